Context: an optimization exercise on an open-source flow, tuned for small area, a short achievable clock period and few clock cycles per item. The choices shown serve that exercise and are no tape-out recipe. Function was checked by simulation only, so behaviour that the tests miss may differ from the original. Order is by start time. A run may have started before the one above it ended, and the first run may already hold edits. The series may have gaps, and a smaller design here may also do less where the tests do not look. Power is estimated from default activity; no workload was simulated.

### design/flow/config.mk
export PLATFORM = sky130hd
export DESIGN_NAME = blink_quantizer
export DESIGN_NICKNAME = blink_quantizer
export VERILOG_FILES = /design/flow/design.v
export SDC_FILE = /design/flow/constraint.sdc
export NUM_CORES = 4
export LEC_CHECK = 0
export CAP_MARGIN = 20
export CORE_MARGIN = 2
export CORE_UTILIZATION = 40
export SLEW_MARGIN = 20
### design/flow/run.sh
#!/bin/bash
# synth_recipe.tcl (not shown) runs the flow's synth.tcl, then flattens the netlist and writes it again
# the make line also repeats each setting of config.mk as NAME=value (left out here)
make -C /OpenROAD-flow-scripts/flow DESIGN_CONFIG=/design/flow/config.mk WORK_HOME=/design/flow/orfs CLKGATE_MAP_FILE= SYNTH_SCRIPT=/design/flow/synth_recipe.tcl finish
### design/flow/design.v
module blink_quantizer (
    input  wire        clk,
    input  wire        rst,
    input  wire        req_valid,
    output wire        req_ready,
    input  wire [63:0] req_on_ms,
    input  wire [63:0] req_off_ms,
    output reg         resp_valid,
    output reg  [1:0]  resp_path,
    output reg  [6:0]  resp_num_steps,
    output reg  [7:0]  resp_on_code,
    output reg  [63:0] resp_on_ms,
    output reg  [63:0] resp_off_ms
);
    localparam [1:0] PATH_ALWAYS_ON = 2'd1;
    localparam [1:0] PATH_NEVER_ON  = 2'd2;
    localparam [1:0] PATH_GENERAL   = 2'd3;
    localparam [1:0] S_IDLE = 2'd0;
    localparam [1:0] S_DIV  = 2'd1;
    localparam [1:0] S_MUL  = 2'd2;
    reg [1:0]  state;
    reg [2:0]  bit_cnt;
    reg [64:0] sum_r;        
    reg [65:0] rem_r;        
    reg [7:0]  quot_r;       
    assign req_ready = (state == S_IDLE) && !resp_valid;
    wire        both_zero = (req_on_ms == 64'd0) && (req_off_ms == 64'd0);
    wire [63:0] on_sub    = both_zero ? 64'd500 : req_on_ms;
    wire [63:0] off_sub   = both_zero ? 64'd500 : req_off_ms;
    wire [65:0] rem_shift = {rem_r[64:0], 1'b0};
    wire        rem_ge    = rem_shift >= {1'b0, sum_r};
    wire [65:0] rem_next  = rem_ge ? (rem_shift - {1'b0, sum_r}) : rem_shift;
    wire [64:0] s_minus   = sum_r - 65'd129;           
    wire [57:0] steps_raw = s_minus[64:7] + 58'd1;     
    reg  [6:0]  num_steps;
    always @(*) begin
        if (sum_r <= 65'd256)
            num_steps = 7'd1;
        else if (steps_raw >= 58'd126)
            num_steps = 7'd126;
        else
            num_steps = steps_raw[6:0];
    end
    wire [14:0] period_ms  = {1'b0, num_steps, 7'd0} + 15'd256;
    wire [22:0] on_product = period_ms * quot_r;
    wire [14:0] actual_on  = on_product[22:8];
    wire [14:0] actual_off = period_ms - actual_on;
    always @(posedge clk) begin
        if (rst) begin
            state      <= S_IDLE;
            resp_valid <= 1'b0;
        end else begin
            resp_valid <= 1'b0;
            case (state)
                S_IDLE: begin
                    if (req_valid && req_ready) begin
                        if (off_sub == 64'd0) begin
                            resp_valid     <= 1'b1;
                            resp_path      <= PATH_ALWAYS_ON;
                            resp_num_steps <= 7'd0;
                            resp_on_code   <= 8'd0;
                            resp_on_ms     <= req_on_ms;
                            resp_off_ms    <= req_off_ms;
                        end else if (on_sub == 64'd0) begin
                            resp_valid     <= 1'b1;
                            resp_path      <= PATH_NEVER_ON;
                            resp_num_steps <= 7'd0;
                            resp_on_code   <= 8'd0;
                            resp_on_ms     <= req_on_ms;
                            resp_off_ms    <= req_off_ms;
                        end else begin
                            sum_r   <= {1'b0, on_sub} + {1'b0, off_sub};
                            rem_r   <= {2'b00, on_sub};
                            quot_r  <= 8'd0;
                            bit_cnt <= 3'd0;
                            state   <= S_DIV;
                        end
                    end
                end
                S_DIV: begin
                    rem_r   <= rem_next;
                    quot_r  <= {quot_r[6:0], rem_ge};
                    bit_cnt <= bit_cnt + 3'd1;
                    if (bit_cnt == 3'd7)
                        state <= S_MUL;
                end
                S_MUL: begin
                    resp_valid     <= 1'b1;
                    resp_path      <= PATH_GENERAL;
                    resp_num_steps <= num_steps;
                    resp_on_code   <= quot_r;
                    resp_on_ms     <= {49'd0, actual_on};
                    resp_off_ms    <= {49'd0, actual_off};
                    state          <= S_IDLE;
                end
                default: state <= S_IDLE;
            endcase
        end
    end
endmodule
### design/flow/constraint.sdc
create_clock -name core_clock -period 12.0 [get_ports {clk}]
set_input_delay 2.4000 -clock core_clock [delete_from_list [all_inputs] [get_ports {clk}]]
set_output_delay 2.4000 -clock core_clock [all_outputs]
set_load 0.01 [all_outputs]
==> results.py, run 1 <==
metrics = {
    "run_status": {
        "outcome": "no timing/DRC/antenna violations",
    },
    "routing": {
        "drt_wl_total_um": 89800,
        "vias": 22411,
        "wl_per_cell_um": 23.7,
        "final_antenna_net_count": 0,
        "dr.pass1.iters": 9,
        "drt_iter0_drc": 2331,
        "remaining_drc_errors": 0,
        "viasPerCell": 5.92,
    },
    "cts": {
        "cts.sink_count": 289,
        "cts_root_buf": "clkbuf_16",
        "clock_latency_ps": 570,
        "clkTransAtPathRegs_ps": 60,
        "clk_path_buf_depth": 3,
        "htree_num_levels": 2,
        "cts_buffers": 38,
        "post_cts_buffers": 0,
        "tritoncts": "built",
    },
    "yosys": {
        "avgSynthCellArea_um2": 8.96,
        "synth_area_leader_cell": "edfxtp_1",
        "ys.flop_type": "edfxtp_1",
        "async_reset_ff_share_pct": 0,
        "synth.net_count": 3130,
        "yosysWarnings": 1,
        "yosysSeqAreaShare_pct": 34.7,
        "synth.most_common_cell": "edfxtp_1",
        "synth_area_leaders": "edfxtp_1, ha_1, xnor2_1",
        "ys_ff_latch": 289,
        "ys_types": 94,
        "ys_top_cells_by_count": "edfxtp_1, nand2_1, o21ai_0, clkbuf_1, ha_1",
        "syn_area_mm2": 0.0250,
        "yosys.area.top_type_share_pct": 34.4,
        "syn_inst": 2784,
        "synth_edf_count": 286,
    },
    "critical_path": {
        "cp-start-kind": "flip-flop",
        "crit_path_frequent_cell": "fa_1",
        "reg2regPathDepth": 38,
        "r2r-start": "sum_r[1]",
        "cp_slowest_cell": "or3_1",
        "worstPathMaxFanout": 18,
        "ff2ff_setup_slack_ps": 600,
        "cpPeakStageDelay_ps": 570,
        "cp.required_ps": 12320,
        "path_class": "flip-flop to flip-flop",
        "end_kind": "flip-flop",
        "worst_ep_arrival_time_ps": 11710,
        "regToRegEndpoint": "resp_off_ms[14]",
    },
    "floorplanning": {
        "core_area_mm2": 0.0617,
        "io_pins": 278,
        "dieArea_mm2": 0.0644,
        "initial_core_util_pct": 40.4,
        "fp.dieH_um": 254,
        "num_rows": 91,
        "die_x_um": 254,
    },
    "pwr": {
        "p_seq_share_pct": 36.8,
        "swShare_pct": 32.6,
        "powerDensity_mw_per_mm2": 114,
        "netSwitchingPower_mw": 1.09,
        "leakage_nw": 11.7,
        "combPwrFrac_pct": 27.7,
        "p_int_mw": 2.26,
        "ir_drop_mv": 0.0930,
        "clkPwrFrac_pct": 35.6,
    },
    "placed_design": {
        "routabilityCongestion": 0.946,
        "hpwl_um": 71700,
        "io_buffer_count": 277,
    },
    "grt": {
        "grt_max_degree": 85,
        "grt_pass1_vias": 21317,
        "grt_overflow": 0,
        "grt_antenna_before_repair": 3,
        "grt_use_total_pct": 27.4,
        "grt_pass1_wl_um": 133000,
    },
    "sta": {
        "tns_ps": 0,
        "setup_viol": 0,
        "min_period_ps": 11400,
        "timing.final.crit_share_pct": 95.0,
        "final-hold-violation-count": 0,
        "rsz0062_at_grt": "false",
        "worst_clock_skew_ps": 24.0,
        "worstMarginPinSlew_ps": 1170,
        "relSlewSlack_pct": 21.4,
        "clock.fmax_ghz": 0.0877,
        "maxSlewViolCount": 0,
    },
    "final_layout": {
        "seq_area_mm2": 0.00865,
        "multiInputGateArea_mm2": 0.0149,
        "layout-drive-gt1-share_pct": 5.36,
        "syn2layout_area_growth_pct": 18.3,
        "finish.utilization_pct": 47.8,
        "final_nets": 3265,
        "fill_cells": 6023,
    },
    "min_path": {
        "worstHoldPathCells": 1,
        "hp-class": "flip-flop to flip-flop",
        "min_to": "bit_cnt[0]",
        "hp-start": "bit_cnt[0]",
    },
    "run": {
        "drv_cap": 0,
    },
}
==> registers in the layout, indices dropped and copies added, names as in the netlist <==
register	flops
bit_cnt	3
quot_r	8
rem_r	65
resp_num_steps	7
resp_off_ms	64
resp_on_code	8
resp_on_ms	64
resp_path	2
resp_valid	1
state	2
sum_r	65
==> how the worst max path moves through the flow <==
stage	from	end	slack, ps	depth (start not counted)
6_report	sum_r[1]	resp_off_ms[14]	600	38
5_1_grt	sum_r[1]	resp_off_ms[14]	8	39
4_1_cts	sum_r[1]	resp_off_ms[14]	580	37
3_5_place_dp	sum_r[1]	resp_off_ms[14]	610	40
3_3_place_gp	sum_r[1]	resp_off_ms[14]	730	38
2_1_floorplan	sum_r[1]	resp_off_ms[14]	1640	39
==> worst max-delay path, delay by kind of cell (launching register included) <==
| kind | cells | cell delay, ps |
|---|---|---|
| simple gates | 14 | 4080 |
| fa+ha+maj | 7 | 3030 |
| compound gates | 11 | 2440 |
| flops | 1 | 480 |
| buf+inv | 4 | 370 |
| xor+xnor | 1 | 370 |
| mux | 1 | 340 |
==> power by group through the flow <==
stage | sequential (mW) | clock, mW | combinational (mW)
final | 1.23 | 1.19 | 0.927
after floorplan | 1.23 | 0 | 0.631
after global routing | 1.24 | 1.24 | 1.01
after detailed placement | 1.25 | 0 | 0.903
after CTS | 1.23 | 1.21 | 0.909
after global placement | 1.25 | 0 | 0.895
==> cell usage in the layout (no fill, tap or decap), types with 27 or more instances in the layout <==
master / instances
clkdlybuf4s50_1: 277
nor3_1: 81
inv_1: 170
nand2_1: 237
or3_1: 29
nor2_1: 142
edfxtp_1: 286
mux2i_1: 54
a21o_1: 89
xor2_1: 52
a21oi_1: 165
nand3_1: 74
o21bai_1: 27
nand2b_1: 38
nor4_1: 56
o21ai_0: 191
fa_1: 38
nand4_1: 47
clkbuf_16: 38
xnor2_1: 127
buf_4: 27
ha_1: 177
nor2b_1: 115
and2_1: 42
==> per-layer routing <==
metal / track usage, % / share of wire [%]
met5: 0 / 0
met4: 6.99 / 2.5
met3: 5.33 / 8.9
met2: 39.6 / 42
met1: 41.5 / 47
==> cells by family (layout without fill, tap and decap cells) <==
logic type | Yosys count | in the layout | synth area share (%)
AOI/OAI and AO/OA | 691 | 691 | 18.1
xor gates and xnor gates | 179 | 179 | 6.28
adders and majority gates | 215 | 215 | 11.9
buffers and inverters | 382 | 546 | 5.98
DFF | 289 | 289 | 34.7
muxes | 64 | 64 | 2.62
other | 0 | 1 | 0
and+or+nand+nor | 964 | 964 | 20.5
==> area by class of cell <==
class	instances	area share [%]
multi-input cells	2113	50.5
flip-flops and latches	289	29.3
repair buffers	306	10.2
well taps	837	3.55
clock buffers	49	3.36
inverters	171	2.17
clock inverters	20	0.941
diodes	1	0.00848
==> repair_timing <==
item | in CTS | in global routing
resized for setup | 0 | 4
hold buffers | 0 | 0
setup endpoints to repair | 0 | 1
==> stage by stage <==
stage / instance area, um2 / setup WS [ps] / std cells / power, mW / hold WS (ps)
3_3_place_gp: 28200 / 727 / 3714 / 2.14 / 552
3_5_place_dp: 28200 / 614 / 3716 / 2.15 / 558
2_1_floorplan: 25000 / 1640 / 2784 / 1.86 / 503
5_1_grt: 29500 / 8.12 / 3785 / 3.49 / 595
4_1_cts: 29500 / 579 / 3785 / 3.35 / 566
6_report: 29500 / 602 / 3786 / 3.35 / 564
Testbench counts, summed over its fixed seeds: cycles 32,437, items 3,200.
==> inputs of run 2 (changes only) <==
==> design/flow/design.v (replaced) <==
module blink_quantizer #(
    parameter [8:0] BRK = 9'b1_0001_0001
) (
    input  wire        clk,
    input  wire        rst,
    input  wire        req_valid,
    output wire        req_ready,
    input  wire [63:0] req_on_ms,
    input  wire [63:0] req_off_ms,
    output wire        resp_valid,
    output wire [1:0]  resp_path,
    output wire [6:0]  resp_num_steps,
    output wire [7:0]  resp_on_code,
    output wire [63:0] resp_on_ms,
    output wire [63:0] resp_off_ms
);
    wire on_z   = ~|req_on_ms;
    wire off_z  = ~|req_off_ms;
    wire on_hi  = |req_on_ms[63:15];
    wire off_hi = |req_off_ms[63:15];
    wire p1     = off_z & ~on_z;             
    wire p2     = on_z & ~off_z;             
    wire gen    = ~(p1 | p2);                
    wire x_big  = ~|req_off_ms[63:56] && (req_on_ms[63:8] >= req_off_ms[55:0]);
    wire y_big  = ~|req_on_ms[63:56]  && (req_off_ms[63:8] >= req_on_ms[55:0]);
    wire wide   = on_hi | off_hi;
    wire to_w   = wide & ~(gen & (x_big | y_big));
    wire accept = req_valid & req_ready & ~rst;
    reg  [14:0] a_op, b_op;
    always @(*) begin
        if (on_z & off_z) begin
            a_op = 15'd500;   b_op = 15'd500;
        end else if (wide & x_big) begin
            a_op = 15'h7fff;  b_op = 15'd1;
        end else if (wide & y_big) begin
            a_op = 15'd1;     b_op = 15'h7fff;
        end else begin
            a_op = req_on_ms[14:0]; b_op = req_off_ms[14:0];
        end
    end
    genvar i;
    generate
        for (i = 0; i <= 8; i = i + 1) begin : P
            wire        v_c;
            wire [1:0]  pa_c;
            wire [15:0] s_c, r_c;
            wire [7:0]  q_c;
            wire        v_o;
            wire [1:0]  pa_o;
            wire [15:0] s_o, r_o;
            wire [7:0]  q_o;
            if (i == 0) begin : A
                assign v_c  = accept & ~to_w;
                assign pa_c = {~p1, ~p2};
                assign s_c  = {1'b0, a_op} + {1'b0, b_op};
                assign r_c  = {1'b0, a_op};
                assign q_c  = 8'd0;
            end else begin : R
                wire [16:0] t = {P[i-1].r_o, 1'b0} - {1'b0, P[i-1].s_o};
                wire        qb = ~t[16];
                assign v_c  = P[i-1].v_o;
                assign pa_c = P[i-1].pa_o;
                assign s_c  = P[i-1].s_o;
                assign r_c  = qb ? t[15:0] : {P[i-1].r_o[14:0], 1'b0};
                assign q_c  = {P[i-1].q_o[6:0], qb};
            end
            if (BRK[i]) begin : F
                reg        v_r;
                reg [1:0]  pa_r;
                reg [15:0] s_r, r_r;
                reg [7:0]  q_r;
                always @(posedge clk) begin
                    if (rst) v_r <= 1'b0;
                    else     v_r <= v_c;
                    pa_r <= pa_c;
                    s_r  <= s_c;
                    r_r  <= r_c;
                    q_r  <= q_c;
                end
                assign v_o = v_r; assign pa_o = pa_r; assign s_o = s_r;
                assign r_o = r_r; assign q_o = q_r;
            end else begin : W
                assign v_o = v_c; assign pa_o = pa_c; assign s_o = s_c;
                assign r_o = r_c; assign q_o = q_c;
            end
        end
    endgenerate
    reg        w_busy;
    reg [3:0]  w_cnt;
    reg [1:0]  w_pa;
    reg [64:0] w_r, w_s;
    reg [7:0]  w_q;
    wire [65:0] w_t  = {w_r, 1'b0} - {1'b0, w_s};
    wire        w_qb = ~w_t[65];
    wire        w_done = w_busy & (w_cnt == 4'd8);
    assign req_ready = ~w_busy;
    always @(posedge clk) begin
        if (rst) begin
            w_busy <= 1'b0;
        end else if (accept & to_w) begin
            w_busy <= 1'b1;
        end else if (w_done) begin
            w_busy <= 1'b0;
        end
        if (accept) begin
            w_cnt <= 4'd0;
            w_pa  <= {~p1, ~p2};
            w_r   <= {1'b0, req_on_ms};
            w_s   <= {1'b0, req_on_ms} + {1'b0, req_off_ms};
        end else begin
            w_cnt <= w_cnt + 4'd1;
            w_r   <= w_qb ? w_t[64:0] : {w_r[63:0], 1'b0};
            w_q   <= {w_q[6:0], w_qb};
        end
    end
    wire        o_gen = &o_pa;
    wire [1:0]  o_pa  = w_done ? w_pa : P[8].pa_o;
    wire [15:0] o_s   = w_done ? (&w_pa ? 16'h8000 : w_s[15:0]) : P[8].s_o;
    wire [7:0]  o_q   = w_done ? w_q : P[8].q_o;
    reg  [6:0]  steps;
    wire [15:0] s_m = o_s - 16'd129;
    always @(*) begin
        if (o_s <= 16'd256)        steps = 7'd1;
        else if (o_s > 16'd16256)  steps = 7'd126;
        else                       steps = s_m[13:7] + 7'd1;
    end
    wire [7:0]  mper = {1'b0, steps} + 8'd2;           
    wire [15:0] prod = mper * o_q;
    wire [14:0] act_on  = prod[15:1];
    wire [14:0] act_off = {mper, 7'd0} - act_on;
    wire hi_on  = w_done & (w_pa == 2'd1);
    wire hi_off = w_done & (w_pa == 2'd2);
    assign resp_valid     = w_done | P[8].v_o;
    assign resp_path      = o_pa;
    assign resp_num_steps = o_gen ? steps : 7'd0;
    assign resp_on_code   = o_gen ? o_q : 8'd0;
    assign resp_on_ms     = {hi_on  ? w_s[63:15] : 49'd0,
                             o_gen ? act_on  : (o_pa == 2'd1 ? o_s[14:0] : 15'd0)};
    assign resp_off_ms    = {hi_off ? w_s[63:15] : 49'd0,
                             o_gen ? act_off : (o_pa == 2'd2 ? o_s[14:0] : 15'd0)};
endmodule
==> run 2 against run 1 <==
- flip-flop and latch count down 44
- via count up 21%
- first-iteration DRC count down 18%
- area after synthesis up 14%
- core utilization about the same
- clock-buffer cell count down 15
- still clean
- cell count up 29%
- sequential share of layout area down 13 points
- cell area up 14%
- fmax down 0.39%
- routed wire length up 5.2%
==> results.py, run 2 <==
metrics = {
    "critical_path": {
        "end_kind": "output pin",
        "cp-start-kind": "flip-flop",
        "path_class": "flip-flop to output pin",
        "cp.required_ps": 9600,
        "worstPathMaxFanout": 6,
        "worst_ep_arrival_time_ps": 9040,
        "cp_slowest_cell": "fa_1",
        "cpPeakStageDelay_ps": 520,
    },
    "sta": {
        "timing.final.crit_share_pct": 95.3,
        "clock.fmax_ghz": 0.0874,
        "whs_ps": 325,
        "worst_clock_skew_ps": 19.9,
        "worstMarginPinSlew_ps": 1140,
        "final-hold-violation-count": 0,
        "maxSlewViolCount": 0,
        "relSlewSlack_pct": 23.3,
        "tns_ps": 0,
        "min_period_ps": 11440,
        "setup_viol": 0,
        "rsz0062_at_grt": "true",
    },
    "floorplanning": {
        "io_pins": 278,
        "core_area_mm2": 0.0704,
        "initial_core_util_pct": 40.6,
        "die_x_um": 271,
        "fp.dieH_um": 271,
        "dieArea_mm2": 0.0736,
        "num_rows": 97,
    },
    "grt": {
        "grt_pass1_wl_um": 145000,
        "grt_max_degree": 96,
        "grt_antenna_before_repair": 21,
        "grt_use_total_pct": 24.8,
        "grt_overflow": 0,
        "grt_pass1_vias": 25676,
    },
    "final_layout": {
        "fill_cells": 7090,
        "final_cell_mix": "ha_1, inv_1, a21oi_1",
        "layout-drive-gt1-share_pct": 5.11,
        "multiInputGateArea_mm2": 0.0213,
        "syn2layout_area_growth_pct": 18.0,
        "seq_area_mm2": 0.00566,
        "final_area_mm2": 0.0337,
        "final_nets": 4509,
        "finish.utilization_pct": 47.9,
        "reg.largest.list": "w_r (65), w_s (65), P.F.s_r (48)",
        "layout_commonest_cell": "ha_1",
    },
    "run": {
        "drv_cap": 0,
    },
    "cts": {
        "clk_path_buf_depth": 3,
        "tritoncts": "built",
        "clkTransAtPathRegs_ps": 70,
        "cts_root_buf": "clkbuf_16",
        "hold_buffers": 0,
        "cts.sink_count": 245,
        "htree_num_levels": 1,
        "clock_latency_ps": 590,
        "cts_buffers": 29,
    },
    "yosys": {
        "synth_area_leader_cell": "ha_1",
        "synth_edf_count": 75,
        "synth.most_common_cell": "ha_1",
        "yosysSeqAreaShare_pct": 19.8,
        "synth.net_count": 4257,
        "syn_inst": 3660,
        "syn_area_mm2": 0.0286,
        "async_reset_ff_share_pct": 0,
        "synth_area_leaders": "ha_1, dfxtp_1, edfxtp_1",
        "yosys.area.top_type_share_pct": 18.6,
        "ys_ff_latch": 245,
        "ys.flop_type": "dfxtp_1",
        "ys_top_cells_by_count": "ha_1, a21oi_1, inv_1, nor2_1, nand2_1",
        "avgSynthCellArea_um2": 7.80,
        "ys_types": 87,
        "yosysWarnings": 1,
    },
    "placed_design": {
        "hpwl_um": 76700,
        "placed_area_mm2": 0.0325,
        "routabilityCongestion": 0.973,
        "io_buffer_count": 277,
    },
    "routing": {
        "vias": 27027,
        "drt_wl_total_um": 94500,
        "remaining_drc_errors": 0,
        "final_antenna_net_count": 0,
        "drt_iter0_drc": 1904,
        "dr.max_layer_used": "met5",
        "dr.pass1.iters": 5,
        "wl_per_cell_um": 19.4,
        "met3_length_um": 6700,
        "m1WireLength_um": 42600,
        "viasPerCell": 5.54,
        "wl_met2_um": 42000,
    },
    "run_status": {
        "outcome": "no timing/DRC/antenna violations",
    },
    "min_path": {
        "hp-class": "flip-flop to flip-flop",
    },
}
[run 2: per-stage QoR]
stage / std cells / setup WS [ps]
floorplan: 3660 / 1090
global placement: 4812 / 399
detailed placement: 4812 / 229
CTS: 4868 / 108
global route: 4876 / -93.9
finish: 4880 / 558
[run 2: path summary, 6_finish.rpt]
path,start,endpoint,slack (ps),depth (start not counted)
setup reg to reg,P[0].F.s_r[2],P[4].F.r_r[10],840,47
hold reg to reg,P[0].F.pa_r[0],P[4].F.pa_r[0],330,0
setup / recovery,w_cnt[0],resp_off_ms[14],560,43
hold / removal,P[0].F.pa_r[0],P[4].F.pa_r[0],330,0
[run 2: final cells by class]
cell class / instances / share of cell area [%]
Clock inverter: 20 / 0.761
Antenna cell: 5 / 0.0371
Timing Repair Buffer: 331 / 9.44
Sequential cell: 245 / 16.8
Inverter: 350 / 3.91
Multi-Input combinational cell: 2955 / 63.2
Clock buffer: 34 / 2.40
Tap cell: 940 / 3.49
[run 2: worst max-delay path, delay by kind of cell (launching register included)]
family                     cells  cell delay [ps]
DFF                            1              330
and+or+nand+nor               10             1640
adders and majority gates      9             3120
xor gates and xnor gates       7             1110
buffers and inverters          6              560
muxes                          1              250
AOI/OAI and AO/OA             10             1430
[run 2: metal layers]
layer	vias to the layer above	GRT usage [%]
li1	13518	-
met1	12479	33.1
met2	805	40.3
met3	195	4.97
met4	30	7.98
met5	-	0
[run 2: repair_timing]
action                     4_1_cts  5_1_grt
setup buffers                    2        7
setup endpoints to repair        3        7
gates resized for setup          4       19
pin swaps                        1        7
[run 2: logic make-up (layout without fill, tap and decap cells)]
kind of cell | after synthesis | count (layout) | share of synthesized area (%)
other cells | 0 | 5 | 0
fa+ha+maj | 466 | 466 | 21.5
compound gates | 1075 | 1075 | 24.1
xor+xnor | 261 | 261 | 8.03
mux | 44 | 44 | 1.65
flops | 245 | 245 | 19.8
simple gates | 1109 | 1109 | 18.8
buf+inv | 460 | 735 | 6.10
Testbench counts for the RTL of run 2, summed over its fixed seeds: cycles 3,800, items 3,200.
Power of run 2 is not shown: default switching activity piles up to over one toggle a cycle in this logic, so the estimate is an artifact.
==> inputs of run 3 (changes only) <==
==> design/flow/design.v (replaced) <==
module blink_quantizer (
    input  wire        clk,
    input  wire        rst,
    input  wire        req_valid,
    output wire        req_ready,
    input  wire [63:0] req_on_ms,
    input  wire [63:0] req_off_ms,
    output wire        resp_valid,
    output wire [1:0]  resp_path,
    output wire [6:0]  resp_num_steps,
    output wire [7:0]  resp_on_code,
    output wire [63:0] resp_on_ms,
    output wire [63:0] resp_off_ms
);
    reg         v0, hi0;
    reg  [63:0] xr, yr;
    reg         w_busy;
    wire stall = v0 & hi0 & w_busy;    
    assign req_ready = ~stall;
    always @(posedge clk) begin
        if (rst)         v0 <= 1'b0;
        else if (~stall) v0 <= req_valid;
        if (~stall) begin
            hi0 <= |req_on_ms[63:15] | |req_off_ms[63:15];
            xr  <= req_on_ms;
            yr  <= req_off_ms;
        end
    end
    wire on_z   = ~|xr;
    wire off_z  = ~|yr;
    wire p1     = off_z & ~on_z;
    wire p2     = on_z & ~off_z;
    wire gen    = ~(p1 | p2);
    wire x_big  = ~|yr[63:56] && (xr[63:8] >= yr[55:0]);
    wire y_big  = ~|xr[63:56] && (yr[63:8] >= xr[55:0]);
    wire mid    = hi0 & gen & ~x_big & ~y_big;     
    wire go     = v0 & ~stall;                     
    wire w_go   = go & hi0 & (mid | ~gen);         
    reg  [14:0] a_op, b_op;
    always @(*) begin
        if (on_z & off_z) begin
            a_op = 15'd500;   b_op = 15'd500;
        end else if (hi0 & gen & x_big) begin
            a_op = 15'h7fff;  b_op = 15'd1;
        end else if (hi0 & gen & y_big) begin
            a_op = 15'd1;     b_op = 15'h7fff;
        end else begin
            a_op = xr[14:0];  b_op = yr[14:0];
        end
    end
    localparam [3:0] HOLD_OUT = 4'd10;    
    reg         w_div;
    reg  [3:0]  w_cnt;
    reg  [64:0] w_r, w_s;
    reg  [7:0]  w_q;
    wire [65:0] w_t  = {w_r, 1'b0} - {1'b0, w_s};
    wire        w_qb = ~w_t[65];
    always @(posedge clk) begin
        if (rst)
            w_busy <= 1'b0;
        else if (w_go)
            w_busy <= 1'b1;
        else if (w_div ? (w_cnt == 4'd8) : (w_cnt == HOLD_OUT))
            w_busy <= 1'b0;
        if (w_go) begin
            w_div <= mid;
            w_cnt <= 4'd0;
            w_r   <= {1'b0, xr};
            w_s   <= {1'b0, xr} + {1'b0, yr};
        end else begin
            w_cnt <= w_cnt + 4'd1;
            w_r   <= w_qb ? w_t[64:0] : {w_r[63:0], 1'b0};
            w_q   <= {w_q[6:0], w_qb};
        end
    end
    wire w_hold_out = w_busy & ~w_div & (w_cnt == HOLD_OUT);
    wire [6:0] e_steps;
    genvar i;
    generate
        for (i = 0; i <= 8; i = i + 1) begin : P
            wire        v_c;
            wire [1:0]  pa_c;
            wire [15:0] s_c, r_c;
            wire [7:0]  q_c;
            reg         v_r;
            reg  [1:0]  pa_r;
            reg  [15:0] s_r, r_r;
            reg  [7:0]  q_r;
            if (i == 0) begin : A
                assign v_c  = go;
                assign pa_c = mid ? 2'd0 : {~p1, ~p2};
                assign s_c  = mid ? 16'h8000 : {1'b0, a_op} + {1'b0, b_op};
                assign r_c  = {1'b0, a_op};
                assign q_c  = 8'd0;
            end else begin : R
                wire [16:0] t  = {P[i-1].r_r, 1'b0} - {1'b0, P[i-1].s_r};
                wire        qb = ~t[16];
                assign v_c  = P[i-1].v_r;
                assign pa_c = P[i-1].pa_r;
                assign s_c  = P[i-1].s_r;
                assign r_c  = qb ? t[15:0] : {P[i-1].r_r[14:0], 1'b0};
                assign q_c  = {P[i-1].q_r[6:0], qb};
            end
            always @(posedge clk) begin
                if (rst) v_r <= 1'b0;
                else     v_r <= v_c;
                pa_r <= pa_c;
                s_r  <= s_c;
                r_r  <= r_c;
                q_r  <= q_c;
            end
        end
    endgenerate
    reg  [7:0]  m_c;
    wire [15:0] s7  = P[7].s_r;
    wire [15:0] s_m = s7 - 16'd129;
    always @(*) begin
        if (s7 <= 16'd256)        m_c = 8'd3;
        else if (s7 > 16'd16256)  m_c = 8'd128;
        else                      m_c = {1'b0, s_m[13:7]} + 8'd3;
    end
    reg  [7:0]  m8;
    always @(posedge clk) m8 <= m_c;
    wire        ph   = ~|P[8].pa_r;
    wire [1:0]  pa8  = ph ? 2'd3 : P[8].pa_r;
    wire [7:0]  q8   = ph ? w_q : P[8].q_r;
    wire [15:0] prod = m8 * q8;
    wire        gen8 = &pa8;
    reg         mv;
    reg  [1:0]  mpa;
    reg  [7:0]  mm, mq;
    reg  [14:0] ma;
    always @(posedge clk) begin
        if (rst) mv <= 1'b0;
        else     mv <= P[8].v_r;
        mpa <= pa8;
        mm  <= m8;
        mq  <= q8;
        ma  <= gen8 ? prod[15:1] : P[8].s_r[14:0];
    end
    wire        mgen = &mpa;
    reg         ov;
    reg  [1:0]  opa;
    reg  [6:0]  ost;
    reg  [7:0]  oq;
    reg  [14:0] oon, ooff;
    always @(posedge clk) begin
        if (rst) ov <= 1'b0;
        else     ov <= mv;
        opa  <= mpa;
        ost  <= mgen ? mm[6:0] - 7'd2 : 7'd0;
        oq   <= mgen ? mq : 8'd0;
        oon  <= (mpa == 2'd2) ? 15'd0 : ma;
        ooff <= mgen ? {mm, 7'd0} - ma : (mpa == 2'd2 ? ma : 15'd0);
    end
    assign resp_valid     = ov;
    assign resp_path      = opa;
    assign resp_num_steps = ost;
    assign resp_on_code   = oq;
    assign resp_on_ms     = {(w_hold_out & opa == 2'd1) ? w_s[63:15] : 49'd0, oon};
    assign resp_off_ms    = {(w_hold_out & opa == 2'd2) ? w_s[63:15] : 49'd0, ooff};
endmodule
==> run 3 against run 2 <==
- still clean
- clock skew increased by 17 ps
- core utilization fell by 0.45 points
- hold slack worse by 24 ps
==> results.py, run 3 <==
metrics = {
    "critical_path": {
        "crit_family": "compound AO/OA/AOI/OAI gates",
        "cpPeakStageDelay_ps": 550,
        "path_buf_inv": 1,
        "path_class": "flip-flop to flip-flop",
        "end_kind": "flip-flop",
        "crit_path_frequent_cell": "o21ai_0",
        "cp-start-kind": "flip-flop",
        "cp.required_ps": 12500,
        "path_cells": "inv_1 > ha_1 > nand4_1 > or4_1 > or4_1 > o211ai_1 > nor4_1 > a211oi_1 > o21bai_1 > or2_2 > a21oi_1 > or2_2 > ha_1 > nor2b_1 > o21ai_0 > a21boi_0 > o21ai_0 > a21boi_0 > o21a_1 > nor2_1 > o21ai_0 > o41ai_1 > mux2i_1 > a21oi_1",
        "cp_slowest_cell": "or4_1",
        "worst_ep_arrival_time_ps": 6710,
        "cp_num_cells": 24,
        "reg2regPathDepth": 24,
        "worstPathMaxFanout": 21,
    },
    "floorplanning": {
        "die_x_um": 319,
        "fp.dieH_um": 319,
        "num_rows": 115,
        "core_area_mm2": 0.0983,
        "initial_core_util_pct": 40.4,
        "dieArea_mm2": 0.102,
        "io_pins": 278,
    },
    "yosys": {
        "ys_top_cells_by_count": "dfxtp_1, inv_1, ha_1, nand2_1, nor2_1",
        "synth.most_common_cell": "dfxtp_1",
        "ys_ff_latch": 697,
        "ys_types": 69,
        "yosysWarnings": 1,
        "ys.flop_type": "dfxtp_1",
        "avgSynthCellArea_um2": 9.35,
        "synth_area_leaders": "dfxtp_1, edfxtp_1, ha_1",
        "syn_area_mm2": 0.0397,
        "yosysSeqAreaShare_pct": 40.3,
        "yosys.area.top_type_share_pct": 24.9,
        "synth.net_count": 4851,
        "syn_inst": 4244,
        "synth_area_leader_cell": "dfxtp_1",
        "synth_edf_count": 203,
        "async_reset_ff_share_pct": 0,
    },
    "cts": {
        "clk_path_buf_depth": 3,
        "tritoncts": "built",
        "hold_buffers": 0,
        "cts.sink_count": 697,
        "clock_latency_ps": 660,
        "cts_buffers": 80,
        "post_cts_buffers": 0,
        "htree_num_levels": 3,
        "cts.repair.resized": 0,
        "clkTransAtPathRegs_ps": 60,
        "cts_root_buf": "clkbuf_16",
    },
    "grt": {
        "grt_pass1_vias": 31253,
        "grt.met3_usage_pct": 3.47,
        "grt_antenna_before_repair": 6,
        "grt_max_degree": 80,
        "busiest_layer": "met2",
        "grt_overflow": 0,
        "met2_usage_pct": 38.5,
        "grt_use_total_pct": 22.5,
        "grt_util_met1_pct": 28.5,
        "grt_pass1_wl_um": 179000,
    },
    "final_layout": {
        "syn2layout_area_growth_pct": 17.5,
        "layout_commonest_cell": "dfxtp_1",
        "seq_area_mm2": 0.0160,
        "largest-register": "P.s_r",
        "final_cell_count_no_fill": 5869,
        "final_nets": 5123,
        "final_cell_mix": "dfxtp_1, inv_1, ha_1",
        "largest_register_ffs": 143,
        "layout-drive-gt1-share_pct": 6.40,
        "multiInputGateArea_mm2": 0.0215,
        "reg.largest.list": "P.s_r (143), P.r_r (127)",
        "fill_cells": 9369,
    },
    "sta": {
        "rsz0062_at_grt": "false",
        "fin_ws_ps": 5790,
        "clock.fmax_ghz": 0.161,
        "setup_viol": 0,
        "worst_clock_skew_ps": 36.9,
        "maxSlewViolCount": 0,
        "min_period_ps": 6210,
        "whs_ps": 301,
        "worstMarginPinSlew_ps": 1050,
        "tns_ps": 0,
        "final-hold-violation-count": 0,
        "relSlewSlack_pct": 29.2,
        "timing.final.crit_share_pct": 51.8,
    },
    "routing": {
        "viasPerCell": 5.36,
        "dr.pass1.iters": 6,
        "remaining_drc_errors": 0,
        "final_antenna_net_count": 0,
        "drt_iter0_drc": 2168,
        "wl_per_cell_um": 19.9,
        "drt_wl_total_um": 117000,
        "vias": 31486,
    },
    "placed_design": {
        "pre_cts_ws_ps": 5890,
        "dpl.cell_count": 5721,
        "hpwl_um": 91600,
        "routabilityCongestion": 0.961,
        "io_buffer_count": 277,
    },
    "min_path": {
        "worstHoldPathCells": 0,
        "hp-class": "flip-flop to flip-flop",
    },
    "run_status": {
        "outcome": "no timing/DRC/antenna violations",
    },
    "run": {
        "drv_cap": 0,
    },
    "pwr": {
        "leakage_nw": 19.8,
        "ir_drop_mv": 0.138,
        "powerDensity_mw_per_mm2": 212,
        "power_mw": 9.89,
    },
}
==> run 3: logic make-up (layout without fill, tap and decap cells) <==
family | Yosys count | count (layout) | synth area share (%)
compound gates | 916 | 916 | 14.8
xor+xnor | 239 | 239 | 5.28
fa+ha+maj | 476 | 476 | 15.9
buf+inv | 571 | 908 | 5.53
flops | 697 | 697 | 40.3
mux | 110 | 110 | 3.08
other cells | 0 | 1 | 0
simple gates | 1235 | 1235 | 15.1
==> run 3: path summary, 6_finish.rpt <==
kind,end,from,slack [ps]
setup / recovery,P[0].s_r[14],xr[21],5790
hold reg to reg,P[6].q_r[4],P[5].q_r[3],300
setup reg to reg,P[0].s_r[14],xr[21],5790
hold / removal,P[6].q_r[4],P[5].q_r[3],300
==> run 3: where the power goes <==
group	total [mW]	internal (mW)	switching (mW)
Clock	2.58	1.54	1.04
Sequential	3.18	2.91	0.266
Combinational	4.13	1.82	2.31
Total	9.89	6.28	3.61
==> run 3: per-layer routing <==
metal	part of all wire [%]	wire [um]
met1	43	50000
met2	47	55100
met3	5.8	6820
met4	3.9	4510
met5	0.028	33
==> run 3: through the flow <==
step           area [um2]  utilization (%)
3_5_place_dp        43800             44.6
5_1_grt             46600             47.4
6_report            46600             47.4
2_1_floorplan       39700                -
3_3_place_gp        43800             44.6
4_1_cts             46600             47.4
==> run 3: layout make-up <==
cell class,count,share of cell area [%]
sequential,697,34.3
inverter,464,3.74
timing repair buffer,297,6.27
antenna,1,0.00537
multi-input combinational,2976,46.2
clock inverter,39,1.05
tap,1287,3.46
clock buffer,108,4.99
Testbench counts for the RTL of run 3, summed over its fixed seeds: cycles 3,548, items 3,200.
==> inputs of run 4 (changes only) <==
--- a/design/flow/design.v
+++ b/design/flow/design.v
@@ -33,48 +33,57 @@
     wire gen    = ~(p1 | p2);
     wire x_big  = ~|yr[63:56] && (xr[63:8] >= yr[55:0]);
     wire y_big  = ~|xr[63:56] && (yr[63:8] >= xr[55:0]);
-    wire mid    = hi0 & gen & ~x_big & ~y_big;     
-    wire go     = v0 & ~stall;                     
-    wire w_go   = go & hi0 & (mid | ~gen);         
-    reg  [14:0] a_op, b_op;
+    wire sat    = hi0 & gen & (x_big | y_big);         
+    wire mid    = hi0 & gen & ~x_big & ~y_big;         
+    wire go     = v0 & ~stall;                         
+    wire w_ld   = go & hi0;                            
+    wire [15:0] s_lo = {1'b0, xr[14:0]} + {1'b0, yr[14:0]};
+    reg  [15:0] s_in;
+    reg  [14:0] r_in;
     always @(*) begin
-        if (on_z & off_z) begin
-            a_op = 15'd500;   b_op = 15'd500;
-        end else if (hi0 & gen & x_big) begin
-            a_op = 15'h7fff;  b_op = 15'd1;
-        end else if (hi0 & gen & y_big) begin
-            a_op = 15'd1;     b_op = 15'h7fff;
-        end else begin
-            a_op = xr[14:0];  b_op = yr[14:0];
-        end
+        if (hi0 & gen)          s_in = 16'h8000;       
+        else if (on_z & off_z)  s_in = 16'd1000;
+        else                    s_in = s_lo;
+        if (on_z & off_z)       r_in = 15'd500;
+        else if (hi0)           r_in = {15{x_big}};    
+        else                    r_in = xr[14:0];
+        if (hi0 & y_big)        r_in[0] = 1'b1;
     end
     localparam [3:0] HOLD_OUT = 4'd10;    
     reg         w_div;
     reg  [3:0]  w_cnt;
-    reg  [64:0] w_r, w_s;
+    reg  [65:0] w_r;                      
+    reg  [64:0] w_s;
     reg  [7:0]  w_q;
-    wire [65:0] w_t  = {w_r, 1'b0} - {1'b0, w_s};
-    wire        w_qb = ~w_t[65];
+    reg         og1, og2;                 
+    reg         w_p1;
+    wire        w_neg = w_r[65];
+    wire [65:0] w_t   = {w_r[64:0], 1'b0} + ({1'b0, w_s} ^ {66{~w_neg}}) + {65'd0, ~w_neg};
     always @(posedge clk) begin
-        if (rst)
+        if (rst) begin
             w_busy <= 1'b0;
-        else if (w_go)
-            w_busy <= 1'b1;
-        else if (w_div ? (w_cnt == 4'd8) : (w_cnt == HOLD_OUT))
-            w_busy <= 1'b0;
-        if (w_go) begin
+            og1    <= 1'b0;
+            og2    <= 1'b0;
+        end else begin
+            if (w_ld & (mid | ~gen))
+                w_busy <= 1'b1;
+            else if (w_div ? (w_cnt == 4'd8) : (w_cnt == HOLD_OUT))
+                w_busy <= 1'b0;
+            og1 <= w_busy & ~w_div & (w_cnt == HOLD_OUT - 4'd1) & w_p1;
+            og2 <= w_busy & ~w_div & (w_cnt == HOLD_OUT - 4'd1) & ~w_p1;
+        end
+        if (w_ld) begin
             w_div <= mid;
             w_cnt <= 4'd0;
-            w_r   <= {1'b0, xr};
+            w_r   <= {2'b00, xr};
             w_s   <= {1'b0, xr} + {1'b0, yr};
+            w_p1  <= off_z;
         end else begin
             w_cnt <= w_cnt + 4'd1;
-            w_r   <= w_qb ? w_t[64:0] : {w_r[63:0], 1'b0};
-            w_q   <= {w_q[6:0], w_qb};
+            w_r   <= w_t;
+            w_q   <= {w_q[6:0], ~w_t[65]};
         end
     end
-    wire w_hold_out = w_busy & ~w_div & (w_cnt == HOLD_OUT);
-    wire [6:0] e_steps;
     genvar i;
     generate
         for (i = 0; i <= 8; i = i + 1) begin : P
@@ -89,8 +98,8 @@
             if (i == 0) begin : A
                 assign v_c  = go;
                 assign pa_c = mid ? 2'd0 : {~p1, ~p2};
-                assign s_c  = mid ? 16'h8000 : {1'b0, a_op} + {1'b0, b_op};
-                assign r_c  = {1'b0, a_op};
+                assign s_c  = s_in;
+                assign r_c  = {1'b0, r_in};
                 assign q_c  = 8'd0;
             end else begin : R
                 wire [16:0] t  = {P[i-1].r_r, 1'b0} - {1'b0, P[i-1].s_r};
@@ -124,21 +133,22 @@
     wire        ph   = ~|P[8].pa_r;
     wire [1:0]  pa8  = ph ? 2'd3 : P[8].pa_r;
     wire [7:0]  q8   = ph ? w_q : P[8].q_r;
-    wire [15:0] prod = m8 * q8;
     wire        gen8 = &pa8;
     reg         mv;
     reg  [1:0]  mpa;
-    reg  [7:0]  mm, mq;
-    reg  [14:0] ma;
+    reg  [7:0]  mm, mq;                   
+    reg  [11:0] pl, pu;
     always @(posedge clk) begin
         if (rst) mv <= 1'b0;
         else     mv <= P[8].v_r;
         mpa <= pa8;
-        mm  <= m8;
-        mq  <= q8;
-        ma  <= gen8 ? prod[15:1] : P[8].s_r[14:0];
+        {mm, mq} <= gen8 ? {m8, q8} : {1'b0, P[8].s_r[14:0]};
+        pl  <= m8 * q8[3:0];
+        pu  <= m8 * q8[7:4];
     end
     wire        mgen = &mpa;
+    wire [15:0] prod = {4'd0, pl} + {pu, 4'd0};
+    wire [16:0] offx = {1'b0, mm, 8'd0} + {1'b0, ~{4'd0, pl}} + {1'b0, ~{pu, 4'd0}} + 17'd3;
     reg         ov;
     reg  [1:0]  opa;
     reg  [6:0]  ost;
@@ -150,13 +160,13 @@
         opa  <= mpa;
         ost  <= mgen ? mm[6:0] - 7'd2 : 7'd0;
         oq   <= mgen ? mq : 8'd0;
-        oon  <= (mpa == 2'd2) ? 15'd0 : ma;
-        ooff <= mgen ? {mm, 7'd0} - ma : (mpa == 2'd2 ? ma : 15'd0);
+        oon  <= mgen ? prod[15:1] : (mpa == 2'd1 ? {mm[6:0], mq} : 15'd0);
+        ooff <= mgen ? offx[15:1] : (mpa == 2'd2 ? {mm[6:0], mq} : 15'd0);
     end
     assign resp_valid     = ov;
     assign resp_path      = opa;
     assign resp_num_steps = ost;
     assign resp_on_code   = oq;
-    assign resp_on_ms     = {(w_hold_out & opa == 2'd1) ? w_s[63:15] : 49'd0, oon};
-    assign resp_off_ms    = {(w_hold_out & opa == 2'd2) ? w_s[63:15] : 49'd0, ooff};
+    assign resp_on_ms     = {w_s[63:15] & {49{og1}}, oon};
+    assign resp_off_ms    = {w_s[63:15] & {49{og2}}, ooff};
 endmodule
==> run 4 against run 3 <==
- worst setup slack gained 910 ps
- first-iteration DRC count shrank 20%
- die area grew 0.63%
==> results.py, run 4 <==
metrics = {
    "final_layout": {
        "final_nets": 4912,
        "final_cell_count_no_fill": 5658,
        "largest_register_ffs": 143,
        "final_cell_mix": "dfxtp_1, ha_1, inv_1",
        "largest-register": "P.s_r",
        "syn2layout_area_growth_pct": 16.8,
        "reg.largest.list": "P.s_r (143), P.r_r (127), w_r (66)",
        "layout_commonest_cell": "dfxtp_1",
        "layout-drive-gt1-share_pct": 6.93,
    },
    "floorplanning": {
        "dieArea_mm2": 0.102,
        "fp.dieH_um": 320,
        "num_rows": 115,
        "core_area_mm2": 0.0987,
        "io_pins": 278,
        "initial_core_util_pct": 40.4,
        "die_x_um": 320,
    },
    "critical_path": {
        "worst_ep_arrival_time_ps": 2910,
        "reg2regPathDepth": 15,
        "end_kind": "output pin",
        "cp_slowest_cell": "edfxtp_1",
        "path_class": "flip-flop to output pin",
        "cp.required_ps": 9600,
        "cp-start-kind": "flip-flop",
        "path_cells": "nand3_4 > clkdlybuf4s50_1",
        "regToRegEndpoint": "w_r[40]",
        "ff2ff_setup_slack_ps": 7010,
        "worstPathMaxFanout": 50,
        "cpPeakStageDelay_ps": 760,
        "r2r-start": "w_r[65]",
    },
    "routing": {
        "vias": 29736,
        "dr.pass1.iters": 8,
        "final_antenna_net_count": 0,
        "wl_per_cell_um": 18.5,
        "remaining_drc_errors": 0,
        "drt_wl_total_um": 105000,
        "drt_iter0_drc": 1740,
        "viasPerCell": 5.26,
    },
    "yosys": {
        "ys.flop_type": "dfxtp_1",
        "syn_area_mm2": 0.0399,
        "synthXorXnorAreaFrac_pct": 7.55,
        "avgSynthCellArea_um2": 9.91,
        "synth_area_leaders": "dfxtp_1, edfxtp_1, ha_1",
        "synth.net_count": 4632,
        "synth.most_common_cell": "dfxtp_1",
        "synth_area_leader_cell": "dfxtp_1",
        "syn_inst": 4030,
        "yosys.area.top_type_share_pct": 25.3,
        "yosysWarnings": 1,
        "async_reset_ff_share_pct": 0,
        "synth_comb_area_leader": "adder cells",
        "ys_ff_latch": 709,
        "synth_compound_area_share_pct": 14.7,
        "synthSimpleGateAreaFrac_pct": 12.4,
        "ys_top_cells_by_count": "dfxtp_1, ha_1, inv_1, a21oi_1, xnor2_1",
        "synth.mux.area_fraction_pct": 4.41,
        "yosysSeqAreaShare_pct": 40.7,
        "synth-adder-area-share_pct": 15.5,
        "synth_edf_count": 204,
        "ys_types": 84,
    },
    "cts": {
        "clock_latency_ps": 650,
        "cts.sink_count": 709,
        "post_cts_buffers": 0,
        "hold_buffers": 0,
        "clk_path_buf_depth": 3,
        "cts_buffers": 79,
        "htree_num_levels": 3,
        "clkTransAtPathRegs_ps": 60,
        "cts_root_buf": "clkbuf_16",
        "tritoncts": "built",
        "cts.repair.resized": 0,
    },
    "sta": {
        "final-hold-violation-count": 0,
        "timing.final.crit_share_pct": 44.2,
        "rsz0062_at_grt": "false",
        "min_period_ps": 5310,
        "setup_viol": 0,
        "worst_clock_skew_ps": 33.5,
        "worstMarginPinSlew_ps": 1040,
        "relSlewSlack_pct": 30.3,
        "maxSlewViolCount": 0,
        "clock.fmax_ghz": 0.188,
        "tns_ps": 0,
    },
    "pwr": {
        "ir_drop_mv": 0.0992,
        "leakage_nw": 20.1,
        "powerDensity_mw_per_mm2": 192,
    },
    "placed_design": {
        "hpwl_um": 83300,
        "dpl.cell_count": 5516,
        "io_buffer_count": 277,
        "routabilityCongestion": 0.942,
    },
    "grt": {
        "grt_antenna_before_repair": 1,
        "grt_max_degree": 83,
        "grt_pass1_wl_um": 165000,
        "grt_pass1_vias": 29924,
        "grt_overflow": 0,
        "grt_use_total_pct": 20.3,
    },
    "min_path": {
        "worstHoldPathCells": 0,
        "min_to": "P[8].q_r[1]",
        "hp-start": "P[7].q_r[0]",
        "hp-class": "flip-flop to flip-flop",
    },
    "run": {
        "drv_cap": 0,
    },
    "run_status": {
        "outcome": "no timing/DRC/antenna violations",
    },
}
[run 4: cell count changes after synthesis, moves of 33 or more]
cell	change
a21o_1	+52
inv_1	-58
o21ai_0	-33
a31oi_1	-44
nor2_1	-97
nand2_1	-184
a21oi_1	+66
xnor2_1	+73
[run 4: kinds of logic (layout without fill, tap and decap cells)]
kind of cell	after synthesis	count (layout)
AND/OR/NAND/NOR	942	942
flip-flops	709	709
buffers and inverters	499	839
AO/OA/AOI/OAI	920	920
adder cells (fa/ha/maj)	471	471
XOR/XNOR	339	339
multiplexers	150	150
other	0	1
[run 4: power breakdown]
part / internal [mW] / total, mW / switching [mW] / leakage (nW)
Combinational: 1.57 / 3.58 / 2.01 / 12.6
Sequential: 2.77 / 2.99 / 0.219 / 6.17
Clock: 1.37 / 2.37 / 1.00 / 1.25
Total: 5.70 / 8.94 / 3.23 / 20.1
[run 4: critical path: cells and delay by family (launching register included)]
family,cells,cell delay (ps)
buffers and inverters,1,700
DFF,1,760
and+or+nand+nor,1,730
[run 4: layout make-up]
cell class / instances / area (um2)
sequential: 709 / 16200
antenna: 1 / 2.50
multi-input combinational: 2822 / 21800
timing repair buffer: 291 / 2880
clock buffer: 112 / 2290
fill: 9295 / 52100
inverter: 407 / 1530
tap: 1287 / 1610
clock inverter: 29 / 285
[run 4: per-layer routing]
metal,vias up,GRT usage (%),part of all wire [%]
li1,14703,-,-
met1,14030,27.0,45
met2,815,33.7,46
met3,188,2.69,5.2
met4,0,7.80,3.7
met5,-,0,0
[run 4: metrics by stage]
step	worst slack [ps]	utilization (%)	hold WS, ps	area, um2	total power, mW
4_1_cts	6640	47.2	322	46600	8.97
6_report	6690	47.2	315	46600	8.94
3_3_place_gp	7050	44.6	311	44000	6.55
5_1_grt	6560	47.2	326	46600	9.53
2_1_floorplan	5970	-	310	39900	5.70
3_5_place_dp	7020	44.6	312	44000	6.56
[run 4: how the worst max path moves through the flow]
stage	from	end	slack (ps)	depth (start not counted)
3_5_place_dp	w_r[65]	w_r[40]	7020	15
3_3_place_gp	w_r[65]	w_r[40]	7050	15
6_report	hi0	req_ready	6690	2
2_1_floorplan	hi0	req_ready	5970	2
4_1_cts	hi0	req_ready	6640	2
5_1_grt	hi0	req_ready	6560	2
Testbench counts for the RTL of run 4, summed over its fixed seeds: cycles 3,548, items 3,200.
==> inputs of run 5 (changes only) <==
--- a/design/flow/design.v
+++ b/design/flow/design.v
@@ -15,13 +15,17 @@
     reg         v0, hi0;
     reg  [63:0] xr, yr;
     reg         w_busy;
-    wire stall = v0 & hi0 & w_busy;    
+    reg         stall;
+    wire        w_busy_nx;
+    wire        hi_in  = |req_on_ms[63:15] | |req_off_ms[63:15];
+    wire        v0_nx  = ~rst & (stall ? v0 : req_valid);
+    wire        hi0_nx = stall ? hi0 : hi_in;
     assign req_ready = ~stall;
     always @(posedge clk) begin
-        if (rst)         v0 <= 1'b0;
-        else if (~stall) v0 <= req_valid;
+        v0    <= v0_nx;
+        stall <= v0_nx & hi0_nx & w_busy_nx;
         if (~stall) begin
-            hi0 <= |req_on_ms[63:15] | |req_off_ms[63:15];
+            hi0 <= hi_in;
             xr  <= req_on_ms;
             yr  <= req_off_ms;
         end
@@ -31,8 +35,18 @@
     wire p1     = off_z & ~on_z;
     wire p2     = on_z & ~off_z;
     wire gen    = ~(p1 | p2);
-    wire x_big  = ~|yr[63:56] && (xr[63:8] >= yr[55:0]);
-    wire y_big  = ~|xr[63:56] && (yr[63:8] >= xr[55:0]);
+    wire [15:0] xn, yn, xt, yt;
+    genvar g;
+    generate
+        for (g = 0; g < 16; g = g + 1) begin : NB
+            assign xn[g] = |xr[4*g+3:4*g];
+            assign yn[g] = |yr[4*g+3:4*g];
+            assign xt[g] = |xn[15:g];
+            assign yt[g] = |yn[15:g];
+        end
+    endgenerate
+    wire x_big  = |(xn[15:2] & ~yt[13:0]);
+    wire y_big  = |(yn[15:2] & ~xt[13:0]);
     wire sat    = hi0 & gen & (x_big | y_big);         
     wire mid    = hi0 & gen & ~x_big & ~y_big;         
     wire go     = v0 & ~stall;                         
@@ -59,16 +73,14 @@
     reg         w_p1;
     wire        w_neg = w_r[65];
     wire [65:0] w_t   = {w_r[64:0], 1'b0} + ({1'b0, w_s} ^ {66{~w_neg}}) + {65'd0, ~w_neg};
+    assign w_busy_nx = ~rst & ((w_ld & (mid | ~gen)) |
+                               (w_busy & ~(w_div ? (w_cnt == 4'd8) : (w_cnt == HOLD_OUT))));
     always @(posedge clk) begin
+        w_busy <= w_busy_nx;
         if (rst) begin
-            w_busy <= 1'b0;
             og1    <= 1'b0;
             og2    <= 1'b0;
         end else begin
-            if (w_ld & (mid | ~gen))
-                w_busy <= 1'b1;
-            else if (w_div ? (w_cnt == 4'd8) : (w_cnt == HOLD_OUT))
-                w_busy <= 1'b0;
             og1 <= w_busy & ~w_div & (w_cnt == HOLD_OUT - 4'd1) & w_p1;
             og2 <= w_busy & ~w_div & (w_cnt == HOLD_OUT - 4'd1) & ~w_p1;
         end
==> run 5 against run 4 <==
- still clean on timing, DRC and antenna
- non-clock buffer count rose by 7
- cell area shrank 5.5%
- routed wire length decreased by 12%
- first-iteration DRC count fell by 0.46%
- global-route usage decreased by 1.0 points
- cell count fell by 6.5%
==> results.py, run 5 <==
metrics = {
    "yosys": {
        "async_reset_ff_share_pct": 0,
        "yosysSeqAreaShare_pct": 43.8,
        "yosysWarnings": 1,
        "avgSynthCellArea_um2": 10.0,
        "ys.flop_type": "dfxtp_1",
        "ys_types": 78,
        "synth.net_count": 4199,
        "ys_top_cells_by_count": "dfxtp_1, ha_1, inv_1, a21oi_1, xnor2_1",
        "synth.most_common_cell": "dfxtp_1",
        "syn_area_mm2": 0.0371,
        "ys_ff_latch": 710,
        "syn_inst": 3709,
        "synth_edf_count": 203,
        "yosys.area.top_type_share_pct": 27.3,
        "synth_area_leader_cell": "dfxtp_1",
        "synth_area_leaders": "dfxtp_1, edfxtp_1, ha_1",
    },
    "cts": {
        "htree_num_levels": 3,
        "clkTransAtPathRegs_ps": 60,
        "clock_latency_ps": 640,
        "cts_root_buf": "clkbuf_16",
        "cts.sink_count": 710,
        "hold_buffers": 0,
        "cts.repair.resized": 0,
        "clk_path_buf_depth": 3,
        "post_cts_buffers": 0,
        "tritoncts": "built",
        "cts_buffers": 80,
    },
    "pwr": {
        "p_int_mw": 5.78,
        "clkPwrFrac_pct": 28.3,
        "powerDensity_mw_per_mm2": 203,
        "leakage_nw": 18.0,
        "swShare_pct": 35.2,
        "p_seq_share_pct": 33.0,
        "netSwitchingPower_mw": 3.14,
        "combPwrFrac_pct": 38.7,
        "power_mw": 8.92,
        "ir_drop_mv": 0.136,
    },
    "final_layout": {
        "syn2layout_area_growth_pct": 18.6,
        "antenna_cells": 0,
        "largest-register": "P.s_r",
        "reg.largest.list": "P.s_r (143), P.r_r (127), w_r (66)",
        "final_nets": 4473,
        "largest_register_ffs": 143,
        "layout-drive-gt1-share_pct": 6.89,
        "layout_commonest_cell": "dfxtp_1",
        "final_cell_mix": "dfxtp_1, ha_1, inv_1",
    },
    "run_status": {
        "outcome": "no timing/DRC/antenna violations",
    },
    "grt": {
        "grt_antenna_before_repair": 2,
        "grt_pass1_vias": 27363,
        "grt_max_degree": 82,
        "grt_use_total_pct": 19.3,
        "grt_overflow": 0,
        "grt_pass1_wl_um": 147000,
    },
    "routing": {
        "remaining_drc_errors": 0,
        "drt_iter0_drc": 1732,
        "met3_length_um": 4640,
        "dr.max_layer_used": "met5",
        "m1WireLength_um": 40500,
        "final_antenna_net_count": 0,
        "wl_per_cell_um": 17.4,
        "dr.pass1.iters": 6,
        "wl_met2_um": 43900,
        "drt_wl_total_um": 91900,
        "viasPerCell": 5.14,
        "vias": 27211,
    },
    "critical_path": {
        "worst_ep_arrival_time_ps": 5200,
        "end_kind": "flip-flop",
        "cp-start-kind": "flip-flop",
        "worstPathMaxFanout": 42,
        "ff2ff_setup_slack_ps": 7250,
        "cp.required_ps": 12450,
        "path_class": "flip-flop to flip-flop",
    },
    "sta": {
        "tns_ps": 0,
        "rsz0062_at_grt": "false",
        "setup_viol": 0,
        "timing.final.crit_share_pct": 39.5,
        "min_period_ps": 4750,
        "worst_clock_skew_ps": 33.0,
        "worstMarginPinSlew_ps": 1100,
        "relSlewSlack_pct": 25.8,
        "maxSlewViolCount": 0,
        "final-hold-violation-count": 0,
        "clock.fmax_ghz": 0.211,
    },
    "min_path": {
        "hp-class": "flip-flop to flip-flop",
    },
    "floorplanning": {
        "io_pins": 278,
        "num_rows": 111,
        "die_x_um": 309,
        "fp.dieH_um": 309,
        "initial_core_util_pct": 40.4,
        "core_area_mm2": 0.0918,
        "dieArea_mm2": 0.0953,
    },
    "placed_design": {
        "io_buffer_count": 277,
        "hpwl_um": 72500,
        "routabilityCongestion": 0.913,
    },
    "run": {
        "drv_cap": 0,
    },
}
## run 5: power by group through the flow
stage	sequential (mW)	clock, mW	combinational, mW
6_report	2.94	2.53	3.45
5_1_grt	2.97	2.69	3.85
4_1_cts	2.94	2.59	3.41
3_5_place_dp	2.99	0	3.38
3_3_place_gp	2.99	0	3.37
2_1_floorplan	2.91	0	2.61
## run 5: area by class of cell
type | instances | area [um2]
tap | 1243 | 1560
sequential | 710 | 16200
clock inverter | 35 | 440
inverter | 312 | 1180
timing repair buffer | 298 | 2930
clock buffer | 112 | 2330
fill | 8532 | 47800
multi-input combinational | 2581 | 19300
## run 5: worst paths after layout
check                end         from  cells past startpoint
max              w_r[48]      w_r[65]                     13
min          P[7].q_r[5]  P[6].q_r[4]                      0
max reg2reg      w_r[48]      w_r[65]                     13
min reg2reg  P[7].q_r[5]  P[6].q_r[4]                      0
## run 5: critical path, cell delays in order, from the launching register on
cell	delay [ps]
dfxtp_4	790
inv_1	100
ha_1	250
fa_1	440
a211oi_1	270
nor2_1	110
o31ai_1	620
a2111oi_0	220
or2_1	380
a21o_1	260
a21boi_0	530
o21ai_0	230
xnor2_1	180
a21oi_1	90
## run 5: cells by family (layout without fill, tap and decap cells)
group / after synthesis / after routing / share of synthesized area (%)
AO/OA/AOI/OAI: 836 / 836 / 14.4
XOR/XNOR: 334 / 334 / 7.88
adder cells (fa/ha/maj): 359 / 359 / 12.9
buffers and inverters: 418 / 757 / 4.29
flip-flops: 710 / 710 / 43.8
multiplexers: 135 / 135 / 3.94
AND/OR/NAND/NOR: 917 / 917 / 12.9
## run 5: metal layers
layer,vias up,GRT usage (%)
met1,12781,24.5
li1,13597,-
met5,-,0
met3,147,3.38
met4,4,6.36
met2,682,33.3
## run 5: metrics by stage
| stage | utilization, % | cells | setup WS (ps) | hold slack [ps] | instance area, um2 |
|---|---|---|---|---|---|
| 6_report | 48.0 | 5291 | 7250 | 320 | 44000 |
| 5_1_grt | 48.0 | 5291 | 6930 | 327 | 44000 |
| 4_1_cts | 47.9 | 5290 | 7250 | 323 | 44000 |
| 3_5_place_dp | 44.9 | 5143 | 7270 | 312 | 41200 |
| 3_3_place_gp | 44.9 | 5143 | 7270 | 311 | 41200 |
| 2_1_floorplan | - | 3709 | 6050 | 310 | 37100 |
Testbench counts for the RTL of run 5, summed over its fixed seeds: cycles 3,571, items 3,200.
==> inputs of run 6 (changes only) <==
--- a/design/flow/config.mk
+++ b/design/flow/config.mk
@@ -7,5 +7,5 @@
 export LEC_CHECK = 0
 export CAP_MARGIN = 20
 export CORE_MARGIN = 2
-export CORE_UTILIZATION = 40
+export CORE_UTILIZATION = 65
 export SLEW_MARGIN = 20
==> run 6 against run 5 <==
- cell count shrank 9.5%
- die area shrank 38%
- fmax fell by 8.3%
- power fell by 0.81%
- largest power group unchanged
==> results.py, run 6 <==
metrics = {
    "run_status": {
        "outcome": "no timing/DRC/antenna violations",
    },
    "placed_design": {
        "dpl.cell_count": 4655,
        "routabilityCongestion": 0.963,
        "hpwl_um": 74400,
        "pre_cts_ws_ps": 6710,
        "io_buffer_count": 277,
    },
    "critical_path": {
        "path_cells": "buf_4 > inv_1 > ha_1 > fa_1 > a211oi_1 > nor2_1 > o31ai_1 > a2111oi_0 > or2_1 > a2111o_1 > nand2_1 > o21bai_1 > a31oi_1 > xor2_1 > a21oi_1",
        "worst_ep_arrival_time_ps": 5640,
        "cpPeakStageDelay_ps": 660,
        "regToRegEndpoint": "w_r[62]",
        "cp.required_ps": 12470,
        "reg2regPathDepth": 15,
        "critPathCapture": "w_r[62]",
        "path_class": "flip-flop to flip-flop",
        "worstPathMaxFanout": 41,
        "ff2ff_setup_slack_ps": 6830,
        "r2r-start": "w_r[65]",
        "cp-start-kind": "flip-flop",
        "end_kind": "flip-flop",
        "cp_slowest_cell": "dfxtp_4",
        "startpoint": "w_r[65]",
    },
    "sta": {
        "relSlewSlack_pct": 17.9,
        "tns_ps": 0,
        "rsz0062_at_grt": "false",
        "min_period_ps": 5170,
        "fin_ws_ps": 6830,
        "worstMarginPinSlew_ps": 1220,
        "timing.final.crit_share_pct": 43.1,
        "maxSlewViolCount": 0,
        "worst_clock_skew_ps": 42.5,
        "setup_viol": 0,
        "whs_ps": 314,
        "clock.fmax_ghz": 0.193,
        "final-hold-violation-count": 0,
    },
    "yosys": {
        "synth_area_leader_cell": "dfxtp_1",
        "ys_top_cells_by_count": "dfxtp_1, ha_1, inv_1, a21oi_1, xnor2_1",
        "synth_edf_count": 203,
        "synth.most_common_cell": "dfxtp_1",
        "syn_area_mm2": 0.0371,
        "synth.net_count": 4199,
        "synth_area_leaders": "dfxtp_1, edfxtp_1, ha_1",
        "yosys.area.top_type_share_pct": 27.3,
        "avgSynthCellArea_um2": 10.0,
        "ys.flop_type": "dfxtp_1",
        "syn_inst": 3709,
        "ys_ff_latch": 710,
        "yosysWarnings": 1,
        "ys_types": 78,
        "async_reset_ff_share_pct": 0,
        "yosysSeqAreaShare_pct": 43.8,
    },
    "floorplanning": {
        "dieArea_mm2": 0.0590,
        "core_area_mm2": 0.0564,
        "num_rows": 87,
        "die_x_um": 243,
        "io_pins": 278,
        "fp.dieH_um": 243,
        "initial_core_util_pct": 65.8,
    },
    "grt": {
        "grt_pass1_vias": 29778,
        "grt_use_total_pct": 33.4,
        "grt_antenna_before_repair": 1,
        "grt_pass1_wl_um": 157000,
        "grt_overflow": 0,
        "grt_max_degree": 78,
    },
    "final_layout": {
        "layout-drive-gt1-share_pct": 6.55,
        "syn2layout_area_growth_pct": 16.3,
        "largest-register": "P.s_r",
        "largest_register_ffs": 143,
        "fill_cells": 3567,
        "seq_area_mm2": 0.0162,
        "final_nets": 4464,
        "layout_commonest_cell": "dfxtp_1",
        "final_cell_mix": "dfxtp_1, ha_1, inv_1",
        "multiInputGateArea_mm2": 0.0193,
        "final_cell_count_no_fill": 4789,
        "reg.largest.list": "P.s_r (143), P.r_r (127), w_r (66)",
    },
    "routing": {
        "viasPerCell": 6.02,
        "drt_iter0_drc": 2394,
        "final_antenna_net_count": 0,
        "remaining_drc_errors": 0,
        "wl_per_cell_um": 20.9,
        "dr.pass1.iters": 6,
        "vias": 28846,
        "drt_wl_total_um": 99900,
    },
    "pwr": {
        "powerDensity_mw_per_mm2": 205,
        "leakage_nw": 17.9,
        "ir_drop_mv": 0.167,
        "power_mw": 8.85,
    },
    "cts": {
        "clkTransAtPathRegs_ps": 60,
        "cts.repair.resized": 0,
        "post_cts_buffers": 0,
        "cts.sink_count": 710,
        "clock_latency_ps": 640,
        "hold_buffers": 0,
        "tritoncts": "built",
        "clk_path_buf_depth": 3,
        "cts_buffers": 73,
        "cts_root_buf": "clkbuf_16",
        "htree_num_levels": 3,
    },
    "run": {
        "drv_cap": 0,
    },
    "min_path": {
        "worstHoldPathCells": 0,
        "hp-class": "flip-flop to flip-flop",
    },
}
## run 6: worst min-delay path by stage
stage,start,end,slack (ps)
after floorplan,P[0].pa_r[0],P[1].pa_r[0],310
after global placement,P[2].pa_r[0],P[3].pa_r[0],310
after detailed placement,P[5].q_r[3],P[6].q_r[4],310
after CTS,P[6].q_r[2],P[7].q_r[3],320
after global routing,P[1].q_r,P[2].q_r[1],320
final,P[1].pa_r[1],P[2].pa_r[1],310
## run 6: where the power goes
| part | leakage (nW) | internal (mW) | total, mW | switching [mW] |
|---|---|---|---|---|
| clock | 1.25 | 1.43 | 2.40 | 0.974 |
| sequential | 6.18 | 2.76 | 2.94 | 0.179 |
| combinational | 10.4 | 1.48 | 3.50 | 2.02 |
## run 6: cells by family (layout without fill, tap and decap cells)
group | after synthesis | count (layout) | synth area share, %
multiplexers | 135 | 135 | 3.94
AND/OR/NAND/NOR | 917 | 917 | 12.9
buffers and inverters | 418 | 741 | 4.29
adder cells (fa/ha/maj) | 359 | 359 | 12.9
flip-flops | 710 | 710 | 43.8
XOR/XNOR | 334 | 334 | 7.88
AO/OA/AOI/OAI | 836 | 836 | 14.4
other | 0 | 1 | 0
## run 6: final cells by class
| cell class | count | share of cell area [%] |
|---|---|---|
| Antenna cell | 1 | 0.00580 |
| Clock buffer | 100 | 4.82 |
| Clock inverter | 33 | 1.16 |
| Inverter | 312 | 2.72 |
| Multi-Input combinational cell | 2581 | 44.7 |
| Sequential cell | 710 | 37.6 |
| Tap cell | 756 | 2.19 |
| Timing Repair Buffer | 296 | 6.75 |
## run 6: critical path, delay by kind of cell, from the launching register on
family,cells,cell delay (ps)
buffers and inverters,2,770
AO/OA/AOI/OAI,7,1960
adder cells (fa/ha/maj),2,690
AND/OR/NAND/NOR,3,690
XOR/XNOR,1,170
flip-flops,1,660
## run 6: metal layers
layer  routed length, um  track usage, %  part of all wire (%)
met1               39600            40.6                    40
met2               49400            59.3                    49
met5                   0               0                     0
met4                4240            14.2                   4.2
met3                6610            4.52                   6.6
## run 6: per-stage QoR
stage                     utilization [%]  cell area, um2
after CTS                            76.6           43200
final                                76.6           43200
after floorplan                         -           37100
after global placement               72.0           40600
after detailed placement             72.0           40600
after global routing                 76.6           43200
==> inputs of run 7 (changes only) <==
==> design/flow/design.v (replaced) <==
module blink_quantizer (
    input  wire        clk,
    input  wire        rst,
    input  wire        req_valid,
    output wire        req_ready,
    input  wire [63:0] req_on_ms,
    input  wire [63:0] req_off_ms,
    output wire        resp_valid,
    output wire [1:0]  resp_path,
    output wire [6:0]  resp_num_steps,
    output wire [7:0]  resp_on_code,
    output wire [63:0] resp_on_ms,
    output wire [63:0] resp_off_ms
);
    wire [15:0] xn, yn, xt, yt;
    genvar g;
    generate
        for (g = 0; g < 16; g = g + 1) begin : NB
            assign xn[g] = |req_on_ms[4*g+3:4*g];
            assign yn[g] = |req_off_ms[4*g+3:4*g];
            assign xt[g] = |xn[15:g];
            assign yt[g] = |yn[15:g];
        end
    endgenerate
    wire hi_in = |req_on_ms[63:15] | |req_off_ms[63:15];
    wire xb_in = |(xn[15:2] & ~yt[13:0]);       
    wire yb_in = |(yn[15:2] & ~xt[13:0]);       
    wire nw_in = hi_in & ~(xt[0] & yt[0] & (xb_in | yb_in));
    reg         v0, hi0, nw0, xz0, yz0, xb0, yb0;
    reg  [63:0] xr, yr;
    reg         w_busy;
    wire        w_busy_nx;
    reg         stall;
    wire        v0_nx  = ~rst & (stall ? v0 : req_valid);
    wire        nw0_nx = stall ? nw0 : nw_in;
    assign req_ready = ~stall;
    always @(posedge clk) begin
        v0    <= v0_nx;
        stall <= v0_nx & nw0_nx & w_busy_nx;
        if (~stall) begin
            hi0 <= hi_in;
            nw0 <= nw_in;
            xz0 <= ~xt[0];
            yz0 <= ~yt[0];
            xb0 <= xb_in;
            yb0 <= yb_in;
            xr  <= req_on_ms;
            yr  <= req_off_ms;
        end
    end
    wire p1   = yz0 & ~xz0;                      
    wire p2   = xz0 & ~yz0;                      
    wire gen  = ~(p1 | p2);
    wire mid  = nw0 & gen;                       
    wire go   = v0 & ~stall;                     
    wire w_ld = go & nw0;                        
    wire [15:0] s_lo = {1'b0, xr[14:0]} + {1'b0, yr[14:0]};
    reg  [15:0] s_in;
    reg  [14:0] r_in;
    always @(*) begin
        if (hi0 & gen)       s_in = 16'h8000;    
        else if (xz0 & yz0)  s_in = 16'd1000;
        else                 s_in = s_lo;
        if (xz0 & yz0)       r_in = 15'd500;
        else if (hi0)        r_in = {{14{xb0}}, xb0 | yb0};    
        else                 r_in = xr[14:0];
    end
    localparam [3:0] HOLD_OUT = 4'd10;    
    reg         w_div, w_p1, w_p2;
    reg  [3:0]  w_cnt;
    reg  [65:0] w_r;                      
    reg  [64:0] w_s;
    reg  [7:0]  w_q;                      
    reg         og1a, og1b, og2a, og2b;   
    wire [65:0] w_op = {1'b0, w_s} ^ {{33{w_q[0]}}, {33{~w_r[65]}}};
    wire [65:0] w_t  = {w_r[64:0], 1'b0} + w_op + {65'd0, w_q[0]};
    wire        w_it = ~w_cnt[3];         
    assign w_busy_nx = ~rst & (w_ld |
                               (w_busy & ~(w_div ? (w_cnt == 4'd8) : (w_cnt == HOLD_OUT))));
    wire hold_out_nx = w_busy & ~w_div & (w_cnt == HOLD_OUT - 4'd1);
    always @(posedge clk) begin
        w_busy <= w_busy_nx;
        og1a   <= ~rst & hold_out_nx & w_p1;
        og1b   <= ~rst & hold_out_nx & ~w_p2;
        og2a   <= ~rst & hold_out_nx & w_p2;
        og2b   <= ~rst & hold_out_nx & ~w_p1;
        if (w_ld) begin
            w_div <= gen;
            w_p1  <= p1;
            w_p2  <= ~p1;
            w_cnt <= 4'd0;
            w_r   <= {2'b00, xr};
            w_s   <= {1'b0, xr} + {1'b0, yr};
            w_q   <= 8'd1;
        end else begin
            w_cnt <= w_cnt + 4'd1;
            if (w_it) begin
                w_r <= w_t;
                w_q <= {w_q[6:0], ~w_t[65]};
            end
        end
    end
    generate
        for (g = 0; g <= 8; g = g + 1) begin : P
            wire        v_c;
            wire [1:0]  pa_c;
            wire [15:0] s_c, r_c;
            wire [7:0]  q_c;
            reg         v_r;
            reg  [1:0]  pa_r;
            reg  [15:0] s_r, r_r;
            reg  [7:0]  q_r;
            if (g == 0) begin : A
                assign v_c  = go;
                assign pa_c = mid ? 2'd0 : {~p1, ~p2};
                assign s_c  = s_in;
                assign r_c  = {1'b0, r_in};
                assign q_c  = 8'd0;
            end else begin : R
                wire [16:0] t  = {P[g-1].r_r, 1'b0} - {1'b0, P[g-1].s_r};
                wire        qb = ~t[16];
                assign v_c  = P[g-1].v_r;
                assign pa_c = P[g-1].pa_r;
                assign s_c  = P[g-1].s_r;
                assign r_c  = qb ? t[15:0] : {P[g-1].r_r[14:0], 1'b0};
                assign q_c  = {P[g-1].q_r[6:0], qb};
            end
            always @(posedge clk) begin
                if (rst) v_r <= 1'b0;
                else     v_r <= v_c;
                pa_r <= pa_c;
                s_r  <= s_c;
                r_r  <= r_c;
                q_r  <= q_c;
            end
        end
    endgenerate
    reg  [7:0]  m_c;
    wire [15:0] s7  = P[7].s_r;
    wire [15:0] s_m = s7 - 16'd129;
    always @(*) begin
        if (s7 <= 16'd256)        m_c = 8'd3;
        else if (s7 > 16'd16256)  m_c = 8'd128;
        else                      m_c = {1'b0, s_m[13:7]} + 8'd3;
    end
    reg  [7:0]  m8;
    always @(posedge clk) m8 <= m_c;
    wire [1:0]  pa8  = P[8].pa_r;
    wire [7:0]  q8   = P[8].q_r;
    reg         mv;
    reg  [1:0]  mpa;
    reg  [7:0]  mm, mq;                   
    reg  [11:0] pl, pu;
    always @(posedge clk) begin
        if (rst) mv <= 1'b0;
        else     mv <= P[8].v_r;
        mpa <= pa8;
        {mm, mq} <= (pa8[0] ^ pa8[1]) ? {1'b0, P[8].s_r[14:0]} : {m8, q8};
        pl  <= m8 * q8[3:0];
        pu  <= m8 * q8[7:4];
    end
    wire        mgen = &mpa;
    wire        mph  = ~|mpa;
    wire [15:0] prod = {4'd0, pl} + {pu, 4'd0};
    wire [16:0] offx = {1'b0, mm, 8'd0} + {1'b0, ~{4'd0, pl}} + {1'b0, ~{pu, 4'd0}} + 17'd3;
    wire [8:0]  wq_n = 9'd256 - {1'b0, w_q};
    reg         ov;
    reg  [1:0]  opa;
    reg  [6:0]  ost;
    reg  [7:0]  oq;
    reg  [14:0] oon, ooff;
    always @(posedge clk) begin
        if (rst) ov <= 1'b0;
        else     ov <= mv;
        if (mph) begin
            opa  <= 2'd3;
            ost  <= 7'd126;
            oq   <= w_q;
            oon  <= {1'b0, w_q, 6'd0};
            ooff <= {wq_n, 6'd0};
        end else begin
            opa  <= mpa;
            ost  <= mgen ? mm[6:0] - 7'd2 : 7'd0;
            oq   <= mgen ? mq : 8'd0;
            oon  <= mgen ? prod[15:1] : (mpa == 2'd1 ? {mm[6:0], mq} : 15'd0);
            ooff <= mgen ? offx[15:1] : (mpa == 2'd2 ? {mm[6:0], mq} : 15'd0);
        end
    end
    assign resp_valid     = ov;
    assign resp_path      = opa;
    assign resp_num_steps = ost;
    assign resp_on_code   = oq;
    assign resp_on_ms     = {w_s[63:39] & {25{og1b}}, w_s[38:15] & {24{og1a}}, oon};
    assign resp_off_ms    = {w_s[63:39] & {25{og2b}}, w_s[38:15] & {24{og2a}}, ooff};
endmodule
--- a/design/flow/config.mk
+++ b/design/flow/config.mk
@@ -7,5 +7,5 @@
 export LEC_CHECK = 0
 export CAP_MARGIN = 20
 export CORE_MARGIN = 2
-export CORE_UTILIZATION = 65
+export CORE_UTILIZATION = 40
 export SLEW_MARGIN = 20
==> run 7 against run 6 <==
- still clean on timing, DRC and antenna
- sequential share of layout area down 0.65 points
- hold slack about the same
- global-route usage down 14 points
- fmax shrank 3.4%
- cell count grew 15%
- cell area up 6.6%
- via count barely moved
- worst setup slack got worse by 180 ps
- routed wire length fell by 2.4%
- area after synthesis up 5.3%
- synthesized cell count increased by 5.4%
- largest power group unchanged
- highest routed layer is now met5
==> results.py, run 7 <==
metrics = {
    "final_layout": {
        "reg.largest.list": "P.s_r (143), P.r_r (127), w_r (66)",
        "final_nets": 4656,
        "final_cell_mix": "dfxtp_1, ha_1, inv_1",
        "final_cell_count_no_fill": 5512,
        "fill_cells": 9119,
        "layout-drive-gt1-share_pct": 8.24,
        "multiInputGateArea_mm2": 0.0204,
        "layout_commonest_cell": "dfxtp_1",
        "antenna_cells": 0,
        "largest-register": "P.s_r",
        "seq_area_mm2": 0.0170,
        "syn2layout_area_growth_pct": 17.8,
        "largest_register_ffs": 143,
    },
    "floorplanning": {
        "die_x_um": 317,
        "initial_core_util_pct": 40.4,
        "fp.dieH_um": 317,
        "dieArea_mm2": 0.100,
        "io_pins": 278,
        "num_rows": 114,
        "core_area_mm2": 0.0967,
    },
    "yosys": {
        "ys_ff_latch": 718,
        "yosys.area.top_type_share_pct": 23.2,
        "yosysSeqAreaShare_pct": 43.6,
        "ys_types": 96,
        "synth.most_common_cell": "dfxtp_1",
        "avgSynthCellArea_um2": 10.0,
        "ys_top_cells_by_count": "dfxtp_1, ha_1, inv_1, a21oi_1, edfxtp_1",
        "synth.net_count": 4398,
        "ys.flop_type": "dfxtp_1",
        "async_reset_ff_share_pct": 0,
        "syn_area_mm2": 0.0391,
        "synth_edf_count": 265,
        "yosysWarnings": 1,
        "syn_inst": 3910,
        "synth_area_leader_cell": "dfxtp_1",
        "synth_area_leaders": "dfxtp_1, edfxtp_1, ha_1",
    },
    "pwr": {
        "ir_drop_mv": 0.138,
        "powerDensity_mw_per_mm2": 275,
        "leakage_nw": 18.6,
        "power_mw": 12.7,
    },
    "routing": {
        "remaining_drc_errors": 0,
        "dr.pass1.iters": 5,
        "final_antenna_net_count": 0,
        "vias": 28857,
        "drt_wl_total_um": 97400,
        "drt_iter0_drc": 1709,
        "viasPerCell": 5.24,
        "wl_per_cell_um": 17.7,
    },
    "cts": {
        "clkTransAtPathRegs_ps": 60,
        "clock_latency_ps": 640,
        "cts.repair.resized": 0,
        "tritoncts": "built",
        "cts.sink_count": 718,
        "post_cts_buffers": 0,
        "cts_root_buf": "clkbuf_16",
        "clk_path_buf_depth": 3,
        "cts_buffers": 82,
        "htree_num_levels": 3,
        "hold_buffers": 0,
    },
    "grt": {
        "grt_antenna_before_repair": 3,
        "grt_max_degree": 72,
        "met2_usage_pct": 33.0,
        "grt_pass1_wl_um": 154000,
        "grt.met3_usage_pct": 3.49,
        "grt_use_total_pct": 19.3,
        "grt_overflow": 0,
        "busiest_layer": "met2",
        "grt_util_met1_pct": 24.7,
        "grt_pass1_vias": 28744,
    },
    "sta": {
        "relSlewSlack_pct": 31.8,
        "fin_ws_ps": 6640,
        "maxSlewViolCount": 0,
        "clock.fmax_ghz": 0.187,
        "setup_viol": 0,
        "final-hold-violation-count": 0,
        "worstMarginPinSlew_ps": 1020,
        "tns_ps": 0,
        "timing.final.crit_share_pct": 44.6,
        "min_period_ps": 5360,
        "worst_clock_skew_ps": 20.5,
        "rsz0062_at_grt": "false",
    },
    "min_path": {
        "hp-class": "flip-flop to flip-flop",
        "min_to": "P[5].pa_r[1]",
        "hp-start": "P[4].pa_r[1]",
        "worstHoldPathCells": 0,
    },
    "critical_path": {
        "r2r-start": "w_q[0]",
        "worst_ep_arrival_time_ps": 5900,
        "cp-start-kind": "input pin",
        "reg2regPathDepth": 13,
        "ff2ff_setup_slack_ps": 7600,
        "path_class": "input pin to flip-flop",
        "end_kind": "flip-flop",
        "regToRegEndpoint": "w_r[59]",
        "cp.required_ps": 12550,
        "worstPathMaxFanout": 3,
    },
    "placed_design": {
        "io_buffer_count": 277,
        "routabilityCongestion": 0.883,
        "dpl.cell_count": 5360,
        "pre_cts_ws_ps": 6000,
        "hpwl_um": 75400,
    },
    "run_status": {
        "outcome": "no timing/DRC/antenna violations",
    },
    "run": {
        "drv_cap": 0,
    },
}
==> run 7: cell types whose count changed in the layout (fill, tap and decap cells not counted), moves of 47 or more <==
| cell | before | now |
|---|---|---|
| edfxtp_1 | 203 | 265 |
| nand2_1 | 192 | 254 |
| nor2_1 | 176 | 235 |
| dfxtp_1 | 506 | 450 |
| xnor2_1 | 248 | 194 |
| nor2b_1 | 99 | 52 |
==> run 7: cells by family after synthesis <==
group           count (synthesis)  share of synthesized area, %
compound gates                887                          15.0
xor+xnor                      312                          7.05
fa+ha+maj                     357                          12.2
buf+inv                       424                          4.19
flops                         718                          43.6
mux                           149                          4.18
simple gates                 1063                          13.9
==> run 7: layout make-up <==
cell class / count / area share (%)
Clock inverter: 41 / 1.18
Tap cell: 1276 / 3.47
Timing Repair Buffer: 291 / 6.25
Sequential cell: 718 / 37.0
Inverter: 307 / 2.52
Clock buffer: 111 / 5.19
Multi-Input combinational cell: 2768 / 44.4
==> run 7: worst max-delay path: stages <==
cell,delay [ps]
clkdlybuf4s50_1,430
nor4_2,780
nand3_1,280
nor4b_1,690
nand3_1,230
nand2b_1,250
o2111ai_1,180
a221oi_1,100
o311a_1,350
or2_1,210
==> run 7: layer usage <==
metal  up-vias  share of wire (%)
met1     13633                 44
met2       702                 48
met3       167                5.3
li1      14351                  -
met5         -              0.025
met4         4                3.1
==> run 7: how the worst max path moves through the flow <==
| stage | startpoint | endpoint | slack, ps |
|---|---|---|---|
| 6_report | req_on_ms[57] | nw0 | 6640 |
| 5_1_grt | req_on_ms[57] | nw0 | 6580 |
| 4_1_cts | req_on_ms[57] | nw0 | 6690 |
| 3_5_place_dp | req_on_ms[57] | nw0 | 6000 |
| 3_3_place_gp | req_on_ms[57] | nw0 | 6020 |
| 2_1_floorplan | stall | w_div | 5670 |
==> run 7: power breakdown <==
part	leakage, nW	total (mW)	internal, mW	switching, mW
sequential	6.41	3.64	3.27	0.366
clock	1.43	2.68	1.63	1.05
combinational	10.8	6.34	2.86	3.49
total	18.6	12.7	7.76	4.90
==> run 7: through the flow <==
stage,utilization (%),instance area (um2),hold slack (ps)
3_3_place_gp,44.6,43100,311
4_1_cts,47.6,46000,309
5_1_grt,47.6,46000,321
2_1_floorplan,-,39100,310
3_5_place_dp,44.6,43100,312
6_report,47.6,46000,313
Testbench counts for the RTL of run 7, summed over its fixed seeds: cycles 3,381, items 3,200.
==> inputs of run 8 (changes only) <==
--- a/design/flow/design.v
+++ b/design/flow/design.v
@@ -12,61 +12,57 @@
     output wire [63:0] resp_on_ms,
     output wire [63:0] resp_off_ms
 );
+    reg         v0, hi0;
+    reg  [63:0] xr, yr;
+    reg         w_busy;
+    wire        w_busy_nx;
+    reg         stall;
+    wire        hi_in  = |req_on_ms[63:15] | |req_off_ms[63:15];
+    wire        v0_nx  = ~rst & (stall ? v0 : req_valid);
+    wire        hi0_nx = stall ? hi0 : hi_in;
+    assign req_ready = ~stall;
+    always @(posedge clk) begin
+        v0    <= v0_nx;
+        stall <= v0_nx & hi0_nx & w_busy_nx;
+        if (~stall) begin
+            hi0 <= hi_in;
+            xr  <= req_on_ms;
+            yr  <= req_off_ms;
+        end
+    end
+    wire on_z  = ~|xr;
+    wire off_z = ~|yr;
+    wire p1    = off_z & ~on_z;                  
+    wire p2    = on_z & ~off_z;                  
+    wire gen   = ~(p1 | p2);
     wire [15:0] xn, yn, xt, yt;
     genvar g;
     generate
         for (g = 0; g < 16; g = g + 1) begin : NB
-            assign xn[g] = |req_on_ms[4*g+3:4*g];
-            assign yn[g] = |req_off_ms[4*g+3:4*g];
+            assign xn[g] = |xr[4*g+3:4*g];
+            assign yn[g] = |yr[4*g+3:4*g];
             assign xt[g] = |xn[15:g];
             assign yt[g] = |yn[15:g];
         end
     endgenerate
-    wire hi_in = |req_on_ms[63:15] | |req_off_ms[63:15];
-    wire xb_in = |(xn[15:2] & ~yt[13:0]);       
-    wire yb_in = |(yn[15:2] & ~xt[13:0]);       
-    wire nw_in = hi_in & ~(xt[0] & yt[0] & (xb_in | yb_in));
-    reg         v0, hi0, nw0, xz0, yz0, xb0, yb0;
-    reg  [63:0] xr, yr;
-    reg         w_busy;
-    wire        w_busy_nx;
-    reg         stall;
-    wire        v0_nx  = ~rst & (stall ? v0 : req_valid);
-    wire        nw0_nx = stall ? nw0 : nw_in;
-    assign req_ready = ~stall;
-    always @(posedge clk) begin
-        v0    <= v0_nx;
-        stall <= v0_nx & nw0_nx & w_busy_nx;
-        if (~stall) begin
-            hi0 <= hi_in;
-            nw0 <= nw_in;
-            xz0 <= ~xt[0];
-            yz0 <= ~yt[0];
-            xb0 <= xb_in;
-            yb0 <= yb_in;
-            xr  <= req_on_ms;
-            yr  <= req_off_ms;
-        end
-    end
-    wire p1   = yz0 & ~xz0;                      
-    wire p2   = xz0 & ~yz0;                      
-    wire gen  = ~(p1 | p2);
-    wire mid  = nw0 & gen;                       
-    wire go   = v0 & ~stall;                     
-    wire w_ld = go & nw0;                        
-    wire [15:0] s_lo = {1'b0, xr[14:0]} + {1'b0, yr[14:0]};
+    wire x_big = |(xn[15:2] & ~yt[13:0]);
+    wire y_big = |(yn[15:2] & ~xt[13:0]);
+    wire mid   = hi0 & gen & ~x_big & ~y_big;    
+    wire go    = v0 & ~stall;                    
+    wire w_ld  = go & hi0;                       
+    wire [32:0] xy_lo = {1'b0, xr[31:0]} + {1'b0, yr[31:0]};
     reg  [15:0] s_in;
     reg  [14:0] r_in;
     always @(*) begin
-        if (hi0 & gen)       s_in = 16'h8000;    
-        else if (xz0 & yz0)  s_in = 16'd1000;
-        else                 s_in = s_lo;
-        if (xz0 & yz0)       r_in = 15'd500;
-        else if (hi0)        r_in = {{14{xb0}}, xb0 | yb0};    
-        else                 r_in = xr[14:0];
+        if (hi0 & gen)           s_in = 16'h8000;    
+        else if (on_z & off_z)   s_in = 16'd1000;
+        else                     s_in = xy_lo[15:0];
+        if (on_z & off_z)        r_in = 15'd500;
+        else if (hi0)            r_in = {{14{x_big}}, 1'b1};    
+        else                     r_in = xr[14:0];
     end
     localparam [3:0] HOLD_OUT = 4'd10;    
-    reg         w_div, w_p1, w_p2;
+    reg         w_div, w_p1, w_p2, w_c;
     reg  [3:0]  w_cnt;
     reg  [65:0] w_r;                      
     reg  [64:0] w_s;
@@ -74,8 +70,9 @@
     reg         og1a, og1b, og2a, og2b;   
     wire [65:0] w_op = {1'b0, w_s} ^ {{33{w_q[0]}}, {33{~w_r[65]}}};
     wire [65:0] w_t  = {w_r[64:0], 1'b0} + w_op + {65'd0, w_q[0]};
-    wire        w_it = ~w_cnt[3];         
-    assign w_busy_nx = ~rst & (w_ld |
+    wire        w_it = (w_cnt != 4'd0) & (~w_cnt[3] | (w_cnt == 4'd8));
+    wire [32:0] w_hi = {1'b0, w_r[63:32]} + {1'b0, w_s[63:32]} + {32'd0, w_c};
+    assign w_busy_nx = ~rst & ((w_ld & (mid | ~gen)) |
                                (w_busy & ~(w_div ? (w_cnt == 4'd8) : (w_cnt == HOLD_OUT))));
     wire hold_out_nx = w_busy & ~w_div & (w_cnt == HOLD_OUT - 4'd1);
     always @(posedge clk) begin
@@ -90,10 +87,13 @@
             w_p2  <= ~p1;
             w_cnt <= 4'd0;
             w_r   <= {2'b00, xr};
-            w_s   <= {1'b0, xr} + {1'b0, yr};
+            w_s   <= {1'b0, yr[63:32], xy_lo[31:0]};
+            w_c   <= xy_lo[32];
             w_q   <= 8'd1;
         end else begin
             w_cnt <= w_cnt + 4'd1;
+            if (w_cnt == 4'd0)
+                w_s[64:32] <= w_hi;
             if (w_it) begin
                 w_r <= w_t;
                 w_q <= {w_q[6:0], ~w_t[65]};
@@ -145,8 +145,8 @@
     end
     reg  [7:0]  m8;
     always @(posedge clk) m8 <= m_c;
-    wire [1:0]  pa8  = P[8].pa_r;
-    wire [7:0]  q8   = P[8].q_r;
+    wire [1:0]  pa8 = P[8].pa_r;
+    wire [7:0]  q8  = P[8].q_r;
     reg         mv;
     reg  [1:0]  mpa;
     reg  [7:0]  mm, mq;                   
==> run 8 against run 7 <==
- still clean
- first-iteration DRC count is 4.2% lower
- die area is 1.5% lower
- fmax is 8.4% higher
- non-clock buffer count is 1 higher
- register-to-register slack hardly changed
- clock skew is 4.6 ps higher
- clock power is 4% lower
- via count is 1.8% lower
- core utilization hardly changed
- clock-buffer cell count is 8 lower
- global-route usage hardly changed
- largest cell class unchanged
- largest power group unchanged
- highest routed layer unchanged
==> results.py, run 8 <==
metrics = {
    "final_layout": {
        "largest-register": "P.s_r",
        "antenna_cells": 0,
        "final_area_mm2": 0.0453,
        "layout_commonest_cell": "dfxtp_1",
        "final_nets": 4647,
        "reg.largest.list": "P.s_r (143), P.r_r (127), w_r (66)",
        "finish.utilization_pct": 47.6,
        "fill_cells": 8794,
        "final_cell_count_no_fill": 5485,
        "layout-drive-gt1-share_pct": 7.11,
        "final_cell_mix": "dfxtp_1, inv_1, ha_1",
        "largest_register_ffs": 143,
        "syn2layout_area_growth_pct": 17.7,
    },
    "pwr": {
        "clkPwrFrac_pct": 23.8,
        "powerDensity_mw_per_mm2": 240,
        "leakage_nw": 18.1,
        "power_mw": 10.9,
        "netSwitchingPower_mw": 4.16,
        "p_int_mw": 6.70,
        "p_seq_share_pct": 30.4,
        "combPwrFrac_pct": 45.9,
        "ir_drop_mv": 0.136,
        "swShare_pct": 38.3,
    },
    "sta": {
        "tns_ps": 0,
        "fin_ws_ps": 7060,
        "worst_clock_skew_ps": 25.0,
        "setup_viol": 0,
        "worstMarginPinSlew_ps": 1100,
        "clock.fmax_ghz": 0.202,
        "timing.final.crit_share_pct": 41.2,
        "min_period_ps": 4940,
        "whs_ps": 317,
        "relSlewSlack_pct": 26.5,
        "rsz0062_at_grt": "false",
        "maxSlewViolCount": 0,
        "final-hold-violation-count": 0,
    },
    "yosys": {
        "synth_comb_area_leader": "compound AO/OA/AOI/OAI gates",
        "synth_compound_area_share_pct": 14.4,
        "yosys.area.top_type_share_pct": 23.6,
        "ys_types": 94,
        "synth_area_leaders": "dfxtp_1, edfxtp_1, ha_1",
        "yosysSeqAreaShare_pct": 43.9,
        "synthXorXnorAreaFrac_pct": 6.76,
        "yosysWarnings": 1,
        "synth.most_common_cell": "dfxtp_1",
        "async_reset_ff_share_pct": 0,
        "synth.net_count": 4380,
        "syn_inst": 3889,
        "avgSynthCellArea_um2": 9.89,
        "synth.mux.area_fraction_pct": 3.69,
        "synthSimpleGateAreaFrac_pct": 14.4,
        "synth-adder-area-share_pct": 12.5,
        "synth_area_leader_cell": "dfxtp_1",
        "ys.flop_type": "dfxtp_1",
        "syn_area_mm2": 0.0385,
        "ys_ff_latch": 714,
        "ys_top_cells_by_count": "dfxtp_1, inv_1, ha_1, nor2_1, a21oi_1",
        "synth_edf_count": 260,
    },
    "floorplanning": {
        "num_rows": 113,
        "io_pins": 278,
        "fp.dieH_um": 314,
        "die_x_um": 314,
        "core_area_mm2": 0.0952,
        "dieArea_mm2": 0.0987,
        "initial_core_util_pct": 40.4,
    },
    "grt": {
        "grt_antenna_before_repair": 2,
        "grt_pass1_vias": 28315,
        "grt_util_met1_pct": 23.9,
        "grt_max_degree": 79,
        "grt_use_total_pct": 19.3,
        "grt_overflow": 0,
        "grt_pass1_wl_um": 152000,
        "grt.met3_usage_pct": 2.86,
        "met2_usage_pct": 34.5,
        "busiest_layer": "met2",
    },
    "critical_path": {
        "regToRegEndpoint": "w_r[60]",
        "cp.required_ps": 9600,
        "path_cells": "and2_1 > clkdlybuf4s50_1",
        "worst_ep_arrival_time_ps": 2540,
        "startpoint": "og2a",
        "reg2regPathDepth": 15,
        "path_buf_inv": 1,
        "path_class": "flip-flop to output pin",
        "r2r-start": "w_r[65]",
        "cp_slowest_cell": "dfxtp_1",
        "end_kind": "output pin",
        "cp-start-kind": "flip-flop",
        "cpPeakStageDelay_ps": 1040,
        "crit_family": "flip-flops",
        "ff2ff_setup_slack_ps": 7590,
        "worstPathMaxFanout": 24,
    },
    "placed_design": {
        "placed_area_mm2": 0.0425,
        "hpwl_um": 74700,
        "routabilityCongestion": 0.884,
        "io_buffer_count": 277,
        "pre_cts_ws_ps": 7420,
        "dpl.cell_count": 5340,
    },
    "routing": {
        "final_antenna_net_count": 0,
        "vias": 28344,
        "drt_iter0_drc": 1637,
        "remaining_drc_errors": 0,
        "drt_wl_total_um": 96100,
        "wl_per_cell_um": 17.5,
        "viasPerCell": 5.17,
        "dr.pass1.iters": 6,
    },
    "cts": {
        "cts.repair.resized": 0,
        "post_cts_buffers": 0,
        "tritoncts": "built",
        "cts_buffers": 79,
        "clock_latency_ps": 640,
        "cts_root_buf": "clkbuf_16",
        "clk_path_buf_depth": 3,
        "cts.sink_count": 714,
        "htree_num_levels": 3,
        "clkTransAtPathRegs_ps": 60,
        "hold_buffers": 0,
    },
    "run_status": {
        "outcome": "no timing/DRC/antenna violations",
    },
    "min_path": {
        "worstHoldPathCells": 0,
        "hp-start": "P[1].pa_r[1]",
        "min_to": "P[2].pa_r[1]",
        "hp-class": "flip-flop to flip-flop",
    },
    "run": {
        "drv_cap": 0,
    },
}
[run 8: worst max path at each step]
stage / slack [ps] / endpoint / cells past startpoint
5_1_grt: 6950 / resp_off_ms[15] / 2
3_3_place_gp: 7450 / stall / 8
3_5_place_dp: 7420 / stall / 8
2_1_floorplan: 6140 / w_r[0] / 5
4_1_cts: 6960 / resp_off_ms[15] / 2
6_report: 7060 / resp_off_ms[15] / 2
[run 8: per-layer routing]
| layer | vias to the layer above | wire length (um) |
|---|---|---|
| met5 | - | 13 |
| met4 | 2 | 2780 |
| met3 | 158 | 4150 |
| met2 | 595 | 47800 |
| met1 | 13415 | 41300 |
| li1 | 14174 | - |
[run 8: cell families (layout without fill, tap and decap cells)]
kind of cell    after synthesis  after routing
flops                       714            714
compound gates              868            868
fa+ha+maj                   360            360
buf+inv                     431            762
xor+xnor                    297            297
mux                         127            127
simple gates               1092           1092
[run 8: layout make-up]
type / count / area [um2] / share of cell area [%]
inverters: 325 / 1230 / 2.71
multi-input cells: 2744 / 19900 / 44.0
clock buffers: 103 / 2240 / 4.95
clock inverters: 42 / 543 / 1.20
flip-flops and latches: 714 / 16900 / 37.3
repair buffers: 292 / 2890 / 6.37
well taps: 1265 / 1580 / 3.49
[run 8: worst reg2reg max path: stages (launching register included)]
cell and delay (ps):
dfxtp_2 310, buf_4 500, xnor2_1 210, ha_1 250, fa_1 440, a211oi_2 250
nor2_1 90, o211a_1 220, o21a_1 220, o21bai_1 470, and4b_1 370, o31ai_4 140
and2_1 200, a211oi_2 230, xnor2_1 140, o21ai_0 80
[run 8: power by group through the flow]
stage | sequential [mW] | clock (mW) | combinational (mW)
6_report | 3.30 | 2.58 | 4.98
5_1_grt | 3.33 | 2.74 | 5.54
4_1_cts | 3.30 | 2.65 | 4.94
3_5_place_dp | 3.35 | 0 | 4.90
3_3_place_gp | 3.35 | 0 | 4.89
2_1_floorplan | 3.25 | 0 | 3.78
Testbench counts for the RTL of run 8, summed over its fixed seeds: cycles 3,571, items 3,200.
==> inputs of run 9 (changes only) <==
--- a/design/flow/design.v
+++ b/design/flow/design.v
@@ -17,8 +17,9 @@
     reg         w_busy;
     wire        w_busy_nx;
     reg         stall;
+    wire        go;
     wire        hi_in  = |req_on_ms[63:15] | |req_off_ms[63:15];
-    wire        v0_nx  = ~rst & (stall ? v0 : req_valid);
+    wire        v0_nx  = ~rst & (stall ? v0 & ~go : req_valid);
     wire        hi0_nx = stall ? hi0 : hi_in;
     assign req_ready = ~stall;
     always @(posedge clk) begin
@@ -48,8 +49,9 @@
     wire x_big = |(xn[15:2] & ~yt[13:0]);
     wire y_big = |(yn[15:2] & ~xt[13:0]);
     wire mid   = hi0 & gen & ~x_big & ~y_big;    
-    wire go    = v0 & ~stall;                    
-    wire w_ld  = go & hi0;                       
+    wire needw = hi0 & (mid | ~gen);             
+    assign go  = v0 & ~(stall & needw);          
+    wire w_ld  = go & hi0 & ~stall;              
     wire [32:0] xy_lo = {1'b0, xr[31:0]} + {1'b0, yr[31:0]};
     reg  [15:0] s_in;
     reg  [14:0] r_in;
==> design/flow/flow/run.sh (new file) <==
#!/bin/bash
# Layout flow: the standard flow (standard synthesis, floorplan, placement,
# CTS, routing, finish) unchanged, at the design's clock period and
# constraints, except that the resizer's setup repair after CTS and after
# global routing is asked to leave extra slack (SETUP_SLACK_MARGIN), so that
# the critical paths come out faster than the 12 ns constraint requires.
# The make output of the whole run goes to layout.log in this folder; ORFS
# keeps each tool's own log under orfs/logs/.
set -euo pipefail
MARGIN=${MARGIN:-8}
bash standard.sh SETUP_SLACK_MARGIN="$MARGIN" finish > layout.log 2>&1
test -f out/final.def
==> design/flow/standard.sh (new file) <==
#!/bin/bash
# synth_recipe.tcl (not shown) runs the flow's synth.tcl, then flattens the netlist and writes it again
# the make line also repeats each setting of config.mk as NAME=value (left out here)
make -C /OpenROAD-flow-scripts/flow DESIGN_CONFIG=/design/flow/config.mk WORK_HOME=/design/flow/orfs CLKGATE_MAP_FILE= SYNTH_SCRIPT=/design/flow/synth_recipe.tcl "${@:-finish}"
removed: design/flow/run.sh
==> run 9 against run 8 <==
- combinational power is 1% higher
- synthesized cell count is 1.8% lower
- clock power is 5% lower
- flip-flop and latch count stayed put
- via count is 1.6% higher
- register-to-register slack better by 550 ps
- fmax is 24% higher
- die area is 0.64% lower
- critical path type unchanged
- largest power group unchanged
==> results.py, run 9 <==
metrics = {
    "cts": {
        "hold_buffers": 0,
        "htree_num_levels": 3,
        "tritoncts": "built",
        "clock_latency_ps": 660,
        "clkTransAtPathRegs_ps": 60,
        "clk_path_buf_depth": 3,
        "cts.sink_count": 714,
        "cts_root_buf": "clkbuf_16",
        "cts_buffers": 80,
    },
    "final_layout": {
        "final_area_mm2": 0.0460,
        "final_nets": 4638,
        "layout-drive-gt1-share_pct": 11.8,
        "layout_commonest_cell": "dfxtp_1",
        "reg.largest.list": "P.s_r (143), P.r_r (127), w_r (66)",
        "finish.utilization_pct": 48.5,
        "final_cell_count_no_fill": 5477,
        "fill_cells": 8859,
        "syn2layout_area_growth_pct": 20.4,
        "largest_register_ffs": 143,
        "largest-register": "P.s_r",
        "final_cell_mix": "dfxtp_1, ha_1, a21oi_1",
    },
    "min_path": {
        "min_to": "P[3].q_r[2]",
        "hp-start": "P[2].q_r[1]",
        "hp-class": "flip-flop to flip-flop",
        "worstHoldPathCells": 0,
    },
    "sta": {
        "clock.fmax_ghz": 0.251,
        "relSlewSlack_pct": 31.5,
        "worstMarginPinSlew_ps": 1020,
        "min_period_ps": 3980,
        "setup_viol": 0,
        "maxSlewViolCount": 0,
        "whs_ps": 305,
        "tns_ps": 0,
        "rsz0062_at_grt": "true",
        "worst_clock_skew_ps": 33.3,
        "final-hold-violation-count": 0,
        "fin_ws_ps": 8020,
        "timing.final.crit_share_pct": 33.2,
    },
    "yosys": {
        "yosysSeqAreaShare_pct": 44.2,
        "synth_edf_count": 260,
        "ys_ff_latch": 714,
        "yosys.area.top_type_share_pct": 23.8,
        "synth_area_leaders": "dfxtp_1, edfxtp_1, ha_1",
        "synth_area_leader_cell": "dfxtp_1",
        "ys.flop_type": "dfxtp_1",
        "syn_inst": 3820,
        "syn_area_mm2": 0.0382,
        "avgSynthCellArea_um2": 10.0,
        "synth.most_common_cell": "dfxtp_1",
        "ys_top_cells_by_count": "dfxtp_1, ha_1, a21oi_1, nand2_1, inv_1",
        "ys_types": 82,
        "async_reset_ff_share_pct": 0,
        "synth.net_count": 4311,
        "yosysWarnings": 1,
    },
    "critical_path": {
        "reg2regPathDepth": 14,
        "crit_family": "buffers and inverters",
        "path_class": "flip-flop to output pin",
        "path_buf_inv": 3,
        "end_kind": "output pin",
        "cpPeakStageDelay_ps": 360,
        "crit_path_frequent_cell": "buf_12",
        "cp.required_ps": 9600,
        "worstPathMaxFanout": 6,
        "regToRegEndpoint": "w_r[62]",
        "path_cells": "buf_12 > buf_12 > and2_4 > buf_6",
        "worst_ep_arrival_time_ps": 1580,
        "cp_slowest_cell": "dfxtp_4",
        "cp-start-kind": "flip-flop",
        "cp_num_cells": 4,
        "ff2ff_setup_slack_ps": 8140,
        "r2r-start": "w_r[65]",
    },
    "routing": {
        "vias": 28796,
        "remaining_drc_errors": 0,
        "viasPerCell": 5.26,
        "wl_per_cell_um": 18.1,
        "dr.pass1.iters": 5,
        "met3_length_um": 5100,
        "wl_met2_um": 47900,
        "final_antenna_net_count": 0,
        "drt_iter0_drc": 1675,
        "m1WireLength_um": 43200,
        "drt_wl_total_um": 99300,
        "dr.max_layer_used": "met4",
    },
    "pwr": {
        "power_mw": 10.8,
        "ir_drop_mv": 0.137,
        "leakage_nw": 18.4,
        "powerDensity_mw_per_mm2": 235,
    },
    "grt": {
        "grt_antenna_before_repair": 4,
        "grt_pass1_wl_um": 154000,
        "grt_overflow": 0,
        "grt_use_total_pct": 19.7,
        "grt_pass1_vias": 28037,
        "grt_max_degree": 71,
    },
    "floorplanning": {
        "dieArea_mm2": 0.0981,
        "fp.dieH_um": 313,
        "initial_core_util_pct": 40.3,
        "die_x_um": 313,
        "core_area_mm2": 0.0949,
        "io_pins": 278,
        "num_rows": 113,
    },
    "placed_design": {
        "routabilityCongestion": 0.899,
        "io_buffer_count": 277,
        "placed_area_mm2": 0.0424,
        "pre_cts_ws_ps": 6890,
        "hpwl_um": 74600,
        "dpl.cell_count": 5273,
    },
    "run_status": {
        "outcome": "no timing/DRC/antenna violations",
    },
    "run": {
        "drv_cap": 0,
    },
}
[run 9: changes by cell type after synthesis, moves of 27 or more]
cell / change
xnor2_1: +34
a21oi_1: +27
o21ai_0: -35
nor2_1: -35
nand2_1: +32
inv_1: -55
[run 9: worst max path at each step]
stage	slack (ps)	from	endpoint
finish	8020	og1b	resp_on_ms[57]
global route	7940	xr[24]	stall
CTS	7940	stall	req_ready
detailed placement	6890	req_on_ms[30]	stall
global placement	6890	req_on_ms[30]	stall
floorplan	7770	stall	req_ready
[run 9: kinds of logic after synthesis]
kind of cell | Yosys count | share of synthesized area [%]
fa+ha+maj | 360 | 12.6
flops | 714 | 44.2
simple gates | 1065 | 13.9
xor+xnor | 327 | 7.59
compound gates | 833 | 13.8
buf+inv | 377 | 3.78
mux | 144 | 4.21
[run 9: final cells by class]
type	count	area, um2	area share, %
Antenna cell	2	5.00	0.0109
Clock buffer	113	2380	5.18
Inverter	266	1010	2.20
Tap cell	1265	1580	3.44
Sequential cell	714	16900	36.8
Timing Repair inverter	2	10.0	0.0218
Timing Repair Buffer	354	3520	7.64
Multi-Input combinational cell	2729	20300	44.1
Clock inverter	32	273	0.593
[run 9: power by group]
| group | leakage (nW) | total [mW] | switching, mW | internal, mW |
|---|---|---|---|---|
| combinational | 10.8 | 5.05 | 2.90 | 2.15 |
| sequential | 6.30 | 3.32 | 0.262 | 3.06 |
| clock | 1.31 | 2.45 | 1.02 | 1.43 |
[run 9: worst register-to-register path, stage by stage, from the launching register on]
cell	delay, ps
dfxtp_4	450
buf_6	180
buf_4	160
xnor2_1	80
ha_2	410
nand4_1	250
nor3_2	240
nand3_1	100
o32a_1	380
a2bb2oi_2	220
and3_1	250
o31a_1	370
o31ai_2	300
xnor2_1	140
o21ai_0	80
[run 9: timing repair]
item,CTS,global route
resized for setup,335,110
pin swaps,3,10
setup buffers,38,14
cloned,4,1
endpoints found under the setup margin,150,97
[run 9: metal layers]
layer | vias up | global-route usage [%]
met5 | - | 0
li1 | 14231 | -
met1 | 13652 | 25.1
met3 | 176 | 3.00
met4 | 0 | 6.46
met2 | 737 | 34.3
Testbench counts for the RTL of run 9, summed over its fixed seeds: cycles 3,422, items 3,200.
==> inputs of run 10 (changes only) <==
--- a/design/flow/design.v
+++ b/design/flow/design.v
@@ -53,18 +53,23 @@
     assign go  = v0 & ~(stall & needw);          
     wire w_ld  = go & hi0 & ~stall;              
     wire [32:0] xy_lo = {1'b0, xr[31:0]} + {1'b0, yr[31:0]};
-    reg  [15:0] s_in;
-    reg  [14:0] r_in;
+    wire [15:0] d_lo  = {1'b0, xr[14:0]} - {1'b0, yr[14:0]};
+    wire        q_lo  = ~d_lo[15];
+    reg  [15:0] s_in, r_in;
+    reg         q_in;
     always @(*) begin
-        if (hi0 & gen)           s_in = 16'h8000;    
-        else if (on_z & off_z)   s_in = 16'd1000;
-        else                     s_in = xy_lo[15:0];
-        if (on_z & off_z)        r_in = 15'd500;
-        else if (hi0)            r_in = {{14{x_big}}, 1'b1};    
-        else                     r_in = xr[14:0];
+        if (on_z & off_z) begin
+            s_in = 16'd1000;   q_in = 1'b1;   r_in = 16'd0;
+        end else if (hi0 & gen) begin
+            s_in = 16'h8000;   q_in = x_big;  r_in = x_big ? 16'h7ffe : 16'd2;
+        end else begin
+            s_in = xy_lo[15:0];
+            q_in = q_lo;
+            r_in = q_lo ? d_lo : {xr[14:0], 1'b0};
+        end
     end
-    localparam [3:0] HOLD_OUT = 4'd10;    
-    reg         w_div, w_p1, w_p2, w_c;
+    localparam [3:0] HOLD_OUT = 4'd9;     
+    reg         w_div, w_p1, w_p2;
     reg  [3:0]  w_cnt;
     reg  [65:0] w_r;                      
     reg  [64:0] w_s;
@@ -72,10 +77,10 @@
     reg         og1a, og1b, og2a, og2b;   
     wire [65:0] w_op = {1'b0, w_s} ^ {{33{w_q[0]}}, {33{~w_r[65]}}};
     wire [65:0] w_t  = {w_r[64:0], 1'b0} + w_op + {65'd0, w_q[0]};
-    wire        w_it = (w_cnt != 4'd0) & (~w_cnt[3] | (w_cnt == 4'd8));
-    wire [32:0] w_hi = {1'b0, w_r[63:32]} + {1'b0, w_s[63:32]} + {32'd0, w_c};
+    wire        w_it = ~w_cnt[3];         
+    wire [32:0] w_hi = {1'b0, xr[63:32]} + {1'b0, yr[63:32]} + {32'd0, xy_lo[32]};
     assign w_busy_nx = ~rst & ((w_ld & (mid | ~gen)) |
-                               (w_busy & ~(w_div ? (w_cnt == 4'd8) : (w_cnt == HOLD_OUT))));
+                               (w_busy & ~(w_div ? (w_cnt == 4'd7) : (w_cnt == HOLD_OUT))));
     wire hold_out_nx = w_busy & ~w_div & (w_cnt == HOLD_OUT - 4'd1);
     always @(posedge clk) begin
         w_busy <= w_busy_nx;
@@ -89,13 +94,10 @@
             w_p2  <= ~p1;
             w_cnt <= 4'd0;
             w_r   <= {2'b00, xr};
-            w_s   <= {1'b0, yr[63:32], xy_lo[31:0]};
-            w_c   <= xy_lo[32];
+            w_s   <= {w_hi, xy_lo[31:0]};
             w_q   <= 8'd1;
         end else begin
             w_cnt <= w_cnt + 4'd1;
-            if (w_cnt == 4'd0)
-                w_s[64:32] <= w_hi;
             if (w_it) begin
                 w_r <= w_t;
                 w_q <= {w_q[6:0], ~w_t[65]};
@@ -103,7 +105,7 @@
         end
     end
     generate
-        for (g = 0; g <= 8; g = g + 1) begin : P
+        for (g = 0; g <= 7; g = g + 1) begin : P
             wire        v_c;
             wire [1:0]  pa_c;
             wire [15:0] s_c, r_c;
@@ -116,8 +118,8 @@
                 assign v_c  = go;
                 assign pa_c = mid ? 2'd0 : {~p1, ~p2};
                 assign s_c  = s_in;
-                assign r_c  = {1'b0, r_in};
-                assign q_c  = 8'd0;
+                assign r_c  = r_in;
+                assign q_c  = {7'd0, q_in};
             end else begin : R
                 wire [16:0] t  = {P[g-1].r_r, 1'b0} - {1'b0, P[g-1].s_r};
                 wire        qb = ~t[16];
@@ -138,7 +140,7 @@
         end
     endgenerate
     reg  [7:0]  m_c;
-    wire [15:0] s7  = P[7].s_r;
+    wire [15:0] s7  = P[6].s_r;
     wire [15:0] s_m = s7 - 16'd129;
     always @(*) begin
         if (s7 <= 16'd256)        m_c = 8'd3;
@@ -147,17 +149,17 @@
     end
     reg  [7:0]  m8;
     always @(posedge clk) m8 <= m_c;
-    wire [1:0]  pa8 = P[8].pa_r;
-    wire [7:0]  q8  = P[8].q_r;
+    wire [1:0]  pa8 = P[7].pa_r;
+    wire [7:0]  q8  = P[7].q_r;
     reg         mv;
     reg  [1:0]  mpa;
     reg  [7:0]  mm, mq;                   
     reg  [11:0] pl, pu;
     always @(posedge clk) begin
         if (rst) mv <= 1'b0;
-        else     mv <= P[8].v_r;
+        else     mv <= P[7].v_r;
         mpa <= pa8;
-        {mm, mq} <= (pa8[0] ^ pa8[1]) ? {1'b0, P[8].s_r[14:0]} : {m8, q8};
+        {mm, mq} <= (pa8[0] ^ pa8[1]) ? {1'b0, P[7].s_r[14:0]} : {m8, q8};
         pl  <= m8 * q8[3:0];
         pu  <= m8 * q8[7:4];
     end
--- a/design/flow/config.mk
+++ b/design/flow/config.mk
@@ -8,4 +8,6 @@
 export CAP_MARGIN = 20
 export CORE_MARGIN = 2
 export CORE_UTILIZATION = 40
+export CTS_CLUSTER_DIAMETER = 100
+export CTS_CLUSTER_SIZE = 30
 export SLEW_MARGIN = 20
==> run 10 against run 9 <==
- sequential power decreased by 11%
- non-clock buffer count increased by 71
- still clean on timing, DRC and antenna
- critical path depth increased by 22
- combinational power decreased by 22%
- register-to-register slack got worse by 1400 ps
- largest power group unchanged
==> results.py, run 10 <==
metrics = {
    "final_layout": {
        "syn2layout_area_growth_pct": 20.1,
        "final_cell_mix": "dfxtp_1, ha_1, inv_1",
        "layout_commonest_cell": "dfxtp_1",
        "largest-register": "P.s_r",
        "final_area_mm2": 0.0436,
        "final_cell_count_no_fill": 5118,
        "layout-drive-gt1-share_pct": 15.7,
        "largest_register_ffs": 127,
        "final_nets": 4405,
        "reg.largest.list": "P.s_r (127), P.r_r (112), w_r (66)",
    },
    "grt": {
        "grt_use_total_pct": 19.2,
        "grt_pass1_vias": 26068,
        "grt_pass1_wl_um": 143000,
        "grt_overflow": 0,
        "grt_max_degree": 132,
        "grt_antenna_before_repair": 3,
    },
    "placed_design": {
        "dpl.cell_count": 4925,
        "placed_area_mm2": 0.0403,
        "routabilityCongestion": 0.874,
        "pre_cts_ws_ps": 6420,
        "hpwl_um": 68900,
        "io_buffer_count": 277,
    },
    "yosys": {
        "ys.flop_type": "dfxtp_1",
        "syn_area_mm2": 0.0363,
        "synth_area_leader_cell": "dfxtp_1",
        "yosysSeqAreaShare_pct": 44.6,
        "synth.most_common_cell": "dfxtp_1",
        "async_reset_ff_share_pct": 0,
        "yosysWarnings": 1,
        "ys_ff_latch": 679,
        "ys_top_cells_by_count": "dfxtp_1, ha_1, inv_1, edfxtp_1, a21oi_1",
        "ys_types": 88,
        "synth_area_leaders": "dfxtp_1, edfxtp_1, ha_1",
        "synth.net_count": 4036,
        "synth_edf_count": 260,
        "avgSynthCellArea_um2": 10.2,
        "syn_inst": 3548,
        "yosys.area.top_type_share_pct": 23.1,
    },
    "sta": {
        "clock.fmax_ghz": 0.190,
        "relSlewSlack_pct": 29.8,
        "tns_ps": 0,
        "min_period_ps": 5260,
        "rsz0062_at_grt": "true",
        "worst_clock_skew_ps": 30.0,
        "setup_viol": 0,
        "fin_ws_ps": 6740,
        "worstMarginPinSlew_ps": 1050,
        "maxSlewViolCount": 0,
        "final-hold-violation-count": 0,
        "timing.final.crit_share_pct": 43.8,
    },
    "critical_path": {
        "end_kind": "flip-flop",
        "cp-start-kind": "flip-flop",
        "path_class": "flip-flop to flip-flop",
        "worstPathMaxFanout": 6,
        "worst_ep_arrival_time_ps": 5670,
        "crit_path_frequent_cell": "o21ai_2",
        "cpPeakStageDelay_ps": 510,
        "cp_slowest_cell": "edfxtp_1",
        "cp.required_ps": 12420,
    },
    "pwr": {
        "p_int_mw": 5.14,
        "ir_drop_mv": 0.127,
        "swShare_pct": 37.6,
        "p_seq_share_pct": 35.7,
        "powerDensity_mw_per_mm2": 189,
        "clkPwrFrac_pct": 16.3,
        "leakage_nw": 17.8,
        "combPwrFrac_pct": 48.0,
        "netSwitchingPower_mw": 3.09,
    },
    "floorplanning": {
        "die_x_um": 305,
        "num_rows": 110,
        "fp.dieH_um": 305,
        "dieArea_mm2": 0.0932,
        "io_pins": 278,
        "initial_core_util_pct": 40.3,
        "core_area_mm2": 0.0900,
    },
    "routing": {
        "drt_wl_total_um": 94500,
        "viasPerCell": 5.18,
        "drt_iter0_drc": 1547,
        "vias": 26504,
        "remaining_drc_errors": 0,
        "dr.pass1.iters": 5,
        "final_antenna_net_count": 0,
        "wl_per_cell_um": 18.5,
    },
    "run": {
        "drv_cap": 0,
    },
    "cts": {
        "tritoncts": "built",
        "cts_root_buf": "clkbuf_16",
        "clock_latency_ps": 650,
        "htree_num_levels": 1,
        "clk_path_buf_depth": 3,
        "cts.sink_count": 679,
        "clkTransAtPathRegs_ps": 110,
        "hold_buffers": 0,
        "cts_buffers": 30,
    },
    "min_path": {
        "hp-class": "flip-flop to flip-flop",
    },
    "run_status": {
        "outcome": "no timing/DRC/antenna violations",
    },
}
## run 10: cell types whose count changed after synthesis, moves of 16 or more
cell / delta
nand3_1: -22
o211ai_1: -21
o21ai_0: +18
a21oi_1: -58
clkbuf_1: -27
xnor2_1: -25
nor2_1: -26
dfxtp_1: -35
nand2_1: -45
a21o_1: +25
o21ai_1: +16
inv_1: +16
a21boi_0: +16
nor3_1: -26
## run 10: final cells by class
cell class / instances / area, um2
antenna: 4 / 10.0
clock buffer: 41 / 918
clock inverter: 12 / 135
fill: 8358 / 46400
inverter: 283 / 1070
multi-input combinational: 2498 / 19700
sequential: 679 / 16200
tap: 1176 / 1470
timing repair buffer: 425 / 4040
## run 10: critical path, delay by kind of cell, from the launching register on
family | cells | cell delay [ps]
compound gates | 17 | 2830
xor+xnor | 1 | 70
fa+ha+maj | 2 | 720
buf+inv | 2 | 190
flops | 1 | 510
simple gates | 4 | 720
## run 10: power groups by stage
| stage | sequential (mW) | combinational [mW] | clock (mW) |
|---|---|---|---|
| 4_1_cts | 2.93 | 3.43 | 1.38 |
| 3_3_place_gp | 2.99 | 3.19 | 0 |
| 2_1_floorplan | 2.92 | 2.50 | 0 |
| 3_5_place_dp | 3.00 | 3.19 | 0 |
| 6_report | 2.94 | 3.95 | 1.34 |
| 5_1_grt | 2.96 | 4.30 | 1.45 |
## run 10: through the flow
step                      power (mW)  util (%)  hold WS (ps)
after floorplan                 5.42         -           310
after global placement          6.19      44.8           310
after detailed placement        6.19      44.8           312
after CTS                       7.74      47.0           323
after global routing            8.71      48.4           327
final                           8.23      48.5           320
## run 10: worst paths after layout
check | cells after the start | start | slack (ps) | to
max | 26 | xr[3] | 6740 | w_s[62]
min | 0 | P[2].q_r[2] | 320 | P[3].q_r[3]
max reg2reg | 26 | xr[3] | 6740 | w_s[62]
min reg2reg | 0 | P[2].q_r[2] | 320 | P[3].q_r[3]
## run 10: logic make-up (layout without fill, tap and decap cells)
kind of cell               after synthesis  after routing  synth area share, %
and+or+nand+nor                        914            914                 12.6
xor gates and xnor gates               306            306                 7.51
AOI/OAI and AO/OA                      777            777                 13.7
other                                    0              4                    0
buffers and inverters                  371            761                 4.12
adders and majority gates              357            357                 13.1
DFF                                    679            679                 44.6
muxes                                  144            144                 4.32
## run 10: what timing repair did
action,in CTS,in global routing
endpoints found under the hold margin,0,0
pin swaps,56,75
endpoints found under the setup margin,201,238
cloned,2,8
setup buffers,55,71
resized for setup,322,302
## run 10: layer usage
| layer | up-vias | track usage (%) | part of all wire [%] |
|---|---|---|---|
| met5 | - | 0 | 0 |
| met4 | 0 | 5.04 | 3.1 |
| met3 | 124 | 1.85 | 3.9 |
| met2 | 585 | 34.2 | 49 |
| met1 | 12650 | 24.7 | 44 |
| li1 | 13145 | - | - |
Testbench counts for the RTL of run 10, summed over its fixed seeds: cycles 3,396, items 3,200.
==> inputs of run 11 (changes only) <==
--- a/design/flow/design.v
+++ b/design/flow/design.v
@@ -52,7 +52,7 @@
     wire needw = hi0 & (mid | ~gen);             
     assign go  = v0 & ~(stall & needw);          
     wire w_ld  = go & hi0 & ~stall;              
-    wire [32:0] xy_lo = {1'b0, xr[31:0]} + {1'b0, yr[31:0]};
+    wire [64:0] xy    = {1'b0, xr} + {1'b0, yr};
     wire [15:0] d_lo  = {1'b0, xr[14:0]} - {1'b0, yr[14:0]};
     wire        q_lo  = ~d_lo[15];
     reg  [15:0] s_in, r_in;
@@ -63,7 +63,7 @@
         end else if (hi0 & gen) begin
             s_in = 16'h8000;   q_in = x_big;  r_in = x_big ? 16'h7ffe : 16'd2;
         end else begin
-            s_in = xy_lo[15:0];
+            s_in = xy[15:0];
             q_in = q_lo;
             r_in = q_lo ? d_lo : {xr[14:0], 1'b0};
         end
@@ -78,7 +78,6 @@
     wire [65:0] w_op = {1'b0, w_s} ^ {{33{w_q[0]}}, {33{~w_r[65]}}};
     wire [65:0] w_t  = {w_r[64:0], 1'b0} + w_op + {65'd0, w_q[0]};
     wire        w_it = ~w_cnt[3];         
-    wire [32:0] w_hi = {1'b0, xr[63:32]} + {1'b0, yr[63:32]} + {32'd0, xy_lo[32]};
     assign w_busy_nx = ~rst & ((w_ld & (mid | ~gen)) |
                                (w_busy & ~(w_div ? (w_cnt == 4'd7) : (w_cnt == HOLD_OUT))));
     wire hold_out_nx = w_busy & ~w_div & (w_cnt == HOLD_OUT - 4'd1);
@@ -94,7 +93,7 @@
             w_p2  <= ~p1;
             w_cnt <= 4'd0;
             w_r   <= {2'b00, xr};
-            w_s   <= {w_hi, xy_lo[31:0]};
+            w_s   <= xy;
             w_q   <= 8'd1;
         end else begin
             w_cnt <= w_cnt + 4'd1;
--- a/design/flow/config.mk
+++ b/design/flow/config.mk
@@ -9,5 +9,5 @@
 export CORE_MARGIN = 2
 export CORE_UTILIZATION = 40
 export CTS_CLUSTER_DIAMETER = 100
-export CTS_CLUSTER_SIZE = 30
+export CTS_CLUSTER_SIZE = 20
 export SLEW_MARGIN = 20
==> run 11 against run 10 <==
- critical path depth shrank 11
- worst setup slack gained 1200 ps
- sequential power is essentially flat
- synthesized cell count grew 4.7%
- non-clock buffer count shrank 68
- clock-buffer cell count grew 18
- critical endpoint is now stall
==> results.py, run 11 <==
metrics = {
    "critical_path": {
        "cp.required_ps": 12560,
        "reg2regPathDepth": 15,
        "regToRegEndpoint": "stall",
        "r2r-start": "yr[35]",
        "worst_ep_arrival_time_ps": 4660,
        "path_class": "flip-flop to flip-flop",
        "path_cells": "or4_4 > nor4b_4 > and4b_2 > nand2_2 > or4_4 > ha_4 > nand2_4 > buf_12 > a311o_1 > a211oi_2 > and3_4 > nand2b_4 > nand4_1 > a21oi_2 > and3_1",
        "crit_family": "simple AND/OR/NAND/NOR gates",
        "worstPathMaxFanout": 3,
        "cp-start-kind": "flip-flop",
        "path_buf_inv": 1,
        "cp_slowest_cell": "or4_4",
        "end_kind": "flip-flop",
        "cpPeakStageDelay_ps": 600,
        "ff2ff_setup_slack_ps": 7900,
        "crit_path_frequent_cell": "or4_4",
    },
    "routing": {
        "dr.pass1.iters": 7,
        "vias": 27762,
        "remaining_drc_errors": 0,
        "wl_per_cell_um": 18.8,
        "final_antenna_net_count": 0,
        "drt_wl_total_um": 99100,
        "drt_iter0_drc": 2048,
        "viasPerCell": 5.26,
    },
    "grt": {
        "grt_pass1_vias": 27022,
        "grt_overflow": 0,
        "grt_antenna_before_repair": 4,
        "grt_pass1_wl_um": 152000,
        "grt_use_total_pct": 20.3,
        "grt_max_degree": 73,
    },
    "floorplanning": {
        "core_area_mm2": 0.0919,
        "initial_core_util_pct": 40.5,
        "die_x_um": 309,
        "io_pins": 278,
        "fp.dieH_um": 309,
        "num_rows": 111,
        "dieArea_mm2": 0.0955,
    },
    "pwr": {
        "leakage_nw": 18.1,
        "netSwitchingPower_mw": 3.07,
        "p_int_mw": 5.00,
        "combPwrFrac_pct": 45.6,
        "ir_drop_mv": 0.116,
        "swShare_pct": 38.0,
        "p_seq_share_pct": 36.5,
        "powerDensity_mw_per_mm2": 184,
        "clkPwrFrac_pct": 17.9,
        "power_mw": 8.07,
    },
    "yosys": {
        "synth_edf_count": 260,
        "ys_ff_latch": 679,
        "synth_area_leaders": "dfxtp_1, edfxtp_1, ha_1",
        "synth.net_count": 4204,
        "synth_area_leader_cell": "dfxtp_1",
        "async_reset_ff_share_pct": 0,
        "yosysSeqAreaShare_pct": 43.5,
        "ys.flop_type": "dfxtp_1",
        "ys_types": 81,
        "ys_top_cells_by_count": "dfxtp_1, ha_1, inv_1, edfxtp_1, a21oi_1",
        "syn_inst": 3716,
        "yosys.area.top_type_share_pct": 22.5,
        "yosysWarnings": 1,
        "avgSynthCellArea_um2": 10.0,
        "synth.most_common_cell": "dfxtp_1",
        "syn_area_mm2": 0.0372,
    },
    "sta": {
        "fin_ws_ps": 7900,
        "worstMarginPinSlew_ps": 1030,
        "worst_clock_skew_ps": 49.7,
        "maxSlewViolCount": 0,
        "clock.fmax_ghz": 0.244,
        "tns_ps": 0,
        "rsz0062_at_grt": "true",
        "relSlewSlack_pct": 31.1,
        "final-hold-violation-count": 0,
        "min_period_ps": 4100,
        "setup_viol": 0,
        "timing.final.crit_share_pct": 34.2,
    },
    "cts": {
        "clkTransAtPathRegs_ps": 100,
        "cts_root_buf": "clkbuf_16",
        "tritoncts": "built",
        "htree_num_levels": 2,
        "clock_latency_ps": 620,
        "hold_buffers": 0,
        "cts.sink_count": 679,
        "clk_path_buf_depth": 3,
        "cts_buffers": 40,
    },
    "final_layout": {
        "syn2layout_area_growth_pct": 17.6,
        "seq_area_mm2": 0.0162,
        "largest-register": "P.s_r",
        "layout_commonest_cell": "dfxtp_1",
        "final_nets": 4502,
        "fill_cells": 8727,
        "layout-drive-gt1-share_pct": 8.38,
        "reg.largest.list": "P.s_r (127), P.r_r (112), w_r (66)",
        "final_cell_mix": "dfxtp_1, ha_1, inv_1",
        "largest_register_ffs": 127,
        "multiInputGateArea_mm2": 0.0202,
    },
    "placed_design": {
        "hpwl_um": 75700,
        "routabilityCongestion": 0.904,
        "io_buffer_count": 277,
        "pre_cts_ws_ps": 6760,
    },
    "min_path": {
        "worstHoldPathCells": 0,
        "hp-start": "P[5].q_r[2]",
        "min_to": "P[6].q_r[3]",
        "hp-class": "flip-flop to flip-flop",
    },
    "run": {
        "drv_cap": 0,
    },
    "run_status": {
        "outcome": "no timing/DRC/antenna violations",
    },
}
[run 11: changes by cell type after synthesis, moves of 12 or more]
cell / previous run / this run
a211oi_1: 14 / 29
a21boi_0: 30 / 15
a21o_1: 104 / 123
a21oi_1: 230 / 259
a31oi_1: 21 / 49
and2_1: 146 / 161
and3_1: 14 / 27
clkbuf_1: 57 / 86
mux2_2: 101 / 87
nand2_1: 227 / 248
nand3b_1: 1 / 13
nor2_1: 211 / 186
o21ai_1: 20 / 7
xor2_1: 104 / 129
[run 11: layout make-up]
type / count / area share [%]
Tap cell: 1243 / 3.55
Inverter: 277 / 2.39
Timing Repair Buffer: 357 / 8.18
Clock buffer: 59 / 2.60
Multi-Input combinational cell: 2659 / 46.1
Sequential cell: 679 / 37.1
Antenna cell: 4 / 0.0229
Clock inverter: 4 / 0.0915
[run 11: cells by family (layout without fill, tap and decap cells)]
logic type               Yosys count  in the layout  synth area share (%)
AND/OR/NAND/NOR                  979            980                  13.4
adder cells (fa/ha/maj)          357            357                  12.8
XOR/XNOR                         337            337                  7.99
flip-flops                       679            679                  43.5
other                              0              4                     0
multiplexers                     130            130                  3.86
buffers and inverters            379            697                  3.87
AO/OA/AOI/OAI                    855            855                  14.6
[run 11: worst max path at each step]
stage	startpoint	endpoint	cells after the start
after floorplan	stall	req_ready	1
after global placement	req_off_ms[16]	stall	6
after detailed placement	req_off_ms[16]	stall	6
after CTS	og1b	resp_on_ms[57]	3
after global routing	yr[35]	stall	15
final	yr[35]	stall	15
[run 11: per-stage QoR]
step	cell area [um2]	util (%)	hold slack, ps	instances
after floorplan	37300	-	310	3716
after global placement	41300	45.0	310	5152
after detailed placement	41400	45.0	312	5152
after CTS	43400	47.2	319	5268
after global routing	43800	47.6	325	5279
final	43800	47.6	317	5282
[run 11: per-layer routing]
layer / part of all wire (%) / GRT usage (%) / routed length (um) / vias to the layer above
li1: - / - / - / 13710
met1: 43 / 25.9 / 42400 / 13179
met2: 49 / 35.2 / 48200 / 738
met3: 5.4 / 2.64 / 5380 / 135
met4: 3.1 / 6.95 / 3080 / 0
met5: 0 / 0 / 0 / -
[run 11: power by group through the flow]
stage | combinational, mW | clock, mW | sequential [mW]
CTS | 3.54 | 1.48 | 2.94
global placement | 3.40 | 0 | 3.02
global route | 4.05 | 1.56 | 2.97
floorplan | 2.58 | 0 | 2.93
detailed placement | 3.40 | 0 | 3.02
finish | 3.68 | 1.44 | 2.94
[run 11: what timing repair did]
item	CTS	global route
setup buffers	50	9
endpoints found under the setup margin	190	94
resized for setup	183	84
pin swaps	15	11
cloned	3	1
Testbench counts for the RTL of run 11, summed over its fixed seeds: cycles 3,396, items 3,200.
==> inputs of run 12 (changes only) <==
--- a/design/flow/design.v
+++ b/design/flow/design.v
@@ -97,10 +97,9 @@
             w_q   <= 8'd1;
         end else begin
             w_cnt <= w_cnt + 4'd1;
-            if (w_it) begin
-                w_r <= w_t;
+            w_r   <= w_t;                 
+            if (w_it)
                 w_q <= {w_q[6:0], ~w_t[65]};
-            end
         end
     end
     generate
==> design/flow/flow/run.sh (replaced) <==
#!/bin/bash
# Layout flow: the standard flow (standard synthesis, floorplan, placement,
# CTS, routing, finish) at the design's clock period and constraints, with
# two changes to how the layout is made:
#  - the resizer's setup repair after CTS and after global routing is asked
#    to leave extra slack (SETUP_SLACK_MARGIN), so that the critical paths
#    come out faster than the 12 ns constraint requires;
#  - every input and output port still gets its own buffer, but the port
#    buffers start as the smallest buffer cell (the repair upsizes the ones
#    on critical paths).
# The make output of the whole run goes to layout.log in this folder; ORFS
# keeps each tool's own log under orfs/logs/.
set -euo pipefail
MARGIN=${MARGIN:-8}
bash standard.sh SETUP_SLACK_MARGIN="$MARGIN" \
    "BUFFER_PORTS_ARGS=-buffer_cell sky130_fd_sc_hd__buf_1" finish > layout.log 2>&1
test -f out/final.def
==> run 12 against run 11 <==
- power is 2.6% lower
- core utilization is 2.9 points lower
- critical path type unchanged
- largest power group unchanged
- via count is 1.6% lower
- clock skew is 3.6 ps lower
==> results.py, run 12 <==
metrics = {
    "run_status": {
        "outcome": "no timing/DRC/antenna violations",
    },
    "yosys": {
        "ys_types": 92,
        "synth.net_count": 4244,
        "ys.flop_type": "dfxtp_1",
        "synth_area_leaders": "dfxtp_1, edfxtp_1, ha_1",
        "avgSynthCellArea_um2": 9.83,
        "yosys.area.top_type_share_pct": 26.2,
        "syn_area_mm2": 0.0369,
        "syn_inst": 3756,
        "ys_top_cells_by_count": "dfxtp_1, ha_1, a21oi_1, inv_1, nor2_1",
        "yosysWarnings": 1,
        "async_reset_ff_share_pct": 0,
        "synth_edf_count": 196,
        "synth_area_leader_cell": "dfxtp_1",
        "yosysSeqAreaShare_pct": 42.1,
        "synth.most_common_cell": "dfxtp_1",
        "ys_ff_latch": 679,
    },
    "critical_path": {
        "worstPathMaxFanout": 25,
        "regToRegEndpoint": "v0",
        "cp.required_ps": 12550,
        "r2r-start": "yr[36]",
        "ff2ff_setup_slack_ps": 8010,
        "path_class": "flip-flop to flip-flop",
        "worst_ep_arrival_time_ps": 4540,
        "end_kind": "flip-flop",
        "reg2regPathDepth": 12,
        "cp-start-kind": "flip-flop",
    },
    "pwr": {
        "power_mw": 7.86,
        "ir_drop_mv": 0.150,
        "powerDensity_mw_per_mm2": 192,
        "leakage_nw": 16.6,
    },
    "floorplanning": {
        "dieArea_mm2": 0.0947,
        "initial_core_util_pct": 40.3,
        "fp.dieH_um": 308,
        "die_x_um": 308,
        "io_pins": 278,
        "num_rows": 111,
        "core_area_mm2": 0.0915,
    },
    "sta": {
        "worstMarginPinSlew_ps": 1040,
        "maxSlewViolCount": 0,
        "relSlewSlack_pct": 29.9,
        "tns_ps": 0,
        "setup_viol": 0,
        "rsz0062_at_grt": "true",
        "min_period_ps": 3990,
        "final-hold-violation-count": 0,
        "clock.fmax_ghz": 0.251,
        "worst_clock_skew_ps": 46.2,
        "timing.final.crit_share_pct": 33.2,
    },
    "min_path": {
        "hp-start": "P[5].q_r[3]",
        "min_to": "P[6].q_r[4]",
        "hp-class": "flip-flop to flip-flop",
        "worstHoldPathCells": 0,
    },
    "final_layout": {
        "layout-drive-gt1-share_pct": 7.03,
        "reg.largest.list": "P.s_r (127), P.r_r (112), w_r (66)",
        "layout_commonest_cell": "dfxtp_1",
        "final_nets": 4490,
        "multiInputGateArea_mm2": 0.0202,
        "largest-register": "P.s_r",
        "seq_area_mm2": 0.0156,
        "finish.utilization_pct": 44.7,
        "fill_cells": 8846,
        "final_cell_mix": "dfxtp_1, ha_1, a21oi_1",
        "largest_register_ffs": 127,
        "syn2layout_area_growth_pct": 10.9,
    },
    "routing": {
        "final_antenna_net_count": 0,
        "dr.pass1.iters": 5,
        "remaining_drc_errors": 0,
        "drt_wl_total_um": 92500,
        "wl_per_cell_um": 17.7,
        "vias": 27309,
        "viasPerCell": 5.24,
        "drt_iter0_drc": 1586,
    },
    "placed_design": {
        "io_buffer_count": 277,
        "routabilityCongestion": 0.907,
        "hpwl_um": 72200,
    },
    "cts": {
        "cts_root_buf": "clkbuf_16",
        "clock_latency_ps": 620,
        "clkTransAtPathRegs_ps": 90,
        "clk_path_buf_depth": 3,
        "tritoncts": "built",
        "htree_num_levels": 2,
        "cts_buffers": 41,
        "cts.sink_count": 679,
    },
    "grt": {
        "grt_pass1_wl_um": 144000,
        "grt_overflow": 0,
        "grt_antenna_before_repair": 1,
        "grt_use_total_pct": 19.0,
        "grt_max_degree": 68,
        "grt_pass1_vias": 26695,
    },
    "run": {
        "drv_cap": 0,
    },
}
-- run 12: worst max path at each step --
stage	to	cells past startpoint	startpoint
floorplan	req_ready	1	stall
global placement	v0	13	yr[33]
detailed placement	v0	13	yr[33]
CTS	v0	12	yr[36]
global route	v0	12	yr[36]
finish	v0	12	yr[36]
-- run 12: repair_timing --
item,in CTS,in global routing
setup buffers,10,15
gates cloned,0,0
resized for setup,27,30
pin swaps,4,10
hold buffers,0,0
endpoints found under the setup margin,213,113
-- run 12: logic make-up after synthesis --
kind of cell | after synthesis | share of synthesized area [%]
buffers and inverters | 397 | 4.12
and+or+nand+nor | 1001 | 14.0
DFF | 679 | 42.1
adders and majority gates | 357 | 12.9
xor gates and xnor gates | 323 | 7.79
muxes | 145 | 4.26
AOI/OAI and AO/OA | 854 | 14.8
-- run 12: area by class of cell --
class                      count  area share (%)
clock inverter                 6           0.174
clock buffer                  58            2.79
multi-input combinational   2680            49.3
sequential                   679            38.1
tap                         1186            3.63
antenna                        1         0.00611
inverter                     283            2.62
timing repair buffer         317            3.42
-- run 12: critical path, stage by stage (launching register included) --
cell	delay (ps)
edfxtp_1	410
or4_4	600
or4b_1	600
nor4_4	360
nand3_1	220
ha_4	380
nand2_8	120
a21oi_1	180
o21ai_1	150
a211oi_2	300
nor2b_1	140
or3_1	320
a21oi_1	140
-- run 12: metal layers --
metal  wire (um)  part of all wire [%]  GRT usage [%]
met5           0                     0              0
met2       45400                    49           33.9
met3        3570                   3.9           1.94
met4        2660                   2.9           5.52
met1       40800                    44           24.1
-- run 12: stage by stage --
step,cell area [um2],cells,hold WS [ps],setup slack [ps]
finish,40900,5210,315,8010
global route,40900,5209,320,7850
CTS,40600,5193,315,7900
detailed placement,39100,5119,312,7020
global placement,39100,5119,310,7090
floorplan,36900,3756,310,7750
-- run 12: power by group --
part           internal (mW)  switching [mW]
logic                   1.49            2.07
registers               2.66           0.163
clock network          0.683           0.785
total                   4.84            3.02
Testbench counts for the RTL of run 12, summed over its fixed seeds: cycles 3,396, items 3,200.
==> inputs of run 13 (changes only) <==
--- a/design/flow/flow/run.sh
+++ b/design/flow/flow/run.sh
@@ -11,7 +11,7 @@
 # The make output of the whole run goes to layout.log in this folder; ORFS
 # keeps each tool's own log under orfs/logs/.
 set -euo pipefail
-MARGIN=${MARGIN:-8}
+MARGIN=${MARGIN:-8.15}
 bash standard.sh SETUP_SLACK_MARGIN="$MARGIN" \
     "BUFFER_PORTS_ARGS=-buffer_cell sky130_fd_sc_hd__buf_1" finish > layout.log 2>&1
 test -f out/final.def
==> run 13 against run 12 <==
- sequential share of layout area fell by 0.60 points
- hold slack better by 2.8 ps
- critical path type is now flip-flop to output pin
- synthesized cell count did not move
- clock-buffer cell count shrank 1
- area after synthesis is the same
- cell count grew 0.65%
- combinational power about the same
- routed wire length grew 1.1%
- clock power barely moved
==> results.py, run 13 <==
metrics = {
    "placed_design": {
        "routabilityCongestion": 0.902,
        "dpl.cell_count": 5122,
        "io_buffer_count": 277,
        "hpwl_um": 71700,
        "placed_area_mm2": 0.0391,
    },
    "routing": {
        "wl_per_cell_um": 17.8,
        "drt_iter0_drc": 1395,
        "dr.pass1.iters": 5,
        "drt_wl_total_um": 93500,
        "final_antenna_net_count": 0,
        "vias": 27421,
        "viasPerCell": 5.23,
        "remaining_drc_errors": 0,
    },
    "yosys": {
        "synth_edf_count": 196,
        "synthSimpleGateAreaFrac_pct": 14.0,
        "avgSynthCellArea_um2": 9.83,
        "yosysWarnings": 1,
        "synth_compound_area_share_pct": 14.8,
        "synth_comb_area_leader": "compound AO/OA/AOI/OAI gates",
        "async_reset_ff_share_pct": 0,
        "syn_inst": 3756,
        "syn_area_mm2": 0.0369,
        "yosys.area.top_type_share_pct": 26.2,
        "ys_ff_latch": 679,
        "synth.most_common_cell": "dfxtp_1",
        "synth-adder-area-share_pct": 12.9,
        "synth.net_count": 4244,
        "ys_types": 92,
        "yosysSeqAreaShare_pct": 42.1,
        "synth.mux.area_fraction_pct": 4.26,
        "synth_area_leader_cell": "dfxtp_1",
        "synth_area_leaders": "dfxtp_1, edfxtp_1, ha_1",
        "ys_top_cells_by_count": "dfxtp_1, ha_1, a21oi_1, inv_1, nor2_1",
        "ys.flop_type": "dfxtp_1",
        "synthXorXnorAreaFrac_pct": 7.79,
    },
    "critical_path": {
        "end_kind": "output pin",
        "path_class": "flip-flop to output pin",
        "worst_ep_arrival_time_ps": 1430,
        "cp.required_ps": 9600,
        "cp-start-kind": "flip-flop",
        "worstPathMaxFanout": 12,
    },
    "cts": {
        "cts_buffers": 41,
        "cts.sink_count": 679,
        "cts_root_buf": "clkbuf_16",
        "clock_latency_ps": 610,
        "clkTransAtPathRegs_ps": 90,
        "htree_num_levels": 2,
        "clk_path_buf_depth": 3,
        "tritoncts": "built",
    },
    "grt": {
        "met2_usage_pct": 34.2,
        "busiest_layer": "met2",
        "grt_pass1_vias": 26969,
        "grt_antenna_before_repair": 0,
        "grt_util_met1_pct": 24.5,
        "grt.met3_usage_pct": 1.91,
        "grt_max_degree": 67,
        "grt_pass1_wl_um": 145000,
        "grt_overflow": 0,
        "grt_use_total_pct": 19.2,
    },
    "sta": {
        "whs_ps": 317,
        "tns_ps": 0,
        "rsz0062_at_grt": "true",
        "timing.final.crit_share_pct": 31.9,
        "relSlewSlack_pct": 37.4,
        "clock.fmax_ghz": 0.261,
        "final-hold-violation-count": 0,
        "worst_clock_skew_ps": 31.8,
        "setup_viol": 0,
        "worstMarginPinSlew_ps": 930,
        "min_period_ps": 3830,
        "maxSlewViolCount": 0,
    },
    "floorplanning": {
        "die_x_um": 308,
        "fp.dieH_um": 308,
        "core_area_mm2": 0.0915,
        "num_rows": 111,
        "initial_core_util_pct": 40.3,
        "dieArea_mm2": 0.0947,
        "io_pins": 278,
    },
    "final_layout": {
        "multiInputGateArea_mm2": 0.0203,
        "final_area_mm2": 0.0416,
        "largest-register": "P.s_r",
        "final_cell_count_no_fill": 5244,
        "seq_area_mm2": 0.0156,
        "layout_commonest_cell": "dfxtp_1",
        "reg.largest.list": "P.s_r (127), P.r_r (112), w_r (66)",
        "layout-drive-gt1-share_pct": 9.96,
        "largest_register_ffs": 127,
        "final_nets": 4525,
        "finish.utilization_pct": 45.4,
        "antenna_cells": 0,
        "syn2layout_area_growth_pct": 12.6,
        "fill_cells": 8745,
        "final_cell_mix": "dfxtp_1, ha_1, a21oi_1",
    },
    "pwr": {
        "ir_drop_mv": 0.114,
        "leakage_nw": 17.1,
        "powerDensity_mw_per_mm2": 189,
    },
    "run": {
        "drv_cap": 0,
    },
    "min_path": {
        "hp-class": "flip-flop to flip-flop",
    },
    "run_status": {
        "outcome": "no timing/DRC/antenna violations",
    },
}
[run 13: cell counts after synthesis]
Identical to the previous run, type by type.
[run 13: critical path: stages, from the launching register on]
cell and delay, ps:
dfxtp_4 370, buf_12 150, and2_1 160, buf_2 140
[run 13: final timing paths]
check | endpoint | slack [ps] | from | cells past startpoint
setup reg to reg | w_s[48] | 8240 | yr[16] | 12
setup / recovery | resp_off_ms[22] | 8170 | og2a | 3
hold reg to reg | P[5].q_r[4] | 320 | P[4].q_r[3] | 0
hold / removal | P[5].q_r[4] | 320 | P[4].q_r[3] | 0
[run 13: what timing repair did]
action,in CTS,in global routing
cloned,0,3
setup buffers,30,25
setup endpoints to repair,248,204
hold buffers,0,0
pin swaps,6,26
gates resized for setup,71,104
[run 13: logic make-up (layout without fill, tap and decap cells)]
family	after synthesis	in the layout
flops	679	679
simple gates	1001	1002
compound gates	854	854
buf+inv	397	698
fa+ha+maj	357	357
mux	145	145
xor+xnor	323	323
[run 13: final cells by class]
class / instances / area share (%)
multi-input cells: 2681 / 48.9
clock buffers: 57 / 2.71
clock inverters: 7 / 0.144
inverters: 283 / 2.58
repair buffers: 351 / 4.58
well taps: 1186 / 3.57
flip-flops and latches: 679 / 37.5
[run 13: metal layers]
layer / share of wire (%) / up-vias
li1: - / 13723
met1: 45 / 13049
met2: 49 / 534
met3: 3.5 / 115
met4: 2.7 / 0
met5: 0 / -
[run 13: through the flow]
step	power, mW	setup slack (ps)
after floorplan	5.48	7750
after CTS	7.83	8130
final	7.87	8170
after global placement	6.31	7300
after global routing	8.41	8090
after detailed placement	6.30	7350
[run 13: power breakdown]
part / total (mW) / switching, mW / internal [mW]
Combinational: 3.60 / 2.09 / 1.51
Clock: 1.45 / 0.784 / 0.666
Sequential: 2.82 / 0.165 / 2.66
==> inputs of run 14 (changes only) <==
--- a/design/flow/design.v
+++ b/design/flow/design.v
@@ -31,11 +31,6 @@
             yr  <= req_off_ms;
         end
     end
-    wire on_z  = ~|xr;
-    wire off_z = ~|yr;
-    wire p1    = off_z & ~on_z;                  
-    wire p2    = on_z & ~off_z;                  
-    wire gen   = ~(p1 | p2);
     wire [15:0] xn, yn, xt, yt;
     genvar g;
     generate
@@ -46,6 +41,11 @@
             assign yt[g] = |yn[15:g];
         end
     endgenerate
+    wire on_z  = ~xt[0];
+    wire off_z = ~yt[0];
+    wire p1    = off_z & ~on_z;                  
+    wire p2    = on_z & ~off_z;                  
+    wire gen   = ~(p1 | p2);
     wire x_big = |(xn[15:2] & ~yt[13:0]);
     wire y_big = |(yn[15:2] & ~xt[13:0]);
     wire mid   = hi0 & gen & ~x_big & ~y_big;    
@@ -152,19 +152,18 @@
     reg         mv;
     reg  [1:0]  mpa;
     reg  [7:0]  mm, mq;                   
-    reg  [11:0] pl, pu;
+    reg  [14:0] mon;                      
+    wire [15:0] prod = m8 * q8;
     always @(posedge clk) begin
         if (rst) mv <= 1'b0;
         else     mv <= P[7].v_r;
         mpa <= pa8;
         {mm, mq} <= (pa8[0] ^ pa8[1]) ? {1'b0, P[7].s_r[14:0]} : {m8, q8};
-        pl  <= m8 * q8[3:0];
-        pu  <= m8 * q8[7:4];
+        mon <= prod[15:1];
     end
     wire        mgen = &mpa;
     wire        mph  = ~|mpa;
-    wire [15:0] prod = {4'd0, pl} + {pu, 4'd0};
-    wire [16:0] offx = {1'b0, mm, 8'd0} + {1'b0, ~{4'd0, pl}} + {1'b0, ~{pu, 4'd0}} + 17'd3;
+    wire [14:0] moff = {mm, 7'd0} - mon;
     wire [8:0]  wq_n = 9'd256 - {1'b0, w_q};
     reg         ov;
     reg  [1:0]  opa;
@@ -184,8 +183,8 @@
             opa  <= mpa;
             ost  <= mgen ? mm[6:0] - 7'd2 : 7'd0;
             oq   <= mgen ? mq : 8'd0;
-            oon  <= mgen ? prod[15:1] : (mpa == 2'd1 ? {mm[6:0], mq} : 15'd0);
-            ooff <= mgen ? offx[15:1] : (mpa == 2'd2 ? {mm[6:0], mq} : 15'd0);
+            oon  <= mgen ? mon : (mpa == 2'd1 ? {mm[6:0], mq} : 15'd0);
+            ooff <= mgen ? moff : (mpa == 2'd2 ? {mm[6:0], mq} : 15'd0);
         end
     end
     assign resp_valid     = ov;
==> run 14 against run 13 <==
- still clean
- cell area grew 1.2%
- clock-buffer cell count is the same
- critical path depth grew 14
- sequential power shrank 2%
- worst setup slack lost 220 ps
- combinational power shrank 4%
- clock power shrank 3%
- via count grew 1.4%
==> results.py, run 14 <==
metrics = {
    "routing": {
        "dr.pass1.iters": 5,
        "vias": 27794,
        "drt_iter0_drc": 1712,
        "wl_per_cell_um": 18.1,
        "remaining_drc_errors": 0,
        "final_antenna_net_count": 0,
        "viasPerCell": 5.30,
        "drt_wl_total_um": 95000,
    },
    "final_layout": {
        "final_area_mm2": 0.0421,
        "largest_register_ffs": 127,
        "layout-drive-gt1-share_pct": 12.4,
        "layout_commonest_cell": "dfxtp_1",
        "syn2layout_area_growth_pct": 14.9,
        "final_cell_mix": "dfxtp_1, ha_1, inv_1",
        "largest-register": "P.s_r",
        "final_nets": 4519,
        "final_cell_count_no_fill": 5241,
        "finish.utilization_pct": 46.6,
        "reg.largest.list": "P.s_r (127), P.r_r (112), w_r (66)",
    },
    "run": {
        "drv_cap": 0,
    },
    "yosys": {
        "ys_top_cells_by_count": "dfxtp_1, ha_1, inv_1, a21oi_1, nor2_1",
        "synth.net_count": 4219,
        "yosysSeqAreaShare_pct": 42.1,
        "yosys.area.top_type_share_pct": 26.0,
        "async_reset_ff_share_pct": 0,
        "synth_area_leaders": "dfxtp_1, edfxtp_1, ha_1",
        "synth_area_leader_cell": "dfxtp_1",
        "syn_area_mm2": 0.0366,
        "ys_ff_latch": 671,
        "yosysWarnings": 1,
        "avgSynthCellArea_um2": 9.78,
        "syn_inst": 3742,
        "ys.flop_type": "dfxtp_1",
        "synth_edf_count": 196,
        "ys_types": 83,
        "synth.most_common_cell": "dfxtp_1",
    },
    "cts": {
        "clkTransAtPathRegs_ps": 80,
        "cts.sink_count": 671,
        "tritoncts": "built",
        "clk_path_buf_depth": 3,
        "htree_num_levels": 2,
        "cts_buffers": 40,
        "hold_buffers": 0,
        "cts_root_buf": "clkbuf_16",
        "clock_latency_ps": 600,
    },
    "grt": {
        "grt_overflow": 0,
        "grt_antenna_before_repair": 3,
        "grt_use_total_pct": 19.4,
        "grt_pass1_wl_um": 146000,
        "grt_pass1_vias": 26950,
        "grt_max_degree": 70,
    },
    "placed_design": {
        "placed_area_mm2": 0.0389,
        "pre_cts_ws_ps": 6780,
        "dpl.cell_count": 5092,
        "io_buffer_count": 277,
        "routabilityCongestion": 0.888,
        "hpwl_um": 71200,
    },
    "sta": {
        "rsz0062_at_grt": "true",
        "relSlewSlack_pct": 43.5,
        "maxSlewViolCount": 0,
        "timing.final.crit_share_pct": 33.8,
        "tns_ps": 0,
        "worstMarginPinSlew_ps": 839,
        "setup_viol": 0,
        "clock.fmax_ghz": 0.247,
        "worst_clock_skew_ps": 38.6,
        "final-hold-violation-count": 0,
        "fin_ws_ps": 7940,
        "min_period_ps": 4060,
    },
    "critical_path": {
        "path_cells": "nand2_2 > fa_1 > fa_1 > inv_1 > fa_1 > inv_1 > fa_1 > inv_2 > ha_4 > a21boi_4 > o21ai_2 > nand2_2 > a21o_1 > a21oi_2 > a2bb2oi_2 > nor2b_4 > xnor2_1",
        "path_buf_inv": 3,
        "worst_ep_arrival_time_ps": 4560,
        "crit_family": "adder cells",
        "cp-start-kind": "flip-flop",
        "cp_slowest_cell": "fa_1",
        "ff2ff_setup_slack_ps": 7940,
        "worstPathMaxFanout": 7,
        "cpPeakStageDelay_ps": 520,
        "path_class": "flip-flop to flip-flop",
        "end_kind": "flip-flop",
        "cp.required_ps": 12510,
        "crit_path_frequent_cell": "fa_1",
    },
    "pwr": {
        "leakage_nw": 16.9,
        "ir_drop_mv": 0.121,
        "powerDensity_mw_per_mm2": 182,
    },
    "floorplanning": {
        "fp.dieH_um": 306,
        "dieArea_mm2": 0.0939,
        "io_pins": 278,
        "num_rows": 110,
        "initial_core_util_pct": 40.5,
        "die_x_um": 306,
        "core_area_mm2": 0.0903,
    },
    "run_status": {
        "outcome": "no timing/DRC/antenna violations",
    },
    "min_path": {
        "hp-class": "flip-flop to flip-flop",
    },
}
run 14: cell types whose count changed after synthesis, sizes merged, moves of 11 or more:
cell,before,now
o311ai,2,13
a21o,122,90
nor4,55,66
o21a,21,42
mux2i,49,37
nand2,196,212
ha,319,301
nor3,53,72
a21oi,293,248
nor2b,77,62
nand3,62,82
run 14: worst paths after layout:
kind	cells past startpoint	end	from
worst min-delay path	0	P[2].q_r[1]	P[1].q_r[0]
worst max-delay path	17	mon[12]	m8[4]
worst max register to register	17	mon[12]	m8[4]
worst min register to register	0	P[2].q_r[1]	P[1].q_r[0]
run 14: through the flow:
stage | power, mW | hold slack, ps
final | 7.63 | 326
after global routing | 8.16 | 330
after CTS | 7.55 | 327
after detailed placement | 6.08 | 312
after global placement | 6.08 | 310
after floorplan | 5.30 | 309
run 14: cells by family after synthesis:
group / count (synthesis) / synth area share, %
simple gates: 1065 / 15.0
compound gates: 806 / 14.0
flops: 671 / 42.1
buf+inv: 395 / 4.14
fa+ha+maj: 346 / 12.8
xor+xnor: 321 / 7.81
mux: 138 / 4.26
run 14: layout make-up:
type                       count  area (um2)
clock buffer                  57        1100
inverter                     280        1060
tap                         1176        1470
clock inverter                 5        55.1
fill                        8559       48200
timing repair buffer         373        2350
antenna                        3        7.51
multi-input combinational   2676       20600
sequential                   671       15500
run 14: timing repair:
action | in CTS | in global routing
pin swaps | 29 | 32
endpoints found under the setup margin | 225 | 200
resized for setup | 126 | 176
setup buffers | 44 | 33
cloned | 4 | 3
hold endpoints to repair | 0 | 0
run 14: metal layers:
layer	track usage [%]	share of wire, %	vias to the layer above
met1	25.4	44	13151
met2	33.1	47	759
met3	2.38	5.3	152
li1	-	-	13730
met5	0	0.014	-
met4	6.74	3.4	2
run 14: where the power goes:
group	internal, mW	leakage [nW]	switching, mW
clock network	0.652	0.564	0.753
logic	1.44	10.5	2.02
registers	2.61	5.86	0.161
total	4.70	16.9	2.94
Testbench counts for the RTL of run 14, summed over its fixed seeds: cycles 3,396, items 3,200.
==> inputs of run 15 (changes only) <==
--- a/design/flow/design.v
+++ b/design/flow/design.v
@@ -31,6 +31,11 @@
             yr  <= req_off_ms;
         end
     end
+    wire on_z  = ~|xr;
+    wire off_z = ~|yr;
+    wire p1    = off_z & ~on_z;                  
+    wire p2    = on_z & ~off_z;                  
+    wire gen   = ~(p1 | p2);
     wire [15:0] xn, yn, xt, yt;
     genvar g;
     generate
@@ -41,11 +46,6 @@
             assign yt[g] = |yn[15:g];
         end
     endgenerate
-    wire on_z  = ~xt[0];
-    wire off_z = ~yt[0];
-    wire p1    = off_z & ~on_z;                  
-    wire p2    = on_z & ~off_z;                  
-    wire gen   = ~(p1 | p2);
     wire x_big = |(xn[15:2] & ~yt[13:0]);
     wire y_big = |(yn[15:2] & ~xt[13:0]);
     wire mid   = hi0 & gen & ~x_big & ~y_big;    
@@ -68,7 +68,7 @@
             r_in = q_lo ? d_lo : {xr[14:0], 1'b0};
         end
     end
-    localparam [3:0] HOLD_OUT = 4'd9;     
+    localparam [3:0] HOLD_OUT = 4'd8;     
     reg         w_div, w_p1, w_p2;
     reg  [3:0]  w_cnt;
     reg  [65:0] w_r;                      
@@ -77,9 +77,9 @@
     reg         og1a, og1b, og2a, og2b;   
     wire [65:0] w_op = {1'b0, w_s} ^ {{33{w_q[0]}}, {33{~w_r[65]}}};
     wire [65:0] w_t  = {w_r[64:0], 1'b0} + w_op + {65'd0, w_q[0]};
-    wire        w_it = ~w_cnt[3];         
+    wire        w_it = (w_cnt < 4'd7);    
     assign w_busy_nx = ~rst & ((w_ld & (mid | ~gen)) |
-                               (w_busy & ~(w_div ? (w_cnt == 4'd7) : (w_cnt == HOLD_OUT))));
+                               (w_busy & ~(w_div ? (w_cnt == 4'd6) : (w_cnt == HOLD_OUT))));
     wire hold_out_nx = w_busy & ~w_div & (w_cnt == HOLD_OUT - 4'd1);
     always @(posedge clk) begin
         w_busy <= w_busy_nx;
@@ -138,33 +138,32 @@
         end
     endgenerate
     reg  [7:0]  m_c;
-    wire [15:0] s7  = P[6].s_r;
-    wire [15:0] s_m = s7 - 16'd129;
+    wire [15:0] s5  = P[5].s_r;
+    wire [15:0] s_m = s5 - 16'd129;
     always @(*) begin
-        if (s7 <= 16'd256)        m_c = 8'd3;
-        else if (s7 > 16'd16256)  m_c = 8'd128;
+        if (s5 <= 16'd256)        m_c = 8'd3;
+        else if (s5 > 16'd16256)  m_c = 8'd128;
         else                      m_c = {1'b0, s_m[13:7]} + 8'd3;
     end
-    reg  [7:0]  m8;
-    always @(posedge clk) m8 <= m_c;
-    wire [1:0]  pa8 = P[7].pa_r;
-    wire [7:0]  q8  = P[7].q_r;
-    reg         mv;
-    reg  [1:0]  mpa;
-    reg  [7:0]  mm, mq;                   
-    reg  [14:0] mon;                      
-    wire [15:0] prod = m8 * q8;
+    reg  [7:0]  m6, m7;
+    reg  [13:0] pp7;                      
     always @(posedge clk) begin
-        if (rst) mv <= 1'b0;
-        else     mv <= P[7].v_r;
-        mpa <= pa8;
-        {mm, mq} <= (pa8[0] ^ pa8[1]) ? {1'b0, P[7].s_r[14:0]} : {m8, q8};
-        mon <= prod[15:1];
+        m6  <= m_c;
+        m7  <= m6;
+        pp7 <= m6 * P[6].q_r[6:0];
     end
-    wire        mgen = &mpa;
-    wire        mph  = ~|mpa;
-    wire [14:0] moff = {mm, 7'd0} - mon;
-    wire [8:0]  wq_n = 9'd256 - {1'b0, w_q};
+    wire [1:0]  pa8  = P[7].pa_r;
+    wire [7:0]  q8   = P[7].q_r;
+    wire        ogen = &pa8;
+    wire        oph  = ~|pa8;
+    wire [6:0]  mh   = q8[0] ? m7[7:1] : 7'd0;
+    wire [14:0] a_on = {1'b0, pp7} + {8'd0, mh};
+    wire [14:0] a_of = {m7, 7'd0} - {1'b0, pp7} - {8'd0, mh};
+    wire [14:0] v8   = P[7].s_r[14:0];
+    wire        wq0  = ~w_t[65];
+    wire [7:0]  wq   = {w_q[6:0], wq0};
+    wire [7:0]  wn1  = {1'b0, ~w_q[6:0]} + 8'd1;
+    wire [8:0]  wq_n = wq0 ? {1'b0, ~w_q[6:0], 1'b1} : {wn1, 1'b0};
     reg         ov;
     reg  [1:0]  opa;
     reg  [6:0]  ost;
@@ -172,19 +171,19 @@
     reg  [14:0] oon, ooff;
     always @(posedge clk) begin
         if (rst) ov <= 1'b0;
-        else     ov <= mv;
-        if (mph) begin
+        else     ov <= P[7].v_r;
+        if (oph) begin
             opa  <= 2'd3;
             ost  <= 7'd126;
-            oq   <= w_q;
-            oon  <= {1'b0, w_q, 6'd0};
+            oq   <= wq;
+            oon  <= {1'b0, wq, 6'd0};
             ooff <= {wq_n, 6'd0};
         end else begin
-            opa  <= mpa;
-            ost  <= mgen ? mm[6:0] - 7'd2 : 7'd0;
-            oq   <= mgen ? mq : 8'd0;
-            oon  <= mgen ? mon : (mpa == 2'd1 ? {mm[6:0], mq} : 15'd0);
-            ooff <= mgen ? moff : (mpa == 2'd2 ? {mm[6:0], mq} : 15'd0);
+            opa  <= pa8;
+            ost  <= ogen ? m7[6:0] - 7'd2 : 7'd0;
+            oq   <= ogen ? q8 : 8'd0;
+            oon  <= ogen ? a_on : (pa8 == 2'd1 ? v8 : 15'd0);
+            ooff <= ogen ? a_of : (pa8 == 2'd2 ? v8 : 15'd0);
         end
     end
     assign resp_valid     = ov;
==> run 15 against run 14 <==
- still clean
- first-iteration DRC count up 17%
- sequential share of layout area fell by 1.3 points
- non-clock buffer count increased by 51
- power increased by 8.4%
- worst setup slack lost 26 ps
- core utilization rose by 0.34 points
- critical path depth fell by 2
- clock-buffer cell count fell by 1
- hold slack worse by 10 ps
- critical endpoint is now pp7[13]
- largest power group unchanged
- highest routed layer unchanged
==> results.py, run 15 <==
metrics = {
    "run_status": {
        "outcome": "no timing/DRC/antenna violations",
    },
    "cts": {
        "cts.sink_count": 658,
        "htree_num_levels": 2,
        "clk_path_buf_depth": 3,
        "clkTransAtPathRegs_ps": 90,
        "cts_root_buf": "clkbuf_16",
        "cts_buffers": 40,
        "tritoncts": "built",
        "clock_latency_ps": 620,
    },
    "sta": {
        "maxSlewViolCount": 0,
        "whs_ps": 316,
        "setup_viol": 0,
        "worstMarginPinSlew_ps": 1080,
        "rsz0062_at_grt": "true",
        "final-hold-violation-count": 0,
        "worst_clock_skew_ps": 48.7,
        "relSlewSlack_pct": 27.9,
        "tns_ps": 0,
        "min_period_ps": 4080,
        "timing.final.crit_share_pct": 34.0,
        "clock.fmax_ghz": 0.245,
        "fin_ws_ps": 7920,
    },
    "pwr": {
        "p_seq_share_pct": 33.4,
        "powerDensity_mw_per_mm2": 193,
        "swShare_pct": 39.3,
        "leakage_nw": 17.6,
        "ir_drop_mv": 0.121,
        "netSwitchingPower_mw": 3.26,
        "clkPwrFrac_pct": 17.2,
        "combPwrFrac_pct": 49.4,
        "p_int_mw": 5.02,
    },
    "placed_design": {
        "pre_cts_ws_ps": 7040,
        "io_buffer_count": 277,
        "hpwl_um": 73300,
        "routabilityCongestion": 0.894,
    },
    "critical_path": {
        "worstPathMaxFanout": 4,
        "path_class": "flip-flop to flip-flop",
        "ff2ff_setup_slack_ps": 7920,
        "cp-start-kind": "flip-flop",
        "r2r-start": "m6[4]",
        "reg2regPathDepth": 15,
        "regToRegEndpoint": "pp7[13]",
        "end_kind": "flip-flop",
        "worst_ep_arrival_time_ps": 4560,
        "cp.required_ps": 12480,
    },
    "yosys": {
        "ys_types": 91,
        "synth_area_leader_cell": "dfxtp_1",
        "ys_top_cells_by_count": "dfxtp_1, ha_1, inv_1, a21oi_1, nand2_1",
        "yosysWarnings": 1,
        "synth_area_leaders": "dfxtp_1, edfxtp_1, ha_1",
        "syn_area_mm2": 0.0366,
        "avgSynthCellArea_um2": 9.57,
        "yosysSeqAreaShare_pct": 41.3,
        "ys_ff_latch": 658,
        "synth.most_common_cell": "dfxtp_1",
        "yosys.area.top_type_share_pct": 25.2,
        "syn_inst": 3828,
        "synth_edf_count": 196,
        "ys.flop_type": "dfxtp_1",
        "synth.net_count": 4319,
        "async_reset_ff_share_pct": 0,
    },
    "floorplanning": {
        "fp.dieH_um": 307,
        "num_rows": 111,
        "io_pins": 278,
        "initial_core_util_pct": 40.2,
        "dieArea_mm2": 0.0940,
        "core_area_mm2": 0.0912,
        "die_x_um": 307,
    },
    "grt": {
        "grt_antenna_before_repair": 2,
        "busiest_layer": "met2",
        "met2_usage_pct": 34.0,
        "grt_util_met1_pct": 27.5,
        "grt_max_degree": 79,
        "grt.met3_usage_pct": 2.65,
        "grt_use_total_pct": 20.2,
        "grt_pass1_vias": 27382,
        "grt_pass1_wl_um": 152000,
        "grt_overflow": 0,
    },
    "final_layout": {
        "largest_register_ffs": 127,
        "syn2layout_area_growth_pct": 16.9,
        "layout-drive-gt1-share_pct": 14.2,
        "final_nets": 4672,
        "layout_commonest_cell": "dfxtp_1",
        "final_cell_mix": "dfxtp_1, inv_1, ha_1",
        "reg.largest.list": "P.s_r (127), P.r_r (112), w_r (66)",
        "largest-register": "P.s_r",
        "antenna_cells": 0,
    },
    "routing": {
        "dr.pass1.iters": 5,
        "wl_per_cell_um": 18.4,
        "drt_wl_total_um": 99000,
        "viasPerCell": 5.30,
        "final_antenna_net_count": 0,
        "remaining_drc_errors": 0,
        "drt_iter0_drc": 2001,
        "vias": 28574,
    },
    "min_path": {
        "hp-start": "P[4].q_r[0]",
        "min_to": "P[5].q_r[1]",
        "worstHoldPathCells": 0,
        "hp-class": "flip-flop to flip-flop",
    },
    "run": {
        "drv_cap": 0,
    },
}
## run 15: cell types whose count changed in the layout (fill, tap and decap cells not counted), sizes merged, moves of 17 or more
cell,before,now
buf,319,383
ha,301,321
a21oi,248,267
nand2,212,251
o211ai,10,27
inv,281,317
## run 15: worst max-delay path, stage by stage (launching register included)
cell      delay, ps
dfxtp_4         360
and2_4          160
fa_1            540
inv_2            50
fa_1            460
fa_1            490
inv_1            50
fa_1            550
ha_4            230
a21oi_4         120
o21bai_1         90
a21oi_2         170
nor2b_1          60
o21a_1          180
o41a_1          320
xnor2_1         120
## run 15: layer usage
metal	vias up	routed length (um)
met5	-	10
met4	2	2430
met3	111	5010
met2	712	46600
met1	13520	44900
li1	14229	-
## run 15: worst max path at each step
| stage | startpoint | to | slack, ps | depth (start not counted) |
|---|---|---|---|---|
| global route | P[6].q_r[2] | pp7[12] | 7730 | 18 |
| global placement | req_off_ms[16] | stall | 6730 | 7 |
| CTS | P[6].q_r[3] | pp7[13] | 7900 | 15 |
| finish | m6[4] | pp7[13] | 7920 | 15 |
| floorplan | stall | req_ready | 7760 | 1 |
| detailed placement | w_r[65] | w_r[60] | 7040 | 13 |
## run 15: logic make-up (layout without fill, tap and decap cells)
kind of cell,count (synthesis),after routing,share of synthesized area [%]
compound gates,878,878,15.4
buf+inv,427,801,4.46
fa+ha+maj,360,360,13.1
mux,117,117,3.49
flops,658,658,41.3
simple gates,1089,1089,15.1
xor+xnor,299,299,7.15
## run 15: power groups by stage
stage / clock (mW) / sequential (mW) / combinational, mW
finish: 1.43 / 2.76 / 4.09
global route: 1.54 / 2.79 / 4.48
CTS: 1.47 / 2.75 / 3.69
detailed placement: 0 / 2.84 / 3.33
global placement: 0 / 2.84 / 3.33
floorplan: 0 / 2.74 / 2.67
## run 15: what timing repair did
item,CTS,global route
endpoints found under the hold margin,0,0
setup endpoints to repair,223,165
pin swaps,46,82
gates cloned,4,2
resized for setup,188,212
setup buffers,79,44
hold buffers,0,0
## run 15: layout make-up
type | count | area [um2]
flip-flops and latches | 658 | 15200
clock inverters | 7 | 66.3
clock buffers | 56 | 1110
fillers | 8621 | 48400
well taps | 1186 | 1480
repair buffers | 424 | 2760
multi-input cells | 2743 | 21000
inverters | 314 | 1190
## run 15: through the flow
step           utilization (%)  std cells  area, um2  power [mW]
6_report                  46.9       5388      42800        8.28
5_1_grt                   46.9       5388      42800        8.80
4_1_cts                   45.5       5342      41500        7.91
3_5_place_dp              42.7       5196      38900        6.17
3_3_place_gp              42.7       5196      38900        6.17
2_1_floorplan                -       3828      36800        5.41
Testbench counts for the RTL of run 15, summed over its fixed seeds: cycles 3,370, items 3,200.

## static timing again, ports no longer ideal
The results above use ideal ports. As a check the final layouts listed here were re-extracted and re-timed, cells and wires unchanged. Step 1 sets driving cells, clkbuf_16 on the clock port and buf_2 on the other inputs (assumed; they add their load-dependent delay and slew). Step 2 also shifts input and output timing later by t, the mid clock arrival at the registers, as if the neighbouring blocks saw the same clock. Three values: ideal ports, drivers, drivers and shift; two values: the first two.
run	t (ns)	slack for setup (ns)	worst setup path at the end	worst data-port slew with drivers (ns)
run 1	0.621	0.602 / 0.602 / 0.602	register to register	0.06
run 2	0.643	0.558 / 0.498 / 0.844	register to register	0.12
run 3	0.705	5.787 / 5.787 / 5.787	register to register	0.13
run 4	0.700	6.693 / 6.628 / 7.007	register to register	0.06
run 5	0.700	7.255 / 7.255 / 7.255	register to register	0.11
run 6	0.683	6.827 / 6.827 / 6.757	input to register	0.06
run 7	0.709	6.644 / 6.691 / 5.982	input to register	0.12
run 8	0.694	7.060 / 6.990 / 7.381	input to register	0.07
run 9	0.704	8.021 / 7.954 / 7.395	input to register	0.06
run 10	0.699	6.743 / 6.743 / 6.743	register to register	0.12
run 11	0.662	7.901 / 7.901 / 7.283	input to register	0.14
run 12	0.667	8.012 / 8.012 / 7.486	input to register	0.05
run 13	0.658	8.169 / 8.102 / 7.744	input to register	0.05
run 14	0.651	7.945 / 7.945 / 7.500	input to register	0.15
run 15	0.661	7.918 / 7.918 / 7.473	input to register	0.13
After both steps setup and hold are still met in every run listed. For run 7, which loses most, drivers alone change the setup slack by +0.047 ns; drivers and shift together by -0.662 ns.
